This is an optimization exercise on Yosys and OpenROAD, whose aim is small area, not a production implementation. Where RTL was checked, it was by simulation tests only, not by an equivalence proof against the original. Runs are listed by start time; runs that overlapped did not see each other's results, and the first one shown may already differ from the original design. Some runs may be left out. An edit can pass the tests and still lose a function that they never use. Function not checked in runs 2 and 7: the RTL went through the layout flow alone.

==> design/flow/config.mk <==
export PLATFORM = sky130hd
export DESIGN_NAME = hmmm_core
export DESIGN_NICKNAME = hmmm_core
export VERILOG_FILES = /design/flow/design.v
export SDC_FILE = /design/flow/constraint.sdc
export NUM_CORES = 4
export LEC_CHECK = 0
export CAP_MARGIN = 20
export CORE_MARGIN = 2
export CORE_UTILIZATION = 40
export PLACE_DENSITY = 0.6
export SLEW_MARGIN = 20
==> design/flow/constraint.sdc <==
create_clock -name core_clock -period 11.0 [get_ports {clk}]
set_input_delay 2.2000 -clock core_clock [delete_from_list [all_inputs] [get_ports {clk}]]
set_output_delay 2.2000 -clock core_clock [all_outputs]
set_load 0.01 [all_outputs]
==> design/flow/design.v <==
module hmmm_core (
    input  wire        clk,
    input  wire        rst,           
    input  wire [8:0]  code_size,     
    output wire        imem_req,
    output wire [7:0]  imem_addr,
    input  wire        imem_ready,
    input  wire [15:0] imem_rdata,
    output wire        dmem_req,
    output wire        dmem_we,
    output wire [7:0]  dmem_addr,
    output wire [15:0] dmem_wdata,
    input  wire        dmem_ready,
    input  wire [15:0] dmem_rdata,
    output wire        in_req,
    input  wire        in_valid,
    input  wire        in_abort,
    input  wire [15:0] in_data,
    output wire        out_valid,
    output wire [15:0] out_data,
    output wire [1:0]  status,        
    output wire [2:0]  cause,         
    output wire [7:0]  lpc,           
    input  wire [3:0]  dbg_addr,
    output wire [15:0] dbg_data
);
    localparam [1:0] ST_RUN = 2'd0, ST_HALT = 2'd1, ST_FAIL = 2'd2, ST_ABORT = 2'd3;
    localparam [2:0] C_NONE   = 3'd0,
                     C_PC     = 3'd1,
                     C_INVAL  = 3'd2,
                     C_LOAD   = 3'd3,
                     C_STORE  = 3'd4,
                     C_JUMP   = 3'd5,
                     C_OVF    = 3'd6,
                     C_DIVZ   = 3'd7;
    localparam [2:0] S_FETCH = 3'd0,    
                     S_FWAIT = 3'd1,    
                     S_EXEC  = 3'd2,    
                     S_MEM   = 3'd3,    
                     S_MWAIT = 3'd4,    
                     S_DIV   = 3'd5,    
                     S_READ  = 3'd6,    
                     S_DONE  = 3'd7;
    reg [2:0]  state;
    reg [1:0]  run_status;
    reg [2:0]  fault_cause;
    reg [8:0]  pc;             
    reg [7:0]  lpc_r;
    reg [15:0] ir;
    reg [15:0] regs [1:15];
    reg        mem_we;
    reg [7:0]  mem_addr;
    reg [15:0] mem_wdata;
    reg [4:0]  div_cnt;
    reg [15:0] div_quo;        
    reg [16:0] div_rem;
    reg [15:0] div_den;        
    reg        div_neg_a;
    reg        div_neg_b;
    reg        div_is_mod;
    wire [3:0] op = ir[15:12];
    wire [3:0] rx = ir[11:8];
    wire [3:0] ry = ir[7:4];
    wire [3:0] rz = ir[3:0];
    wire [7:0] imm8 = ir[7:0];
    wire [15:0] vx = (rx == 4'd0) ? 16'd0 : regs[rx];
    wire [15:0] vy = (ry == 4'd0) ? 16'd0 : regs[ry];
    wire [15:0] vz = (rz == 4'd0) ? 16'd0 : regs[rz];
    wire signed [16:0] simm = {{9{imm8[7]}}, imm8};
    wire is_halt   = (ir == 16'h0000);
    wire is_read   = (op == 4'h0) && (ir[7:0] == 8'h01);
    wire is_write  = (op == 4'h0) && (ir[7:0] == 8'h02);
    wire is_jumpi  = (op == 4'h0) && (ir[7:0] == 8'h03);
    wire is_loadn  = (op == 4'h1);
    wire is_load   = (op == 4'h2);
    wire is_store  = (op == 4'h3);
    wire is_loadi  = (op == 4'h4) && (ir[3:0] == 4'h0);
    wire is_storei = (op == 4'h4) && (ir[3:0] == 4'h1);
    wire is_addn   = (op == 4'h5);
    wire is_add    = (op == 4'h6);       
    wire is_sub    = (op == 4'h7);       
    wire is_mul    = (op == 4'h8);
    wire is_div    = (op == 4'h9);
    wire is_mod    = (op == 4'hA);
    wire is_call   = (op == 4'hB);       
    wire is_jcc    = (op >= 4'hC);
    wire signed [16:0] sx = {vx[15], vx};
    wire signed [16:0] sy = {vy[15], vy};
    wire signed [16:0] sz = {vz[15], vz};
    wire signed [16:0] addn_res = sx + simm;
    wire signed [16:0] add_res  = sy + sz;
    wire signed [16:0] sub_res  = sy - sz;
    wire signed [31:0] mul_res  = $signed(vy) * $signed(vz);
    wire addn_ovf = addn_res[16] != addn_res[15];
    wire add_ovf  = add_res[16]  != add_res[15];
    wire sub_ovf  = sub_res[16]  != sub_res[15];
    wire mul_ovf  = (mul_res[31:15] != {17{1'b0}}) && (mul_res[31:15] != {17{1'b1}});
    wire        imm_in_code  = ({1'b0, imm8} < code_size);
    wire        imm_in_data  = ({1'b0, imm8} >= code_size);
    wire        vx_in_code   = (vx[15:8] == 8'd0) && ({1'b0, vx[7:0]} < code_size);
    wire        vy_in_data   = (vy[15:8] == 8'd0) && ({1'b0, vy[7:0]} >= code_size);
    wire        vx_zero = (vx == 16'd0);
    wire        jcc_taken = (op == 4'hC) ? vx_zero :
                            (op == 4'hD) ? !vx_zero :
                            (op == 4'hE) ? (!vx[15] && !vx_zero) :
                                           vx[15];
    wire [15:0] mag_y = vy[15] ? (~vy + 16'd1) : vy;
    wire [15:0] mag_z = vz[15] ? (~vz + 16'd1) : vz;
    wire [16:0] div_trial = {div_rem[15:0], div_quo[15]} - {1'b0, div_den};
    wire        q_neg      = div_neg_a ^ div_neg_b;
    wire signed [17:0] q_trunc = q_neg ? -$signed({2'b00, div_quo}) : $signed({2'b00, div_quo});
    wire signed [17:0] r_trunc = div_neg_a ? -$signed({1'b0, div_rem}) : $signed({1'b0, div_rem});
    wire        r_nonzero  = (div_rem != 17'd0);
    wire        adjust     = r_nonzero && q_neg;
    wire signed [17:0] b_s     = div_neg_b ? -$signed({2'b00, div_den}) : $signed({2'b00, div_den});
    wire signed [17:0] q_floor = adjust ? q_trunc - 18'sd1 : q_trunc;
    wire signed [17:0] r_floor = adjust ? r_trunc + b_s : r_trunc;
    wire        q_ovf      = (q_floor > 18'sd32767);
    assign imem_req   = (state == S_FETCH) && (pc < code_size);
    assign imem_addr  = pc[7:0];
    assign dmem_req   = (state == S_MEM);
    assign dmem_we    = mem_we;
    assign dmem_addr  = mem_addr;
    assign dmem_wdata = mem_wdata;
    assign in_req     = (state == S_READ);
    assign out_valid  = (state == S_EXEC) && is_write;
    assign out_data   = vx;
    assign status     = run_status;
    assign cause      = fault_cause;
    assign lpc        = lpc_r;
    assign dbg_data   = (dbg_addr == 4'd0) ? 16'd0 : regs[dbg_addr];
    integer i;
    always @(posedge clk) begin
        if (rst) begin
            state       <= S_FETCH;
            run_status  <= ST_RUN;
            fault_cause <= C_NONE;
            pc          <= 9'd0;
            lpc_r       <= 8'd0;
            ir          <= 16'd0;
            mem_we      <= 1'b0;
            mem_addr    <= 8'd0;
            mem_wdata   <= 16'd0;
            div_cnt     <= 5'd0;
            div_quo     <= 16'd0;
            div_rem     <= 17'd0;
            div_den     <= 16'd0;
            div_neg_a   <= 1'b0;
            div_neg_b   <= 1'b0;
            div_is_mod  <= 1'b0;
            for (i = 1; i < 16; i = i + 1)
                regs[i] <= 16'd0;
        end else begin
            case (state)
            S_FETCH: begin
                if (pc >= code_size)
                    begin state <= S_DONE; run_status <= ST_FAIL; fault_cause <= C_PC; end
                else if (imem_ready)
                    state <= S_FWAIT;
            end
            S_FWAIT: begin
                ir    <= imem_rdata;
                lpc_r <= pc[7:0];
                pc    <= pc + 9'd1;
                state <= S_EXEC;
            end
            S_EXEC: begin
                state <= S_FETCH;
                if (is_halt) begin
                    state      <= S_DONE;
                    run_status <= ST_HALT;
                end else if (is_read) begin
                    state <= S_READ;
                end else if (is_write) begin
                end else if (is_jumpi) begin
                    if (!vx_in_code) begin state <= S_DONE; run_status <= ST_FAIL; fault_cause <= C_JUMP; end
                    else pc <= {1'b0, vx[7:0]};
                end else if (is_loadn) begin
                    if (rx != 4'd0) regs[rx] <= simm[15:0];
                end else if (is_load || is_store) begin
                    if (!imm_in_data) begin
                        begin state <= S_DONE; run_status <= ST_FAIL; fault_cause <= is_load ? C_LOAD : C_STORE; end
                    end else begin
                        mem_we    <= is_store;
                        mem_addr  <= imm8;
                        mem_wdata <= vx;
                        state     <= S_MEM;
                    end
                end else if (is_loadi || is_storei) begin
                    if (!vy_in_data) begin
                        begin state <= S_DONE; run_status <= ST_FAIL; fault_cause <= is_loadi ? C_LOAD : C_STORE; end
                    end else begin
                        mem_we    <= is_storei;
                        mem_addr  <= vy[7:0];
                        mem_wdata <= vx;
                        state     <= S_MEM;
                    end
                end else if (is_addn) begin
                    if (addn_ovf) begin state <= S_DONE; run_status <= ST_FAIL; fault_cause <= C_OVF; end
                    else if (rx != 4'd0) regs[rx] <= addn_res[15:0];
                end else if (is_add) begin
                    if (add_ovf) begin state <= S_DONE; run_status <= ST_FAIL; fault_cause <= C_OVF; end
                    else if (rx != 4'd0) regs[rx] <= add_res[15:0];
                end else if (is_sub) begin
                    if (sub_ovf) begin state <= S_DONE; run_status <= ST_FAIL; fault_cause <= C_OVF; end
                    else if (rx != 4'd0) regs[rx] <= sub_res[15:0];
                end else if (is_mul) begin
                    if (mul_ovf) begin state <= S_DONE; run_status <= ST_FAIL; fault_cause <= C_OVF; end
                    else if (rx != 4'd0) regs[rx] <= mul_res[15:0];
                end else if (is_div || is_mod) begin
                    if (vz == 16'd0) begin
                        begin state <= S_DONE; run_status <= ST_FAIL; fault_cause <= C_DIVZ; end
                    end else begin
                        div_quo    <= mag_y;
                        div_rem    <= 17'd0;
                        div_den    <= mag_z;
                        div_neg_a  <= vy[15];
                        div_neg_b  <= vz[15];
                        div_is_mod <= is_mod;
                        div_cnt    <= 5'd0;
                        state      <= S_DIV;
                    end
                end else if (is_call) begin
                    if (!imm_in_code) begin
                        begin state <= S_DONE; run_status <= ST_FAIL; fault_cause <= C_JUMP; end
                    end else begin
                        if (rx != 4'd0) regs[rx] <= {7'd0, pc};
                        pc <= {1'b0, imm8};
                    end
                end else if (is_jcc) begin
                    if (!imm_in_code) begin state <= S_DONE; run_status <= ST_FAIL; fault_cause <= C_JUMP; end
                    else if (jcc_taken) pc <= {1'b0, imm8};
                end else begin
                    begin state <= S_DONE; run_status <= ST_FAIL; fault_cause <= C_INVAL; end
                end
            end
            S_MEM: begin
                if (dmem_ready) begin
                    if (mem_we) state <= S_FETCH;
                    else        state <= S_MWAIT;
                end
            end
            S_MWAIT: begin
                if (rx != 4'd0) regs[rx] <= dmem_rdata;
                state <= S_FETCH;
            end
            S_DIV: begin
                if (div_cnt == 5'd16) begin
                    if (div_is_mod) begin
                        if (rx != 4'd0) regs[rx] <= r_floor[15:0];
                        state <= S_FETCH;
                    end else if (q_ovf) begin
                        begin state <= S_DONE; run_status <= ST_FAIL; fault_cause <= C_OVF; end
                    end else begin
                        if (rx != 4'd0) regs[rx] <= q_floor[15:0];
                        state <= S_FETCH;
                    end
                end else begin
                    if (!div_trial[16]) begin
                        div_rem <= div_trial;
                        div_quo <= {div_quo[14:0], 1'b1};
                    end else begin
                        div_rem <= {div_rem[15:0], div_quo[15]};
                        div_quo <= {div_quo[14:0], 1'b0};
                    end
                    div_cnt <= div_cnt + 5'd1;
                end
            end
            S_READ: begin
                if (in_valid) begin
                    if (in_abort) begin
                        state      <= S_DONE;
                        run_status <= ST_ABORT;
                    end else begin
                        if (rx != 4'd0) regs[rx] <= in_data;
                        state <= S_FETCH;
                    end
                end
            end
            default: ;  
            endcase
        end
    end
endmodule
==> design/flow/run.sh <==
#!/bin/bash
# synth_recipe.tcl (not shown) runs the flow's synth.tcl, then flattens the netlist and writes it again
# the make line also repeats each setting of config.mk as NAME=value (left out here)
make -C /OpenROAD-flow-scripts/flow DESIGN_CONFIG=/design/flow/config.mk WORK_HOME=/design/flow/orfs CLKGATE_MAP_FILE= SYNTH_SCRIPT=/design/flow/synth_recipe.tcl finish
==> results.rst, run 1 <==
.. list-table::
   :header-rows: 1

   * - Metric
     - Value
   * - Run status
     - complete, no violations
   * - Fillcell total
     - 9813
   * - Routed wl met2
     - 71800 microns
   * - Global-route wire length before repair
     - 237000 microns
   * - Yosys top cell area share
     - 18.6%
   * - Required time reported for the critical path endpoint
     - 11380 ps
   * - Average cell area after synthesis
     - 9.83 sq um
   * - Worst setup path category
     - register to register
   * - Worst setup slack after layout
     - 432 ps
   * - Pin count of the biggest net entering global routing
     - 73
   * - Maximum achievable frequency
     - 94.6 MHz
   * - Number of global-route vias before repair
     - 35100
   * - Kind of cell adding the most delay to the critical path
     - adder cells
   * - Cells taking the most area after synthesis
     - edfxtp_1 (19%), mux4_2 (17%), fa_1 (13%), dfxtp_1 (6.5%), ha_1 (6.2%)
   * - Setup repair after global routing missed its margin
     - no
   * - Main flop type after synthesis
     - edfxtp_1
   * - Clock tree from TritonCTS
     - built
   * - Most frequent CP cell
     - fa_1
   * - Overall die area
     - 106000 sq um
   * - Worst max-slew margin expressed relative to the limit
     - 20.7%
   * - Met3 Wirelength
     - 17700 microns
   * - Count of inserted antenna diode cells
     - 0
   * - I/O pin count
     - 149
   * - Clock-pin slew of the registers on the worst-case setup and hold paths
     - 70 ps
   * - Most common cell in the synthesized netlist
     - nor2_1
   * - Initial cell density of the core
     - 40.5%
   * - H-tree depth reported by CTS
     - 2
   * - CTS Root Buffer Type
     - clkbuf_16
   * - Number of DRC violations after detailed routing
     - 0
   * - Pre-Repair DR Iteration Count
     - 6
   * - Syn Inst Count
     - 4199
   * - Largest stage delay, worst path
     - 620 ps
   * - Average via count per standard cell
     - 6.21
   * - Top cell type by total area after synthesis
     - edfxtp_1
   * - Count of routing violations after the opening detailed-route iteration
     - 4390
   * - Syn. warnings
     - 1
   * - Routed length per instance
     - 27.8 microns
   * - Overflow after GRT
     - 0
   * - Kind of end point of the critical path
     - register
   * - Core region area
     - 102000 sq um
   * - Count of flip-flops with a built-in enable after synthesis
     - 256
   * - Port Buf Inserts
     - 148
   * - Number of buffers and inverters on the critical path
     - 10
   * - Height of the die
     - 325 microns
   * - Most common library cells after synthesis
     - nor2_1 (646), inv_1 (414), nand2_1 (310)
   * - Tightest Hold Check Type
     - register to register
   * - Min cycle time layout
     - 10570 ps
   * - Share of post-route cells with drive strength above 1
     - 15.8%
   * - Total of flip-flops plus latches after synthesis
     - 391
   * - Wire length on met1
     - 61900 microns
   * - Count of max-cap constraint violations
     - 0
   * - Maximum fanout along the worst path
     - 21
   * - Number of endpoints failing setup at the final stage
     - 0
   * - Cell at the slowest stage of the critical path
     - mux4_2
   * - Post-layout nets
     - 4864
   * - Clock tree sinks
     - 391
   * - RD Place Congestion
     - 1.00
   * - Fin Clk Skew
     - 56.6 ps
   * - Signed area change from the synthesized netlist to the final layout
     - 13.1%
   * - Setup TNS
     - 0 ps
   * - Final hold violations
     - 0
   * - Summed instance area of the synthesized netlist
     - 41300 sq um
   * - Die outline width
     - 325 microns
   * - GRT Total Usage
     - 30.1%
   * - Number of antenna violations at the first check in global routing
     - 3
   * - Highest metal layer used by the detailed router
     - met4
   * - Clock latency on the worst-skew pair
     - 640 ps
   * - Post-Place Worst Slack
     - 443 ps
   * - Tightest hold margin
     - 463 ps
   * - Share of the clock period used by the worst path after layout
     - 96.1%
   * - FFs w/ async S/R, synth
     - 0%
   * - Arrival time reported for the critical path endpoint
     - 10950 ps
   * - Routed wire length
     - 159000 microns
   * - Count of vias placed by the detailed router
     - 35600
   * - Number of rows created at floorplan
     - 117
   * - Number of library cell types mapped by synthesis
     - 108
   * - Max Transition Viols Final
     - 0
   * - Post-route ant nets
     - 0
   * - Fraction of the yosys area taken by sequential cells
     - 25.2%
   * - Actual slew at the worst max-slew pin
     - 1190 ps
   * - Clock buffer count from CTS
     - 44
   * - Clock Tree Buf Depth
     - 3
   * - Element type at the critical path start
     - register
   * - Final HPWL from detailed placement
     - 122000 microns
## sequential cells by signal, indices dropped and copies added, names as in the netlist, named ones only
name and count:
run_status 2, regs 256, pc 9, div_quo 16, div_neg_b 1, div_is_mod 1, mem_addr 8, mem_we 1
ir 16, mem_wdata 16, state 3, div_rem 17, div_neg_a 1, lpc_r 8, fault_cause 3, div_den 16
div_cnt 5
## per-layer routing
layer / GRT usage (%) / vias to the layer above
met5: 0 / -
met4: 12.7 / 0
met3: 6.62 / 395
met2: 47.2 / 2262
met1: 40.1 / 17700
li1: - / 15200
## tightest hold or removal path, delay by kind of cell, from the launching register on
family           cells  cell delay (ps)
AND/OR/NAND/NOR      1               50
AO/OA/AOI/OAI        1               50
flip-flops           1              310
## metrics by stage
| step | utilization (%) | cell area (sq um) | instances |
|---|---|---|---|
| floorplan | - | 41300 | 4214 |
| global placement | 44.2 | 45100 | 5649 |
| detailed placement | 44.2 | 45100 | 5649 |
| CTS | 45.7 | 46600 | 5731 |
| global route | 45.7 | 46700 | 5731 |
| finish | 45.7 | 46700 | 5731 |
## final cells by class
| cell class | instances | area (sq um) | area share, % |
|---|---|---|---|
| Multi-Input combinational cell | 3120 | 28100 | 60.3 |
| Sequential cell | 391 | 10400 | 22.3 |
| Timing Repair Buffer | 343 | 3290 | 7.05 |
| Tap cell | 1368 | 1710 | 3.67 |
| Inverter | 427 | 1610 | 3.44 |
| Clock buffer | 54 | 1210 | 2.59 |
| Clock inverter | 28 | 315 | 0.676 |
## cells by family (layout without fill, tap and decap cells)
family	after synthesis	after routing	share of synthesized area [%]
AO/OA/AOI/OAI	722	722	11.6
other	1	16	0.00908
adder cells (fa/ha/maj)	470	470	19.1
flip-flops	391	391	25.2
XOR/XNOR	157	157	3.35
AND/OR/NAND/NOR	1383	1383	15.1
buffers and inverters	703	852	7.07
multiplexers	372	372	18.6
## placed cells by master (no fill, tap or decap), types with 45 or more instances in the layout
cell and n:
dfxtp_1 125, buf_4 168, mux2i_1 47, nor2_1 645, o21ai_0 138, nor3_1 92, clkdlybuf4s50_1 145, xor2_1 49
nand2_1 306, fa_1 267, xnor2_1 107, ha_1 203, mux4_2 304, inv_1 414, a211oi_1 54, clkbuf_16 45
nand3_1 45, edfxtp_1 256, a21oi_1 206, nor2b_1 62
## what timing repair did
action / in CTS / in global routing
setup endpoints to repair: 0 / 19
setup buffers: 0 / 0
gates resized for setup: 0 / 11
hold buffers: 0 / 0
hold endpoints to repair: 0 / 0
## path summary, 6_finish.rpt
check,from,to,slack [ps],cells past startpoint
worst max-delay path,register,regs[13][9],430,33
worst min-delay path,lpc_r[5],lpc_r[5],460,2
worst max register to register,register,regs[13][9],430,33
worst min register to register,lpc_r[5],lpc_r[5],460,2
Power of run 1 is not shown: the default activity estimate is doubtful for this run.
==> run 2: changes to the inputs <==
==> design/flow/design.v (replaced) <==
module hmmm_core (
    input  wire        clk,
    input  wire        rst,
    input  wire [8:0]  code_size,
    output wire        imem_req,
    output wire [7:0]  imem_addr,
    input  wire        imem_ready,
    input  wire [15:0] imem_rdata,
    output wire        dmem_req,
    output wire        dmem_we,
    output wire [7:0]  dmem_addr,
    output wire [15:0] dmem_wdata,
    input  wire        dmem_ready,
    input  wire [15:0] dmem_rdata,
    output wire        in_req,
    input  wire        in_valid,
    input  wire        in_abort,
    input  wire [15:0] in_data,
    output wire        out_valid,
    output wire [15:0] out_data,
    output wire [1:0]  status,
    output wire [2:0]  cause,
    output wire [7:0]  lpc,
    input  wire [3:0]  dbg_addr,
    output wire [15:0] dbg_data
);
    localparam [4:0] S_CLR  = 5'd0,  S_FETCH = 5'd1,  S_IRLD = 5'd2,  S_EXEC = 5'd3,
                     S_ADD2 = 5'd4,  S_CHK   = 5'd5,  S_CL   = 5'd6,  S_MEM  = 5'd7,
                     S_MWAIT= 5'd8,  S_RD    = 5'd9,  S_ITER = 5'd10, S_DCOR = 5'd11,
                     S_DQUO = 5'd12, S_WB    = 5'd13, S_NX1  = 5'd14, S_NX2  = 5'd15,
                     S_DONE = 5'd16;
    reg [15:0] ring [0:14];
    reg [3:0]  c;
    reg [4:0]  st;
    reg [1:0]  status_r;
    reg [2:0]  cause_r;
    reg [7:0]  pc;
    reg [15:0] ir;
    reg [16:0] A;
    reg [15:0] Q;
    reg        f1, f2;
    reg [3:0]  cnt;
    wire [3:0] op = ir[15:12];
    wire [3:0] fx = ir[11:8];
    wire [3:0] fy = ir[7:4];
    wire [3:0] fz = ir[3:0];
    wire [7:0] n8 = ir[7:0];
    wire op0     = (op == 4'h0);
    wire is_halt = (ir == 16'h0000);
    wire is_read = op0 && (ir[7:0] == 8'h01);
    wire is_wr   = op0 && (ir[7:0] == 8'h02);
    wire is_jmpi = op0 && (ir[7:0] == 8'h03);
    wire is_ldn  = (op == 4'h1);
    wire is_ld   = (op == 4'h2);
    wire is_st   = (op == 4'h3);
    wire is_ldi  = (op == 4'h4) && (fz == 4'h0);
    wire is_sti  = (op == 4'h4) && (fz == 4'h1);
    wire is_addn = (op == 4'h5);
    wire is_add  = (op == 4'h6);
    wire is_sub  = (op == 4'h7);
    wire is_mul  = (op == 4'h8);
    wire is_div  = (op == 4'h9);
    wire is_mod  = (op == 4'hA);
    wire is_call = (op == 4'hB);
    wire is_jcc  = (op[3:2] == 2'b11);
    wire is_data = is_ld | is_st | is_ldi | is_sti;
    wire is_store = is_st | is_sti;
    reg [3:0] ra;
    always @* begin
        case (st)
        S_EXEC:           ra = op0 ? fx : fy;
        S_ITER, S_DCOR:   ra = fz;
        S_ADD2:           ra = is_addn ? fx : fz;
        S_DONE:           ra = dbg_addr;
        default:          ra = fx;
        endcase
    end
    wire [4:0]  dif = {1'b0, ra} - {1'b0, c};
    wire [3:0]  idx = dif[4] ? (dif[3:0] - 4'd1) : dif[3:0];
    reg  [15:0] rd;
    integer k;
    always @* begin
        rd = 16'd0;
        for (k = 0; k < 15; k = k + 1)
            rd = rd | ({16{(idx == k) && (ra != 4'd0)}} & ring[k]);
    end
    wire        rdz = (rd == 16'd0);
    reg  [16:0] opA;
    reg         gate, inv, cin;
    wire [16:0] opB = ({17{gate}} & {rd[15], rd}) ^ {17{inv}};
    wire [16:0] sum = opA + opB + {16'd0, cin};
    wire        lt     = (A[8:0] < code_size);
    wire        hz9    = (A[16:9] == 8'd0);
    wire        code_ok = hz9 && lt;
    wire        data_ok = hz9 && !A[8] && !lt;
    wire        taken  = is_jmpi ? 1'b1 :
                         (op[1:0] == 2'b00) ? rdz :
                         (op[1:0] == 2'b01) ? !rdz :
                         (op[1:0] == 2'b10) ? (!rd[15] && !rdz) : rd[15];
    wire        s_div  = (A[16] == rd[15]);
    wire        ovf    = (A[16] != A[15]) || (is_mul && f1);
    wire        last   = (cnt == 4'd15);
    wire [16:0] imm    = {{9{n8[7] & (is_ldn | is_addn)}}, n8};
    always @* begin
        opA  = A;
        gate = 1'b0;
        inv  = 1'b0;
        cin  = 1'b0;
        case (st)
        S_EXEC: begin
            opA  = 17'd0;
            gate = !(is_mul | is_div | is_mod);
            inv  = (is_div | is_mod) & rd[15];
        end
        S_ADD2: begin
            gate = 1'b1;
            inv  = is_sub;
            cin  = is_sub;
        end
        S_CL, S_NX1: begin
            opA  = {9'd0, pc};
            cin  = 1'b1;
        end
        S_ITER: begin
            gate = 1'b1;
            if (is_mul) begin
                opA  = {A[15:0], 1'b0};
                gate = Q[15];
                inv  = Q[15] && (cnt == 4'd0);
                cin  = Q[15] && (cnt == 4'd0);
            end else begin
                opA  = {A[15:0], Q[15]};
                inv  = s_div;
                cin  = s_div;
            end
        end
        S_DCOR: begin
            gate = 1'b1;
            inv  = s_div;
            cin  = s_div;
        end
        S_DQUO: begin
            opA  = {~Q[15], Q[14:0], ~f2};
            cin  = f1;
        end
        default: ;
        endcase
    end
    assign imem_req   = (st == S_FETCH);
    assign imem_addr  = pc;
    assign dmem_req   = (st == S_MEM);
    assign dmem_we    = is_store;
    assign dmem_addr  = A[7:0];
    assign dmem_wdata = rd;
    assign in_req     = (st == S_RD);
    assign out_valid  = (st == S_EXEC) && is_wr;
    assign out_data   = rd;
    assign status     = status_r;
    assign cause      = cause_r;
    assign lpc        = pc;
    assign dbg_data   = rd;
    wire        wb_now = (st == S_WB) && !ovf && (c == fx);
    wire [15:0] ins    = (st == S_CLR) ? 16'd0 : wb_now ? A[15:0] : ring[0];
    integer i;
    always @(posedge clk) begin
        for (i = 0; i < 14; i = i + 1)
            ring[i] <= ring[i + 1];
        ring[14] <= ins;
    end
    always @(posedge clk) begin
        if (rst) begin
            c        <= 4'd1;
            st       <= S_CLR;
            status_r <= 2'd0;
            cause_r  <= 3'd0;
            pc       <= 8'd0;
        end else begin
            c <= (c == 4'd15) ? 4'd1 : c + 4'd1;
            cnt <= cnt + 4'd1;
            case (st)
            S_CLR:   if (c == 4'd15) st <= S_FETCH;
            S_FETCH: if (imem_ready) st <= S_IRLD;
            S_IRLD:  begin ir <= imem_rdata; st <= S_EXEC; end
            S_EXEC: begin
                f1  <= 1'b0;
                cnt <= 4'd0;
                A   <= sum;
                Q   <= rd;
                if (is_halt) begin
                    status_r <= 2'd1; st <= S_DONE;
                end else if (is_read) begin
                    st <= S_RD;
                end else if (is_wr) begin
                    st <= S_NX1;
                end else if (is_jmpi) begin
                    st <= S_CHK;
                end else if (is_ldn) begin
                    A <= imm; st <= S_WB;
                end else if (is_ld | is_st | is_call | is_jcc) begin
                    A <= imm; st <= S_CHK;
                end else if (is_ldi | is_sti) begin
                    st <= S_CHK;
                end else if (is_addn) begin
                    A <= imm; st <= S_ADD2;
                end else if (is_add | is_sub) begin
                    st <= S_ADD2;
                end else if (is_mul | is_div | is_mod) begin
                    st <= S_ITER;
                end else begin
                    status_r <= 2'd2; cause_r <= 3'd2; st <= S_DONE;
                end
            end
            S_ADD2: begin A <= sum; st <= S_WB; end
            S_CHK: begin
                if (is_data) begin
                    if (!data_ok) begin
                        status_r <= 2'd2; cause_r <= is_store ? 3'd4 : 3'd3; st <= S_DONE;
                    end else st <= S_MEM;
                end else begin
                    if (!code_ok) begin
                        status_r <= 2'd2; cause_r <= 3'd5; st <= S_DONE;
                    end else if (is_call) st <= S_CL;
                    else if (taken) st <= S_NX2;
                    else st <= S_NX1;
                end
            end
            S_CL: begin A <= sum; st <= S_WB; end
            S_MEM: if (dmem_ready) st <= is_store ? S_NX1 : S_MWAIT;
            S_MWAIT: begin A <= {dmem_rdata[15], dmem_rdata}; st <= S_WB; end
            S_RD: if (in_valid) begin
                if (in_abort) begin status_r <= 2'd3; st <= S_DONE; end
                else begin A <= {in_data[15], in_data}; st <= S_WB; end
            end
            S_ITER: begin
                if (!is_mul && rdz) begin
                    status_r <= 2'd2; cause_r <= 3'd7; st <= S_DONE;
                end else begin
                    A <= sum;
                    Q <= {Q[14:0], !is_mul && s_div};
                    if (is_mul) f1 <= f1 | (sum[16] != sum[15]);
                    if (last) st <= is_mul ? S_WB : S_DCOR;
                end
            end
            S_DCOR: begin
                f2 <= !s_div && (A != 17'd0);
                f1 <= s_div && (sum == 17'd0);
                if ((!s_div && (A != 17'd0)) || (s_div && (sum == 17'd0))) A <= sum;
                st <= is_mod ? S_WB : S_DQUO;
            end
            S_DQUO: begin A <= sum; st <= S_WB; end
            S_WB: begin
                if (ovf) begin
                    status_r <= 2'd2; cause_r <= 3'd6; st <= S_DONE;
                end else if (fx == 4'd0 || c == fx) st <= S_NX1;
            end
            S_NX1: begin A <= is_call ? imm : sum; st <= S_NX2; end
            S_NX2: begin
                if (code_ok) begin pc <= A[7:0]; st <= S_FETCH; end
                else begin status_r <= 2'd2; cause_r <= 3'd1; st <= S_DONE; end
            end
            default: ;
            endcase
        end
    end
endmodule
--- a/design/flow/config.mk
+++ b/design/flow/config.mk
@@ -7,6 +7,6 @@
 export LEC_CHECK = 0
 export CAP_MARGIN = 20
 export CORE_MARGIN = 2
-export CORE_UTILIZATION = 40
-export PLACE_DENSITY = 0.6
+export CORE_UTILIZATION = 65
+export PLACE_DENSITY = 0.75
 export SLEW_MARGIN = 20
==> run 2 against run 1 <==
Still clean on timing, DRC and antenna. Critical path depth grew 1. Cell area decreased by 64%. Clock-buffer cell count down 16. Critical path type is now primary input to register. Largest cell class is now sequential cells.
==> results.rst, run 2 <==
.. list-table::
   :header-rows: 1

   * - Metric
     - Value
   * - Run status
     - complete, no violations
   * - Main flop type after synthesis
     - dfxtp_1
   * - Register Area
     - 6900 sq um
   * - GRT Total Usage
     - 38.9%
   * - Routed length per instance
     - 24.7 microns
   * - Most common library cells after synthesis
     - dfxtp_1 (262), nor2_1 (129), nand2_1 (105)
   * - Top flop regs
     - ring (240), A (17)
   * - Number of library cell types mapped by synthesis
     - 93
   * - Top cell type by total area after synthesis
     - dfxtp_1
   * - Count of vias placed by the detailed router
     - 12700
   * - Startpoint of the worst hold path
     - ring[9][3]
   * - Pre-Repair DR Iteration Count
     - 10
   * - Element type at the critical path start
     - primary input
   * - Global-route wire length before repair
     - 71100 microns
   * - Setup TNS
     - 0 ps
   * - Clock buffer count from CTS
     - 31
   * - Number of global-route vias before repair
     - 12600
   * - Worst setup path category
     - primary input to register
   * - Post-layout nets
     - 1671
   * - Fraction of the yosys area taken by sequential cells
     - 48.4%
   * - Summed instance area of the synthesized netlist
     - 14200 sq um
   * - Hold buffer count at CTS
     - 0
   * - Number of DRC violations after detailed routing
     - 0
   * - Yosys top cell area share
     - 36.8%
   * - Tightest Hold Check Type
     - register to register
   * - RD Place Congestion
     - 0.976
   * - Signed area change from the synthesized netlist to the final layout
     - 19.6%
   * - Port Buf Inserts
     - 148
   * - Commonest non-fill, non-tap cells in the layout
     - dfxtp_1 (262), clkdlybuf4s50_1 (148), nor2_1 (129)
   * - Clock tree from TritonCTS
     - built
   * - Flip-flop count of the largest register after layout
     - 240
   * - Initial cell density of the core
     - 65.7%
   * - Most frequent standard cell in the layout excluding fill and tap cells
     - dfxtp_1
   * - CTS Root Buffer Type
     - clkbuf_16
   * - Total area of multi-input combinational cells
     - 6490 sq um
   * - Required time reported for the critical path endpoint
     - 11260 ps
   * - Critical Path Source
     - dbg_addr[0]
   * - Kind of end point of the critical path
     - register
   * - Min cycle time layout
     - 10370 ps
   * - Number of endpoints failing setup at the final stage
     - 0
   * - Fin Clk Skew
     - 8.98 ps
   * - Register with the most flip-flops
     - ring
   * - Average cell area after synthesis
     - 9.85 sq um
   * - Number of antenna violations at the first check in global routing
     - 1
   * - H-tree depth reported by CTS
     - 1
   * - Number of buffers and inverters on the critical path
     - 5
   * - Share of post-route cells with drive strength above 1
     - 10.5%
   * - Count of flip-flops with a built-in enable after synthesis
     - 55
   * - Count of max-cap constraint violations
     - 0
   * - Number of rows created at floorplan
     - 54
   * - Most common cell in the synthesized netlist
     - dfxtp_1
   * - Fillcell total
     - 1453
   * - Post-route ant nets
     - 0
   * - Maximum achievable frequency
     - 96.4 MHz
   * - Final HPWL from detailed placement
     - 32200 microns
   * - Clock Tree Buf Depth
     - 3
   * - Cells taking the most area after synthesis
     - dfxtp_1 (37%), edfxtp_1 (12%), nor2_1 (3.4%), ha_1 (2.8%), mux2i_1 (2.8%)
   * - Post-CTS setup-driven buffer insertion count
     - 0
   * - Syn Inst Count
     - 1446
   * - Syn. warnings
     - 2
   * - Max Transition Viols Final
     - 0
   * - Maximum fanout along the worst path
     - 17
   * - Clock-pin slew of the registers on the worst-case setup and hold paths
     - 70 ps
   * - Arrival time reported for the critical path endpoint
     - 10630 ps
   * - Cell at the slowest stage of the critical path
     - fa_1
   * - Routed wire length
     - 46300 microns
   * - Worst max-slew margin expressed relative to the limit
     - 25.5%
   * - Largest stage delay, worst path
     - 530 ps
   * - Clock latency on the worst-skew pair
     - 570 ps
   * - Share of the clock period used by the worst path after layout
     - 94.3%
   * - Die outline width
     - 152 microns
   * - Actual slew at the worst max-slew pin
     - 1110 ps
   * - Kind of cell adding the most delay to the critical path
     - compound AO/OA/AOI/OAI gates
   * - Height of the die
     - 152 microns
   * - Count of routing violations after the opening detailed-route iteration
     - 1762
   * - Clock tree sinks
     - 317
   * - Final hold violations
     - 0
   * - Count of inserted antenna diode cells
     - 0
   * - Pin count of the biggest net entering global routing
     - 35
   * - Overflow after GRT
     - 0
   * - FFs w/ async S/R, synth
     - 0%
   * - Total of flip-flops plus latches after synthesis
     - 317
   * - Setup repair after global routing missed its margin
     - no
   * - Core region area
     - 21700 sq um
   * - R2R Path Start
     - ir[14]
   * - I/O pin count
     - 149
   * - Overall die area
     - 23100 sq um
   * - Average via count per standard cell
     - 6.78
run 2: cell types whose count changed after synthesis, sizes merged, moves of 87 or more:
cell	delta
edfxtp	-201
dfxtp	+127
nor2	-525
fa	-264
o21ai	-89
nand2	-207
a21oi	-132
inv	-352
mux4	-313
ha	-171
clkbuf	-117
xnor2	-87
run 2: path summary, 6_finish.rpt:
check | end | slack, ps | cells after the start
worst max-delay path | A[1] | 630 | 34
worst min register to register | ring[8][3] | 350 | 0
worst max register to register | A[1] | 920 | 36
worst min-delay path | ring[8][3] | 350 | 0
run 2: cell type report:
type / instances / area share, %
multi-input cells: 943 / 38.1
well taps: 280 / 2.06
clock inverters: 20 / 1.34
inverters: 66 / 1.45
flip-flops and latches: 317 / 40.5
repair buffers: 210 / 11.4
clock buffers: 38 / 5.13
run 2: layer usage:
layer	part of all wire, %	up-vias	global-route usage, %
met2	45	874	61.3
met5	0.022	-	0
met3	12	183	8.27
li1	-	5628	-
met1	38	6023	51.5
met4	5.1	2	18.6
run 2: stage by stage:
stage	setup slack (ps)	hold WS, ps	area, sq um	std cells	util, %
6_report	629	346	17000	1874	78.5
5_1_grt	2.41	351	17000	1874	78.5
4_1_cts	409	348	17000	1874	78.4
3_5_place_dp	-20.3	336	15900	1816	73.3
3_3_place_gp	180	328	15900	1816	73.3
2_1_floorplan	320	323	14200	1446	-
run 2: logic make-up (layout without fill, tap and decap cells):
group,count (synthesis),count (layout),share of synthesized area [%]
buffers and inverters,186,334,6.48
AOI/OAI and AO/OA,409,409,21.8
and+or+nand+nor,412,412,14.2
DFF,317,317,48.4
muxes,44,44,3.14
xor gates and xnor gates,43,43,2.74
adders and majority gates,35,35,3.23
run 2: what timing repair did:
action	CTS	global route
endpoints found under the hold margin	0	0
resized for setup	0	7
endpoints found under the setup margin	0	18
run 2: worst reg2reg max path: cells and delay by family (launching register included):
family | cells | cell delay (ps)
buffers and inverters | 5 | 660
and+or+nand+nor | 9 | 2940
xor gates and xnor gates | 2 | 440
muxes | 1 | 170
adders and majority gates | 4 | 1420
AOI/OAI and AO/OA | 15 | 3460
DFF | 1 | 650
Power of run 2 is not shown: the default activity estimate is doubtful for this run.
==> run 3: changes to the inputs <==
==> design/flow/design.v (replaced) <==
module hmmm_core (
    input  wire        clk,
    input  wire        rst,
    input  wire [8:0]  code_size,
    output wire        imem_req,
    output wire [7:0]  imem_addr,
    input  wire        imem_ready,
    input  wire [15:0] imem_rdata,
    output wire        dmem_req,
    output wire        dmem_we,
    output wire [7:0]  dmem_addr,
    output wire [15:0] dmem_wdata,
    input  wire        dmem_ready,
    input  wire [15:0] dmem_rdata,
    output wire        in_req,
    input  wire        in_valid,
    input  wire        in_abort,
    input  wire [15:0] in_data,
    output wire        out_valid,
    output wire [15:0] out_data,
    output wire [1:0]  status,
    output wire [2:0]  cause,
    output wire [7:0]  lpc,
    input  wire [3:0]  dbg_addr,
    output wire [15:0] dbg_data
);
    localparam [4:0] S_CLR  = 5'd0,  S_FETCH = 5'd1,  S_IRLD = 5'd2,  S_EXEC = 5'd3,
                     S_ADD2 = 5'd4,  S_CHK   = 5'd5,  S_CL   = 5'd6,  S_MEM  = 5'd7,
                     S_MWAIT= 5'd8,  S_RD    = 5'd9,  S_ITER = 5'd10, S_DCOR = 5'd11,
                     S_DFIN = 5'd12, S_WB    = 5'd13, S_NX1  = 5'd14, S_NX2  = 5'd15;
    localparam [4:0] S_HALT = 5'b10000, S_ABORT = 5'b11000;
    reg [15:0] ring [0:14];
    reg [3:0]  c;
    reg [4:0]  st;
    reg [7:0]  pc;
    reg [15:0] ir;
    reg [16:0] A;
    reg [15:0] Q;
    reg        f1, f2;
    reg [3:0]  cnt;
    wire done = st[4];
    wire [3:0] op = ir[15:12];
    wire [3:0] fx = ir[11:8];
    wire [3:0] fy = ir[7:4];
    wire [3:0] fz = ir[3:0];
    wire [7:0] n8 = ir[7:0];
    wire op0     = (op == 4'h0);
    wire is_halt = (ir == 16'h0000);
    wire is_read = op0 && (ir[7:0] == 8'h01);
    wire is_wr   = op0 && (ir[7:0] == 8'h02);
    wire is_jmpi = op0 && (ir[7:0] == 8'h03);
    wire is_ldn  = (op == 4'h1);
    wire is_ld   = (op == 4'h2);
    wire is_st   = (op == 4'h3);
    wire is_ldi  = (op == 4'h4) && (fz == 4'h0);
    wire is_sti  = (op == 4'h4) && (fz == 4'h1);
    wire is_addn = (op == 4'h5);
    wire is_add  = (op == 4'h6);
    wire is_sub  = (op == 4'h7);
    wire is_mul  = (op == 4'h8);
    wire is_div  = (op == 4'h9);
    wire is_mod  = (op == 4'hA);
    wire is_call = (op == 4'hB);
    wire is_jcc  = (op[3:2] == 2'b11);
    wire is_data = is_ld | is_st | is_ldi | is_sti;
    wire is_store = is_st | is_sti;
    wire is_imm  = is_ldn | is_ld | is_st | is_addn | is_call | is_jcc;
    reg [3:0] ra;
    always @* begin
        case (st)
        S_EXEC:           ra = is_imm ? 4'd0 : op0 ? fx : fy;
        S_ITER, S_DCOR,
        S_DFIN:           ra = fz;
        S_ADD2:           ra = is_addn ? fx : fz;
        S_MWAIT, S_RD,
        S_NX1:            ra = 4'd0;
        default:          ra = done ? dbg_addr : fx;
        endcase
    end
    wire [15:0] imm16 = {{8{n8[7] & (is_ldn | is_addn)}}, n8};
    wire [15:0] ext   = (st == S_MWAIT) ? dmem_rdata :
                        (st == S_RD)    ? in_data :
                        (((st == S_EXEC) && is_imm) || (st == S_NX1)) ? imm16 : 16'd0;
    wire [14:0] sel;
    hmmm_rsel u_rsel (.ra(ra), .c(c), .sel(sel));
    reg  [15:0] rd;
    integer k;
    always @* begin
        rd = (ra == 4'd0) ? ext : 16'd0;
        for (k = 0; k < 15; k = k + 1)
            rd = rd | ({16{sel[k]}} & ring[k]);
    end
    wire        rdz = (rd == 16'd0);
    wire        s_div = (A[16] == rd[15]);
    wire        Anz   = (A != 17'd0);
    reg  [16:0] opA;
    reg         gate, inv, cin;
    always @* begin
        opA  = A;
        gate = 1'b0;
        inv  = 1'b0;
        cin  = 1'b0;
        if (rst) opA = 17'd0;
        else case (st)
        S_CLR: opA = 17'd0;
        S_EXEC: begin
            opA  = 17'd0;
            gate = !(is_mul | is_div | is_mod);
            inv  = (is_div | is_mod) & rd[15];
        end
        S_MWAIT, S_RD: begin
            opA  = 17'd0;
            gate = 1'b1;
        end
        S_ADD2: begin
            gate = 1'b1;
            inv  = is_sub;
            cin  = is_sub;
        end
        S_CL: begin
            opA  = {9'd0, pc};
            cin  = 1'b1;
        end
        S_NX1: begin
            opA  = is_call ? 17'd0 : {9'd0, pc};
            gate = is_call;
            cin  = !is_call;
        end
        S_ITER: begin
            if (is_mul) begin
                opA  = {A[15:0], 1'b0};
                gate = Q[15];
                inv  = Q[15] && (cnt == 4'd0);
                cin  = Q[15] && (cnt == 4'd0);
            end else begin
                opA  = {A[15:0], Q[15]};
                gate = 1'b1;
                inv  = s_div;
                cin  = s_div;
            end
        end
        S_DCOR: begin
            gate = s_div;
            inv  = 1'b1;
            cin  = 1'b1;
        end
        S_DFIN: begin
            if (is_div) begin
                opA  = {Q[15], Q};
                cin  = f1;
            end else begin
                gate = Anz && !s_div;
            end
        end
        default: ;
        endcase
    end
    wire [16:0] opB = ({17{gate}} & {rd[15], rd}) ^ {17{inv}};
    wire [16:0] sum = opA + opB + {16'd0, cin};
    wire        lt      = (A[8:0] < code_size);
    wire        hz9     = (A[16:9] == 8'd0);
    wire        code_ok = hz9 && lt;
    wire        data_ok = hz9 && !A[8] && !lt;
    wire        taken  = is_jmpi ? 1'b1 :
                         (op[1:0] == 2'b00) ? rdz :
                         (op[1:0] == 2'b01) ? !rdz :
                         (op[1:0] == 2'b10) ? (!rd[15] && !rdz) : rd[15];
    wire        ovf    = (A[16] != A[15]) || (is_mul && f1) || (is_div && f2);
    wire        last   = (cnt == 4'd15);
    assign imem_req   = (st == S_FETCH);
    assign imem_addr  = pc;
    assign dmem_req   = (st == S_MEM);
    assign dmem_we    = is_store;
    assign dmem_addr  = A[7:0];
    assign dmem_wdata = rd;
    assign in_req     = (st == S_RD);
    assign out_valid  = (st == S_EXEC) && is_wr;
    assign out_data   = rd;
    assign cause      = done ? st[2:0] : 3'd0;
    assign status     = !done ? 2'd0 : (st[2:0] != 3'd0) ? 2'd2 : st[3] ? 2'd3 : 2'd1;
    assign lpc        = pc;
    assign dbg_data   = rd;
    wire wb = (st == S_CLR) || ((st == S_WB) && !ovf && (c == fx));
    integer i;
    always @(posedge clk) begin
        for (i = 0; i < 14; i = i + 1)
            ring[i] <= ring[i + 1];
        ring[14] <= wb ? A[15:0] : ring[0];
    end
    always @(posedge clk) begin
        A   <= sum;
        cnt <= (st == S_EXEC) ? 4'd0 : cnt + 4'd1;
        Q   <= (st == S_EXEC) ? rd : {Q[14:0], (st == S_ITER) ? (!is_mul && s_div) : !(Anz && !s_div)};
        if (st == S_IRLD) ir <= imem_rdata;
        if (rst) begin
            c  <= 4'd1;
            st <= S_CLR;
            pc <= 8'd0;
        end else begin
            c <= (c == 4'd15) ? 4'd1 : c + 4'd1;
            case (st)
            S_CLR:   if (c == 4'd15) st <= S_FETCH;
            S_FETCH: if (imem_ready) st <= S_IRLD;
            S_IRLD:  st <= S_EXEC;
            S_EXEC: begin
                f1 <= 1'b0;
                if (is_halt)                   st <= S_HALT;
                else if (is_read)              st <= S_RD;
                else if (is_wr)                st <= S_NX1;
                else if (is_ldn)               st <= S_WB;
                else if (is_jmpi | is_ld | is_st | is_ldi | is_sti | is_call | is_jcc)
                                               st <= S_CHK;
                else if (is_addn | is_add | is_sub) st <= S_ADD2;
                else if (is_mul | is_div | is_mod)  st <= S_ITER;
                else                           st <= 5'b10010;           
            end
            S_ADD2: st <= S_WB;
            S_CHK: begin
                if (is_data) begin
                    if (!data_ok) st <= is_store ? 5'b10100 : 5'b10011;   
                    else st <= S_MEM;
                end else begin
                    if (!code_ok) st <= 5'b10101;                         
                    else if (is_call) st <= S_CL;
                    else if (taken) st <= S_NX2;
                    else st <= S_NX1;
                end
            end
            S_CL:  st <= S_WB;
            S_MEM: if (dmem_ready) st <= is_store ? S_NX1 : S_MWAIT;
            S_MWAIT: st <= S_WB;
            S_RD: if (in_valid) st <= in_abort ? S_ABORT : S_WB;
            S_ITER: begin
                if (!is_mul && rdz) st <= 5'b10111;                       
                else begin
                    if (is_mul) f1 <= f1 | (sum[16] != sum[15]);
                    if (last) st <= is_mul ? S_WB : S_DCOR;
                end
            end
            S_DCOR: begin
                f1 <= s_div && (sum == 17'd0);
                f2 <= Q[15] & Q[14];
                st <= S_DFIN;
            end
            S_DFIN: st <= S_WB;
            S_WB: begin
                if (ovf) st <= 5'b10110;                                  
                else if (fx == 4'd0 || c == fx) st <= S_NX1;
            end
            S_NX1: st <= S_NX2;
            S_NX2: begin
                if (code_ok) begin pc <= A[7:0]; st <= S_FETCH; end
                else st <= 5'b10001;                                      
            end
            default: ;
            endcase
        end
    end
endmodule
module hmmm_rsel (
    input  wire [3:0]  ra,
    input  wire [3:0]  c,
    output wire [14:0] sel
);
    wire [4:0] dif = {1'b0, ra} - {1'b0, c};
    wire [3:0] idx = dif[4] ? (dif[3:0] - 4'd1) : dif[3:0];
    genvar k;
    generate for (k = 0; k < 15; k = k + 1) begin : g
        assign sel[k] = (idx == k) && (ra != 4'd0);
    end endgenerate
endmodule
--- a/design/flow/config.mk
+++ b/design/flow/config.mk
@@ -10,3 +10,5 @@
 export CORE_UTILIZATION = 65
 export PLACE_DENSITY = 0.75
 export SLEW_MARGIN = 20
+export SYNTH_HIERARCHICAL = 1
+export SYNTH_MINIMUM_KEEP_SIZE = 0
==> run 3 against run 2 <==
First-iteration DRC count fell by 40%. Area after synthesis fell by 11%. Wire length fell by 15%. Highest routed layer unchanged.
==> results.rst, run 3 <==
.. list-table::
   :header-rows: 1

   * - Metric
     - Value
   * - Clock Tree Buf Depth
     - 3
   * - Tightest Hold Check Type
     - register to register
   * - Port Buf Inserts
     - 148
   * - Flip-flop count of the largest register after layout
     - 240
   * - Most frequent standard cell in the layout excluding fill and tap cells
     - dfxtp_1
   * - Setup repair after global routing missed its margin
     - no
   * - Average cell area after synthesis
     - 9.78 sq um
   * - Maximum achievable frequency
     - 100 MHz
   * - Hold-critical path depth
     - 0
   * - Number of global-route vias before repair
     - 10600
   * - Count of flip-flops with a built-in enable after synthesis
     - 18
   * - Share of post-route cells with drive strength above 1
     - 8.19%
   * - Yosys top cell area share
     - 46.3%
   * - Initial cell density of the core
     - 65.7%
   * - Depth of the most critical reg-to-reg path
     - 38
   * - Hold path endpoint
     - ring[8][2]
   * - Overflow after GRT
     - 0
   * - Final HPWL from detailed placement
     - 26300 microns
   * - Count of max-cap constraint violations
     - 0
   * - Most common cell in the synthesized netlist
     - dfxtp_1
   * - I/O pin count
     - 149
   * - End of the worst register-to-register path
     - f1
   * - Number of endpoints failing setup at the final stage
     - 0
   * - Post-route ant nets
     - 0
   * - Share of the clock period used by the worst path after layout
     - 90.8%
   * - FFs w/ async S/R, synth
     - 0%
   * - Syn. warnings
     - 8
   * - Number of rows created at floorplan
     - 51
   * - Die outline width
     - 144 microns
   * - Hold buffer count at CTS
     - 0
   * - Summed instance area of the synthesized netlist
     - 12700 sq um
   * - Height of the die
     - 144 microns
   * - Clock latency on the worst-skew pair
     - 560 ps
   * - R2R Path Start
     - st[1]
   * - Run status
     - complete, no violations
   * - Number of library cell types mapped by synthesis
     - 85
   * - Fin Clk Skew
     - 17.3 ps
   * - Core region area
     - 19300 sq um
   * - Clock-pin slew of the registers on the worst-case setup and hold paths
     - 60 ps
   * - Clock buffer count from CTS
     - 29
   * - Commonest non-fill, non-tap cells in the layout
     - dfxtp_1 (294), clkdlybuf4s50_1 (148), nand2_1 (110)
   * - Post-layout nets
     - 1486
   * - Max Transition Viols Final
     - 0
   * - Pre-Repair DR Iteration Count
     - 6
   * - Post-CTS setup-driven buffer insertion count
     - 0
   * - Required time reported for the critical path endpoint
     - 11410 ps
   * - Overall die area
     - 20700 sq um
   * - Clock tree sinks
     - 312
   * - Count of routing violations after the opening detailed-route iteration
     - 1063
   * - Average via count per standard cell
     - 6.46
   * - Fillcell total
     - 1315
   * - CTS Root Buffer Type
     - clkbuf_16
   * - Pin count of the biggest net entering global routing
     - 39
   * - Element type at the critical path start
     - primary input
   * - Final hold violations
     - 0
   * - Count of cells resized by post-cts repair
     - 0
   * - Register with the most flip-flops
     - ring
   * - Maximum fanout along the worst path
     - 16
   * - Arrival time reported for the critical path endpoint
     - 10400 ps
   * - GRT Total Usage
     - 37.1%
   * - Most common library cells after synthesis
     - dfxtp_1 (294), nand2_1 (110), a22oi_1 (106)
   * - Worst reg2reg setup slack
     - 1330 ps
   * - Worst max-slew margin expressed relative to the limit
     - 19.5%
   * - Top cell type by total area after synthesis
     - dfxtp_1
   * - Number of antenna violations at the first check in global routing
     - 3
   * - Largest stage delay, worst path
     - 530 ps
   * - Count of vias placed by the detailed router
     - 10800
   * - Min cycle time layout
     - 9990 ps
   * - Cell at the slowest stage of the critical path
     - fa_1
   * - Routed wire length
     - 39200 microns
   * - Main flop type after synthesis
     - dfxtp_1
   * - Total area of multi-input combinational cells
     - 5480 sq um
   * - Setup TNS
     - 0 ps
   * - Actual slew at the worst max-slew pin
     - 1200 ps
   * - RD Place Congestion
     - 0.952
   * - Signed area change from the synthesized netlist to the final layout
     - 18.4%
   * - Worst setup path category
     - primary input to register
   * - Global-route wire length before repair
     - 58500 microns
   * - Kind of end point of the critical path
     - register
   * - Total of flip-flops plus latches after synthesis
     - 312
   * - Startpoint of the worst hold path
     - ring[9][2]
   * - Register Area
     - 6430 sq um
   * - Cells taking the most area after synthesis
     - dfxtp_1 (46%), a22oi_1 (6.3%), edfxtp_1 (4.3%), nand2_1 (3.2%), ha_1 (3.1%)
   * - Number of DRC violations after detailed routing
     - 0
   * - Most frequent CP cell
     - or4_1
   * - Syn Inst Count
     - 1300
   * - H-tree depth reported by CTS
     - 1
   * - Routed length per instance
     - 23.5 microns
   * - Top flop regs
     - ring (240), A (17)
   * - Fraction of the yosys area taken by sequential cells
     - 50.6%
   * - Clock tree from TritonCTS
     - built
run 3: changes by cell type in the layout (fill, tap and decap cells not counted), moves of 17 or more:
cell / before / now
buf_4: 62 / 33
mux2i_1: 40 / 17
nor2_1: 129 / 102
edfxtp_1: 55 / 18
inv_1: 65 / 31
a22oi_1: 48 / 106
a21oi_1: 71 / 51
a22o_1: 18 / 1
dfxtp_1: 262 / 294
a32oi_1: 19 / 1
run 3: how the worst max path moves through the flow:
stage                startpoint  cells after the start  to  slack, ps
CTS                 dbg_addr[0]                     34  f1       1100
finish              dbg_addr[0]                     34  f1       1010
global placement    dbg_addr[0]                     34  f1        820
floorplan           dbg_addr[0]                     35  f1       1140
global route        dbg_addr[0]                     36  f1        550
detailed placement  dbg_addr[0]                     34  f1        560
run 3: stage by stage:
stage	setup slack [ps]	instances	hold slack [ps]	util [%]	cell area, sq um
4_1_cts	1100	1670	345	77.8	15000
3_3_place_gp	822	1618	333	72.9	14100
2_1_floorplan	1140	1300	330	-	12700
6_report	1010	1671	348	77.8	15000
3_5_place_dp	562	1618	337	72.9	14100
5_1_grt	554	1670	354	77.8	15000
run 3: logic make-up after synthesis:
| kind of cell | count (synthesis) | synth area share (%) |
|---|---|---|
| compound gates | 351 | 19.9 |
| fa+ha+maj | 36 | 3.70 |
| mux | 32 | 2.67 |
| flops | 312 | 50.6 |
| xor+xnor | 43 | 3.20 |
| buf+inv | 163 | 6.38 |
| simple gates | 363 | 13.6 |
run 3: routing by layer:
metal  part of all wire [%]  global-route usage [%]
met3                    9.8                    9.60
met1                     37                    43.6
met5                  0.099                       0
met4                    5.0                    19.4
met2                     48                    62.3
run 3: area by class of cell:
type,count,area share (%)
sequential,312,42.7
multi-input combinational,825,36.4
timing repair buffer,181,11.5
clock buffer,44,5.54
tap,265,2.20
inverter,35,0.873
clock inverter,8,0.748
antenna,1,0.0166
run 3: critical path, delay by kind of cell:
| family | cells | cell delay, ps |
|---|---|---|
| AOI/OAI and AO/OA | 11 | 2380 |
| buffers and inverters | 5 | 820 |
| adders and majority gates | 5 | 1960 |
| and+or+nand+nor | 11 | 2720 |
| muxes | 1 | 120 |
| xor gates and xnor gates | 1 | 190 |
run 3: modules after synthesis (local to each module, per instance):
module     cells  area, sq um
hmmm_core   1228        12200
hmmm_rsel     72          487
Power of run 3 is not shown: the default activity estimate is doubtful for this run.
==> run 4: changes to the inputs <==
==> design/flow/flow/run.sh (new file) <==
#!/bin/bash
# The standard layout (standard.sh), with two changes to how it is built:
# the port buffers are the smallest buffer cell, and clock tree synthesis
# uses small clock buffers and no dummy loads.
set -euo pipefail
export BUFFER_PORTS_ARGS="-buffer_cell sky130_fd_sc_hd__buf_1"
export CTS_ARGS="-sink_clustering_enable -repair_clock_nets -dont_use_dummy_load -buf_list {sky130_fd_sc_hd__clkbuf_2 sky130_fd_sc_hd__clkbuf_4 sky130_fd_sc_hd__clkbuf_8}"
bash standard.sh > standard.log 2>&1
==> design/flow/standard.sh (new file) <==
#!/bin/bash
# synth_recipe.tcl (not shown) runs the flow's synth.tcl, then flattens the netlist and writes it again
# the make line also repeats each setting of config.mk as NAME=value (left out here)
make -C /OpenROAD-flow-scripts/flow DESIGN_CONFIG=/design/flow/config.mk WORK_HOME=/design/flow/orfs CLKGATE_MAP_FILE= SYNTH_SCRIPT=/design/flow/synth_recipe.tcl "${@:-finish}"
removed: design/flow/run.sh
==> run 4 against run 3 <==
Still clean on timing, DRC and antenna. Non-clock buffer count down 1. Area after synthesis unchanged. Clock-buffer cell count increased by 4. Via count is 1.0% lower. Die area stayed put. Global-route usage shrank 1.9 points. Cell count decreased by 0.36%. Maximum frequency rose by 1.3%. Critical path depth grew 4. Clock skew is 42 ps higher. Critical endpoint unchanged.
==> results.rst, run 4 <==
.. list-table::
   :header-rows: 1

   * - Metric
     - Value
   * - Count of vias placed by the detailed router
     - 10700
   * - Maximum achievable frequency
     - 101 MHz
   * - Share of the clock period used by the worst path after layout
     - 89.6%
   * - Count of cells resized by post-cts repair
     - 0
   * - Max Transition Viols Final
     - 0
   * - Setup repair after global routing missed its margin
     - no
   * - Clock tree sinks
     - 312
   * - Routed length per instance
     - 21.9 microns
   * - H-tree depth reported by CTS
     - 2
   * - Met3 Wirelength
     - 3300 microns
   * - RD Place Congestion
     - 1.02
   * - Hold buffer count at CTS
     - 0
   * - Clock latency on the worst-skew pair
     - 570 ps
   * - Height of the die
     - 144 microns
   * - Signed area change from the synthesized netlist to the final layout
     - 8.72%
   * - I/O pin count
     - 149
   * - Post-CTS setup-driven buffer insertion count
     - 0
   * - FFs w/ async S/R, synth
     - 0%
   * - Depth of the most critical reg-to-reg path
     - 38
   * - Largest stage delay, worst path
     - 830 ps
   * - Clock-pin slew of the registers on the worst-case setup and hold paths
     - 60 ps
   * - Worst setup path category
     - register to register
   * - Most common library cells after synthesis
     - dfxtp_1 (294), nand2_1 (110), a22oi_1 (106)
   * - Final HPWL from detailed placement
     - 25300 microns
   * - Tightest Hold Check Type
     - register to register
   * - Min cycle time layout
     - 9850 ps
   * - Top cell type by total area after synthesis
     - dfxtp_1
   * - Yosys top cell area share
     - 46.3%
   * - Cell at the slowest stage of the critical path
     - dfxtp_1
   * - Critical Path Stages
     - 38
   * - Routed wl met2
     - 17100 microns
   * - Post-route ant nets
     - 0
   * - Actual slew at the worst max-slew pin
     - 1060 ps
   * - Most frequent CP cell
     - or4_1
   * - Pre-Repair DR Iteration Count
     - 6
   * - Maximum fanout along the worst path
     - 22
   * - Routed wire length
     - 36400 microns
   * - Port Buf Inserts
     - 148
   * - Fin Clk Skew
     - 59.2 ps
   * - Fillcell total
     - 1517
   * - Clock Tree Buf Depth
     - 3
   * - Number of global-route vias before repair
     - 10200
   * - Highest metal layer used by the detailed router
     - met5
   * - Count of flip-flops with a built-in enable after synthesis
     - 18
   * - Initial cell density of the core
     - 65.7%
   * - Top flop regs
     - ring (240), A (17)
   * - Count of inserted antenna diode cells
     - 0
   * - Cells taking the most area after synthesis
     - dfxtp_1 (46%), a22oi_1 (6.3%), edfxtp_1 (4.3%), nand2_1 (3.2%), ha_1 (3.1%)
   * - Required time reported for the critical path endpoint
     - 11400 ps
   * - Flip-flop count of the largest register after layout
     - 240
   * - Syn Inst Count
     - 1300
   * - Commonest non-fill, non-tap cells in the layout
     - dfxtp_1 (294), buf_1 (148), nand2_1 (110)
   * - Main flop type after synthesis
     - dfxtp_1
   * - Core region area
     - 19300 sq um
   * - Most common cell in the synthesized netlist
     - dfxtp_1
   * - Number of antenna violations at the first check in global routing
     - 1
   * - Die outline width
     - 144 microns
   * - Tightest hold margin
     - 319 ps
   * - Number of library cell types mapped by synthesis
     - 85
   * - Pin count of the biggest net entering global routing
     - 39
   * - Summed instance area of the synthesized netlist
     - 12700 sq um
   * - Total of flip-flops plus latches after synthesis
     - 312
   * - Global-route wire length before repair
     - 55600 microns
   * - Number of endpoints failing setup at the final stage
     - 0
   * - Average via count per standard cell
     - 6.42
   * - Worst max-slew margin expressed relative to the limit
     - 28.9%
   * - Post-layout nets
     - 1504
   * - Count of routing violations after the opening detailed-route iteration
     - 1098
   * - Run status
     - complete, no violations
   * - Wire length on met1
     - 14400 microns
   * - Setup TNS
     - 0 ps
   * - Final hold violations
     - 0
   * - Fraction of the yosys area taken by sequential cells
     - 50.6%
   * - Number of buffers and inverters on the critical path
     - 5
   * - Clock tree from TritonCTS
     - built
   * - Count of max-cap constraint violations
     - 0
   * - Most frequent standard cell in the layout excluding fill and tap cells
     - dfxtp_1
   * - Hold-critical path depth
     - 0
   * - Average cell area after synthesis
     - 9.78 sq um
   * - Number of rows created at floorplan
     - 51
   * - Arrival time reported for the critical path endpoint
     - 10260 ps
   * - Element type at the critical path start
     - register
   * - Kind of end point of the critical path
     - register
   * - GRT Total Usage
     - 35.1%
   * - Kind of cell adding the most delay to the critical path
     - simple AND/OR/NAND/NOR gates
   * - Share of post-route cells with drive strength above 1
     - 8.57%
   * - Overflow after GRT
     - 0
   * - Syn. warnings
     - 8
   * - Number of DRC violations after detailed routing
     - 0
   * - Clock buffer count from CTS
     - 48
   * - Overall die area
     - 20700 sq um
   * - CTS Root Buffer Type
     - clkbuf_8
   * - Register with the most flip-flops
     - ring
==> run 4: cell counts after synthesis <==
No cell type changed its count.
==> run 4: per-layer routing <==
layer,GRT usage (%),vias up
li1,-,4914
met1,44.2,5047
met2,57.8,601
met3,8.03,120
met4,15.9,2
met5,0,-
==> run 4: per-module statistics from Yosys, one instance, submodules excluded <==
module     flops+latches  copies in the design  cell area (sq um)  cells
hmmm_core            312                     1              12200   1228
hmmm_rsel              0                     1                487     72
==> run 4: cell type report <==
class	count	area [sq um]	area share, %
repair buffers	180	796	5.76
inverters	35	131	0.951
clock buffers	48	661	4.78
well taps	265	332	2.40
multi-input cells	825	5470	39.6
flip-flops and latches	312	6430	46.5
==> run 4: through the flow <==
stage | cells | instance area (sq um) | util (%) | setup slack (ps)
finish | 1665 | 13800 | 71.5 | 1150
global route | 1665 | 13800 | 71.5 | 484
CTS | 1665 | 13800 | 71.5 | 1340
detailed placement | 1617 | 13200 | 68.1 | 787
global placement | 1617 | 13200 | 68.1 | 1040
floorplan | 1300 | 12700 | - | 1140
==> run 4: cell families after synthesis <==
group	after synthesis	synth area share (%)
AND/OR/NAND/NOR	363	13.6
AO/OA/AOI/OAI	351	19.9
flip-flops	312	50.6
buffers and inverters	163	6.38
XOR/XNOR	43	3.20
adder cells (fa/ha/maj)	36	3.70
multiplexers	32	2.67
==> run 4: final timing paths <==
kind           endpoint  slack (ps)       start
min reg2reg  ring[6][5]         320  ring[7][5]
max reg2reg          f1        1150       st[1]
max                  f1        1150       st[1]
min          ring[6][5]         320  ring[7][5]
Power of run 4 is not shown: the default activity estimate is doubtful for this run.
==> run 5: changes to the inputs <==
--- a/design/flow/design.v
+++ b/design/flow/design.v
@@ -25,7 +25,7 @@
     output wire [15:0] dbg_data
 );
     localparam [4:0] S_CLR  = 5'd0,  S_FETCH = 5'd1,  S_IRLD = 5'd2,  S_EXEC = 5'd3,
-                     S_ADD2 = 5'd4,  S_CHK   = 5'd5,  S_CL   = 5'd6,  S_MEM  = 5'd7,
+                     S_ADD2 = 5'd4,  S_CHK   = 5'd5,  S_MEM  = 5'd7,
                      S_MWAIT= 5'd8,  S_RD    = 5'd9,  S_ITER = 5'd10, S_DCOR = 5'd11,
                      S_DFIN = 5'd12, S_WB    = 5'd13, S_NX1  = 5'd14, S_NX2  = 5'd15;
     localparam [4:0] S_HALT = 5'b10000, S_ABORT = 5'b11000;
@@ -37,7 +37,6 @@
     reg [16:0] A;
     reg [15:0] Q;
     reg        f1, f2;
-    reg [3:0]  cnt;
     wire done = st[4];
     wire [3:0] op = ir[15:12];
     wire [3:0] fx = ir[11:8];
@@ -72,15 +71,14 @@
         S_ITER, S_DCOR,
         S_DFIN:           ra = fz;
         S_ADD2:           ra = is_addn ? fx : fz;
-        S_MWAIT, S_RD,
-        S_NX1:            ra = 4'd0;
+        S_MWAIT, S_RD:    ra = 4'd0;
         default:          ra = done ? dbg_addr : fx;
         endcase
     end
     wire [15:0] imm16 = {{8{n8[7] & (is_ldn | is_addn)}}, n8};
     wire [15:0] ext   = (st == S_MWAIT) ? dmem_rdata :
                         (st == S_RD)    ? in_data :
-                        (((st == S_EXEC) && is_imm) || (st == S_NX1)) ? imm16 : 16'd0;
+                        ((st == S_EXEC) && is_imm) ? imm16 : 16'd0;
     wire [14:0] sel;
     hmmm_rsel u_rsel (.ra(ra), .c(c), .sel(sel));
     reg  [15:0] rd;
@@ -117,14 +115,13 @@
             inv  = is_sub;
             cin  = is_sub;
         end
-        S_CL: begin
+        S_CHK: if (is_call) begin
             opA  = {9'd0, pc};
             cin  = 1'b1;
         end
         S_NX1: begin
-            opA  = is_call ? 17'd0 : {9'd0, pc};
-            gate = is_call;
-            cin  = !is_call;
+            opA  = {9'd0, pc};
+            cin  = 1'b1;
         end
         S_ITER: begin
             if (is_mul) begin
@@ -156,8 +153,15 @@
         endcase
     end
     wire [16:0] opB = ({17{gate}} & {rd[15], rd}) ^ {17{inv}};
-    wire [16:0] sum = opA + opB + {16'd0, cin};
-    wire        lt      = (A[8:0] < code_size);
+    wire [17:0] sum18 = {opA, cin} + {opB, cin};
+    wire [16:0] sum   = sum18[17:1];
+    genvar b;
+    wire [9:0] lb;
+    assign lb[0] = 1'b0;
+    generate for (b = 0; b < 9; b = b + 1) begin : g_lt
+        assign lb[b+1] = (~A[b] & code_size[b]) | (lb[b] & ~(A[b] ^ code_size[b]));
+    end endgenerate
+    wire        lt      = lb[9];
     wire        hz9     = (A[16:9] == 8'd0);
     wire        code_ok = hz9 && lt;
     wire        data_ok = hz9 && !A[8] && !lt;
@@ -166,6 +170,7 @@
                          (op[1:0] == 2'b01) ? !rdz :
                          (op[1:0] == 2'b10) ? (!rd[15] && !rdz) : rd[15];
     wire        ovf    = (A[16] != A[15]) || (is_mul && f1) || (is_div && f2);
+    wire [3:0]  cnt    = ir[7:4];
     wire        last   = (cnt == 4'd15);
     assign imem_req   = (st == S_FETCH);
     assign imem_addr  = pc;
@@ -189,9 +194,10 @@
     end
     always @(posedge clk) begin
         A   <= sum;
-        cnt <= (st == S_EXEC) ? 4'd0 : cnt + 4'd1;
         Q   <= (st == S_EXEC) ? rd : {Q[14:0], (st == S_ITER) ? (!is_mul && s_div) : !(Anz && !s_div)};
         if (st == S_IRLD) ir <= imem_rdata;
+        if (st == S_EXEC) ir[7:4] <= 4'd0;
+        if (st == S_ITER) ir[7:4] <= cnt + 4'd1;
         if (rst) begin
             c  <= 4'd1;
             st <= S_CLR;
@@ -221,12 +227,11 @@
                     else st <= S_MEM;
                 end else begin
                     if (!code_ok) st <= 5'b10101;                         
-                    else if (is_call) st <= S_CL;
+                    else if (is_call) begin pc <= A[7:0]; st <= S_WB; end
                     else if (taken) st <= S_NX2;
                     else st <= S_NX1;
                 end
             end
-            S_CL:  st <= S_WB;
             S_MEM: if (dmem_ready) st <= is_store ? S_NX1 : S_MWAIT;
             S_MWAIT: st <= S_WB;
             S_RD: if (in_valid) st <= in_abort ? S_ABORT : S_WB;
@@ -245,7 +250,7 @@
             S_DFIN: st <= S_WB;
             S_WB: begin
                 if (ovf) st <= 5'b10110;                                  
-                else if (fx == 4'd0 || c == fx) st <= S_NX1;
+                else if (fx == 4'd0 || c == fx) st <= is_call ? S_FETCH : S_NX1;
             end
             S_NX1: st <= S_NX2;
             S_NX2: begin
@@ -262,8 +267,21 @@
     input  wire [3:0]  c,
     output wire [14:0] sel
 );
-    wire [4:0] dif = {1'b0, ra} - {1'b0, c};
-    wire [3:0] idx = dif[4] ? (dif[3:0] - 4'd1) : dif[3:0];
+    wire [4:0] bw;
+    wire [3:0] dif;
+    assign bw[0] = 1'b0;
+    genvar j;
+    generate for (j = 0; j < 4; j = j + 1) begin : g_sub
+        assign dif[j]  = ra[j] ^ c[j] ^ bw[j];
+        assign bw[j+1] = (~ra[j] & c[j]) | (bw[j] & ~(ra[j] ^ c[j]));
+    end endgenerate
+    wire [4:0] bd;
+    wire [3:0] idx;
+    assign bd[0] = bw[4];
+    generate for (j = 0; j < 4; j = j + 1) begin : g_dec
+        assign idx[j]  = dif[j] ^ bd[j];
+        assign bd[j+1] = bd[j] & ~dif[j];
+    end endgenerate
     genvar k;
     generate for (k = 0; k < 15; k = k + 1) begin : g
         assign sel[k] = (idx == k) && (ra != 4'd0);
==> design/flow/flow/run.sh (replaced) <==
#!/bin/bash
# The standard layout (standard.sh) with three changes to how it is built:
# abc maps the logic with an area-oriented script (flow/synth.tcl, flow/area.abc),
# the port buffers are the smallest buffer cell, and clock tree synthesis uses
# small clock buffers and no dummy loads.
set -euo pipefail
W=$(pwd)
export MY_WORK=$W
export MY_ABC_SCRIPT=$W/flow/area.abc
export BUFFER_PORTS_ARGS="-buffer_cell sky130_fd_sc_hd__buf_1"
export CTS_ARGS="-sink_clustering_enable -repair_clock_nets -dont_use_dummy_load -buf_list {sky130_fd_sc_hd__clkbuf_2 sky130_fd_sc_hd__clkbuf_4 sky130_fd_sc_hd__clkbuf_8}"
sed "s#SYNTH_SCRIPT=[^ ]*#SYNTH_SCRIPT=$W/flow/synth.tcl#" standard.sh > my_standard.sh
grep -q "SYNTH_SCRIPT=$W/flow/synth.tcl" my_standard.sh
bash my_standard.sh > standard.log 2>&1
==> design/flow/flow/area.abc (new file) <==
&get -n
&st
&dch
&nf -p -R 1000
&put
==> design/flow/flow/synth.tcl (new file) <==
# The standard flow's synthesis script (synth_recipe.tcl), with abc mapping the logic by
# the area-oriented script flow/area.abc instead of ORFS's speed script.
proc abc {args} {
  set i [lsearch -exact $args -script]
  if {$i >= 0} { lset args [expr {$i + 1}] $::env(MY_ABC_SCRIPT) }
  yosys abc {*}$args
}
source [file join $::env(MY_WORK) synth_recipe.tcl]
--- a/design/flow/config.mk
+++ b/design/flow/config.mk
@@ -7,8 +7,8 @@
 export LEC_CHECK = 0
 export CAP_MARGIN = 20
 export CORE_MARGIN = 2
-export CORE_UTILIZATION = 65
-export PLACE_DENSITY = 0.75
+export CORE_UTILIZATION = 50
+export PLACE_DENSITY = 0.65
 export SLEW_MARGIN = 20
 export SYNTH_HIERARCHICAL = 1
 export SYNTH_MINIMUM_KEEP_SIZE = 0
==> run 5 against run 4 <==
Critical path depth rose by 10. Clock-buffer cell count did not move. Synthesized cell count fell by 10%. Die area rose by 19%. Non-clock buffer count rose by 4. Sequential share of layout area rose by 1.3 points. Worst setup slack got worse by 330 ps. Critical path type is now primary input to register.
==> results.rst, run 5 <==
.. list-table::
   :header-rows: 1

   * - Metric
     - Value
   * - Min cycle time layout
     - 10180 ps
   * - Count of flip-flops with a built-in enable after synthesis
     - 18
   * - Hold path endpoint
     - ring[8][11]
   * - Clock tree sinks
     - 308
   * - Overflow after GRT
     - 0
   * - Post-route ant nets
     - 0
   * - GRT Total Usage
     - 28.8%
   * - Pin count of the biggest net entering global routing
     - 38
   * - Most common library cells after synthesis
     - dfxtp_1 (290), nand2_1 (137), nor2_1 (119)
   * - End of the worst register-to-register path
     - f1
   * - Depth of the most critical reg-to-reg path
     - 53
   * - Clock-pin slew of the registers on the worst-case setup and hold paths
     - 60 ps
   * - Hold-critical path depth
     - 0
   * - Hold buffer count at CTS
     - 0
   * - Average cell area after synthesis
     - 10.0 sq um
   * - Cell count after placement
     - 1617
   * - Post-layout nets
     - 1457
   * - Overall die area
     - 24600 sq um
   * - Post-CTS setup-driven buffer insertion count
     - 0
   * - Routed length per instance
     - 21.5 microns
   * - Core region area
     - 22800 sq um
   * - Tightest Hold Check Type
     - register to register
   * - Clock latency on the worst-skew pair
     - 560 ps
   * - Initial cell density of the core
     - 51.3%
   * - Arrival time reported for the critical path endpoint
     - 10570 ps
   * - Final hold violations
     - 0
   * - Routed wire length
     - 35800 microns
   * - I/O pin count
     - 149
   * - RD Place Congestion
     - 0.997
   * - H-tree depth reported by CTS
     - 2
   * - Syn. warnings
     - 8
   * - Summed instance area of the synthesized netlist
     - 11700 sq um
   * - Number of DRC violations after detailed routing
     - 0
   * - Number of antenna violations at the first check in global routing
     - 1
   * - Kind of end point of the critical path
     - register
   * - Flip-flop count of the largest register after layout
     - 240
   * - Clock tree from TritonCTS
     - built
   * - Number of global-route vias before repair
     - 9343
   * - Fin Clk Skew
     - 48.5 ps
   * - Pre-Repair DR Iteration Count
     - 6
   * - Largest stage delay, worst path
     - 460 ps
   * - Total of flip-flops plus latches after synthesis
     - 308
   * - Count of max-cap constraint violations
     - 0
   * - Average via count per standard cell
     - 5.96
   * - Actual slew at the worst max-slew pin
     - 1050 ps
   * - Number of library cell types mapped by synthesis
     - 55
   * - Yosys top cell area share
     - 49.7%
   * - Die outline width
     - 157 microns
   * - CTS Root Buffer Type
     - clkbuf_8
   * - Register with the most flip-flops
     - ring
   * - Main flop type after synthesis
     - dfxtp_1
   * - Syn Inst Count
     - 1168
   * - Worst max-slew margin expressed relative to the limit
     - 29.1%
   * - Global-route wire length before repair
     - 53800 microns
   * - Element type at the critical path start
     - primary input
   * - Most frequent standard cell in the layout excluding fill and tap cells
     - dfxtp_1
   * - R2R Path Start
     - st[1]
   * - Maximum fanout along the worst path
     - 5
   * - Cells taking the most area after synthesis
     - dfxtp_1 (50%), a22oi_1 (4.6%), edfxtp_1 (4.6%), nand2_1 (4.4%), nor2_1 (3.8%)
   * - Worst reg2reg setup slack
     - 830 ps
   * - Worst setup path category
     - primary input to register
   * - Required time reported for the critical path endpoint
     - 11390 ps
   * - Top cell type by total area after synthesis
     - dfxtp_1
   * - Share of post-route cells with drive strength above 1
     - 7.25%
   * - Maximum achievable frequency
     - 98.2 MHz
   * - Number of rows created at floorplan
     - 55
   * - Fillcell total
     - 2079
   * - Setup TNS
     - 0 ps
   * - Max Transition Viols Final
     - 0
   * - Count of routing violations after the opening detailed-route iteration
     - 894
   * - Cell at the slowest stage of the critical path
     - fa_1
   * - Final HPWL from detailed placement
     - 25200 microns
   * - Run status
     - complete, no violations
   * - Signed area change from the synthesized netlist to the final layout
     - 13.5%
   * - Fraction of the yosys area taken by sequential cells
     - 54.3%
   * - Register Area
     - 6350 sq um
   * - Commonest non-fill, non-tap cells in the layout
     - dfxtp_1 (289), buf_1 (147), nand2_1 (135)
   * - Number of endpoints failing setup at the final stage
     - 0
   * - Number of standard cells in the layout, taps in and fillers out
     - 1666
   * - Clock Tree Buf Depth
     - 3
   * - Clock buffer count from CTS
     - 48
   * - Startpoint of the worst hold path
     - ring[9][11]
   * - Total area of multi-input combinational cells
     - 4940 sq um
   * - FFs w/ async S/R, synth
     - 0%
   * - Tightest hold margin
     - 315 ps
   * - Height of the die
     - 157 microns
   * - Most common cell in the synthesized netlist
     - dfxtp_1
   * - Share of the clock period used by the worst path after layout
     - 92.5%
   * - Count of vias placed by the detailed router
     - 9922
   * - Port Buf Inserts
     - 148
   * - Top flop regs
     - ring (240), A (17)
## run 5: changes by cell type in the layout (fill, tap and decap cells not counted), sizes merged, moves of 24 or more
| cell | delta |
|---|---|
| nand2 | +25 |
| clkinv | +24 |
| nand3 | +26 |
| inv | -33 |
| a22oi | -35 |
## run 5: layer usage
metal	GRT usage, %	wire length, microns	share of wire [%]
met1	40.1	15500	43
met2	45.4	16200	45
met5	0	0	0
met3	4.90	3000	8.4
met4	10.2	1040	2.9
## run 5: cell type report
type	instances	share of cell area [%]
repair buffers	184	6.23
multi-input cells	786	37.3
flip-flops and latches	308	47.8
inverters	26	0.735
well taps	313	2.95
clock buffers	48	4.98
diodes	1	0.0189
## run 5: metrics by stage
stage               area, sq um  setup slack [ps]  utilization, %
finish                    13300               820            58.3
floorplan                 11700               309               -
global route              13300             -2.45            58.2
CTS                       13200               440            58.1
global placement          12600               506            55.2
detailed placement        12600               242            55.2
## run 5: worst max-delay path, delay by kind of cell
kind	cells	cell delay [ps]
adder cells (fa/ha/maj)	7	1780
XOR/XNOR	4	710
AO/OA/AOI/OAI	16	3310
buffers and inverters	4	280
multiplexers	1	60
AND/OR/NAND/NOR	16	2200
## run 5: worst max-delay path by stage
stage | slack, ps | cells past startpoint | end | start
2_1_floorplan | 310 | 47 | f1 | dbg_addr[0]
3_3_place_gp | 510 | 48 | f1 | dbg_addr[0]
3_5_place_dp | 240 | 48 | f1 | dbg_addr[0]
4_1_cts | 440 | 53 | f1 | st[2]
5_1_grt | -2 | 54 | f1 | st[0]
6_report | 820 | 48 | f1 | dbg_addr[0]
## run 5: kinds of logic after synthesis
family | share of synthesized area (%)
flip-flops | 54.3
adder cells (fa/ha/maj) | 4.11
AO/OA/AOI/OAI | 17.1
multiplexers | 1.35
AND/OR/NAND/NOR | 15.9
buffers and inverters | 3.92
XOR/XNOR | 3.37
## run 5: repair_timing
| action | in CTS | in global routing |
|---|---|---|
| endpoints found under the hold margin | 0 | 0 |
| endpoints found under the setup margin | 0 | 1 |
| resized for setup | 0 | 11 |
## run 5: modules after synthesis (local to each module, per instance)
module     copies in the design  area [sq um]  flip-flops and latches
hmmm_core                     1         11400                     308
hmmm_rsel                     1           280                       0
Power of run 5 is not shown: the default activity estimate is doubtful for this run.
==> run 6: changes to the inputs <==
==> design/flow/flow/run.sh (replaced) <==
#!/bin/bash
# The standard layout (standard.sh) with three changes to how it is built:
# abc maps the logic with an area-oriented script (flow/synth.tcl, flow/area.abc),
# the port buffers are the smallest buffer cell, and clock tree synthesis uses
# clkbuf_8 with sink clusters of up to 20 and no dummy loads.
set -euo pipefail
W=$(pwd)
export MY_WORK=$W
export MY_ABC_SCRIPT=$W/flow/area.abc
export BUFFER_PORTS_ARGS="-buffer_cell sky130_fd_sc_hd__buf_1"
export CTS_ARGS="-sink_clustering_enable -repair_clock_nets -dont_use_dummy_load -sink_clustering_size 20 -sink_clustering_max_diameter 50 -buf_list {sky130_fd_sc_hd__clkbuf_8}"
sed "s#SYNTH_SCRIPT=[^ ]*#SYNTH_SCRIPT=$W/flow/synth.tcl#" standard.sh > my_standard.sh
grep -q "SYNTH_SCRIPT=$W/flow/synth.tcl" my_standard.sh
bash my_standard.sh > standard.log 2>&1
==> run 6 against run 5 <==
Still clean on timing, DRC and antenna. Critical path depth grew 5. Clock skew is 47 ps higher. Register-to-register slack worse by 60 ps. Maximum frequency down 0.46%. Non-clock buffer count did not move. Worst setup slack got worse by 47 ps. Wire length shrank 1.7%. Via count fell by 1.6%. Highest routed layer unchanged.
==> results.rst, run 6 <==
.. list-table::
   :header-rows: 1

   * - Metric
     - Value
   * - Cell at the slowest stage of the critical path
     - fa_1
   * - Run status
     - complete, no violations
   * - Clock buffer count from CTS
     - 27
   * - Number of antenna violations at the first check in global routing
     - 1
   * - CTS Root Buffer Type
     - clkbuf_8
   * - Kind of end point of the critical path
     - register
   * - Worst max-slew margin expressed relative to the limit
     - 29.7%
   * - Pre-Repair DR Iteration Count
     - 8
   * - Syn. warnings
     - 8
   * - Core region area
     - 22800 sq um
   * - Post-route ant nets
     - 0
   * - Max Transition Viols Final
     - 0
   * - Setup TNS
     - 0 ps
   * - Top cell type by total area after synthesis
     - dfxtp_1
   * - Fraction of the yosys area taken by sequential cells
     - 54.3%
   * - Global-route wire length before repair
     - 53100 microns
   * - Yosys top cell area share
     - 49.7%
   * - Worst reg2reg setup slack
     - 770 ps
   * - Count of max-cap constraint violations
     - 0
   * - Most common cell in the synthesized netlist
     - dfxtp_1
   * - Total of flip-flops plus latches after synthesis
     - 308
   * - Element type at the critical path start
     - register
   * - GRT Total Usage
     - 28.3%
   * - H-tree depth reported by CTS
     - 1
   * - Required time reported for the critical path endpoint
     - 11410 ps
   * - Post-layout nets
     - 1436
   * - Average via count per standard cell
     - 5.94
   * - Commonest non-fill, non-tap cells in the layout
     - dfxtp_1 (289), buf_1 (147), nand2_1 (135)
   * - Hold buffer count at CTS
     - 0
   * - Most frequent standard cell in the layout excluding fill and tap cells
     - dfxtp_1
   * - Clock tree sinks
     - 308
   * - Overall die area
     - 24600 sq um
   * - Clock latency on the worst-skew pair
     - 600 ps
   * - Most common library cells after synthesis
     - dfxtp_1 (290), nand2_1 (137), nor2_1 (119)
   * - Final HPWL from detailed placement
     - 25200 microns
   * - RD Place Congestion
     - 0.997
   * - Count of inserted antenna diode cells
     - 0
   * - Total area of multi-input combinational cells
     - 4940 sq um
   * - Number of rows created at floorplan
     - 55
   * - Largest stage delay, worst path
     - 460 ps
   * - Maximum achievable frequency
     - 97.8 MHz
   * - Overflow after GRT
     - 0
   * - Min cycle time layout
     - 10230 ps
   * - Signed area change from the synthesized netlist to the final layout
     - 11.0%
   * - Average cell area after synthesis
     - 10.0 sq um
   * - Critical Path Source
     - st[1]
   * - Top flop regs
     - ring (240), A (17)
   * - R2R Path Start
     - st[1]
   * - Clock Tree Buf Depth
     - 3
   * - Number of DRC violations after detailed routing
     - 0
   * - Initial cell density of the core
     - 51.3%
   * - Count of cells resized by post-cts repair
     - 0
   * - Flip-flop count of the largest register after layout
     - 240
   * - Count of routing violations after the opening detailed-route iteration
     - 856
   * - Number of buffers and inverters on the critical path
     - 4
   * - Setup repair after global routing missed its margin
     - no
   * - Capture point of the worst path
     - f1
   * - Clock-pin slew of the registers on the worst-case setup and hold paths
     - 110 ps
   * - Actual slew at the worst max-slew pin
     - 1050 ps
   * - End of the worst register-to-register path
     - f1
   * - Routed length per instance
     - 21.4 microns
   * - I/O pin count
     - 149
   * - Number of library cell types mapped by synthesis
     - 55
   * - Post-CTS setup-driven buffer insertion count
     - 0
   * - Maximum fanout along the worst path
     - 14
   * - Routed wire length
     - 35100 microns
   * - Register with the most flip-flops
     - ring
   * - Worst setup path category
     - register to register
   * - Cells taking the most area after synthesis
     - dfxtp_1 (50%), a22oi_1 (4.6%), edfxtp_1 (4.6%), nand2_1 (4.4%), nor2_1 (3.8%)
   * - Fillcell total
     - 2096
   * - Count of flip-flops with a built-in enable after synthesis
     - 18
   * - Depth of the most critical reg-to-reg path
     - 53
   * - Pin count of the biggest net entering global routing
     - 38
   * - Fin Clk Skew
     - 95.7 ps
   * - Main flop type after synthesis
     - dfxtp_1
   * - Count of vias placed by the detailed router
     - 9760
   * - Kind of cell adding the most delay to the critical path
     - compound AO/OA/AOI/OAI gates
   * - Tightest Hold Check Type
     - register to register
   * - FFs w/ async S/R, synth
     - 0%
   * - Syn Inst Count
     - 1168
   * - Share of post-route cells with drive strength above 1
     - 5.79%
   * - Height of the die
     - 157 microns
   * - Critical Path Stages
     - 53
   * - Number of endpoints failing setup at the final stage
     - 0
   * - Arrival time reported for the critical path endpoint
     - 10640 ps
   * - Final hold violations
     - 0
   * - Clock tree from TritonCTS
     - built
   * - Port Buf Inserts
     - 148
   * - Number of global-route vias before repair
     - 9160
   * - Die outline width
     - 157 microns
   * - Summed instance area of the synthesized netlist
     - 11700 sq um
   * - Register Area
     - 6350 sq um
   * - Share of the clock period used by the worst path after layout
     - 93.0%
   * - Core Util, Final
     - 57.0%
## run 6: worst min path at each step
stage | end | startpoint | slack, ps | cells past startpoint
2_1_floorplan | ring[7][15] | ring[8][15] | 330 | 0
3_3_place_gp | ring[0][11] | ring[1][11] | 330 | 0
3_5_place_dp | ring[9][9] | ring[10][9] | 340 | 0
4_1_cts | ring[8][11] | ring[9][11] | 260 | 0
5_1_grt | ring[8][11] | ring[9][11] | 280 | 0
6_report | ring[8][11] | ring[9][11] | 270 | 0
## run 6: cells by family after synthesis
group	after synthesis	synth area share (%)
AND/OR/NAND/NOR	409	15.9
multiplexers	15	1.35
XOR/XNOR	45	3.37
AO/OA/AOI/OAI	281	17.1
adder cells (fa/ha/maj)	36	4.11
flip-flops	308	54.3
buffers and inverters	74	3.92
## run 6: final cells by class
cell class                      instances  area share [%]
Sequential cell                       308            48.9
Multi-Input combinational cell        786            38.1
Timing Repair Buffer                  184            6.37
Tap cell                              313            3.02
Clock buffer                           27            2.86
Inverter                               26           0.752
## run 6: routing by layer
metal  part of all wire (%)  vias to the layer above  GRT usage (%)
met5                      0                        -              0
met4                    2.5                        0           7.73
met3                    7.5                       67           3.66
met2                     46                      406           45.3
met1                     44                     4710           40.2
li1                       -                     4577              -
## run 6: per-module statistics from Yosys (local to each module, per instance)
module     copies in the design  flops+latches
hmmm_rsel                     1              0
hmmm_core                     1            308
## run 6: per-stage QoR
step / cell area (sq um) / hold WS (ps) / std cells / worst slack (ps)
2_1_floorplan: 11700 / 330 / 1168 / 309
3_3_place_gp: 12600 / 332 / 1617 / 506
3_5_place_dp: 12600 / 336 / 1617 / 242
4_1_cts: 12900 / 257 / 1644 / 477
5_1_grt: 13000 / 281 / 1644 / 2.81
6_report: 13000 / 271 / 1644 / 772
Power of run 6 is not shown: the default activity estimate is doubtful for this run.
==> run 7: changes to the inputs <==
--- a/design/flow/design.v
+++ b/design/flow/design.v
@@ -36,7 +36,7 @@
     reg [15:0] ir;
     reg [16:0] A;
     reg [15:0] Q;
-    reg        f1, f2;
+    reg        f1;
     wire done = st[4];
     wire [3:0] op = ir[15:12];
     wire [3:0] fx = ir[11:8];
@@ -144,7 +144,7 @@
         S_DFIN: begin
             if (is_div) begin
                 opA  = {Q[15], Q};
-                cin  = f1;
+                cin  = f1 && !Anz;
             end else begin
                 gate = Anz && !s_div;
             end
@@ -153,9 +153,24 @@
         endcase
     end
     wire [16:0] opB = ({17{gate}} & {rd[15], rd}) ^ {17{inv}};
-    wire [17:0] sum18 = {opA, cin} + {opB, cin};
-    wire [16:0] sum   = sum18[17:1];
+    wire [16:0] p = opA ^ opB;
+    wire [16:0] g = opA & opB;
+    wire [9:0]  cl;
+    wire [8:0]  c0, c1;
+    wire [16:0] sum;
+    assign cl[0] = cin;
     genvar b;
+    generate for (b = 0; b < 9; b = b + 1) begin : g_lo
+        assign sum[b]  = p[b] ^ cl[b];
+        assign cl[b+1] = g[b] | (p[b] & cl[b]);
+    end endgenerate
+    assign c0[0] = 1'b0;
+    assign c1[0] = 1'b1;
+    generate for (b = 0; b < 8; b = b + 1) begin : g_hi
+        assign c0[b+1] = g[b+9] | (p[b+9] & c0[b]);
+        assign c1[b+1] = g[b+9] | (p[b+9] & c1[b]);
+        assign sum[b+9] = p[b+9] ^ (cl[9] ? c1[b] : c0[b]);
+    end endgenerate
     wire [9:0] lb;
     assign lb[0] = 1'b0;
     generate for (b = 0; b < 9; b = b + 1) begin : g_lt
@@ -169,7 +184,7 @@
                          (op[1:0] == 2'b00) ? rdz :
                          (op[1:0] == 2'b01) ? !rdz :
                          (op[1:0] == 2'b10) ? (!rd[15] && !rdz) : rd[15];
-    wire        ovf    = (A[16] != A[15]) || (is_mul && f1) || (is_div && f2);
+    wire        ovf    = (A[16] != A[15]) || (is_mul && f1);
     wire [3:0]  cnt    = ir[7:4];
     wire        last   = (cnt == 4'd15);
     assign imem_req   = (st == S_FETCH);
@@ -238,14 +253,13 @@
             S_ITER: begin
                 if (!is_mul && rdz) st <= 5'b10111;                       
                 else begin
-                    if (is_mul) f1 <= f1 | (sum[16] != sum[15]);
+                    if (is_mul) f1 <= f1 | (A[16] != A[15]);
                     if (last) st <= is_mul ? S_WB : S_DCOR;
                 end
             end
             S_DCOR: begin
-                f1 <= s_div && (sum == 17'd0);
-                f2 <= Q[15] & Q[14];
-                st <= S_DFIN;
+                f1 <= s_div;
+                st <= (is_div && Q[15] && Q[14]) ? 5'b10110 : S_DFIN;    
             end
             S_DFIN: st <= S_WB;
             S_WB: begin
==> run 7 against run 6 <==
Maximum frequency fell by 11%. Cell count fell by 2.0%. Critical path depth fell by 7. Register-to-register slack got worse by 820 ps. Worst setup slack got worse by 1300 ps. Cell area rose by 3.2%. Die area fell by 2.5%. Non-clock buffer count rose by 55. Synthesized cell count fell by 5.1%. Area after synthesis fell by 2.6%. Now fails the layout checks on setup timing. Sequential share of layout area fell by 1.7 points. Critical endpoint is now A[16].
==> results.rst, run 7 <==
.. list-table::
   :header-rows: 1

   * - Metric
     - Value
   * - Core Util, Final
     - 59.5%
   * - Cell count after placement
     - 1582
   * - Post-layout nets
     - 1431
   * - Total area of multi-input combinational cells
     - 4970 sq um
   * - Count of max-cap constraint violations
     - 0
   * - Fin Clk Skew
     - 96.6 ps
   * - Worst max-slew margin expressed relative to the limit
     - 45.9%
   * - Total of flip-flops plus latches after synthesis
     - 307
   * - RD Place Congestion
     - 1.00
   * - Pre-Repair DR Iteration Count
     - 6
   * - Pin count of the biggest net entering global routing
     - 37
   * - Worst setup slack after layout
     - -530 ps
   * - Routed length per instance
     - 21.3 microns
   * - Setup repair after global routing missed its margin
     - yes
   * - Register with the most flip-flops
     - ring
   * - Post-synthesis adder-cell area fraction
     - 5.14%
   * - Met3 Wirelength
     - 1890 microns
   * - Number of global-route vias before repair
     - 9157
   * - Routed wl met2
     - 16400 microns
   * - Cells taking the most area after synthesis
     - dfxtp_1 (51%), nor2_1 (4.5%), edfxtp_1 (4.5%), a22oi_1 (4.4%), nand2_1 (4.0%)
   * - Highest metal layer used by the detailed router
     - met4
   * - Yosys top cell area share
     - 51.0%
   * - Clock Tree Buf Depth
     - 3
   * - Most frequent standard cell in the layout excluding fill and tap cells
     - dfxtp_1
   * - Clock buffer count from CTS
     - 27
   * - Min cycle time layout
     - 11530 ps
   * - Clock tree from TritonCTS
     - built
   * - Count of inserted antenna diode cells
     - 0
   * - Post-route ant nets
     - 0
   * - Tightest Hold Check Type
     - register to register
   * - Arrival time reported for the critical path endpoint
     - 11930 ps
   * - Clock-pin slew of the registers on the worst-case setup and hold paths
     - 100 ps
   * - Main combinational cell family by area after synthesis
     - compound AO/OA/AOI/OAI gates
   * - Top flop regs
     - ring (240), A (17)
   * - Fillcell total
     - 1966
   * - Most common cell in the synthesized netlist
     - dfxtp_1
   * - Count of vias placed by the detailed router
     - 9382
   * - Count of flip-flops with a built-in enable after synthesis
     - 17
   * - Maximum fanout along the worst path
     - 4
   * - Overflow after GRT
     - 0
   * - Flip-flop count of the largest register after layout
     - 240
   * - Multiplexer share of the synthesized area
     - 1.74%
   * - Run status
     - complete, but fails checks
   * - Cell at the slowest stage of the critical path
     - fa_2
   * - Number of endpoints failing setup at the final stage
     - 3
   * - Initial cell density of the core
     - 50.6%
   * - CTS Root Buffer Type
     - clkbuf_8
   * - Final HPWL from detailed placement
     - 24200 microns
   * - Average via count per standard cell
     - 5.82
   * - Height of the die
     - 155 microns
   * - FFs w/ async S/R, synth
     - 0%
   * - Layout Check Fail Reasons
     - setup timing
   * - Routed wire length
     - 34300 microns
   * - Port Buf Inserts
     - 148
   * - Most frequent CP cell
     - fa_2
   * - Share of post-route cells with drive strength above 1
     - 13.7%
   * - GRT Total Usage
     - 28.1%
   * - Syn. warnings
     - 8
   * - I/O pin count
     - 149
   * - Share of the clock period used by the worst path after layout
     - 105%
   * - Required time reported for the critical path endpoint
     - 11400 ps
   * - Summed instance area of the synthesized netlist
     - 11400 sq um
   * - Element type at the critical path start
     - primary input
   * - Top cell type by total area after synthesis
     - dfxtp_1
   * - Most common library cells after synthesis
     - dfxtp_1 (290), nor2_1 (138), nand2_1 (121)
   * - Commonest non-fill, non-tap cells in the layout
     - dfxtp_1 (290), buf_1 (147), nor2_1 (120)
   * - Number of rows created at floorplan
     - 55
   * - Count of routing violations after the opening detailed-route iteration
     - 902
   * - Die outline width
     - 155 microns
   * - Maximum achievable frequency
     - 86.7 MHz
   * - Syn Inst Count
     - 1108
   * - Average cell area after synthesis
     - 10.3 sq um
   * - H-tree depth reported by CTS
     - 1
   * - Signed area change from the synthesized netlist to the final layout
     - 17.6%
   * - Max Transition Viols Final
     - 0
   * - Wire length on met1
     - 14900 microns
   * - Clock latency on the worst-skew pair
     - 610 ps
   * - Fraction of synthesized cell area in xor and xnor cells
     - 2.38%
   * - Post-Place Worst Slack
     - -1150 ps
   * - Number of antenna violations at the first check in global routing
     - 1
   * - Actual slew at the worst max-slew pin
     - 805 ps
   * - Register Area
     - 6320 sq um
   * - Kind of end point of the critical path
     - register
   * - Number of library cell types mapped by synthesis
     - 45
   * - Largest stage delay, worst path
     - 360 ps
   * - Core region area
     - 22500 sq um
   * - Number of standard cells in the layout, taps in and fillers out
     - 1611
   * - Number of DRC violations after detailed routing
     - 0
   * - Main flop type after synthesis
     - dfxtp_1
   * - Overall die area
     - 24000 sq um
   * - Worst setup path category
     - primary input to register
   * - Synthesized-area fraction occupied by and/or/nand/nor cells
     - 15.3%
   * - Fraction of the yosys area taken by sequential cells
     - 55.5%
   * - Final hold violations
     - 0
   * - Global-route wire length before repair
     - 52200 microns
   * - Post-synthesis compound-gate area fraction
     - 15.9%
   * - Clock tree sinks
     - 307
## run 7: changes by cell type after synthesis, moves of 5 or more
cell      change
nand2_1      -16
xnor2_1       -6
o211ai_1      +5
a21oi_1      -13
nor4_1        -5
nand3_1       -6
nor2_1       +19
ha_1         -14
o21ai_0       -9
a21o_1        -5
a22oi_1       -6
fa_1         +14
xor2_1        -8
## run 7: cell type report
cell class	instances	area share (%)
Clock buffer	27	2.78
Inverter	28	0.794
Multi-Input combinational cell	725	37.1
Sequential cell	307	47.2
Tap cell	285	2.66
Timing Repair Buffer	239	9.47
## run 7: critical path: cells and delay by family
| family | cells | cell delay [ps] |
|---|---|---|
| adders and majority gates | 21 | 6600 |
| AOI/OAI and AO/OA | 5 | 600 |
| muxes | 1 | 160 |
| and+or+nand+nor | 9 | 1110 |
| xor gates and xnor gates | 4 | 700 |
| buffers and inverters | 6 | 540 |
## run 7: final timing paths
kind,from,to,slack [ps],cells after the start
setup / recovery,dbg_addr[0],A[16],-530,46
hold / removal,ring[1][2],ring[0][2],280,0
setup reg to reg,ir[13],A[16],-50,51
hold reg to reg,ring[1][2],ring[0][2],280,0
## run 7: repair_timing
action | 4_1_cts | 5_1_grt
pin swaps | 9 | 2
setup endpoints to repair | 3 | 4
gates cloned | 0 | 0
gates resized for setup | 14 | 10
setup buffers | 0 | 2
hold buffers | 0 | 0
## run 7: routing by layer
layer	up-vias	global-route usage, %
li1	4417	-
met5	-	0
met4	0	9.22
met3	83	3.26
met2	366	47.4
met1	4516	38.0
## run 7: logic make-up after synthesis
logic type | Yosys count
mux | 19
simple gates | 390
buf+inv | 76
compound gates | 249
xor+xnor | 31
fa+ha+maj | 36
flops | 307
## run 7: Yosys stat by module (local to each module, per instance)
module | cells | area (sq um)
hmmm_rsel | 43 | 280
hmmm_core | 1065 | 11100
## run 7: metrics by stage
step	setup TNS [ps]	cell area [sq um]	hold WS (ps)
6_report	-892	13400	284
5_1_grt	-2030	13400	292
4_1_cts	-829	13300	287
3_5_place_dp	-3090	12900	336
3_3_place_gp	-2510	12900	331
2_1_floorplan	-3330	11600	330
Power of run 7 is not shown: the default activity estimate is doubtful for this run.
==> run 8: changes to the inputs <==
--- a/design/flow/design.v
+++ b/design/flow/design.v
@@ -153,24 +153,9 @@
         endcase
     end
     wire [16:0] opB = ({17{gate}} & {rd[15], rd}) ^ {17{inv}};
-    wire [16:0] p = opA ^ opB;
-    wire [16:0] g = opA & opB;
-    wire [9:0]  cl;
-    wire [8:0]  c0, c1;
-    wire [16:0] sum;
-    assign cl[0] = cin;
+    wire [17:0] sum18 = {opA, cin} + {opB, cin};
+    wire [16:0] sum   = sum18[17:1];
     genvar b;
-    generate for (b = 0; b < 9; b = b + 1) begin : g_lo
-        assign sum[b]  = p[b] ^ cl[b];
-        assign cl[b+1] = g[b] | (p[b] & cl[b]);
-    end endgenerate
-    assign c0[0] = 1'b0;
-    assign c1[0] = 1'b1;
-    generate for (b = 0; b < 8; b = b + 1) begin : g_hi
-        assign c0[b+1] = g[b+9] | (p[b+9] & c0[b]);
-        assign c1[b+1] = g[b+9] | (p[b+9] & c1[b]);
-        assign sum[b+9] = p[b+9] ^ (cl[9] ? c1[b] : c0[b]);
-    end endgenerate
     wire [9:0] lb;
     assign lb[0] = 1'b0;
     generate for (b = 0; b < 9; b = b + 1) begin : g_lt
--- a/design/flow/config.mk
+++ b/design/flow/config.mk
@@ -5,10 +5,10 @@
 export SDC_FILE = /design/flow/constraint.sdc
 export NUM_CORES = 4
 export LEC_CHECK = 0
-export CAP_MARGIN = 20
+export CAP_MARGIN = 0
 export CORE_MARGIN = 2
 export CORE_UTILIZATION = 50
 export PLACE_DENSITY = 0.65
-export SLEW_MARGIN = 20
+export SLEW_MARGIN = 0
 export SYNTH_HIERARCHICAL = 1
 export SYNTH_MINIMUM_KEEP_SIZE = 0
==> run 8 against run 7 <==
Now clean on timing, DRC and antenna. Register-to-register slack better by 1200 ps. Sequential cell count unchanged. Clock-buffer cell count unchanged.
==> results.rst, run 8 <==
.. list-table::
   :header-rows: 1

   * - Metric
     - Value
   * - Clock tree sinks
     - 307
   * - Die outline width
     - 157 microns
   * - Flip-flop count of the largest register after layout
     - 240
   * - Share of the clock period used by the worst path after layout
     - 89.8%
   * - Average cell area after synthesis
     - 10.0 sq um
   * - Pre-Repair DR Iteration Count
     - 7
   * - Height of the die
     - 157 microns
   * - Core region area
     - 22800 sq um
   * - Most common cell in the synthesized netlist
     - dfxtp_1
   * - Worst setup path category
     - primary input to register
   * - Commonest non-fill, non-tap cells in the layout
     - dfxtp_1 (290), buf_1 (147), nand2_1 (128)
   * - Number of buffers and inverters on the critical path
     - 5
   * - Maximum achievable frequency
     - 101 MHz
   * - Kind of end point of the critical path
     - register
   * - Port Buf Inserts
     - 148
   * - Routed length per instance
     - 21.4 microns
   * - Clock tree from TritonCTS
     - built
   * - Syn Inst Count
     - 1162
   * - Yosys top cell area share
     - 49.8%
   * - Fraction of synthesized cell area in xor and xnor cells
     - 3.31%
   * - Number of rows created at floorplan
     - 55
   * - Kind of cell adding the most delay to the critical path
     - compound AO/OA/AOI/OAI gates
   * - FFs w/ async S/R, synth
     - 0%
   * - Clock-pin slew of the registers on the worst-case setup and hold paths
     - 110 ps
   * - Setup TNS
     - 0 ps
   * - Multiplexer share of the synthesized area
     - 1.70%
   * - CTS Root Buffer Type
     - clkbuf_8
   * - Worst setup slack after layout
     - 1120 ps
   * - Required time reported for the critical path endpoint
     - 11450 ps
   * - Post-synthesis compound-gate area fraction
     - 17.1%
   * - Tightest hold margin
     - 279 ps
   * - Most frequent standard cell in the layout excluding fill and tap cells
     - dfxtp_1
   * - Final hold violations
     - 0
   * - Worst max-slew margin expressed relative to the limit
     - 39.7%
   * - Pin count of the biggest net entering global routing
     - 38
   * - I/O pin count
     - 149
   * - Number of endpoints failing setup at the final stage
     - 0
   * - Count of routing violations after the opening detailed-route iteration
     - 847
   * - Main combinational cell family by area after synthesis
     - compound AO/OA/AOI/OAI gates
   * - Post-layout nets
     - 1421
   * - Post-Place Worst Slack
     - 372 ps
   * - Main flop type after synthesis
     - dfxtp_1
   * - Actual slew at the worst max-slew pin
     - 896 ps
   * - Clock latency on the worst-skew pair
     - 600 ps
   * - Overall die area
     - 24600 sq um
   * - Count of flip-flops with a built-in enable after synthesis
     - 17
   * - RD Place Congestion
     - 0.981
   * - Most common library cells after synthesis
     - dfxtp_1 (290), nand2_1 (128), nor2_1 (124)
   * - Fraction of the yosys area taken by sequential cells
     - 54.2%
   * - Overflow after GRT
     - 0
   * - Top flop regs
     - ring (240), A (17)
   * - Count of max-cap constraint violations
     - 0
   * - Fillcell total
     - 2076
   * - Max Transition Viols Final
     - 0
   * - Global-route wire length before repair
     - 52700 microns
   * - Synthesized-area fraction occupied by and/or/nand/nor cells
     - 15.6%
   * - Most frequent CP cell
     - a21oi_1
   * - Min cycle time layout
     - 9880 ps
   * - Cells taking the most area after synthesis
     - dfxtp_1 (50%), edfxtp_1 (4.4%), nand2_1 (4.1%), nor2_1 (4.0%), a22oi_1 (3.9%)
   * - Share of post-route cells with drive strength above 1
     - 4.33%
   * - Core Util, Final
     - 56.3%
   * - Number of DRC violations after detailed routing
     - 0
   * - Routed wire length
     - 34900 microns
   * - Total of flip-flops plus latches after synthesis
     - 307
   * - Summed instance area of the synthesized netlist
     - 11700 sq um
   * - Average via count per standard cell
     - 5.89
   * - Post-route ant nets
     - 0
   * - Run status
     - complete, no violations
   * - Setup repair after global routing missed its margin
     - no
   * - Number of global-route vias before repair
     - 9208
   * - Cell at the slowest stage of the critical path
     - nor2_4
   * - Maximum fanout along the worst path
     - 16
   * - Initial cell density of the core
     - 51.2%
   * - Syn. warnings
     - 8
   * - Count of vias placed by the detailed router
     - 9594
   * - Final HPWL from detailed placement
     - 24900 microns
   * - Arrival time reported for the critical path endpoint
     - 10330 ps
   * - Number of library cell types mapped by synthesis
     - 51
   * - GRT Total Usage
     - 27.9%
   * - Fin Clk Skew
     - 79.9 ps
   * - Number of antenna violations at the first check in global routing
     - 0
   * - Clock buffer count from CTS
     - 27
   * - Tightest Hold Check Type
     - register to register
   * - H-tree depth reported by CTS
     - 1
   * - Largest stage delay, worst path
     - 510 ps
   * - Register with the most flip-flops
     - ring
   * - Signed area change from the synthesized netlist to the final layout
     - 10.1%
   * - Top cell type by total area after synthesis
     - dfxtp_1
   * - Element type at the critical path start
     - primary input
   * - Post-synthesis adder-cell area fraction
     - 4.12%
   * - Clock Tree Buf Depth
     - 3
[run 8: worst register-to-register path, delay by kind of cell (launching register included)]
family	cells	cell delay, ps
compound gates	14	2910
flops	1	720
buf+inv	5	610
xor+xnor	4	920
simple gates	15	2820
fa+ha+maj	7	1820
[run 8: stage by stage]
stage | cells | instance area, sq um
floorplan | 1162 | 11700
global placement | 1602 | 12500
detailed placement | 1602 | 12500
CTS | 1629 | 12800
global route | 1629 | 12800
finish | 1630 | 12800
[run 8: what timing repair did]
| action | in CTS | in global routing |
|---|---|---|
| endpoints found under the hold margin | 0 | 0 |
| resized for setup | 0 | 1 |
| setup endpoints to repair | 0 | 1 |
| setup buffers | 0 | 0 |
| hold buffers | 0 | 0 |
[run 8: path summary, 6_finish.rpt]
kind / start / to / slack, ps / depth (start not counted)
max reg2reg: st[4] / A[15] / 1130 / 45
min reg2reg: ring[1][12] / ring[0][12] / 280 / 0
max: dbg_addr[0] / A[15] / 1120 / 42
min: ring[1][12] / ring[0][12] / 280 / 0
[run 8: Yosys stat by module, one instance, submodules excluded]
| module | copies in the design | flops+latches |
|---|---|---|
| hmmm_rsel | 1 | 0 |
| hmmm_core | 1 | 307 |
[run 8: logic make-up after synthesis]
logic type,Yosys count
muxes,19
xor gates and xnor gates,44
and+or+nand+nor,401
adders and majority gates,36
buffers and inverters,75
AOI/OAI and AO/OA,280
DFF,307
[run 8: layer usage]
layer	vias up	GRT usage, %	share of wire, %
li1	4543	-	-
met1	4587	37.8	43
met2	388	46.6	47
met3	76	3.35	6.8
met4	0	8.78	3.1
met5	-	0	0
[run 8: final cells by class]
| type | instances | area, sq um | area share, % |
|---|---|---|---|
| Antenna cell | 1 | 2.50 | 0.0195 |
| Clock buffer | 27 | 372 | 2.90 |
| Inverter | 27 | 101 | 0.790 |
| Multi-Input combinational cell | 780 | 4890 | 38.1 |
| Sequential cell | 307 | 6320 | 49.2 |
| Tap cell | 313 | 392 | 3.05 |
| Timing Repair Buffer | 175 | 759 | 5.92 |
Power of run 8 is not shown: the default activity estimate is doubtful for this run.
==> run 9: changes to the inputs <==
--- a/design/flow/config.mk
+++ b/design/flow/config.mk
@@ -5,10 +5,10 @@
 export SDC_FILE = /design/flow/constraint.sdc
 export NUM_CORES = 4
 export LEC_CHECK = 0
-export CAP_MARGIN = 0
+export CAP_MARGIN = 20
 export CORE_MARGIN = 2
 export CORE_UTILIZATION = 50
 export PLACE_DENSITY = 0.65
-export SLEW_MARGIN = 0
+export SLEW_MARGIN = 20
 export SYNTH_HIERARCHICAL = 1
 export SYNTH_MINIMUM_KEEP_SIZE = 0
==> run 9 against run 8 <==
Still clean. Critical path depth unchanged. Non-clock buffer count is the same. Via count unchanged. Die area did not move. Synthesized cell count is the same. Critical endpoint unchanged.
==> results.rst, run 9 <==
.. list-table::
   :header-rows: 1

   * - Metric
     - Value
   * - Element type at the critical path start
     - primary input
   * - Share of post-route cells with drive strength above 1
     - 4.33%
   * - Actual slew at the worst max-slew pin
     - 896 ps
   * - Initial cell density of the core
     - 51.2%
   * - Die outline width
     - 157 microns
   * - Clock Tree Buf Depth
     - 3
   * - Fraction of the yosys area taken by sequential cells
     - 54.2%
   * - Number of global-route vias before repair
     - 9208
   * - Overflow after GRT
     - 0
   * - Total of flip-flops plus latches after synthesis
     - 307
   * - Port Buf Inserts
     - 148
   * - Largest stage delay, worst path
     - 510 ps
   * - Routed wire length
     - 34900 microns
   * - Final hold violations
     - 0
   * - Maximum achievable frequency
     - 101 MHz
   * - Count of routing violations after the opening detailed-route iteration
     - 847
   * - Height of the die
     - 157 microns
   * - R2R Path Start
     - st[4]
   * - Average via count per standard cell
     - 5.89
   * - RD Place Congestion
     - 0.981
   * - Global-route wire length before repair
     - 52700 microns
   * - Flip-flop count of the largest register after layout
     - 240
   * - Signed area change from the synthesized netlist to the final layout
     - 10.1%
   * - Pre-Repair DR Iteration Count
     - 7
   * - Number of antenna violations at the first check in global routing
     - 0
   * - Count of vias placed by the detailed router
     - 9594
   * - Most common cell in the synthesized netlist
     - dfxtp_1
   * - Summed instance area of the synthesized netlist
     - 11700 sq um
   * - Overall die area
     - 24600 sq um
   * - GRT Total Usage
     - 27.9%
   * - Setup TNS
     - 0 ps
   * - Most frequent standard cell in the layout excluding fill and tap cells
     - dfxtp_1
   * - End of the worst register-to-register path
     - A[15]
   * - Arrival time reported for the critical path endpoint
     - 10330 ps
   * - Max Transition Viols Final
     - 0
   * - Required time reported for the critical path endpoint
     - 11450 ps
   * - Number of library cell types mapped by synthesis
     - 51
   * - Number of rows created at floorplan
     - 55
   * - Post-layout nets
     - 1421
   * - Clock-pin slew of the registers on the worst-case setup and hold paths
     - 110 ps
   * - Average cell area after synthesis
     - 10.0 sq um
   * - Cells taking the most area after synthesis
     - dfxtp_1 (50%), edfxtp_1 (4.4%), nand2_1 (4.1%), nor2_1 (4.0%), a22oi_1 (3.9%)
   * - Register with the most flip-flops
     - ring
   * - Yosys top cell area share
     - 49.8%
   * - Most frequent CP cell
     - a21oi_1
   * - Top cell type by total area after synthesis
     - dfxtp_1
   * - Critical Path Source
     - dbg_addr[0]
   * - Min cycle time layout
     - 9880 ps
   * - Number of endpoints failing setup at the final stage
     - 0
   * - CTS Root Buffer Type
     - clkbuf_8
   * - Fillcell total
     - 2076
   * - Count of max-cap constraint violations
     - 0
   * - Worst setup path category
     - primary input to register
   * - Depth of the most critical reg-to-reg path
     - 45
   * - Worst reg2reg setup slack
     - 1130 ps
   * - Tightest Hold Check Type
     - register to register
   * - Capture point of the worst path
     - A[15]
   * - Worst max-slew margin expressed relative to the limit
     - 39.7%
   * - Run status
     - complete, no violations
   * - Kind of end point of the critical path
     - register
   * - Pin count of the biggest net entering global routing
     - 38
   * - Commonest non-fill, non-tap cells in the layout
     - dfxtp_1 (290), buf_1 (147), nand2_1 (128)
   * - Hold buffer count at CTS
     - 0
   * - Main flop type after synthesis
     - dfxtp_1
   * - I/O pin count
     - 149
   * - Final HPWL from detailed placement
     - 24900 microns
   * - Fin Clk Skew
     - 79.9 ps
   * - Clock latency on the worst-skew pair
     - 600 ps
   * - Clock tree from TritonCTS
     - built
   * - Cell at the slowest stage of the critical path
     - nor2_4
   * - Number of DRC violations after detailed routing
     - 0
   * - Most common library cells after synthesis
     - dfxtp_1 (290), nand2_1 (128), nor2_1 (124)
   * - Syn. warnings
     - 8
   * - Syn Inst Count
     - 1162
   * - Core region area
     - 22800 sq um
   * - Setup repair after global routing missed its margin
     - no
   * - Top flop regs
     - ring (240), A (17)
   * - Maximum fanout along the worst path
     - 16
   * - Clock buffer count from CTS
     - 27
   * - FFs w/ async S/R, synth
     - 0%
   * - Post-route ant nets
     - 0
   * - H-tree depth reported by CTS
     - 1
   * - Clock tree sinks
     - 307
   * - Share of the clock period used by the worst path after layout
     - 89.8%
   * - Routed length per instance
     - 21.4 microns
   * - Count of flip-flops with a built-in enable after synthesis
     - 17
-- run 9: final cells by class --
type	count	area, sq um	area share [%]
Timing Repair Buffer	175	759	5.92
Multi-Input combinational cell	780	4890	38.1
Antenna cell	1	2.50	0.0195
Tap cell	313	392	3.05
Sequential cell	307	6320	49.2
Inverter	27	101	0.790
Clock buffer	27	372	2.90
-- run 9: layer usage --
| layer | share of wire (%) | vias up | wire (microns) | global-route usage [%] |
|---|---|---|---|---|
| li1 | - | 4543 | - | - |
| met1 | 43 | 4587 | 15100 | 37.8 |
| met2 | 47 | 388 | 16300 | 46.6 |
| met3 | 6.8 | 76 | 2360 | 3.35 |
| met4 | 3.1 | 0 | 1080 | 8.78 |
| met5 | 0 | - | 0 | 0 |
-- run 9: metrics by stage --
stage               hold WS, ps  cell area [sq um]  util [%]  cells  worst slack [ps]
floorplan                   330              11700         -   1162               961
finish                      279              12800      56.3   1630              1120
global placement            332              12500      54.7   1602               638
global route                279              12800      56.3   1629               265
detailed placement          336              12500      54.7   1602               372
CTS                         279              12800      56.3   1629               896
-- run 9: critical path, delay by kind of cell --
kind	cells	cell delay (ps)
fa+ha+maj	7	1820
buf+inv	5	500
compound gates	14	2850
mux	1	60
simple gates	11	1980
xor+xnor	4	920
-- run 9: worst min path at each step --
stage | start | endpoint | cells after the start
global route | ring[6][0] | ring[5][0] | 0
CTS | ring[6][0] | ring[5][0] | 0
finish | ring[1][12] | ring[0][12] | 0
global placement | ring[13][7] | ring[12][7] | 0
floorplan | ring[12][15] | ring[11][15] | 0
detailed placement | ring[11][10] | ring[10][10] | 0
-- run 9: modules after synthesis (local to each module, per instance) --
module	flip-flops and latches	cells
hmmm_core	307	1119
hmmm_rsel	0	43
-- run 9: logic make-up after synthesis --
| family | share of synthesized area, % |
|---|---|
| fa+ha+maj | 4.12 |
| compound gates | 17.1 |
| buf+inv | 3.96 |
| mux | 1.70 |
| xor+xnor | 3.31 |
| flops | 54.2 |
| simple gates | 15.6 |
-- run 9: repair_timing --
action                                  CTS  global route
resized for setup                         0             1
setup buffers                             0             0
endpoints found under the setup margin    0             1
Power of run 9 is not shown: the default activity estimate is doubtful for this run.
==> run 10: changes to the inputs <==
==> design/flow/flow/run.sh (replaced) <==
#!/bin/bash
# The standard layout (standard.sh) with three changes to how it is built:
# abc maps the logic with an area-oriented script (flow/synth.tcl, flow/area.abc),
# the port buffers are the smallest buffer cell, and clock tree synthesis uses
# clkbuf_16 with sink clusters of up to 30 and no dummy loads.
set -euo pipefail
W=$(pwd)
export MY_WORK=$W
export MY_ABC_SCRIPT=$W/flow/area.abc
export BUFFER_PORTS_ARGS="-buffer_cell sky130_fd_sc_hd__buf_1"
export CTS_ARGS="-sink_clustering_enable -repair_clock_nets -dont_use_dummy_load -sink_clustering_size 30 -sink_clustering_max_diameter 60 -buf_list {sky130_fd_sc_hd__clkbuf_16}"
sed "s#SYNTH_SCRIPT=[^ ]*#SYNTH_SCRIPT=$W/flow/synth.tcl#" standard.sh > my_standard.sh
grep -q "SYNTH_SCRIPT=$W/flow/synth.tcl" my_standard.sh
bash my_standard.sh > standard.log 2>&1
==> run 10 against run 9 <==
Still clean. Worst hold slack better by 8.4 ps. Core utilization up 0.68 points. Via count down 0.46%. Cell area up 1.2%. Global-route usage up 0.086 points. Highest routed layer unchanged.
==> results.rst, run 10 <==
.. list-table::
   :header-rows: 1

   * - Metric
     - Value
   * - Pin count of the biggest net entering global routing
     - 38
   * - Number of rows created at floorplan
     - 55
   * - Final hold violations
     - 0
   * - Most common library cells after synthesis
     - dfxtp_1 (290), nand2_1 (128), nor2_1 (124)
   * - Count of max-cap constraint violations
     - 0
   * - Overall die area
     - 24600 sq um
   * - Hold path endpoint
     - ring[11][15]
   * - Post-route ant nets
     - 0
   * - Post-layout nets
     - 1415
   * - Number of DRC violations after detailed routing
     - 0
   * - Post-CTS setup-driven buffer insertion count
     - 0
   * - Required time reported for the critical path endpoint
     - 11420 ps
   * - Most frequent standard cell in the layout excluding fill and tap cells
     - dfxtp_1
   * - Run status
     - complete, no violations
   * - Flip-flop count of the largest register after layout
     - 240
   * - End of the worst register-to-register path
     - A[15]
   * - Total of flip-flops plus latches after synthesis
     - 307
   * - Routed wire length
     - 34900 microns
   * - Depth of the most critical reg-to-reg path
     - 45
   * - Pre-Repair DR Iteration Count
     - 6
   * - R2R Path Start
     - st[4]
   * - Initial cell density of the core
     - 51.2%
   * - RD Place Congestion
     - 0.981
   * - Max Transition Viols Final
     - 0
   * - Clock Tree Buf Depth
     - 3
   * - Actual slew at the worst max-slew pin
     - 911 ps
   * - Fillcell total
     - 2055
   * - Kind of end point of the critical path
     - register
   * - Share of post-route cells with drive strength above 1
     - 3.89%
   * - Global-route wire length before repair
     - 52800 microns
   * - Arrival time reported for the critical path endpoint
     - 10300 ps
   * - Count of routing violations after the opening detailed-route iteration
     - 940
   * - Worst reg2reg setup slack
     - 1170 ps
   * - Share of the clock period used by the worst path after layout
     - 89.8%
   * - Syn. warnings
     - 8
   * - Cell at the slowest stage of the critical path
     - nor2_4
   * - Worst max-slew margin expressed relative to the limit
     - 38.7%
   * - Number of endpoints failing setup at the final stage
     - 0
   * - Cells taking the most area after synthesis
     - dfxtp_1 (50%), edfxtp_1 (4.4%), nand2_1 (4.1%), nor2_1 (4.0%), a22oi_1 (3.9%)
   * - Signed area change from the synthesized netlist to the final layout
     - 11.4%
   * - Average cell area after synthesis
     - 10.0 sq um
   * - Average via count per standard cell
     - 5.88
   * - Overflow after GRT
     - 0
   * - CTS Root Buffer Type
     - clkbuf_16
   * - Core Util, Final
     - 57.0%
   * - Min cycle time layout
     - 9880 ps
   * - Core region area
     - 22800 sq um
   * - I/O pin count
     - 149
   * - Register Area
     - 6320 sq um
   * - Height of the die
     - 157 microns
   * - Count of vias placed by the detailed router
     - 9550
   * - Number of global-route vias before repair
     - 9145
   * - Count of flip-flops with a built-in enable after synthesis
     - 17
   * - Setup TNS
     - 0 ps
   * - Clock tree from TritonCTS
     - built
   * - FFs w/ async S/R, synth
     - 0%
   * - Maximum achievable frequency
     - 101 MHz
   * - Maximum fanout along the worst path
     - 16
   * - Largest stage delay, worst path
     - 520 ps
   * - Register with the most flip-flops
     - ring
   * - Count of cells resized by post-cts repair
     - 0
   * - Setup repair after global routing missed its margin
     - no
   * - Commonest non-fill, non-tap cells in the layout
     - dfxtp_1 (290), buf_1 (147), nand2_1 (128)
   * - Most common cell in the synthesized netlist
     - dfxtp_1
   * - Routed length per instance
     - 21.5 microns
   * - H-tree depth reported by CTS
     - 1
   * - Clock latency on the worst-skew pair
     - 540 ps
   * - Element type at the critical path start
     - primary input
   * - Number of antenna violations at the first check in global routing
     - 0
   * - Tightest Hold Check Type
     - register to register
   * - Port Buf Inserts
     - 148
   * - Startpoint of the worst hold path
     - ring[12][15]
   * - Top flop regs
     - ring (240), A (17)
   * - Number of library cell types mapped by synthesis
     - 51
   * - Fin Clk Skew
     - 65.3 ps
   * - Clock buffer count from CTS
     - 21
   * - Summed instance area of the synthesized netlist
     - 11700 sq um
   * - Syn Inst Count
     - 1162
   * - Top cell type by total area after synthesis
     - dfxtp_1
   * - Clock tree sinks
     - 307
   * - Total area of multi-input combinational cells
     - 4890 sq um
   * - Die outline width
     - 157 microns
   * - Fraction of the yosys area taken by sequential cells
     - 54.2%
   * - GRT Total Usage
     - 28.0%
   * - Worst setup path category
     - primary input to register
   * - Most frequent CP cell
     - a21oi_1
   * - Clock-pin slew of the registers on the worst-case setup and hold paths
     - 110 ps
   * - Final HPWL from detailed placement
     - 24900 microns
   * - Hold-critical path depth
     - 0
   * - Yosys top cell area share
     - 49.8%
   * - Main flop type after synthesis
     - dfxtp_1
   * - Hold buffer count at CTS
     - 0
[run 10: cell counts after synthesis]
Identical to the previous run, type by type.
[run 10: worst max-delay path, delay by kind of cell]
| family | cells | cell delay (ps) |
|---|---|---|
| compound gates | 14 | 2830 |
| simple gates | 11 | 2010 |
| xor+xnor | 4 | 900 |
| buf+inv | 5 | 490 |
| fa+ha+maj | 7 | 1820 |
| mux | 1 | 60 |
[run 10: worst max path at each step]
stage | slack, ps | depth (start not counted) | endpoint | from
3_3_place_gp | 640 | 42 | A[15] | dbg_addr[0]
2_1_floorplan | 960 | 41 | A[15] | dbg_addr[0]
5_1_grt | 310 | 46 | A[15] | st[4]
3_5_place_dp | 370 | 42 | A[15] | dbg_addr[0]
6_report | 1120 | 42 | A[15] | dbg_addr[0]
4_1_cts | 870 | 42 | A[15] | dbg_addr[0]
[run 10: final cells by class]
class                           count  share of cell area [%]
Sequential cell                   307                    48.6
Multi-Input combinational cell    780                    37.7
Timing Repair Buffer              175                    5.85
Clock buffer                       21                    4.05
Tap cell                          313                    3.02
Inverter                           27                   0.780
Antenna cell                        1                  0.0193
[run 10: logic make-up (layout without fill, tap and decap cells)]
| family | count (synthesis) | in the layout | share of synthesized area (%) |
|---|---|---|---|
| compound gates | 280 | 280 | 17.1 |
| xor+xnor | 44 | 44 | 3.31 |
| flops | 307 | 307 | 54.2 |
| other cells | 0 | 1 | 0 |
| simple gates | 401 | 401 | 15.6 |
| mux | 19 | 19 | 1.70 |
| fa+ha+maj | 36 | 36 | 4.12 |
| buf+inv | 75 | 223 | 3.96 |
[run 10: per-layer routing]
metal	part of all wire [%]	GRT usage (%)
met2	47	46.7
met3	6.0	3.57
met4	2.6	8.04
met1	44	38.1
met5	0	0
[run 10: Yosys stat by module, one instance, submodules excluded]
module / cells inside / flops+latches / cell area (sq um)
hmmm_core: 1119 / 307 / 11400
hmmm_rsel: 43 / 0 / 280
[run 10: through the flow]
| step | instance area [sq um] | setup slack (ps) | cells | hold WS, ps |
|---|---|---|---|---|
| after floorplan | 11700 | 961 | 1162 | 330 |
| after detailed placement | 12500 | 372 | 1602 | 336 |
| after CTS | 13000 | 866 | 1623 | 289 |
| after global placement | 12500 | 638 | 1602 | 332 |
| final | 13000 | 1120 | 1624 | 288 |
| after global routing | 13000 | 308 | 1623 | 296 |
Power of run 10 is not shown: the default activity estimate is doubtful for this run.
==> run 11: changes to the inputs <==
==> design/flow/flow/run.sh (replaced) <==
#!/bin/bash
# The standard layout (standard.sh) with three changes to how it is built:
# abc maps the logic with an area-oriented script (flow/synth.tcl, flow/area.abc),
# the port buffers are the smallest buffer cell, and clock tree synthesis uses
# clkbuf_8 with sink clusters of up to 20 and no dummy loads.
set -euo pipefail
W=$(pwd)
export MY_WORK=$W
export MY_ABC_SCRIPT=$W/flow/area.abc
export BUFFER_PORTS_ARGS="-buffer_cell sky130_fd_sc_hd__buf_1"
export CTS_ARGS="-sink_clustering_enable -repair_clock_nets -dont_use_dummy_load -sink_clustering_size 20 -sink_clustering_max_diameter 50 -buf_list {sky130_fd_sc_hd__clkbuf_8}"
sed "s#SYNTH_SCRIPT=[^ ]*#SYNTH_SCRIPT=$W/flow/synth.tcl#" standard.sh > my_standard.sh
grep -q "SYNTH_SCRIPT=$W/flow/synth.tcl" my_standard.sh
bash my_standard.sh > standard.log 2>&1
==> design/flow/flow/area.abc (replaced) <==
strash
ifraig
scorr
dc2
strash
&get -n
&st
&dch -f
&nf -p -R 1000
&put
==> run 11 against run 10 <==
Core utilization down 1.3 points. Largest cell class unchanged. Clock-buffer cell count rose by 5. First-iteration DRC count rose by 25%. Cell area is 3.2% lower. Area after synthesis decreased by 1.8%. Synthesized cell count down 2.9%.
==> results.rst, run 11 <==
.. list-table::
   :header-rows: 1

   * - Metric
     - Value
   * - Share of the clock period used by the worst path after layout
     - 91.7%
   * - Commonest non-fill, non-tap cells in the layout
     - dfxtp_1 (290), nand2_1 (165), buf_1 (148)
   * - Final HPWL from detailed placement
     - 24700 microns
   * - Overflow after GRT
     - 0
   * - Run status
     - complete, no violations
   * - Clock-pin slew of the registers on the worst-case setup and hold paths
     - 110 ps
   * - Signed area change from the synthesized netlist to the final layout
     - 9.83%
   * - Final hold violations
     - 0
   * - Count of max-cap constraint violations
     - 0
   * - Number of standard cells in the layout, taps in and fillers out
     - 1565
   * - Register Area
     - 6320 sq um
   * - Top flop regs
     - ring (240), A (17)
   * - Cells taking the most area after synthesis
     - dfxtp_1 (51%), a222oi_1 (6.2%), nand2_1 (5.4%), edfxtp_1 (4.5%), ha_1 (3.5%)
   * - Post-CTS setup-driven buffer insertion count
     - 0
   * - Initial cell density of the core
     - 50.7%
   * - Cell at the slowest stage of the critical path
     - fa_1
   * - Syn. warnings
     - 8
   * - Number of rows created at floorplan
     - 55
   * - Port Buf Inserts
     - 148
   * - FFs w/ async S/R, synth
     - 0%
   * - Average via count per standard cell
     - 6.11
   * - Global-route wire length before repair
     - 53300 microns
   * - Clock tree sinks
     - 307
   * - Number of antenna violations at the first check in global routing
     - 0
   * - H-tree depth reported by CTS
     - 1
   * - Maximum fanout along the worst path
     - 17
   * - Overall die area
     - 24100 sq um
   * - Actual slew at the worst max-slew pin
     - 1020 ps
   * - Post-route ant nets
     - 0
   * - Number of library cell types mapped by synthesis
     - 53
   * - Fin Clk Skew
     - 95.3 ps
   * - Hold buffer count at CTS
     - 0
   * - Cell count after placement
     - 1539
   * - Pre-Repair DR Iteration Count
     - 9
   * - Most frequent standard cell in the layout excluding fill and tap cells
     - dfxtp_1
   * - Largest stage delay, worst path
     - 510 ps
   * - Share of post-route cells with drive strength above 1
     - 4.45%
   * - Worst setup path category
     - primary input to register
   * - Fraction of the yosys area taken by sequential cells
     - 55.2%
   * - Count of cells resized by post-cts repair
     - 0
   * - Total area of multi-input combinational cells
     - 4690 sq um
   * - Count of routing violations after the opening detailed-route iteration
     - 1173
   * - Fillcell total
     - 2061
   * - I/O pin count
     - 149
   * - Required time reported for the critical path endpoint
     - 11550 ps
   * - Max Transition Viols Final
     - 0
   * - Post-layout nets
     - 1385
   * - Core region area
     - 22600 sq um
   * - Met3 Track Usage GR
     - 3.40%
   * - Flip-flop count of the largest register after layout
     - 240
   * - Main flop type after synthesis
     - dfxtp_1
   * - Setup TNS
     - 0 ps
   * - GRT Total Usage
     - 28.8%
   * - Number of DRC violations after detailed routing
     - 0
   * - GR Layer Usage met1
     - 39.3%
   * - Pin count of the biggest net entering global routing
     - 37
   * - CTS Root Buffer Type
     - clkbuf_8
   * - Number of endpoints failing setup at the final stage
     - 0
   * - Clock Tree Buf Depth
     - 3
   * - Number of global-route vias before repair
     - 9274
   * - Total of flip-flops plus latches after synthesis
     - 307
   * - Tightest Hold Check Type
     - register to register
   * - Min cycle time layout
     - 10080 ps
   * - Depth of the most critical reg-to-reg path
     - 47
   * - Summed instance area of the synthesized netlist
     - 11400 sq um
   * - RD Place Congestion
     - 0.963
   * - Register with the most flip-flops
     - ring
   * - Yosys top cell area share
     - 50.7%
   * - Most common cell in the synthesized netlist
     - dfxtp_1
   * - Grt met2 use
     - 47.2%
   * - Layer with the highest usage after global routing
     - met2
   * - Count of vias placed by the detailed router
     - 9564
   * - Clock tree from TritonCTS
     - built
   * - Kind of end point of the critical path
     - register
   * - Setup repair after global routing missed its margin
     - no
   * - Average cell area after synthesis
     - 10.1 sq um
   * - Worst max-slew margin expressed relative to the limit
     - 31.7%
   * - Top cell type by total area after synthesis
     - dfxtp_1
   * - Syn Inst Count
     - 1128
   * - Maximum achievable frequency
     - 99.2 MHz
   * - Routed length per instance
     - 22.7 microns
   * - Routed wire length
     - 35600 microns
   * - Element type at the critical path start
     - primary input
   * - Height of the die
     - 155 microns
   * - Arrival time reported for the critical path endpoint
     - 10630 ps
   * - Hold-critical path depth
     - 0
   * - Count of inserted antenna diode cells
     - 0
   * - Clock latency on the worst-skew pair
     - 610 ps
   * - Die outline width
     - 155 microns
   * - Most common library cells after synthesis
     - dfxtp_1 (290), nand2_1 (165), nor2_1 (90)
   * - Count of flip-flops with a built-in enable after synthesis
     - 17
   * - Clock buffer count from CTS
     - 26
   * - Most frequent CP cell
     - a21oi_1
## run 11: cell types whose count changed after synthesis, moves of 6 or more
cell,delta
xnor2_1,-18
a21oi_1,+10
a22o_1,-6
a211oi_1,-19
a222oi_1,+30
nand2_1,+37
nor2_1,-34
a22oi_1,-34
## run 11: cell families (layout without fill, tap and decap cells)
logic type               count (synthesis)  count (layout)  share of synthesized area, %
AND/OR/NAND/NOR                        393             393                          15.5
flip-flops                             307             307                          55.2
AO/OA/AOI/OAI                          268             268                          17.0
buffers and inverters                   74             226                          4.00
adder cells (fa/ha/maj)                 36              36                          4.20
XOR/XNOR                                28              28                          2.14
multiplexers                            22              22                          1.99
## run 11: area by class of cell
class	count	area share, %
flip-flops and latches	307	50.2
inverters	26	0.776
repair buffers	174	5.97
multi-input cells	747	37.3
well taps	285	2.84
clock buffers	26	2.85
## run 11: modules after synthesis, one instance, submodules excluded
module,area [sq um],flops+latches,copies in the design
hmmm_core,11200,307,1
hmmm_rsel,285,0,1
## run 11: final timing paths
path | slack [ps] | from | end
worst max-delay path | 920 | dbg_addr[0] | A[15]
worst min-delay path | 280 | ring[11][5] | ring[10][5]
worst max register to register | 1120 | ir[12] | A[15]
worst min register to register | 280 | ring[11][5] | ring[10][5]
## run 11: worst max-delay path, delay by kind of cell
family	cells	cell delay (ps)
AO/OA/AOI/OAI	18	3810
multiplexers	1	230
buffers and inverters	4	260
adder cells (fa/ha/maj)	7	1930
AND/OR/NAND/NOR	10	1670
XOR/XNOR	3	530
## run 11: routing by layer
metal,vias up,share of wire (%)
li1,4441,-
met1,4601,43
met2,430,46
met3,92,6.9
met4,0,3.7
met5,-,0
## run 11: through the flow
step                utilization (%)  cell area, sq um  setup slack, ps  hold slack [ps]
global route                   55.7             12600              152              277
CTS                            55.7             12600             1040              264
floorplan                         -             11400              942              330
detailed placement             54.1             12200              420              334
finish                         55.7             12600              917              284
global placement               54.1             12200              704              333
Power of run 11 is not shown: the default activity estimate is doubtful for this run.
==> run 12: changes to the inputs <==
--- a/design/flow/flow/run.sh
+++ b/design/flow/flow/run.sh
@@ -7,6 +7,7 @@
 W=$(pwd)
 export MY_WORK=$W
 export MY_ABC_SCRIPT=$W/flow/area.abc
+export SYNTH_INSBUF=0
 export BUFFER_PORTS_ARGS="-buffer_cell sky130_fd_sc_hd__buf_1"
 export CTS_ARGS="-sink_clustering_enable -repair_clock_nets -dont_use_dummy_load -sink_clustering_size 20 -sink_clustering_max_diameter 50 -buf_list {sky130_fd_sc_hd__clkbuf_8}"
 sed "s#SYNTH_SCRIPT=[^ ]*#SYNTH_SCRIPT=$W/flow/synth.tcl#" standard.sh > my_standard.sh
--- a/design/flow/config.mk
+++ b/design/flow/config.mk
@@ -8,6 +8,7 @@
 export CAP_MARGIN = 20
 export CORE_MARGIN = 2
 export CORE_UTILIZATION = 50
+export GPL_TIMING_DRIVEN = 0
 export PLACE_DENSITY = 0.65
 export SLEW_MARGIN = 20
 export SYNTH_HIERARCHICAL = 1
==> run 12 against run 11 <==
Highest routed layer unchanged. Wire length shrank 3.6%. Critical endpoint unchanged. Sequential share of layout area shrank 1.1 points. Die area shrank 3.1%. Clock-buffer cell count grew 1. Critical path depth grew 1. Critical path type unchanged.
==> results.rst, run 12 <==
.. list-table::
   :header-rows: 1

   * - Metric
     - Value
   * - Most frequent CP cell
     - a21oi_1
   * - Number of rows created at floorplan
     - 54
   * - Main combinational cell family by area after synthesis
     - compound AO/OA/AOI/OAI gates
   * - Cell count after placement
     - 1533
   * - Hold-critical path depth
     - 0
   * - Cells taking the most area after synthesis
     - dfxtp_1 (52%), a222oi_1 (6.4%), nand2_1 (5.6%), edfxtp_1 (4.6%), ha_1 (3.6%)
   * - Maximum fanout along the worst path
     - 16
   * - Total of flip-flops plus latches after synthesis
     - 307
   * - Yosys top cell area share
     - 52.4%
   * - Wire length on met1
     - 14600 microns
   * - Final HPWL from detailed placement
     - 25300 microns
   * - Count of vias placed by the detailed router
     - 9572
   * - Summed instance area of the synthesized netlist
     - 11100 sq um
   * - Routed wl met2
     - 15400 microns
   * - Syn Inst Count
     - 1080
   * - Height of the die
     - 153 microns
   * - H-tree depth reported by CTS
     - 1
   * - Number of library cell types mapped by synthesis
     - 52
   * - Worst setup path category
     - primary input to register
   * - Number of global-route vias before repair
     - 9216
   * - RD Place Congestion
     - 0.925
   * - Overall die area
     - 23400 sq um
   * - Overflow after GRT
     - 0
   * - Core Util, Final
     - 58.9%
   * - R2R Path Start
     - st[4]
   * - Pre-Repair DR Iteration Count
     - 7
   * - Pin count of the biggest net entering global routing
     - 32
   * - Share of the clock period used by the worst path after layout
     - 94.3%
   * - Fin Clk Skew
     - 48.3 ps
   * - Total area of multi-input combinational cells
     - 4830 sq um
   * - Startpoint of the worst hold path
     - ring[9][1]
   * - Met3 Wirelength
     - 3170 microns
   * - Core region area
     - 21800 sq um
   * - GRT Total Usage
     - 28.4%
   * - I/O pin count
     - 149
   * - Register Area
     - 6320 sq um
   * - Clock latency on the worst-skew pair
     - 570 ps
   * - Worst max-slew margin expressed relative to the limit
     - 26.6%
   * - Clock Tree Buf Depth
     - 3
   * - Highest metal layer used by the detailed router
     - met4
   * - Cell at the slowest stage of the critical path
     - fa_1
   * - Clock buffer count from CTS
     - 27
   * - Multiplexer share of the synthesized area
     - 2.05%
   * - CTS Root Buffer Type
     - clkbuf_8
   * - Fraction of synthesized cell area in xor and xnor cells
     - 2.21%
   * - Count of flip-flops with a built-in enable after synthesis
     - 17
   * - Main flop type after synthesis
     - dfxtp_1
   * - Tightest hold margin
     - 292 ps
   * - Clock tree from TritonCTS
     - built
   * - Arrival time reported for the critical path endpoint
     - 10840 ps
   * - Fraction of the yosys area taken by sequential cells
     - 57.0%
   * - Most common cell in the synthesized netlist
     - dfxtp_1
   * - Number of antenna violations at the first check in global routing
     - 0
   * - Initial cell density of the core
     - 50.8%
   * - Post-synthesis adder-cell area fraction
     - 4.33%
   * - Maximum achievable frequency
     - 96.4 MHz
   * - Post-synthesis compound-gate area fraction
     - 17.5%
   * - Synthesized-area fraction occupied by and/or/nand/nor cells
     - 16.0%
   * - Kind of end point of the critical path
     - register
   * - Routed wire length
     - 34300 microns
   * - Worst setup slack after layout
     - 629 ps
   * - Most frequent standard cell in the layout excluding fill and tap cells
     - dfxtp_1
   * - Die outline width
     - 153 microns
   * - Global-route wire length before repair
     - 52300 microns
   * - Actual slew at the worst max-slew pin
     - 1090 ps
   * - Clock tree sinks
     - 307
   * - Number of standard cells in the layout, taps in and fillers out
     - 1565
   * - Clock-pin slew of the registers on the worst-case setup and hold paths
     - 110 ps
   * - Post-Place Worst Slack
     - -581 ps
   * - Fillcell total
     - 1958
   * - Depth of the most critical reg-to-reg path
     - 47
   * - Min cycle time layout
     - 10370 ps
   * - Flip-flop count of the largest register after layout
     - 240
   * - Signed area change from the synthesized netlist to the final layout
     - 16.0%
   * - Register with the most flip-flops
     - ring
   * - Critical Path Source
     - dbg_addr[0]
   * - Required time reported for the critical path endpoint
     - 11470 ps
   * - Run status
     - complete, no violations
   * - Number of endpoints failing setup at the final stage
     - 0
   * - Largest stage delay, worst path
     - 480 ps
   * - Count of max-cap constraint violations
     - 0
   * - Most common library cells after synthesis
     - dfxtp_1 (290), nand2_1 (165), nor2_1 (90)
   * - Final hold violations
     - 0
   * - Worst reg2reg setup slack
     - 810 ps
   * - Post-layout nets
     - 1390
   * - Share of post-route cells with drive strength above 1
     - 6.93%
   * - Count of routing violations after the opening detailed-route iteration
     - 1040
   * - Count of inserted antenna diode cells
     - 0
   * - Tightest Hold Check Type
     - register to register
   * - Element type at the critical path start
     - primary input
   * - Top flop regs
     - ring (240), A (17)
   * - Average cell area after synthesis
     - 10.3 sq um
   * - Max Transition Viols Final
     - 0
   * - FFs w/ async S/R, synth
     - 0%
   * - Port Buf Inserts
     - 148
   * - Average via count per standard cell
     - 6.12
   * - Routed length per instance
     - 21.9 microns
   * - Syn. warnings
     - 8
   * - Post-route ant nets
     - 0
   * - Setup repair after global routing missed its margin
     - no
   * - End of the worst register-to-register path
     - A[15]
   * - Number of DRC violations after detailed routing
     - 0
   * - Commonest non-fill, non-tap cells in the layout
     - dfxtp_1 (289), nand2_1 (165), buf_1 (147)
   * - Top cell type by total area after synthesis
     - dfxtp_1
   * - Hold path endpoint
     - ring[8][1]
run 12: changes by cell type in the layout (fill, tap and decap cells not counted), moves of 3 or more:
cell    before  now
buf_4       26    8
nor2_1      89   73
buf_2        0    3
nor2_2       1   15
buf_6        0   14
buf_8        0    4
run 12: worst max path at each step:
stage,to,slack [ps],cells after the start
after floorplan,A[15],820,39
after global placement,A[15],-2810,43
after detailed placement,A[15],-580,44
after CTS,A[15],190,47
after global routing,A[15],60,44
final,A[15],630,44
run 12: through the flow:
stage                     instance area [sq um]  TNS, ps
after floorplan                           11100        0
after CTS                                 12800        0
after detailed placement                  12400     -856
after global routing                      12900        0
after global placement                    12000   -27230
final                                     12900        0
run 12: cell families (layout without fill, tap and decap cells):
group                    count (synthesis)  in the layout
XOR/XNOR                                28             28
multiplexers                            22             22
AO/OA/AOI/OAI                          268            268
buffers and inverters                   26            231
AND/OR/NAND/NOR                        393            393
flip-flops                             307            307
adder cells (fa/ha/maj)                 36             36
run 12: final cells by class:
type | instances | share of cell area [%]
tap | 280 | 2.72
clock buffer | 27 | 2.89
sequential | 307 | 49.1
multi-input combinational | 747 | 37.6
inverter | 26 | 0.759
timing repair buffer | 178 | 6.94
run 12: critical path, delay by kind of cell:
family,cells,cell delay [ps]
adders and majority gates,7,1930
xor gates and xnor gates,3,550
AOI/OAI and AO/OA,18,3940
muxes,1,160
buffers and inverters,5,460
and+or+nand+nor,10,1530
run 12: per-module statistics from Yosys, one instance, submodules excluded:
module / cells inside / times used / cell area [sq um] / flops+latches
hmmm_rsel: 44 / 1 / 285 / 0
hmmm_core: 1036 / 1 / 10800 / 307
run 12: what timing repair did:
action,CTS,global route
setup buffers,0,4
gates cloned,0,0
hold buffers,0,0
gates resized for setup,3,8
endpoints found under the setup margin,2,3
run 12: metal layers:
metal	GRT usage, %	up-vias
li1	-	4451
met1	39.6	4567
met2	44.1	479
met3	5.53	75
met4	10.4	0
met5	0	-
Power of run 12 is not shown: the default activity estimate is doubtful for this run.
==> run 13: changes to the inputs <==
--- a/design/flow/flow/run.sh
+++ b/design/flow/flow/run.sh
@@ -7,7 +7,6 @@
 W=$(pwd)
 export MY_WORK=$W
 export MY_ABC_SCRIPT=$W/flow/area.abc
-export SYNTH_INSBUF=0
 export BUFFER_PORTS_ARGS="-buffer_cell sky130_fd_sc_hd__buf_1"
 export CTS_ARGS="-sink_clustering_enable -repair_clock_nets -dont_use_dummy_load -sink_clustering_size 20 -sink_clustering_max_diameter 50 -buf_list {sky130_fd_sc_hd__clkbuf_8}"
 sed "s#SYNTH_SCRIPT=[^ ]*#SYNTH_SCRIPT=$W/flow/synth.tcl#" standard.sh > my_standard.sh
--- a/design/flow/config.mk
+++ b/design/flow/config.mk
@@ -7,9 +7,8 @@
 export LEC_CHECK = 0
 export CAP_MARGIN = 20
 export CORE_MARGIN = 2
-export CORE_UTILIZATION = 50
-export GPL_TIMING_DRIVEN = 0
-export PLACE_DENSITY = 0.65
+export CORE_UTILIZATION = 58
+export PLACE_DENSITY = 0.72
 export SLEW_MARGIN = 20
 export SYNTH_HIERARCHICAL = 1
 export SYNTH_MINIMUM_KEEP_SIZE = 0
==> run 13 against run 12 <==
Sequential cell count is the same. Worst setup slack gained 330 ps. Worst hold slack lost 12 ps. Clock-buffer cell count shrank 2.
==> results.rst, run 13 <==
.. list-table::
   :header-rows: 1

   * - Metric
     - Value
   * - Run status
     - complete, no violations
   * - Worst setup path category
     - primary input to register
   * - Top flop regs
     - ring (240), A (17)
   * - Most frequent CP cell
     - a21oi_1
   * - Die outline width
     - 144 microns
   * - Clock latency on the worst-skew pair
     - 590 ps
   * - Max Transition Viols Final
     - 0
   * - GRT Total Usage
     - 32.4%
   * - I/O pin count
     - 149
   * - Number of buffers and inverters on the critical path
     - 5
   * - Worst max-slew margin expressed relative to the limit
     - 25.4%
   * - Clock tree from TritonCTS
     - built
   * - Overall die area
     - 20900 sq um
   * - Count of routing violations after the opening detailed-route iteration
     - 1091
   * - Element type at the critical path start
     - primary input
   * - RD Place Congestion
     - 0.978
   * - Average via count per standard cell
     - 6.17
   * - Number of endpoints failing setup at the final stage
     - 0
   * - Actual slew at the worst max-slew pin
     - 1110 ps
   * - Kind of end point of the critical path
     - register
   * - Share of the clock period used by the worst path after layout
     - 91.3%
   * - Count of vias placed by the detailed router
     - 9526
   * - Count of cells resized by post-cts repair
     - 0
   * - Placed cell area
     - 12200 sq um
   * - Register with the most flip-flops
     - ring
   * - Routed length per instance
     - 22.0 microns
   * - Cells taking the most area after synthesis
     - dfxtp_1 (51%), a222oi_1 (6.2%), nand2_1 (5.4%), edfxtp_1 (4.5%), ha_1 (3.5%)
   * - Total of flip-flops plus latches after synthesis
     - 307
   * - Setup repair after global routing missed its margin
     - no
   * - Global-route wire length before repair
     - 51300 microns
   * - Number of library cell types mapped by synthesis
     - 53
   * - Setup TNS
     - 0 ps
   * - Most common cell in the synthesized netlist
     - dfxtp_1
   * - Number of DRC violations after detailed routing
     - 0
   * - Clock Tree Buf Depth
     - 3
   * - Summed instance area of the synthesized netlist
     - 11400 sq um
   * - Count of flip-flops with a built-in enable after synthesis
     - 17
   * - Maximum fanout along the worst path
     - 16
   * - Largest stage delay, worst path
     - 470 ps
   * - Worst setup slack after layout
     - 955 ps
   * - Most frequent standard cell in the layout excluding fill and tap cells
     - dfxtp_1
   * - Maximum achievable frequency
     - 99.6 MHz
   * - Height of the die
     - 144 microns
   * - Main flop type after synthesis
     - dfxtp_1
   * - Initial cell density of the core
     - 59.0%
   * - Cell area after layout
     - 12500 sq um
   * - Top cell type by total area after synthesis
     - dfxtp_1
   * - Clock tree sinks
     - 307
   * - Number of antenna violations at the first check in global routing
     - 3
   * - Post-Place Worst Slack
     - 534 ps
   * - Min cycle time layout
     - 10040 ps
   * - Syn Inst Count
     - 1128
   * - Post-route ant nets
     - 0
   * - Final HPWL from detailed placement
     - 23800 microns
   * - Routed wire length
     - 34000 microns
   * - CTS Root Buffer Type
     - clkbuf_8
   * - Core Util, Final
     - 64.6%
   * - Share of post-route cells with drive strength above 1
     - 4.30%
   * - Post-layout nets
     - 1384
   * - Hold buffer count at CTS
     - 0
   * - Yosys top cell area share
     - 50.7%
   * - Final hold violations
     - 0
   * - Post-CTS setup-driven buffer insertion count
     - 0
   * - Pin count of the biggest net entering global routing
     - 37
   * - Overflow after GRT
     - 0
   * - Fraction of the yosys area taken by sequential cells
     - 55.2%
   * - Pre-Repair DR Iteration Count
     - 6
   * - Core region area
     - 19400 sq um
   * - H-tree depth reported by CTS
     - 1
   * - Flip-flop count of the largest register after layout
     - 240
   * - Kind of cell adding the most delay to the critical path
     - compound AO/OA/AOI/OAI gates
   * - Cell at the slowest stage of the critical path
     - fa_1
   * - Average cell area after synthesis
     - 10.1 sq um
   * - Clock buffer count from CTS
     - 25
   * - Arrival time reported for the critical path endpoint
     - 10510 ps
   * - Tightest Hold Check Type
     - register to register
   * - Number of global-route vias before repair
     - 9141
   * - Syn. warnings
     - 8
   * - FFs w/ async S/R, synth
     - 0%
   * - Port Buf Inserts
     - 148
   * - Fin Clk Skew
     - 74.5 ps
   * - Number of rows created at floorplan
     - 51
   * - Signed area change from the synthesized netlist to the final layout
     - 9.49%
   * - Required time reported for the critical path endpoint
     - 11470 ps
   * - Commonest non-fill, non-tap cells in the layout
     - dfxtp_1 (290), nand2_1 (165), buf_1 (148)
   * - Most common library cells after synthesis
     - dfxtp_1 (290), nand2_1 (165), nor2_1 (90)
   * - Clock-pin slew of the registers on the worst-case setup and hold paths
     - 110 ps
   * - Count of max-cap constraint violations
     - 0
[run 13: cell types whose count changed in the layout (fill, tap and decap cells not counted), sizes merged]
cell    before  now
diode        0    1
buf        178  173
clkbuf      27   26
[run 13: layout make-up]
class	instances	area, sq um
Antenna cell	1	2.50
Clock buffer	25	344
Fill cell	1711	6870
Inverter	26	97.6
Multi-Input combinational cell	747	4690
Sequential cell	307	6320
Tap cell	265	332
Timing Repair Buffer	174	751
[run 13: per-module statistics from Yosys, one instance, submodules excluded]
module / flip-flops and latches / cells inside
hmmm_core: 307 / 1084
hmmm_rsel: 0 / 44
[run 13: through the flow]
step	hold slack, ps	cells
3_5_place_dp	336	1518
6_report	281	1545
5_1_grt	271	1544
3_3_place_gp	332	1518
2_1_floorplan	330	1128
4_1_cts	274	1543
[run 13: worst register-to-register path: cells and delay by family (launching register included)]
family	cells	cell delay, ps
AO/OA/AOI/OAI	20	4060
XOR/XNOR	3	590
adder cells (fa/ha/maj)	7	1800
buffers and inverters	4	430
flip-flops	1	520
multiplexers	1	240
AND/OR/NAND/NOR	13	2180
[run 13: path summary, 6_finish.rpt]
path / start / end / slack [ps] / depth (start not counted)
max: dbg_addr[0] / A[15] / 960 / 44
min: ring[6][14] / ring[5][14] / 280 / 0
max reg2reg: ir[12] / A[15] / 1120 / 48
min reg2reg: ring[6][14] / ring[5][14] / 280 / 0
[run 13: routing by layer]
metal	part of all wire, %	GRT usage [%]	vias up
met2	47	53.4	472
li1	-	-	4434
met3	8.5	5.89	84
met5	0	0	-
met1	41	42.6	4536
met4	3.6	12.3	0
[run 13: cells by family after synthesis]
logic type	after synthesis	synth area share [%]
adder cells (fa/ha/maj)	36	4.20
AO/OA/AOI/OAI	268	17.0
XOR/XNOR	28	2.14
flip-flops	307	55.2
buffers and inverters	74	4.00
AND/OR/NAND/NOR	393	15.5
multiplexers	22	1.99
Power of run 13 is not shown: the default activity estimate is doubtful for this run.
==> run 14: changes to the inputs <==
--- a/design/flow/config.mk
+++ b/design/flow/config.mk
@@ -7,8 +7,8 @@
 export LEC_CHECK = 0
 export CAP_MARGIN = 20
 export CORE_MARGIN = 2
-export CORE_UTILIZATION = 58
-export PLACE_DENSITY = 0.72
+export CORE_UTILIZATION = 42
+export PLACE_DENSITY = 0.58
 export SLEW_MARGIN = 20
 export SYNTH_HIERARCHICAL = 1
 export SYNTH_MINIMUM_KEEP_SIZE = 0
==> run 14 against run 13 <==
Cell area rose by 1.3%. Via count is 0.77% lower. Sequential cell count did not move. Sequential share of layout area shrank 0.66 points. Core utilization is 17 points lower. Critical endpoint unchanged. Global-route usage down 7.2 points. Clock-buffer cell count rose by 4. Die area grew 37%.
==> results.rst, run 14 <==
.. list-table::
   :header-rows: 1

   * - Metric
     - Value
   * - Run status
     - complete, no violations
   * - Average cell area after synthesis
     - 10.1 sq um
   * - Depth of the most critical reg-to-reg path
     - 48
   * - Maximum fanout along the worst path
     - 17
   * - Number of rows created at floorplan
     - 60
   * - Flip-flop count of the largest register after layout
     - 240
   * - Worst setup slack after layout
     - 998 ps
   * - Required time reported for the critical path endpoint
     - 11550 ps
   * - Most common library cells after synthesis
     - dfxtp_1 (290), nand2_1 (165), nor2_1 (90)
   * - Count of routing violations after the opening detailed-route iteration
     - 999
   * - Fraction of the yosys area taken by sequential cells
     - 55.2%
   * - Count of max-cap constraint violations
     - 0
   * - Clock-pin slew of the registers on the worst-case setup and hold paths
     - 120 ps
   * - R2R Path Start
     - st[4]
   * - Fillcell total
     - 2590
   * - Number of antenna violations at the first check in global routing
     - 0
   * - Hold-critical path depth
     - 0
   * - I/O pin count
     - 149
   * - GRT Total Usage
     - 25.2%
   * - Most frequent CP cell
     - a21oi_1
   * - Cell at the slowest stage of the critical path
     - nand2b_1
   * - FFs w/ async S/R, synth
     - 0%
   * - Post-layout nets
     - 1389
   * - Signed area change from the synthesized netlist to the final layout
     - 10.9%
   * - Register with the most flip-flops
     - ring
   * - Main flop type after synthesis
     - dfxtp_1
   * - Top cell type by total area after synthesis
     - dfxtp_1
   * - Most common cell in the synthesized netlist
     - dfxtp_1
   * - Tightest Hold Check Type
     - register to register
   * - Number of library cell types mapped by synthesis
     - 53
   * - Syn. warnings
     - 8
   * - H-tree depth reported by CTS
     - 1
   * - Pre-Repair DR Iteration Count
     - 7
   * - Final hold violations
     - 0
   * - Worst max-slew margin expressed relative to the limit
     - 27.6%
   * - Pin count of the biggest net entering global routing
     - 37
   * - Height of the die
     - 169 microns
   * - Routed wire length
     - 36700 microns
   * - Clock latency on the worst-skew pair
     - 630 ps
   * - Element type at the critical path start
     - primary input
   * - Setup repair after global routing missed its margin
     - no
   * - Post-route ant nets
     - 0
   * - Count of flip-flops with a built-in enable after synthesis
     - 17
   * - Max Transition Viols Final
     - 0
   * - Core region area
     - 26900 sq um
   * - Most frequent standard cell in the layout excluding fill and tap cells
     - dfxtp_1
   * - Commonest non-fill, non-tap cells in the layout
     - dfxtp_1 (290), nand2_1 (165), buf_1 (148)
   * - Hold buffer count at CTS
     - 0
   * - Cells taking the most area after synthesis
     - dfxtp_1 (51%), a222oi_1 (6.2%), nand2_1 (5.4%), edfxtp_1 (4.5%), ha_1 (3.5%)
   * - Routed length per instance
     - 22.6 microns
   * - Number of endpoints failing setup at the final stage
     - 0
   * - Maximum achievable frequency
     - 100 MHz
   * - Total area of multi-input combinational cells
     - 4700 sq um
   * - Overflow after GRT
     - 0
   * - Initial cell density of the core
     - 42.6%
   * - Count of cells resized by post-cts repair
     - 0
   * - Summed instance area of the synthesized netlist
     - 11400 sq um
   * - Top flop regs
     - ring (240), A (17)
   * - Arrival time reported for the critical path endpoint
     - 10560 ps
   * - Post-Place Worst Slack
     - 442 ps
   * - Actual slew at the worst max-slew pin
     - 1080 ps
   * - Clock tree sinks
     - 307
   * - Clock tree from TritonCTS
     - built
   * - Min cycle time layout
     - 10000 ps
   * - Kind of end point of the critical path
     - register
   * - Core Util, Final
     - 47.2%
   * - Global-route wire length before repair
     - 54900 microns
   * - Number of DRC violations after detailed routing
     - 0
   * - Largest stage delay, worst path
     - 500 ps
   * - Share of the clock period used by the worst path after layout
     - 90.9%
   * - Post-CTS setup-driven buffer insertion count
     - 0
   * - RD Place Congestion
     - 0.922
   * - Startpoint of the worst hold path
     - ring[13][5]
   * - Final HPWL from detailed placement
     - 25300 microns
   * - Yosys top cell area share
     - 50.7%
   * - Number of global-route vias before repair
     - 9259
   * - Worst setup path category
     - primary input to register
   * - Setup TNS
     - 0 ps
   * - Register Area
     - 6320 sq um
   * - Overall die area
     - 28600 sq um
   * - Port Buf Inserts
     - 148
   * - CTS Root Buffer Type
     - clkbuf_8
   * - Clock Tree Buf Depth
     - 3
   * - Fin Clk Skew
     - 103 ps
   * - Average via count per standard cell
     - 5.81
   * - Clock buffer count from CTS
     - 29
   * - Count of vias placed by the detailed router
     - 9453
   * - Share of post-route cells with drive strength above 1
     - 4.67%
   * - Die outline width
     - 169 microns
   * - Critical Path Source
     - dbg_addr[0]
   * - Syn Inst Count
     - 1128
   * - Total of flip-flops plus latches after synthesis
     - 307
## run 14: cell counts after synthesis
Identical to the previous run, type by type.
## run 14: worst max-delay path, delay by kind of cell
kind,cells,cell delay (ps)
mux,1,250
buf+inv,6,700
fa+ha+maj,7,1890
compound gates,18,3800
xor+xnor,3,420
simple gates,10,1290
## run 14: cell type report
class	instances	area share [%]
tap	341	3.36
clock buffer	29	3.14
multi-input combinational	747	37.0
timing repair buffer	175	5.97
sequential	307	49.7
inverter	26	0.769
antenna	1	0.0197
## run 14: final timing paths
check	endpoint	slack, ps
setup / recovery	A[15]	1000
hold / removal	ring[12][5]	240
setup reg to reg	A[15]	1150
hold reg to reg	ring[12][5]	240
## run 14: metrics by stage
step | instances | area [sq um] | hold slack, ps
finish | 1626 | 12700 | 239
global route | 1625 | 12700 | 259
CTS | 1625 | 12700 | 232
detailed placement | 1596 | 12300 | 335
global placement | 1596 | 12300 | 333
floorplan | 1128 | 11400 | 330
## run 14: layer usage
| layer | up-vias | GRT usage [%] | wire, microns |
|---|---|---|---|
| met4 | 0 | 7.92 | 990 |
| met3 | 64 | 3.13 | 2390 |
| met1 | 4543 | 34.3 | 16100 |
| met5 | - | 0 | 0 |
| met2 | 386 | 41.9 | 17200 |
| li1 | 4460 | - | - |
## run 14: kinds of logic (layout without fill, tap and decap cells)
family,after synthesis,after routing,synth area share (%)
compound gates,268,268,17.0
simple gates,393,393,15.5
other cells,0,1,0
mux,22,22,1.99
flops,307,307,55.2
xor+xnor,28,28,2.14
buf+inv,74,230,4.00
fa+ha+maj,36,36,4.20
## run 14: Yosys stat by module, one instance, submodules excluded
| module | cells | cell area [sq um] | flip-flops and latches |
|---|---|---|---|
| hmmm_rsel | 44 | 285 | 0 |
| hmmm_core | 1084 | 11200 | 307 |
Power of run 14 is not shown: the default activity estimate is doubtful for this run.
==> run 15: changes to the inputs <==
==> design/flow/flow/run.sh (replaced) <==
#!/bin/bash
# The standard layout (standard.sh) with three changes to how it is built:
# abc maps the logic with an area-oriented script (flow/synth.tcl, flow/area.abc),
# the port buffers are the smallest buffer cell, and clock tree synthesis uses
# clkbuf_8 with sink clusters of up to 20 (70 um across) and no dummy loads.
set -euo pipefail
W=$(pwd)
export MY_WORK=$W
export MY_ABC_SCRIPT=$W/flow/area.abc
export BUFFER_PORTS_ARGS="-buffer_cell sky130_fd_sc_hd__buf_1"
export CTS_ARGS="-sink_clustering_enable -repair_clock_nets -dont_use_dummy_load -sink_clustering_size 20 -sink_clustering_max_diameter 70 -buf_list {sky130_fd_sc_hd__clkbuf_8}"
sed "s#SYNTH_SCRIPT=[^ ]*#SYNTH_SCRIPT=$W/flow/synth.tcl#" standard.sh > my_standard.sh
grep -q "SYNTH_SCRIPT=$W/flow/synth.tcl" my_standard.sh
bash my_standard.sh > standard.log 2>&1
--- a/design/flow/config.mk
+++ b/design/flow/config.mk
@@ -7,8 +7,8 @@
 export LEC_CHECK = 0
 export CAP_MARGIN = 20
 export CORE_MARGIN = 2
-export CORE_UTILIZATION = 42
-export PLACE_DENSITY = 0.58
+export CORE_UTILIZATION = 50
+export PLACE_DENSITY = 0.65
 export SLEW_MARGIN = 20
 export SYNTH_HIERARCHICAL = 1
 export SYNTH_MINIMUM_KEEP_SIZE = 0
==> run 15 against run 14 <==
Cell area shrank 1.5%. Critical path depth down 2. Die area decreased by 16%. Sequential cell count stayed put. Area after synthesis is the same. Clock-buffer cell count shrank 8. Wire length fell by 4.0%. Clock skew fell by 61 ps. Core utilization grew 8.1 points. Non-clock buffer count fell by 1.
==> results.rst, run 15 <==
.. list-table::
   :header-rows: 1

   * - Metric
     - Value
   * - Height of the die
     - 155 microns
   * - Post-route ant nets
     - 0
   * - Arrival time reported for the critical path endpoint
     - 10660 ps
   * - Hold path endpoint
     - ring[9][5]
   * - Share of post-route cells with drive strength above 1
     - 4.08%
   * - Worst max-slew margin expressed relative to the limit
     - 31.0%
   * - Overall die area
     - 24100 sq um
   * - Summed instance area of the synthesized netlist
     - 11400 sq um
   * - Startpoint of the worst hold path
     - ring[10][5]
   * - Count of inserted antenna diode cells
     - 0
   * - Number of library cell types mapped by synthesis
     - 53
   * - Number of DRC violations after detailed routing
     - 0
   * - Total of flip-flops plus latches after synthesis
     - 307
   * - End of the worst register-to-register path
     - A[15]
   * - Largest stage delay, worst path
     - 510 ps
   * - Critical Path Source
     - dbg_addr[0]
   * - Top cell type by total area after synthesis
     - dfxtp_1
   * - Share of the clock period used by the worst path after layout
     - 92.5%
   * - Worst reg2reg setup slack
     - 1040 ps
   * - Max Transition Viols Final
     - 0
   * - Setup TNS
     - 0 ps
   * - GRT Total Usage
     - 28.6%
   * - Signed area change from the synthesized netlist to the final layout
     - 9.23%
   * - Most frequent standard cell in the layout excluding fill and tap cells
     - dfxtp_1
   * - Actual slew at the worst max-slew pin
     - 1030 ps
   * - Clock latency on the worst-skew pair
     - 550 ps
   * - Most frequent CP cell
     - a21oi_1
   * - Cells taking the most area after synthesis
     - dfxtp_1 (51%), a222oi_1 (6.2%), nand2_1 (5.4%), edfxtp_1 (4.5%), ha_1 (3.5%)
   * - Average cell area after synthesis
     - 10.1 sq um
   * - Number of rows created at floorplan
     - 55
   * - Port Buf Inserts
     - 148
   * - Clock tree sinks
     - 307
   * - Commonest non-fill, non-tap cells in the layout
     - dfxtp_1 (290), nand2_1 (165), buf_1 (148)
   * - Die outline width
     - 155 microns
   * - Element type at the critical path start
     - primary input
   * - Count of max-cap constraint violations
     - 0
   * - Tightest Hold Check Type
     - register to register
   * - Count of cells resized by post-cts repair
     - 0
   * - Kind of end point of the critical path
     - register
   * - H-tree depth reported by CTS
     - 1
   * - Top flop regs
     - ring (240), A (17)
   * - Most common cell in the synthesized netlist
     - dfxtp_1
   * - Pin count of the biggest net entering global routing
     - 37
   * - Routed wire length
     - 35200 microns
   * - Clock tree from TritonCTS
     - built
   * - Hold buffer count at CTS
     - 0
   * - Setup repair after global routing missed its margin
     - no
   * - Pre-Repair DR Iteration Count
     - 7
   * - Number of endpoints failing setup at the final stage
     - 0
   * - Overflow after GRT
     - 0
   * - Global-route wire length before repair
     - 53000 microns
   * - Required time reported for the critical path endpoint
     - 11490 ps
   * - Hold-critical path depth
     - 0
   * - Clock-pin slew of the registers on the worst-case setup and hold paths
     - 110 ps
   * - Number of global-route vias before repair
     - 9231
   * - Syn Inst Count
     - 1128
   * - Worst setup path category
     - primary input to register
   * - Register with the most flip-flops
     - ring
   * - Syn. warnings
     - 8
   * - Clock Tree Buf Depth
     - 3
   * - Routed length per instance
     - 22.6 microns
   * - Count of vias placed by the detailed router
     - 9485
   * - Main flop type after synthesis
     - dfxtp_1
   * - Number of antenna violations at the first check in global routing
     - 0
   * - Run status
     - complete, no violations
   * - Flip-flop count of the largest register after layout
     - 240
   * - Count of routing violations after the opening detailed-route iteration
     - 1261
   * - Fin Clk Skew
     - 42.4 ps
   * - Maximum fanout along the worst path
     - 17
   * - FFs w/ async S/R, synth
     - 0%
   * - Final hold violations
     - 0
   * - Count of flip-flops with a built-in enable after synthesis
     - 17
   * - Most common library cells after synthesis
     - dfxtp_1 (290), nand2_1 (165), nor2_1 (90)
   * - Depth of the most critical reg-to-reg path
     - 46
   * - Min cycle time layout
     - 10170 ps
   * - Cell at the slowest stage of the critical path
     - nand2b_1
   * - I/O pin count
     - 149
   * - Maximum achievable frequency
     - 98.3 MHz
   * - R2R Path Start
     - ir[13]
   * - Clock buffer count from CTS
     - 21
   * - Initial cell density of the core
     - 50.7%
   * - Post-CTS setup-driven buffer insertion count
     - 0
   * - Average via count per standard cell
     - 6.08
   * - Fraction of the yosys area taken by sequential cells
     - 55.2%
   * - Yosys top cell area share
     - 50.7%
   * - Final HPWL from detailed placement
     - 24700 microns
   * - RD Place Congestion
     - 0.963
   * - Core region area
     - 22600 sq um
   * - Post-layout nets
     - 1380
   * - CTS Root Buffer Type
     - clkbuf_8
[run 15: changes by cell type in the layout (fill, tap and decap cells not counted), sizes merged]
cell,delta
diode,-1
buf,-1
clkbuf,-8
[run 15: per-module statistics from Yosys, one instance, submodules excluded]
module | cells inside | times used | flops+latches | area, sq um
hmmm_core | 1084 | 1 | 307 | 11200
hmmm_rsel | 44 | 1 | 0 | 285
[run 15: layout make-up]
class	instances	area, sq um
Clock buffer	21	289
Fill cell	2061	10100
Inverter	26	97.6
Multi-Input combinational cell	747	4690
Sequential cell	307	6320
Tap cell	285	357
Timing Repair Buffer	174	751
[run 15: layer usage]
layer | vias up | wire [microns] | track usage (%) | part of all wire (%)
met3 | 81 | 2550 | 3.48 | 7.2
li1 | 4442 | - | - | -
met5 | - | 0 | 0 | 0
met1 | 4539 | 15100 | 39.1 | 43
met4 | 0 | 1280 | 10.8 | 3.6
met2 | 423 | 16300 | 47.0 | 46
[run 15: logic make-up after synthesis]
| logic type | count (synthesis) | share of synthesized area [%] |
|---|---|---|
| buf+inv | 74 | 4.00 |
| flops | 307 | 55.2 |
| simple gates | 393 | 15.5 |
| compound gates | 268 | 17.0 |
| mux | 22 | 1.99 |
| fa+ha+maj | 36 | 4.20 |
| xor+xnor | 28 | 2.14 |
[run 15: worst max-delay path by stage]
stage	to	cells after the start
after global routing	A[15]	43
final	A[15]	43
after global placement	A[15]	43
after CTS	A[15]	43
after floorplan	A[15]	39
after detailed placement	A[15]	43
[run 15: critical path: cells and delay by family]
| kind | cells | cell delay, ps |
|---|---|---|
| compound gates | 18 | 3800 |
| fa+ha+maj | 7 | 1930 |
| simple gates | 10 | 1680 |
| xor+xnor | 3 | 540 |
| buf+inv | 4 | 260 |
| mux | 1 | 230 |
[run 15: stage by stage]
step | instances | utilization [%] | instance area, sq um | worst slack (ps) | hold WS [ps]
2_1_floorplan | 1128 | - | 11400 | 942 | 330
3_3_place_gp | 1539 | 54.1 | 12200 | 704 | 333
3_5_place_dp | 1539 | 54.1 | 12200 | 420 | 334
4_1_cts | 1560 | 55.4 | 12500 | 984 | 336
5_1_grt | 1560 | 55.4 | 12500 | 112 | 322
6_report | 1560 | 55.4 | 12500 | 827 | 339
Power of run 15 is not shown: the default activity estimate is doubtful for this run.
==> run 16: changes to the inputs <==
--- a/design/flow/flow/run.sh
+++ b/design/flow/flow/run.sh
@@ -1,6 +1,7 @@
 #!/bin/bash
 # The standard layout (standard.sh) with three changes to how it is built:
-# abc maps the logic with an area-oriented script (flow/synth.tcl, flow/area.abc),
+# abc maps the logic with an area-oriented script (flow/synth.tcl, flow/area.abc;
+# the read-port decoder keeps the speed script),
 # the port buffers are the smallest buffer cell, and clock tree synthesis uses
 # clkbuf_8 with sink clusters of up to 20 (70 um across) and no dummy loads.
 set -euo pipefail
==> design/flow/flow/synth.tcl (replaced) <==
# The standard flow's synthesis script (synth_recipe.tcl), with abc mapping the read-port
# decoder (hmmm_rsel) by ORFS's own speed script and the rest of the design
# by the area-oriented script flow/area.abc.
proc abc {args} {
  set i [lsearch -exact $args -script]
  if {$i < 0} { yosys abc {*}$args; return }
  set area $args
  lset area [expr {$i + 1}] $::env(MY_ABC_SCRIPT)
  yosys abc {*}$args hmmm_rsel
  yosys abc {*}$area hmmm_core
}
source [file join $::env(MY_WORK) synth_recipe.tcl]
==> run 16 against run 15 <==
Still clean. Sequential cell count unchanged. First-iteration DRC count down 16%. Core utilization is 0.77 points higher. Non-clock buffer count is 4 higher. Critical path depth decreased by 3. Cell count about the same. Register-to-register slack worse by 40 ps. Cell area is 1.4% higher. Global-route usage decreased by 0.23 points. Clock skew is 14 ps higher. Synthesized cell count decreased by 0.35%.
==> results.rst, run 16 <==
.. list-table::
   :header-rows: 1

   * - Metric
     - Value
   * - Run status
     - complete, no violations
   * - Commonest non-fill, non-tap cells in the layout
     - dfxtp_1 (290), nand2_1 (162), buf_1 (148)
   * - Top flop regs
     - ring (240), A (17)
   * - FFs w/ async S/R, synth
     - 0%
   * - Count of routing violations after the opening detailed-route iteration
     - 1063
   * - Core region area
     - 22600 sq um
   * - Layer with the highest usage after global routing
     - met2
   * - Clock buffer count from CTS
     - 21
   * - Global-route wire length before repair
     - 52600 microns
   * - Post-synthesis compound-gate area fraction
     - 16.9%
   * - GRT Total Usage
     - 28.4%
   * - Flip-flop count of the largest register after layout
     - 240
   * - Most frequent standard cell in the layout excluding fill and tap cells
     - dfxtp_1
   * - Hold path endpoint
     - ring[0][15]
   * - Number of standard cells in the layout, taps in and fillers out
     - 1559
   * - Cells taking the most area after synthesis
     - dfxtp_1 (51%), a222oi_1 (6.2%), nand2_1 (5.3%), edfxtp_1 (4.4%), ha_1 (3.5%)
   * - Most frequent CP cell
     - a21oi_1
   * - Core Util, Final
     - 56.2%
   * - Actual slew at the worst max-slew pin
     - 1150 ps
   * - Syn Inst Count
     - 1124
   * - Setup repair after global routing missed its margin
     - no
   * - Required time reported for the critical path endpoint
     - 11490 ps
   * - Arrival time reported for the critical path endpoint
     - 10520 ps
   * - Share of the clock period used by the worst path after layout
     - 91.2%
   * - Largest stage delay, worst path
     - 530 ps
   * - Clock tree from TritonCTS
     - built
   * - Main flop type after synthesis
     - dfxtp_1
   * - Register with the most flip-flops
     - ring
   * - Clock-pin slew of the registers on the worst-case setup and hold paths
     - 110 ps
   * - Post-CTS setup-driven buffer insertion count
     - 0
   * - Clock latency on the worst-skew pair
     - 550 ps
   * - Pin count of the biggest net entering global routing
     - 37
   * - Signed area change from the synthesized netlist to the final layout
     - 10.3%
   * - Count of flip-flops with a built-in enable after synthesis
     - 17
   * - Routed wire length
     - 35300 microns
   * - Number of library cell types mapped by synthesis
     - 58
   * - Overflow after GRT
     - 0
   * - Main combinational cell family by area after synthesis
     - compound AO/OA/AOI/OAI gates
   * - Tightest Hold Check Type
     - register to register
   * - Maximum achievable frequency
     - 99.7 MHz
   * - Count of max-cap constraint violations
     - 0
   * - Tightest hold margin
     - 338 ps
   * - Hold-critical path depth
     - 0
   * - Height of the die
     - 156 microns
   * - Grt met2 use
     - 45.8%
   * - Hold buffer count at CTS
     - 0
   * - Cell at the slowest stage of the critical path
     - xnor2_2
   * - Pre-Repair DR Iteration Count
     - 8
   * - Max Transition Viols Final
     - 0
   * - Routed length per instance
     - 22.7 microns
   * - Number of rows created at floorplan
     - 55
   * - Average via count per standard cell
     - 6.13
   * - Summed instance area of the synthesized netlist
     - 11500 sq um
   * - R2R Path Start
     - ir[12]
   * - Overall die area
     - 24200 sq um
   * - Cell count after placement
     - 1538
   * - Share of post-route cells with drive strength above 1
     - 5.89%
   * - Maximum fanout along the worst path
     - 17
   * - Final HPWL from detailed placement
     - 24800 microns
   * - Clock Tree Buf Depth
     - 3
   * - Total of flip-flops plus latches after synthesis
     - 307
   * - Syn. warnings
     - 8
   * - Depth of the most critical reg-to-reg path
     - 47
   * - CTS Root Buffer Type
     - clkbuf_8
   * - Post-layout nets
     - 1379
   * - Most common library cells after synthesis
     - dfxtp_1 (290), nand2_1 (162), nor2_1 (75)
   * - Initial cell density of the core
     - 50.9%
   * - Worst reg2reg setup slack
     - 1000 ps
   * - Die outline width
     - 156 microns
   * - End of the worst register-to-register path
     - A[15]
   * - Fraction of the yosys area taken by sequential cells
     - 55.0%
   * - H-tree depth reported by CTS
     - 1
   * - Number of global-route vias before repair
     - 9189
   * - Min cycle time layout
     - 10030 ps
   * - Post-route ant nets
     - 0
   * - Number of endpoints failing setup at the final stage
     - 0
   * - Synthesized-area fraction occupied by and/or/nand/nor cells
     - 15.7%
   * - Number of DRC violations after detailed routing
     - 0
   * - RD Place Congestion
     - 0.935
   * - Yosys top cell area share
     - 50.5%
   * - Average cell area after synthesis
     - 10.2 sq um
   * - Fin Clk Skew
     - 56.7 ps
   * - Final hold violations
     - 0
   * - GR Layer Usage met1
     - 39.1%
   * - Port Buf Inserts
     - 148
   * - Count of vias placed by the detailed router
     - 9550
   * - Worst max-slew margin expressed relative to the limit
     - 22.8%
   * - Post-synthesis adder-cell area fraction
     - 4.18%
   * - Setup TNS
     - 0 ps
   * - I/O pin count
     - 149
   * - Most common cell in the synthesized netlist
     - dfxtp_1
   * - Multiplexer share of the synthesized area
     - 1.98%
   * - Clock tree sinks
     - 307
   * - Element type at the critical path start
     - primary input
   * - Kind of end point of the critical path
     - register
   * - Top cell type by total area after synthesis
     - dfxtp_1
   * - Worst setup path category
     - primary input to register
   * - Met3 Track Usage GR
     - 4.25%
   * - Startpoint of the worst hold path
     - ring[1][15]
   * - Count of inserted antenna diode cells
     - 0
   * - Count of cells resized by post-cts repair
     - 0
   * - Fraction of synthesized cell area in xor and xnor cells
     - 2.13%
   * - Number of antenna violations at the first check in global routing
     - 0
[run 16: cell count changes after synthesis, sizes merged]
cell and delta:
and2b +1, buf +1, clkinv -7, inv +7, nand2 -3, nand3 -2, nor2 -15, nor2b -2
nor4 +16, or2 +1, or4 -1
[run 16: cell type report]
type | instances | area (sq um)
clock buffer | 21 | 289
multi-input combinational | 742 | 4840
timing repair buffer | 178 | 781
inverter | 26 | 97.6
tap | 285 | 357
sequential | 307 | 6320
fill | 2080 | 9900
[run 16: kinds of logic after synthesis]
logic type | Yosys count
buffers and inverters | 75
XOR/XNOR | 28
flip-flops | 307
adder cells (fa/ha/maj) | 36
multiplexers | 22
AND/OR/NAND/NOR | 388
AO/OA/AOI/OAI | 268
[run 16: worst max path at each step]
stage | end | slack, ps | from | depth (start not counted)
floorplan | A[15] | 130 | dbg_addr[0] | 38
global placement | A[15] | 280 | dbg_addr[0] | 40
detailed placement | A[15] | 50 | dbg_addr[0] | 40
CTS | A[15] | 600 | dbg_addr[0] | 40
global route | A[15] | 190 | st[4] | 47
finish | A[15] | 970 | dbg_addr[0] | 40
[run 16: metal layers]
metal	part of all wire [%]	up-vias
met5	0	-
met4	3.4	0
met3	7.7	71
met2	45	420
met1	43	4610
li1	-	4449
[run 16: per-stage QoR]
| step | cell area (sq um) | worst slack (ps) |
|---|---|---|
| after floorplan | 11500 | 130 |
| after global placement | 12400 | 279 |
| after detailed placement | 12400 | 49.2 |
| after CTS | 12700 | 601 |
| after global routing | 12700 | 194 |
| final | 12700 | 965 |
[run 16: Yosys stat by module, one instance, submodules excluded]
module / flops+latches / area (sq um) / cells / times used
hmmm_core: 307 / 11200 / 1084 / 1
hmmm_rsel: 0 / 328 / 40 / 1
[run 16: worst max-delay path: cells and delay by family]
kind,cells,cell delay [ps]
muxes,1,180
buffers and inverters,5,570
and+or+nand+nor,8,1030
xor gates and xnor gates,3,900
adders and majority gates,5,1810
AOI/OAI and AO/OA,18,3820
Power of run 16 is not shown: the default activity estimate is doubtful for this run.

port drivers added, routing unchanged:
The flow's constraints put no driver on any port. The routed layouts listed below were extracted and timed again, unchanged, in two steps. Step 1 sets driving cells, clkbuf_16 on the clock port and buf_2 on the other inputs (assumed; they add their load-dependent delay and slew). Step 2 also shifts input and output timing later by t, the mid clock arrival at the registers, as if the neighbouring blocks saw the same clock. a / b / c = ideal ports / drivers / drivers and shift; a / b = the first two.
run | shift t [ns] | slack for setup (ns) | slew at the worst register clock pin (ns)
run 1 | 0.684 | 0.432 / 0.432 / 0.432 | 0.07 / 0.07
run 2 | 0.613 | 0.629 / 0.658 / 0.046 | 0.07 / 0.07
run 3 | 0.600 | 1.013 / 1.032 / 0.432 | 0.07 / 0.07
run 4 | 0.585 | 1.146 / 1.146 / 0.645 | 0.07 / 0.07
run 5 | 0.581 | 0.820 / 0.835 / 0.259 | 0.06 / 0.06
run 6 | 0.603 | 0.772 / 0.772 / 0.211 | 0.11 / 0.11
run 7 | 0.604 | -0.530 / -0.504 / -1.108 | 0.11 / 0.11
run 8 | 0.603 | 1.121 / 1.130 / 0.537 | 0.12 / 0.12
run 9 | 0.603 | 1.121 / 1.130 / 0.537 | 0.12 / 0.12
run 10 | 0.560 | 1.120 / 1.144 / 0.584 | 0.11 / 0.11
run 11 | 0.601 | 0.917 / 0.939 / 0.339 | 0.11 / 0.11
run 12 | 0.593 | 0.629 / 0.649 / 0.056 | 0.11 / 0.11
run 13 | 0.601 | 0.955 / 0.979 / 0.378 | 0.11 / 0.11
run 14 | 0.625 | 0.998 / 1.020 / 0.395 | 0.12 / 0.12
run 15 | 0.575 | 0.827 / 0.851 / 0.276 | 0.12 / 0.12
run 16 | 0.567 | 0.965 / 0.985 / 0.418 | 0.12 / 0.12
For run 14, which loses most, drivers alone change the setup slack by +0.022 ns; drivers and shift together by -0.603 ns.
